What follows belongs to an exercise in optimizing a design on an open flow for small area, a short achievable clock period and few clock cycles per item; a production flow would make more cautious choices.
In this exercise RTL edits were held to simulation tests only and were not proved equivalent to the original.
Order is by start time. A run may have started before the one above it ended, and the first run may already hold edits.
The series may have gaps, and a smaller design here may also do less where the tests do not look.

==> flow/design.v <==
module adsb_nl (
    input  wire [31:0] lat,
    output wire [5:0]  nl
);
    localparam [30:0] LAT_87 = 31'd1037950430;   
    wire        s = lat[31];
    wire [31:0] as = {lat[30:0] ^ {31{s}}, s};
    wire [64:0] t;    
    assign t[0] = 1'b1;
    assign t[1] = as <= {31'd1032407177, 1'b0};
    assign t[2] = as <= {31'd1023101966, 1'b0};
    assign t[3] = as <= {31'd1012796976, 1'b0};
    assign t[4] = as <= {31'd1002060437, 1'b0};
    assign t[5] = as <= {31'd991087498, 1'b0};
    assign t[6] = as <= {31'd979963238, 1'b0};
    assign t[7] = as <= {31'd968730034, 1'b0};
    assign t[8] = as <= {31'd957410632, 1'b0};
    assign t[9] = as <= {31'd946017636, 1'b0};
    assign t[10] = as <= {31'd934557930, 1'b0};
    assign t[11] = as <= {31'd923034936, 1'b0};
    assign t[12] = as <= {31'd911449850, 1'b0};
    assign t[13] = as <= {31'd899802360, 1'b0};
    assign t[14] = as <= {31'd888091077, 1'b0};
    assign t[15] = as <= {31'd876313802, 1'b0};
    assign t[16] = as <= {31'd864467698, 1'b0};
    assign t[17] = as <= {31'd852549394, 1'b0};
    assign t[18] = as <= {31'd840555054, 1'b0};
    assign t[19] = as <= {31'd828480416, 1'b0};
    assign t[20] = as <= {31'd816320814, 1'b0};
    assign t[21] = as <= {31'd804071180, 1'b0};
    assign t[22] = as <= {31'd791726040, 1'b0};
    assign t[23] = as <= {31'd779279499, 1'b0};
    assign t[24] = as <= {31'd766725216, 1'b0};
    assign t[25] = as <= {31'd754056370, 1'b0};
    assign t[26] = as <= {31'd741265620, 1'b0};
    assign t[27] = as <= {31'd728345060, 1'b0};
    assign t[28] = as <= {31'd715286153, 1'b0};
    assign t[29] = as <= {31'd702079665, 1'b0};
    assign t[30] = as <= {31'd688715585, 1'b0};
    assign t[31] = as <= {31'd675183027, 1'b0};
    assign t[32] = as <= {31'd661470113, 1'b0};
    assign t[33] = as <= {31'd647563848, 1'b0};
    assign t[34] = as <= {31'd633449950, 1'b0};
    assign t[35] = as <= {31'd619112672, 1'b0};
    assign t[36] = as <= {31'd604534562, 1'b0};
    assign t[37] = as <= {31'd589696198, 1'b0};
    assign t[38] = as <= {31'd574575848, 1'b0};
    assign t[39] = as <= {31'd559149056, 1'b0};
    assign t[40] = as <= {31'd543388133, 1'b0};
    assign t[41] = as <= {31'd527261513, 1'b0};
    assign t[42] = as <= {31'd510732935, 1'b0};
    assign t[43] = as <= {31'd493760396, 1'b0};
    assign t[44] = as <= {31'd476294774, 1'b0};
    assign t[45] = as <= {31'd458278008, 1'b0};
    assign t[46] = as <= {31'd439640620, 1'b0};
    assign t[47] = as <= {31'd420298293, 1'b0};
    assign t[48] = as <= {31'd400147003, 1'b0};
    assign t[49] = as <= {31'd379055882, 1'b0};
    assign t[50] = as <= {31'd356856387, 1'b0};
    assign t[51] = as <= {31'd333325099, 1'b0};
    assign t[52] = as <= {31'd308154920, 1'b0};
    assign t[53] = as <= {31'd280903326, 1'b0};
    assign t[54] = as <= {31'd250890454, 1'b0};
    assign t[55] = as <= {31'd216970575, 1'b0};
    assign t[56] = as <= {31'd176907011, 1'b0};
    assign t[57] = as <= {31'd124917588, 1'b0};
    assign t[64:58] = 7'd0;
    reg [5:0] c;
    integer j, m;
    always @* begin
        for (j = 0; j < 6; j = j + 1) begin
            c[j] = 1'b0;
            for (m = 1; (m << j) < 64; m = m + 2)
                c[j] = c[j] | (t[m << j] & ~t[(m + 1) << j]);
        end
    end
    wire far = as >= {LAT_87 - 31'd1, 1'b1};
    assign nl = far ? 6'd1 : c + 6'd2;
endmodule
module adsb_cpr (
    input  wire [31:0] lat,
    input  wire [31:0] lon,
    input  wire        surface,
    output wire [16:0] yz_e,
    output wire [16:0] xz_e,
    output wire [16:0] yz_o,
    output wire [16:0] xz_o
);
    wire [5:0] nl;
    adsb_nl u_nl (.lat(lat), .nl(nl));
    wire [31:0] lat_e = lat * 32'd60;
    wire [31:0] lat_o = lat_e - lat;                    
    wire [31:0] lon_e = lon * {26'd0, nl};
    wire [31:0] lon_o = (nl == 6'd1) ? lon : lon_e - lon;
    function [16:0] cpr_round(input [31:0] frac, input surf);
        reg [17:0] t;
        begin
            t = surf ? frac[27:10] : frac[31:14];
            cpr_round = t[17:1] + {16'd0, t[0]};
        end
    endfunction
    assign yz_e = cpr_round(lat_e, surface);
    assign yz_o = cpr_round(lat_o, surface);
    assign xz_e = cpr_round(lon_e, surface);
    assign xz_o = cpr_round(lon_o, surface);
endmodule
module adsb_crc2 (
    input  wire [87:0] m,
    input  wire [33:0] ol,
    output wire [23:0] ce,
    output wire [23:0] co
);
    wire t122 = m[48] ^ m[84];
    wire t123 = m[47] ^ m[85];
    wire t124 = m[51] ^ m[83];
    wire t125 = m[55] ^ m[76];
    wire t126 = m[46] ^ m[82];
    wire t127 = m[86] ^ t122;
    wire t128 = m[56] ^ m[68];
    wire t129 = m[57] ^ m[69];
    wire t130 = m[45] ^ m[65];
    wire t131 = m[42] ^ m[87];
    wire t132 = m[66] ^ m[74];
    wire t133 = m[38] ^ t124;
    wire t134 = m[39] ^ m[52];
    wire t135 = m[49] ^ m[67];
    wire t136 = m[73] ^ m[77];
    wire t137 = m[40] ^ m[53];
    wire t138 = m[50] ^ t123;
    wire t139 = m[41] ^ m[79];
    wire t140 = m[64] ^ m[80];
    wire t141 = m[43] ^ m[81];
    wire t142 = m[70] ^ t134;
    wire t143 = m[25] ^ m[30];
    wire t144 = m[71] ^ t137;
    wire t145 = m[54] ^ m[72];
    wire t146 = m[0] ^ m[26];
    wire t147 = m[35] ^ t127;
    wire t148 = ol[25] ^ ol[30];
    wire t149 = ol[0] ^ ol[26];
    wire t150 = m[24] ^ m[28];
    wire t151 = m[58] ^ t130;
    wire t152 = m[75] ^ t126;
    wire t153 = t125 ^ t136;
    wire t154 = m[59] ^ t131;
    wire t155 = m[78] ^ t128;
    wire t156 = m[44] ^ m[61];
    wire t157 = m[36] ^ t141;
    wire t158 = ol[24] ^ ol[28];
    wire t159 = m[77] ^ t138;
    wire t160 = t132 ^ t155;
    wire t161 = m[43] ^ t135;
    wire t162 = t129 ^ t139;
    wire t163 = m[66] ^ m[80];
    wire t164 = m[63] ^ t123;
    wire t165 = m[37] ^ t140;
    wire t166 = m[45] ^ m[81];
    wire t167 = m[17] ^ t143;
    wire t168 = m[13] ^ t146;
    wire t169 = ol[17] ^ t148;
    wire t170 = ol[13] ^ t149;
    wire t171 = m[16] ^ m[21];
    wire t172 = m[22] ^ m[29];
    wire t173 = m[49] ^ m[69];
    wire t174 = m[15] ^ m[23];
    wire t175 = m[51] ^ m[60];
    wire t176 = m[70] ^ m[78];
    wire t177 = m[75] ^ t145;
    wire t178 = m[84] ^ t156;
    wire t179 = m[46] ^ m[62];
    wire t180 = m[72] ^ t147;
    wire t181 = t125 ^ t163;
    wire t182 = m[56] ^ t147;
    wire t183 = m[87] ^ t126;
    wire t184 = t157 ^ t164;
    wire t185 = m[44] ^ t138;
    wire t186 = t133 ^ t152;
    wire t187 = t133 ^ t142;
    wire t188 = m[64] ^ m[67];
    wire t189 = m[65] ^ t153;
    wire t190 = m[85] ^ t144;
    wire t191 = m[62] ^ t128;
    wire t192 = ol[16] ^ ol[21];
    wire t193 = ol[22] ^ ol[29];
    wire t194 = ol[15] ^ ol[23];
    wire t195 = m[1] ^ m[27];
    wire t196 = m[31] ^ t150;
    wire t197 = m[32] ^ t167;
    wire t198 = m[18] ^ m[33];
    wire t199 = m[19] ^ m[34];
    wire t200 = m[14] ^ m[20];
    wire t201 = ol[1] ^ ol[27];
    wire t202 = ol[31] ^ t158;
    wire t203 = ol[32] ^ t169;
    wire t204 = ol[18] ^ ol[33];
    wire t205 = ol[19] ^ t170;
    wire t206 = ol[14] ^ ol[20];
    wire t207 = m[41] ^ t124;
    wire t208 = m[68] ^ t127;
    wire t209 = t151 ^ t153;
    wire t210 = m[65] ^ m[76];
    wire t211 = m[83] ^ t144;
    wire t212 = t122 ^ t210;
    wire t213 = t154 ^ t160;
    wire t214 = m[2] ^ m[3];
    wire t215 = t161 ^ t162;
    wire t216 = t175 ^ t177;
    wire t217 = t176 ^ t215;
    wire t218 = m[39] ^ t178;
    wire t219 = m[54] ^ t131;
    wire t220 = m[71] ^ t139;
    wire t221 = m[78] ^ m[83];
    wire t222 = m[4] ^ m[5];
    wire t223 = m[40] ^ t179;
    wire t224 = m[42] ^ t130;
    wire t225 = t141 ^ t224;
    wire t226 = m[44] ^ t136;
    wire t227 = t183 ^ t184;
    wire t228 = m[6] ^ m[7];
    wire t229 = m[35] ^ m[36];
    wire t230 = m[48] ^ m[68];
    wire t231 = m[57] ^ m[82];
    wire t232 = m[74] ^ t166;
    wire t233 = m[8] ^ m[50];
    wire t234 = m[37] ^ m[79];
    wire t235 = m[37] ^ m[59];
    wire t236 = m[9] ^ m[10];
    wire t237 = m[60] ^ t187;
    wire t238 = m[11] ^ m[12];
    wire t239 = m[63] ^ m[76];
    wire t240 = t126 ^ t151;
    wire t241 = m[73] ^ t125;
    wire t242 = t150 ^ t168;
    wire t243 = t165 ^ t191;
    wire t244 = m[86] ^ t132;
    wire t245 = t129 ^ t133;
    wire t246 = m[39] ^ t161;
    wire t247 = m[40] ^ m[48];
    wire t248 = ol[2] ^ ol[3];
    wire t249 = ol[4] ^ ol[5];
    wire t250 = ol[6] ^ ol[7];
    wire t251 = m[50] ^ ol[8];
    wire t252 = ol[9] ^ ol[10];
    wire t253 = ol[11] ^ ol[12];
    wire t254 = m[23] ^ m[29];
    wire t255 = t171 ^ t195;
    wire t256 = m[32] ^ t159;
    wire t257 = t143 ^ t174;
    wire t258 = m[24] ^ t172;
    wire t259 = m[22] ^ t189;
    wire t260 = m[12] ^ t146;
    wire t261 = m[30] ^ t174;
    wire t262 = ol[23] ^ ol[29];
    wire t263 = t192 ^ t201;
    wire t264 = ol[32] ^ t159;
    wire t265 = t148 ^ t194;
    wire t266 = ol[24] ^ t193;
    wire t267 = ol[22] ^ t158;
    wire t268 = t189 ^ t267;
    wire t269 = ol[12] ^ t149;
    wire t270 = t205 ^ t251;
    wire t271 = ol[30] ^ t194;
    wire t272 = m[0] ^ m[13];
    wire t273 = m[47] ^ m[64];
    wire t274 = t135 ^ t142;
    wire t275 = t152 ^ t207;
    wire t276 = t208 ^ t209;
    wire t277 = t254 ^ t255;
    wire t278 = t273 ^ t274;
    wire t279 = t275 ^ t276;
    wire t280 = t278 ^ t279;
    wire t281 = m[2] ^ m[14];
    wire t282 = m[46] ^ m[52];
    wire t283 = t159 ^ t173;
    wire t284 = t196 ^ t197;
    wire t285 = t211 ^ t212;
    wire t286 = t213 ^ t282;
    wire t287 = t283 ^ t285;
    wire t288 = t286 ^ t287;
    wire t289 = m[26] ^ m[31];
    wire t290 = m[29] ^ t256;
    wire t291 = m[53] ^ m[66];
    wire t292 = t127 ^ t216;
    wire t293 = t198 ^ t214;
    wire t294 = t217 ^ t291;
    wire t295 = t292 ^ t294;
    wire t296 = m[3] ^ m[4];
    wire t297 = m[21] ^ m[28];
    wire t298 = m[33] ^ t168;
    wire t299 = t130 ^ t140;
    wire t300 = t152 ^ t218;
    wire t301 = t219 ^ t220;
    wire t302 = t221 ^ t296;
    wire t303 = t299 ^ t300;
    wire t304 = t301 ^ t303;
    wire t305 = m[33] ^ t222;
    wire t306 = m[34] ^ t181;
    wire t307 = m[78] ^ m[79];
    wire t308 = t123 ^ t124;
    wire t309 = t180 ^ t200;
    wire t310 = t223 ^ t225;
    wire t311 = t307 ^ t308;
    wire t312 = t310 ^ t311;
    wire t313 = m[5] ^ m[6];
    wire t314 = m[52] ^ t135;
    wire t315 = t139 ^ t163;
    wire t316 = t182 ^ t226;
    wire t317 = t227 ^ t314;
    wire t318 = t315 ^ t316;
    wire t319 = t317 ^ t318;
    wire t320 = m[16] ^ t231;
    wire t321 = m[53] ^ m[86];
    wire t322 = t131 ^ t135;
    wire t323 = t165 ^ t185;
    wire t324 = t229 ^ t230;
    wire t325 = t232 ^ t321;
    wire t326 = t322 ^ t323;
    wire t327 = t324 ^ t325;
    wire t328 = t326 ^ t327;
    wire t329 = m[7] ^ m[87];
    wire t330 = m[23] ^ t186;
    wire t331 = m[27] ^ t234;
    wire t332 = m[54] ^ t151;
    wire t333 = t157 ^ t173;
    wire t334 = t197 ^ t233;
    wire t335 = t208 ^ t332;
    wire t336 = t330 ^ t334;
    wire t337 = t333 ^ t335;
    wire t338 = m[8] ^ m[9];
    wire t339 = m[84] ^ t173;
    wire t340 = t183 ^ t185;
    wire t341 = t187 ^ t235;
    wire t342 = t339 ^ t340;
    wire t343 = t341 ^ t342;
    wire t344 = m[27] ^ t166;
    wire t345 = m[67] ^ t144;
    wire t346 = t182 ^ t199;
    wire t347 = t236 ^ t237;
    wire t348 = m[10] ^ m[11];
    wire t349 = m[20] ^ t188;
    wire t350 = m[57] ^ m[61];
    wire t351 = t123 ^ t176;
    wire t352 = t177 ^ t209;
    wire t353 = t211 ^ t229;
    wire t354 = t350 ^ t351;
    wire t355 = t352 ^ t353;
    wire t356 = t354 ^ t355;
    wire t357 = m[21] ^ t145;
    wire t358 = m[36] ^ m[58];
    wire t359 = t127 ^ t160;
    wire t360 = t179 ^ t220;
    wire t361 = t235 ^ t358;
    wire t362 = t238 ^ t357;
    wire t363 = t359 ^ t360;
    wire t364 = t361 ^ t363;
    wire t365 = m[22] ^ t260;
    wire t366 = m[85] ^ t162;
    wire t367 = t143 ^ t240;
    wire t368 = t165 ^ t180;
    wire t369 = t213 ^ t239;
    wire t370 = t366 ^ t368;
    wire t371 = t369 ^ t370;
    wire t372 = m[38] ^ m[45];
    wire t373 = m[61] ^ m[82];
    wire t374 = t146 ^ t154;
    wire t375 = t157 ^ t162;
    wire t376 = t175 ^ t181;
    wire t377 = t190 ^ t230;
    wire t378 = t372 ^ t373;
    wire t379 = t375 ^ t376;
    wire t380 = t377 ^ t378;
    wire t381 = t379 ^ t380;
    wire t382 = m[18] ^ m[20];
    wire t383 = m[25] ^ t222;
    wire t384 = m[35] ^ m[47];
    wire t385 = m[69] ^ t122;
    wire t386 = t156 ^ t171;
    wire t387 = t216 ^ t225;
    wire t388 = t238 ^ t242;
    wire t389 = t241 ^ t243;
    wire t390 = t384 ^ t385;
    wire t391 = t387 ^ t389;
    wire t392 = t390 ^ t391;
    wire t393 = m[14] ^ m[19];
    wire t394 = m[41] ^ m[58];
    wire t395 = m[75] ^ t184;
    wire t396 = t188 ^ t191;
    wire t397 = t218 ^ t244;
    wire t398 = t245 ^ t394;
    wire t399 = t395 ^ t396;
    wire t400 = t397 ^ t398;
    wire t401 = t399 ^ t400;
    wire t402 = m[37] ^ m[49];
    wire t403 = m[55] ^ t129;
    wire t404 = t164 ^ t207;
    wire t405 = t223 ^ t226;
    wire t406 = t402 ^ t403;
    wire t407 = t404 ^ t405;
    wire t408 = t406 ^ t407;
    wire t409 = m[19] ^ t246;
    wire t410 = m[42] ^ m[60];
    wire t411 = m[63] ^ m[74];
    wire t412 = t155 ^ t410;
    wire t413 = t242 ^ t259;
    wire t414 = t411 ^ t412;
    wire t415 = m[28] ^ t247;
    wire t416 = m[55] ^ m[56];
    wire t417 = m[73] ^ t200;
    wire t418 = t217 ^ t244;
    wire t419 = t416 ^ t418;
    wire t420 = m[44] ^ m[62];
    wire t421 = m[71] ^ m[79];
    wire t422 = t132 ^ t134;
    wire t423 = t140 ^ t154;
    wire t424 = t420 ^ t421;
    wire t425 = t422 ^ t423;
    wire t426 = t424 ^ t425;
    wire t427 = m[18] ^ t142;
    wire t428 = m[41] ^ m[57];
    wire t429 = m[60] ^ t137;
    wire t430 = t140 ^ t160;
    wire t431 = t227 ^ t241;
    wire t432 = t428 ^ t429;
    wire t433 = t430 ^ t431;
    wire t434 = t432 ^ t433;
    wire t435 = m[36] ^ m[46];
    wire t436 = m[51] ^ t125;
    wire t437 = t128 ^ t129;
    wire t438 = t178 ^ t190;
    wire t439 = t219 ^ t232;
    wire t440 = t435 ^ t436;
    wire t441 = t437 ^ t438;
    wire t442 = t439 ^ t440;
    wire t443 = t441 ^ t442;
    wire t444 = t190 ^ t212;
    wire t445 = t243 ^ t245;
    wire t446 = t444 ^ t445;
    wire t447 = t129 ^ t132;
    wire t448 = t145 ^ t185;
    wire t449 = t186 ^ t239;
    wire t450 = t447 ^ t448;
    wire t451 = t449 ^ t450;
    wire t452 = ol[0] ^ ol[13];
    wire t453 = t262 ^ t263;
    wire t454 = ol[2] ^ ol[14];
    wire t455 = t202 ^ t203;
    wire t456 = ol[26] ^ ol[31];
    wire t457 = ol[29] ^ t264;
    wire t458 = t204 ^ t248;
    wire t459 = ol[3] ^ ol[4];
    wire t460 = ol[21] ^ ol[28];
    wire t461 = t221 ^ t459;
    wire t462 = ol[33] ^ t249;
    wire t463 = t180 ^ t206;
    wire t464 = ol[5] ^ ol[6];
    wire t465 = ol[16] ^ t231;
    wire t466 = m[87] ^ ol[7];
    wire t467 = ol[23] ^ t186;
    wire t468 = ol[27] ^ t234;
    wire t469 = t203 ^ t467;
    wire t470 = ol[8] ^ ol[9];
    wire t471 = ol[19] ^ ol[25];
    wire t472 = ol[27] ^ t166;
    wire t473 = t182 ^ t252;
    wire t474 = ol[10] ^ ol[11];
    wire t475 = ol[20] ^ t170;
    wire t476 = ol[21] ^ t145;
    wire t477 = t253 ^ t476;
    wire t478 = ol[15] ^ t252;
    wire t479 = ol[22] ^ t269;
    wire t480 = t148 ^ t240;
    wire t481 = t149 ^ t154;
    wire t482 = ol[18] ^ t158;
    wire t483 = t156 ^ t192;
    wire t484 = t253 ^ t482;
    wire t485 = t204 ^ t270;
    wire t486 = m[73] ^ t206;
    wire t487 = ol[28] ^ t247;
    assign ce[0] = m[30] ^ t196 ^ t272 ^ t277 ^ t280;
    assign ce[1] = m[1] ^ t172 ^ t281 ^ t284 ^ t288;
    assign ce[2] = t257 ^ t289 ^ t290 ^ t293 ^ t295;
    assign ce[3] = m[1] ^ t199 ^ t254 ^ t256 ^ t297 ^ t298 ^ t302 ^ t304;
    assign ce[4] = m[2] ^ m[30] ^ t195 ^ t258 ^ t305 ^ t306 ^ t309 ^ t312;
    assign ce[5] = m[31] ^ m[34] ^ t214 ^ t257 ^ t297 ^ t313 ^ t319;
    assign ce[6] = m[32] ^ t228 ^ t258 ^ t289 ^ t302 ^ t320 ^ t328;
    assign ce[7] = t305 ^ t329 ^ t331 ^ t336 ^ t337;
    assign ce[8] = m[26] ^ t196 ^ t198 ^ t306 ^ t313 ^ t338 ^ t343;
    assign ce[9] = m[25] ^ t228 ^ t290 ^ t344 ^ t345 ^ t346 ^ t347;
    assign ce[10] = m[8] ^ m[24] ^ m[31] ^ t277 ^ t298 ^ t329 ^ t348 ^ t349 ^ t356;
    assign ce[11] = m[34] ^ t150 ^ t195 ^ t197 ^ t259 ^ t281 ^ t338 ^ t362 ^ t364;
    assign ce[12] = m[15] ^ m[24] ^ t255 ^ t293 ^ t347 ^ t365 ^ t367 ^ t371;
    assign ce[13] = m[4] ^ m[21] ^ t167 ^ t199 ^ t214 ^ t258 ^ t348 ^ t374 ^ t381;
    assign ce[14] = m[3] ^ t172 ^ t382 ^ t383 ^ t386 ^ t388 ^ t392;
    assign ce[15] = m[6] ^ m[16] ^ m[17] ^ t196 ^ t365 ^ t383 ^ t393 ^ t401;
    assign ce[16] = m[5] ^ m[15] ^ t171 ^ t228 ^ t284 ^ t374 ^ t382 ^ t408;
    assign ce[17] = t198 ^ t228 ^ t336 ^ t409 ^ t413 ^ t414;
    assign ce[18] = m[7] ^ m[9] ^ t168 ^ t198 ^ t199 ^ t233 ^ t367 ^ t386 ^ t415 ^ t417 ^ t419;
    assign ce[19] = m[17] ^ t200 ^ t233 ^ t236 ^ t261 ^ t320 ^ t346 ^ t413 ^ t426;
    assign ce[20] = m[11] ^ m[15] ^ m[28] ^ t167 ^ t236 ^ t272 ^ t309 ^ t427 ^ t434;
    assign ce[21] = m[10] ^ t261 ^ t331 ^ t388 ^ t393 ^ t427 ^ t443;
    assign ce[22] = m[0] ^ t257 ^ t362 ^ t409 ^ t417 ^ t446;
    assign ce[23] = t172 ^ t260 ^ t261 ^ t344 ^ t349 ^ t415 ^ t451;
    assign co[0] = (ol[30] ^ t202 ^ t280 ^ t452 ^ t453);
    assign co[1] = (ol[1] ^ t193 ^ t288 ^ t454 ^ t455);
    assign co[2] = (t265 ^ t295 ^ t456 ^ t457 ^ t458);
    assign co[3] = ~(ol[1] ^ ol[33] ^ t205 ^ t262 ^ t264 ^ t304 ^ t460 ^ t461);
    assign co[4] = ~(ol[2] ^ ol[30] ^ t181 ^ t201 ^ t266 ^ t312 ^ t462 ^ t463);
    assign co[5] = ~(ol[31] ^ t248 ^ t265 ^ t319 ^ t460 ^ t464);
    assign co[6] = (ol[32] ^ t250 ^ t266 ^ t328 ^ t456 ^ t461 ^ t465);
    assign co[7] = (t251 ^ t337 ^ t462 ^ t466 ^ t468 ^ t469);
    assign co[8] = ~(ol[26] ^ t181 ^ t202 ^ t204 ^ t343 ^ t464 ^ t470);
    assign co[9] = ~(t237 ^ t250 ^ t345 ^ t457 ^ t471 ^ t472 ^ t473);
    assign co[10] = (ol[8] ^ ol[24] ^ ol[31] ^ ol[33] ^ t188 ^ t356 ^ t453 ^ t466 ^ t474 ^ t475);
    assign co[11] = ~(t201 ^ t203 ^ t268 ^ t364 ^ t454 ^ t470 ^ t477);
    assign co[12] = (ol[24] ^ t237 ^ t263 ^ t371 ^ t458 ^ t478 ^ t479 ^ t480);
    assign co[13] = ~(ol[4] ^ ol[19] ^ ol[21] ^ t169 ^ t248 ^ t266 ^ t381 ^ t474 ^ t481);
    assign co[14] = (ol[3] ^ ol[25] ^ t193 ^ t249 ^ t392 ^ t475 ^ t483 ^ t484);
    assign co[15] = (ol[6] ^ ol[14] ^ ol[16] ^ ol[17] ^ t202 ^ t249 ^ t401 ^ t471 ^ t479);
    assign co[16] = (ol[5] ^ ol[15] ^ ol[18] ^ ol[20] ^ t192 ^ t250 ^ t408 ^ t455 ^ t481);
    assign co[17] = (t246 ^ t250 ^ t268 ^ t414 ^ t469 ^ t485);
    assign co[18] = ~(ol[7] ^ ol[9] ^ t419 ^ t480 ^ t483 ^ t485 ^ t486 ^ t487);
    assign co[19] = ~(ol[17] ^ t206 ^ t268 ^ t270 ^ t271 ^ t426 ^ t465 ^ t473);
    assign co[20] = (ol[11] ^ ol[18] ^ ol[28] ^ t142 ^ t169 ^ t434 ^ t452 ^ t463 ^ t478);
    assign co[21] = (ol[10] ^ ol[14] ^ t142 ^ t205 ^ t271 ^ t443 ^ t468 ^ t484);
    assign co[22] = (ol[0] ^ ol[19] ^ t246 ^ t265 ^ t446 ^ t477 ^ t486);
    assign co[23] = (ol[20] ^ t188 ^ t193 ^ t269 ^ t271 ^ t451 ^ t472 ^ t487);
endmodule
module adsb_encoder (
    input  wire         clk,
    input  wire         rst,
    input  wire         in_valid,
    output wire         in_ready,
    input  wire [1:0]   op,
    input  wire [23:0]  icao,
    input  wire [2:0]   ca,
    input  wire [4:0]   tc,
    input  wire [1:0]   ss,
    input  wire         nicsb,
    input  wire         tbit,
    input  wire         surface,
    input  wire [31:0]  alt,       
    input  wire [31:0]  lat,       
    input  wire [31:0]  lon,       
    input  wire [63:0]  name,      
    input  wire [87:0]  msg,       
    output wire         out_valid,
    input  wire         out_ready,
    output wire [111:0] frame_e,   
    output wire [111:0] frame_o,
    output wire [7:0]   diag,
    output wire [23:0]  crc,
    output wire         err
);
    localparam [1:0] OP_POS = 2'd0, OP_ID = 2'd1;
    localparam [11:0] INV25 = 12'd3113;    
    wire [11:0] alt_y = {2'd0, alt[9:0]} + {2'd0, alt[29:20]} + {2'd0, ~alt[19:10]}
                      + {10'd0, alt[31], 1'b0} + {11'd0, ~alt[30]} + 12'd1;
    wire [8:0]  alt_z = {4'd0, alt_y[4:0]} + {1'b0, alt_y[9:5], 3'd0} - {4'd0, alt_y[9:5]}
                      - {7'd0, alt_y[11:10]} + 9'd25;
    wire [4:0]  alt_r = alt_z % 9'd25;
    wire [11:0] alt_n = (alt[11:0] - {7'd0, alt_r}) * INV25 + 12'd40;
    wire [11:0] alt12 = {alt_n[9:5], 1'b0, alt_n[4], 1'b1, alt_n[3:0]};
    wire [16:0] yz_e, xz_e, yz_o, xz_o;
    adsb_cpr u_cpr (.lat(lat), .lon(lon), .surface(surface),
                    .yz_e(yz_e), .xz_e(xz_e), .yz_o(yz_o), .xz_o(xz_o));
    function [6:0] char_code(input [7:0] ch);
        begin
            if (ch >= 8'h30 && ch <= 8'h39)
                char_code = {1'b0, ch[5:0]};
            else if ((ch >= 8'h41 && ch <= 8'h5A) || (ch >= 8'h61 && ch <= 8'h7A))
                char_code = {2'b00, ch[4:0]};
            else if (ch == 8'h5F)
                char_code = {1'b0, 6'd32};
            else
                char_code = {1'b1, 6'd32};
        end
    endfunction
    reg [47:0] id_chars;
    reg [7:0]  id_diag;
    integer i;
    always @* begin
        for (i = 0; i < 8; i = i + 1)
            {id_diag[i], id_chars[47 - 6*i -: 6]} = char_code(name[63 - 8*i -: 8]);
    end
    wire [31:0] hdr = {5'd17, ca, icao};
    wire [87:0] m_d  = (op == OP_POS) ? {hdr, tc, ss, nicsb, alt12, tbit, 1'b0, yz_e, xz_e} :
                       (op == OP_ID)  ? {hdr, 5'd1, 3'd0, id_chars} : msg;
    wire [33:0] ol_d = {yz_o, xz_o[16:8], (op == OP_ID) ? id_diag : xz_o[7:0]};
    reg        full;
    reg [87:0] m_r;
    reg [33:0] ol_r;
    reg        err_r;
    assign in_ready = ~full | out_ready;
    wire accept = in_valid & in_ready;
    always @(posedge clk) begin
        if (rst)
            full <= 1'b0;
        else if (accept)
            full <= 1'b1;
        else if (out_ready)
            full <= 1'b0;
    end
    always @(posedge clk) begin
        if (accept) begin
            m_r   <= m_d;
            ol_r  <= ol_d;
            err_r <= (op == 2'd3);
        end
    end
    wire [23:0] crc_e, crc_o;
    adsb_crc2 u_crc (.m(m_r), .ol(ol_r), .ce(crc_e), .co(crc_o));
    assign out_valid = full;
    assign frame_e   = {m_r, crc_e};
    assign frame_o   = {m_r[87:35], 1'b1, ol_r, crc_o};
    assign crc       = crc_e;
    assign diag      = ol_r[7:0];
    assign err       = err_r;
endmodule
==> flow/run.sh <==
#!/bin/bash
# synth_recipe.tcl (not shown) runs the flow's synth.tcl, then flattens the netlist and writes it again
# the make line also repeats each setting of config.mk as NAME=value (left out here)
make -C /OpenROAD-flow-scripts/flow DESIGN_CONFIG=/design/flow/config.mk WORK_HOME=/design/flow/orfs CLKGATE_MAP_FILE= SYNTH_SCRIPT=/design/flow/synth_recipe.tcl finish
==> flow/config.mk <==
export PLATFORM = sky130hd
export DESIGN_NAME = adsb_encoder
export DESIGN_NICKNAME = adsb_encoder
export VERILOG_FILES = /design/flow/design.v
export SDC_FILE = /design/flow/constraint.sdc
export NUM_CORES = 4
export LEC_CHECK = 0
export CAP_MARGIN = 20
export CORE_MARGIN = 2
export CORE_UTILIZATION = 40
export PLACE_DENSITY = 0.6
export SLEW_MARGIN = 20
==> flow/constraint.sdc <==
create_clock -name core_clock -period 34.0 [get_ports {clk}]
set_input_delay 6.8000 -clock core_clock [delete_from_list [all_inputs] [get_ports {clk}]]
set_output_delay 6.8000 -clock core_clock [all_outputs]
set_load 0.01 [all_outputs]
==> out/metrics.csv, run 1 <==
metric,value,unit
status,finished clean,
coreArea,96300,µm²
drive_above_1_share,6.61,%
max_slew_margin,9.79,%
grt_pass1_vias,41200,
grt_max_degree,163,
ioPinCount,550,
syn_area,38700,µm²
synth_cell_type_count,110,
end_kind,flop,
hp-class,flop to flop,
critical_path_required,34.18,ns
synthMostInstantiatedCell,xnor2_1,
dr_wl_met2,103000,µm
synthFlopType,edfxtp_1,
wl_met1,85800,µm
ctsResizeCount,0,
cts_root_buf,clkbuf_16,
syn_avg_cell_area,7.81,µm²
synth_edf_count,123,
start_util,40.2,%
multi_input_area,32000,µm²
grt_overflow,0,
drt_iter0_drc,5959,
drt_first_pass_iters,8,
fin_crit_sh,61.4,%
synth_comb_area_leader,compound AO/OA/AOI/OAI gates,
syn_inst,4951,
seq_area_frac_synth,9.60,%
highest_layer,met5,
synthSimpleGateAreaFrac,21.7,%
path_buf_inv,12,
die_x,315,µm
yosys.area.top_type,xnor2_1,
ctsLongestPathBuffers,2,
clock_latency,0.47,ns
ys_ff_latch,124,
seq_area,3710,µm²
synthAdderAreaFrac,16.0,%
die-area,99200,µm²
vias_per_cell,6.71,
antenna_left,0,
whs,0.878,ns
io_buffers,548,
grt_usage,46.4,%
fp-row-count,114,
grt_pass1_wl,325000,µm
cp_slowest_cell,o31ai_1,
yosysWarnings,3,
wirelength,238000,µm
final_nets,5953,
cts_setup_buffers,0,
async_reset_ff_share,0,%
wire_per_inst,36.1,µm
synth-xor-area-share,19.3,%
period_needed,20.88,ns
cp-start-kind,primary input,
cp_top_family,adder cells,
fin_tns_setup,0,ns
fp.dieH,315,µm
grt_setup_unrepaired,false,
criticalPathCategory,primary input to flop,
synthTopCellsByCount,"641 x xnor2_1, 381 x nand2_1, 294 x inv_1",
antenna_found_initial,29,
worstPathArrival,21.07,ns
fin_worst_skew,0.0133,ns
synth_compound_area_share,22.4,%
setup_viol,0,
h-tree-depth,4,
synth_top_area_share,14.5,%
gp_congestion,1.12,
cts_buffers,17,
cts_tree,built,
dr_wl_met3,26300,µm
num_vias,44200,
fmax,47.9,MHz
hold_buffers,0,
nFillCells,9638,
crit_fanout,7,
worst_path_largest_cell_delay,0.55,ns
cts_sinks,124,
area_growth,17.7,%
remaining_drc_errors,0,
path_clk_slew,0.07,ns
finalHoldViolCount,0,
maxCapViolCount,0,
place_hpwl,192000,µm
yosys-top-cells-area,"xnor2_1 15%, fa_1 9.6%, edfxtp_1 9.6%",
cp_common_cell,inv_1,
finalMaxSlewViolations,0,
synthMuxAreaShare,3.18,%
ff2ff_setup_slack,31.14,ns
worst-slew-pin-transition,1.35,ns
worst min-delay path, cell delays in order, from the launching register on:
cell      delay [ns]
dfxtp_1         0.31
nand2b_1        0.40
a21oi_1         0.13
stage by stage:
step | util (%) | cells | setup WS [ns] | cell area (µm²)
floorplan | - | 4951 | 15.02 | 38700
global placement | 46.5 | 6535 | 12.93 | 44800
detailed placement | 46.5 | 6535 | 12.79 | 44800
CTS | 47.2 | 6566 | 13.22 | 45400
global route | 47.2 | 6580 | 12.15 | 45500
finish | 47.3 | 6587 | 13.12 | 45500
layer usage:
metal  up-vias  global-route usage (%)
met2      3354                    70.9
met5         -                   0.629
met3       879                    13.2
li1      18500                       -
met4        14                    36.2
met1     21400                    54.7
cell type report:
cell class	instances	area share (%)
Tap cell	1276	3.51
Clock buffer	19	0.951
Timing Repair Buffer	673	14.1
Sequential cell	124	8.16
Clock inverter	12	0.357
Multi-Input combinational cell	4168	70.4
Inverter	296	2.44
Antenna cell	19	0.104
logic make-up (layout without fill, tap and decap cells):
| logic type | count (synthesis) | in the layout |
|---|---|---|
| simple gates | 1565 | 1565 |
| compound gates | 1268 | 1268 |
| xor+xnor | 840 | 840 |
| buf+inv | 659 | 1000 |
| fa+ha+maj | 382 | 382 |
| flops | 124 | 124 |
| mux | 112 | 112 |
| other cells | 1 | 20 |
placed cells by master, fill, tap and decap left out, types with 52 or more instances in the layout:
master and n:
xnor2_1 639, o21ai_0 216, nand2b_1 101, and2_1 75, a31oi_1 52, mux2_2 57, clkdlybuf4s50_1 538, o22ai_1 146
nand3_1 133, a211oi_1 58, a21o_1 62, xor2_1 192, nor2_1 245, buf_4 124, ha_1 196, nand2_1 381
a21oi_1 225, fa_1 186, nor3_1 149, inv_1 294, edfxtp_1 123
worst paths after layout:
kind                            endpoint  cells after the start   start
worst max-delay path             m_r[47]                     65  alt[1]
worst min-delay path                full                      2    full
worst max register to register   m_r[69]                      3    full
worst min register to register      full                      2    full
registers in the layout, indices dropped and copies added, names as in the netlist:
| name | cells |
|---|---|
| err_r | 1 |
| ol_r | 34 |
| m_r | 88 |
| full | 1 |
Testbench counts, summed over its fixed seeds: cycles 1,928, items 1,920.
Power of run 1 is left out: the tool's default activity adds up to more than one toggle a clock period on the data nets, which glitch-free logic cannot reach.
--- run 2: outline of the changes from run 1 ---
flow/design.v: 618 -> 2544 lines; modules unchanged: 1
  adsb_nl: edited, 79 -> 46 lines
  adsb_cpr_lat: new, 550 lines, not shown
  adsb_cpr_lon: new, 955 lines, shown in part
  adsb_encoder: edited, 91 -> 90 lines
  adsb_alt: new, 482 lines
  removed: adsb_cpr
==> module adsb_nl as of run 2 <==
module adsb_nl (
    input  wire [31:0] lat,
    output wire [5:0]  base,    
    output wire        past,    
    output wire        far      
);
    wire        s = lat[31];
    wire [30:0] a = lat[30:0] ^ {31{s}};
    wire [7:0]  h = a[29:22];
    localparam [255:0] NB0 = 256'hff739c639c718e38e38e38e1c70e1e3c3c3c3e1f07c0fc07f00ff8003fffffff;
    localparam [255:0] NB1 = 256'h00f07c1f83f07e07e07e07e03f01fe03fc03fe00ffc003fff00007ffffffffff;
    localparam [255:0] NB2 = 256'h000ffc007ff001ffe001ffe000fffe0003fffe00003ffffff000000000000000;
    localparam [255:0] NB3 = 256'h000003fffff000001fffffe0000001fffffffe00000000000fffffffffffffff;
    localparam [255:0] NB4 = 256'h00000000000fffffffffffe000000000000001ffffffffffffffffffffffffff;
    localparam [255:0] NB5 = 256'h00000000000000000000001fffffffffffffffffffffffffffffffffffffffff;
    localparam [255:0] NH = 256'h00ca525252494924924924912489112222222110842082040808040020000000;
    localparam [255:0] NW0 = 256'h00c0400000080000020004912000000222000010802080000008040000000000;
    localparam [255:0] NW1 = 256'h0008124042014904020800010081100002020000842080040808040000000000;
    localparam [255:0] NW2 = 256'h0088420200080104800120000080100202220110000000040808000020000000;
    localparam [255:0] NW3 = 256'h00c8101052410104920004000480010020202100840082040008000000000000;
    localparam [255:0] NW4 = 256'h0082404012404800100900810080000000022010800000040800000020000000;
    localparam [255:0] NW5 = 256'h0002024252404124004820812009010200022110800082000000000000000000;
    localparam [255:0] NW6 = 256'h0080021242494000104120100488110220022000002000000808000020000000;
    localparam [255:0] NW7 = 256'h00c0504042494020120924812088110202200000000000040800000000000000;
    localparam [255:0] NW8 = 256'h0080125210080824900020112081000220200000040080000008040020000000;
    localparam [255:0] NW9 = 256'h0002500002004920900004902401000022220110842082040000040020000000;
    localparam [255:0] NW10 = 256'h008a025212410800924804100081110020222010040000040008000020000000;
    localparam [255:0] NW11 = 256'h00ca521042014920024820012488100022220010040000040800000000000000;
    localparam [255:0] NW12 = 256'h0080400242094924020900112001012220000010002002040008000020000000;
    localparam [255:0] NW13 = 256'h0000405050494000800824912089002202220110042080040008040000000000;
    localparam [255:0] NW14 = 256'h00c8101010410900124904910009012220002100840000000800040000000000;
    localparam [255:0] NW15 = 256'h0080105002404920120920900088002000022000840000000008000000000000;
    localparam [255:0] NW16 = 256'h00c8024202490120804820002480012222020010842000000000040000000000;
    localparam [255:0] NW17 = 256'h000a500202094000024104010008112200220000040082040008040020000000;
    localparam [255:0] NW18 = 256'h0082004050084000800100112008110020200110042082040808000000000000;
    localparam [255:0] NW19 = 256'h00ca424000090104800120912401010020200010800082040008040000000000;
    localparam [255:0] NW20 = 256'h008a505042010900124800810400012002002100840082040800000020000000;
    localparam [255:0] NW21 = 256'h0008424240490024924924012008110222220100000000040808000020000000;
    wire [5:0] base0 = {NB5[h], NB4[h], NB3[h], NB2[h], NB1[h], NB0[h]};
    wire       has  = NH[h];
    wire [21:0] w = {NW21[h], NW20[h], NW19[h], NW18[h], NW17[h], NW16[h], NW15[h], NW14[h], NW13[h], NW12[h], NW11[h], NW10[h], NW9[h], NW8[h], NW7[h], NW6[h], NW5[h], NW4[h], NW3[h], NW2[h], NW1[h], NW0[h]};
    wire [22:0] diff = {1'b0, a[21:0]} + {1'b0, ~w} + {22'd0, s};
    assign far  = a[30];
    assign past = has & diff[22] & ~far;
    assign base = far ? 6'd1 : base0;
endmodule
==> module adsb_cpr_lon as of run 2, first 23 of 955 lines <==
module adsb_cpr_lon (
    input  wire [31:0] lo,
    input  wire [5:0]  base,
    input  wire        past,
    output wire [16:0] xz_e,
    output wire [16:0] xz_o
);
    wire gs = (base > 6'd2) | (base == 6'd2 & ~past);
    wire x0 = (base[0] & lo[5]) ^ (base[1] & lo[4]);
    wire x1 = (base[0] & lo[5]) & (base[1] & lo[4]);
    wire x2 = (base[0] & lo[6]) ^ (base[1] & lo[5]) ^ (base[2] & lo[4]);
    wire x3 = ((base[0] & lo[6]) & (base[1] & lo[5])) | ((base[0] & lo[6]) & (base[2] & lo[4])) | ((base[1] & lo[5]) & (base[2] & lo[4]));
    wire x4 = (base[0] & lo[7]) ^ (base[1] & lo[6]) ^ (base[2] & lo[5]);
    wire x5 = ((base[0] & lo[7]) & (base[1] & lo[6])) | ((base[0] & lo[7]) & (base[2] & lo[5])) | ((base[1] & lo[6]) & (base[2] & lo[5]));
    wire x6 = (base[0] & lo[8]) ^ (base[1] & lo[7]) ^ (base[2] & lo[6]);
    wire x7 = ((base[0] & lo[8]) & (base[1] & lo[7])) | ((base[0] & lo[8]) & (base[2] & lo[6])) | ((base[1] & lo[7]) & (base[2] & lo[6]));
    wire x8 = (base[0] & lo[9]) ^ (base[1] & lo[8]) ^ (base[2] & lo[7]);
    wire x9 = ((base[0] & lo[9]) & (base[1] & lo[8])) | ((base[0] & lo[9]) & (base[2] & lo[7])) | ((base[1] & lo[8]) & (base[2] & lo[7]));
    wire x10 = (base[0] & lo[10]) ^ (base[1] & lo[9]) ^ (base[2] & lo[8]);
    wire x11 = ((base[0] & lo[10]) & (base[1] & lo[9])) | ((base[0] & lo[10]) & (base[2] & lo[8])) | ((base[1] & lo[9]) & (base[2] & lo[8]));
    wire x12 = (base[0] & lo[11]) ^ (base[1] & lo[10]) ^ (base[2] & lo[9]);
    wire x13 = ((base[0] & lo[11]) & (base[1] & lo[10])) | ((base[0] & lo[11]) & (base[2] & lo[9])) | ((base[1] & lo[10]) & (base[2] & lo[9]));
    wire x14 = (base[0] & lo[12]) ^ (base[1] & lo[11]) ^ (base[2] & lo[10]);
==> module adsb_encoder, changes in run 2 <==
@@ -25,17 +25,16 @@
     output wire         err
 );
     localparam [1:0] OP_POS = 2'd0, OP_ID = 2'd1;
-    localparam [11:0] INV25 = 12'd3113;    
-    wire [11:0] alt_y = {2'd0, alt[9:0]} + {2'd0, alt[29:20]} + {2'd0, ~alt[19:10]}
-                      + {10'd0, alt[31], 1'b0} + {11'd0, ~alt[30]} + 12'd1;
-    wire [8:0]  alt_z = {4'd0, alt_y[4:0]} + {1'b0, alt_y[9:5], 3'd0} - {4'd0, alt_y[9:5]}
-                      - {7'd0, alt_y[11:10]} + 9'd25;
-    wire [4:0]  alt_r = alt_z % 9'd25;
-    wire [11:0] alt_n = (alt[11:0] - {7'd0, alt_r}) * INV25 + 12'd40;
-    wire [11:0] alt12 = {alt_n[9:5], 1'b0, alt_n[4], 1'b1, alt_n[3:0]};
+    wire [11:0] alt12;
+    adsb_alt u_alt (.alt(alt), .alt12(alt12));
+    wire [31:0] la = surface ? {lat[27:0], 4'd0} : lat;
+    wire [31:0] lo = surface ? {lon[27:0], 4'd0} : lon;
+    wire [5:0]  nl_base;
+    wire        nl_past, nl_far;
+    adsb_nl u_nl (.lat(lat), .base(nl_base), .past(nl_past), .far(nl_far));
     wire [16:0] yz_e, xz_e, yz_o, xz_o;
-    adsb_cpr u_cpr (.lat(lat), .lon(lon), .surface(surface),
-                    .yz_e(yz_e), .xz_e(xz_e), .yz_o(yz_o), .xz_o(xz_o));
+    adsb_cpr_lat u_lat (.la(la), .yz_e(yz_e), .yz_o(yz_o));
+    adsb_cpr_lon u_lon (.lo(lo), .base(nl_base), .past(nl_past), .xz_e(xz_e), .xz_o(xz_o));
     function [6:0] char_code(input [7:0] ch);
         begin
             if (ch >= 8'h30 && ch <= 8'h39)
==> module adsb_alt as of run 2 <==
module adsb_alt (
    input  wire [31:0] alt,
    output wire [11:0] alt12
);
    wire a0 = alt[0] ^ alt[20];
    wire a1 = alt[0] & alt[20];
    wire a2 = alt[1] ^ alt[21];
    wire a3 = alt[1] & alt[21];
    wire a4 = ~alt[10] ^ ~alt[30];
    wire a5 = ~alt[10] & ~alt[30];
    wire a6 = ~alt[11] ^ alt[31] ^ a1;
    wire a7 = (~alt[11] & alt[31]) | (~alt[11] & a1) | (alt[31] & a1);
    wire a8 = alt[2] ^ alt[22] ^ ~alt[12];
    wire a9 = (alt[2] & alt[22]) | (alt[2] & ~alt[12]) | (alt[22] & ~alt[12]);
    wire a10 = alt[3] ^ alt[23];
    wire a11 = alt[3] & alt[23];
    wire a12 = alt[4] ^ alt[24];
    wire a13 = alt[4] & alt[24];
    wire a14 = alt[5] ^ alt[25];
    wire a15 = alt[5] & alt[25];
    wire a16 = alt[6] ^ alt[26];
    wire a17 = alt[6] & alt[26];
    wire a18 = alt[7] ^ alt[27];
    wire a19 = alt[7] & alt[27];
    wire a20 = alt[8] ^ alt[28];
    wire a21 = alt[8] & alt[28];
    wire a22 = alt[9] ^ alt[29];
    wire a23 = alt[9] & alt[29];
    wire a24 = 1'b1 ^ a4;
    wire a25 = 1'b1 & a4;
    wire a26 = a5 ^ a2 ^ a6;
    wire a27 = (a5 & a2) | (a5 & a6) | (a2 & a6);
    wire a28 = a3 ^ a8 ^ a7;
    wire a29 = (a3 & a8) | (a3 & a7) | (a8 & a7);
    wire a30 = ~alt[13] ^ a10 ^ a9;
    wire a31 = (~alt[13] & a10) | (~alt[13] & a9) | (a10 & a9);
    wire a32 = ~alt[14] ^ a11 ^ a12;
    wire a33 = (~alt[14] & a11) | (~alt[14] & a12) | (a11 & a12);
    wire a34 = ~alt[15] ^ a13 ^ a14;
    wire a35 = (~alt[15] & a13) | (~alt[15] & a14) | (a13 & a14);
    wire a36 = ~alt[16] ^ a15 ^ a16;
    wire a37 = (~alt[16] & a15) | (~alt[16] & a16) | (a15 & a16);
    wire a38 = ~alt[17] ^ a17 ^ a18;
    wire a39 = (~alt[17] & a17) | (~alt[17] & a18) | (a17 & a18);
    wire a40 = ~alt[18] ^ a19 ^ a20;
    wire a41 = (~alt[18] & a19) | (~alt[18] & a20) | (a19 & a20);
    wire a42 = ~alt[19] ^ a21 ^ a22;
    wire a43 = (~alt[19] & a21) | (~alt[19] & a22) | (a21 & a22);
    wire a44 = a24 & a0;
    wire a45 = a24 ^ a0;
    wire a46 = a25 & a26;
    wire a47 = a25 ^ a26;
    wire a48 = a27 & a28;
    wire a49 = a27 ^ a28;
    wire a50 = a29 & a30;
    wire a51 = a29 ^ a30;
    wire a52 = a31 & a32;
    wire a53 = a31 ^ a32;
    wire a54 = a33 & a34;
    wire a55 = a33 ^ a34;
    wire a56 = a35 & a36;
    wire a57 = a35 ^ a36;
    wire a58 = a37 & a38;
    wire a59 = a37 ^ a38;
    wire a60 = a39 & a40;
    wire a61 = a39 ^ a40;
    wire a62 = a41 & a42;
    wire a63 = a41 ^ a42;
    wire a64 = a43 & a23;
    wire a65 = a43 ^ a23;
    wire a66 = a46 | (a47 & a44);
    wire a67 = a47 & a45;
    wire a68 = a50 | (a51 & a48);
    wire a69 = a51 & a49;
    wire a70 = a54 | (a55 & a52);
    wire a71 = a55 & a53;
    wire a72 = a58 | (a59 & a56);
    wire a73 = a59 & a57;
    wire a74 = a62 | (a63 & a60);
    wire a75 = a63 & a61;
    wire a76 = a48 | (a49 & a66);
    wire a77 = a49 & a67;
    wire a78 = a68 | (a69 & a66);
    wire a79 = a69 & a67;
    wire a80 = a56 | (a57 & a70);
    wire a81 = a57 & a71;
    wire a82 = a72 | (a73 & a70);
    wire a83 = a73 & a71;
    wire a84 = a64 | (a65 & a74);
    wire a85 = a65 & a75;
    wire a86 = a52 | (a53 & a78);
    wire a87 = a53 & a79;
    wire a88 = a70 | (a71 & a78);
    wire a89 = a71 & a79;
    wire a90 = a80 | (a81 & a78);
    wire a91 = a81 & a79;
    wire a92 = a82 | (a83 & a78);
    wire a93 = a83 & a79;
    wire a94 = a60 | (a61 & a92);
    wire a95 = a61 & a93;
    wire a96 = a74 | (a75 & a92);
    wire a97 = a75 & a93;
    wire a98 = a84 | (a85 & a92);
    wire a99 = a85 & a93;
    wire a100 = a47 ^ a44;
    wire a101 = a47 & a44;
    wire a102 = (a49 ^ a46) ^ a101;
    wire a103 = a49 & a66;
    wire a104 = (a51 ^ a48) ^ a103;
    wire a105 = a69 & a66;
    wire a106 = (a53 ^ a68) ^ a105;
    wire a107 = a53 & a78;
    wire a108 = (a55 ^ a52) ^ a107;
    wire a109 = a71 & a78;
    wire a110 = (a57 ^ a70) ^ a109;
    wire a111 = a81 & a78;
    wire a112 = (a59 ^ a80) ^ a111;
    wire a113 = a83 & a78;
    wire a114 = (a61 ^ a82) ^ a113;
    wire a115 = a61 & a92;
    wire a116 = (a63 ^ a60) ^ a115;
    wire a117 = a75 & a92;
    wire a118 = (a65 ^ a74) ^ a117;
    wire a119 = a85 & a92;
    wire a120 = (1'b0 ^ a84) ^ a119;
    wire [11:0] y = {a120, a118, a116, a114, a112, a110, a108, a106, a104, a102, a100, a45};
    wire a121 = y[0] ^ y[2];
    wire a122 = y[0] & y[2];
    wire a123 = y[1] ^ y[3] ^ y[6];
    wire a124 = (y[1] & y[3]) | (y[1] & y[6]) | (y[3] & y[6]);
    wire a125 = y[2] ^ y[4] ^ y[7];
    wire a126 = (y[2] & y[4]) | (y[2] & y[7]) | (y[4] & y[7]);
    wire a127 = y[3] ^ y[5] ^ y[8];
    wire a128 = (y[3] & y[5]) | (y[3] & y[8]) | (y[5] & y[8]);
    wire a129 = y[4] ^ y[6] ^ y[9];
    wire a130 = (y[4] & y[6]) | (y[4] & y[9]) | (y[6] & y[9]);
    wire a131 = y[5] ^ y[7] ^ y[10];
    wire a132 = (y[5] & y[7]) | (y[5] & y[10]) | (y[7] & y[10]);
    wire a133 = y[6] ^ y[8] ^ y[11];
    wire a134 = (y[6] & y[8]) | (y[6] & y[11]) | (y[8] & y[11]);
    wire a135 = y[7] ^ y[9];
    wire a136 = y[7] & y[9];
    wire a137 = y[8] ^ y[10];
    wire a138 = y[8] & y[10];
    wire a139 = y[9] ^ y[11];
    wire a140 = y[9] & y[11];
    wire a141 = y[0] ^ y[3];
    wire a142 = y[0] & y[3];
    wire a143 = y[1] ^ y[4] ^ ~y[9];
    wire a144 = (y[1] & y[4]) | (y[1] & ~y[9]) | (y[4] & ~y[9]);
    wire a145 = y[5] ^ ~y[10] ^ a121;
    wire a146 = (y[5] & ~y[10]) | (y[5] & a121) | (~y[10] & a121);
    wire a147 = ~y[11] ^ a122 ^ a123;
    wire a148 = (~y[11] & a122) | (~y[11] & a123) | (a122 & a123);
    wire a149 = 1'b1 ^ a124 ^ a125;
    wire a150 = (1'b1 & a124) | (1'b1 & a125) | (a124 & a125);
    wire a151 = 1'b1 ^ a126 ^ a127;
    wire a152 = (1'b1 & a126) | (1'b1 & a127) | (a126 & a127);
    wire a153 = 1'b1 ^ a128 ^ a129;
    wire a154 = (1'b1 & a128) | (1'b1 & a129) | (a128 & a129);
    wire a155 = 1'b1 ^ a130 ^ a131;
    wire a156 = (1'b1 & a130) | (1'b1 & a131) | (a130 & a131);
    wire a157 = 1'b1 ^ a132 ^ a133;
    wire a158 = (1'b1 & a132) | (1'b1 & a133) | (a132 & a133);
    wire a159 = 1'b1 ^ a135 ^ a134;
    wire a160 = (1'b1 & a135) | (1'b1 & a134) | (a135 & a134);
    wire a161 = 1'b1 ^ a136 ^ a137;
    wire a162 = (1'b1 & a136) | (1'b1 & a137) | (a136 & a137);
    wire a163 = 1'b1 ^ a138 ^ a139;
    wire a164 = (1'b1 & a138) | (1'b1 & a139) | (a138 & a139);
    wire a165 = y[10] ^ 1'b1 ^ a140;
    wire a166 = (y[10] & 1'b1) | (y[10] & a140) | (1'b1 & a140);
    wire a167 = y[11] ^ 1'b1;
    wire a168 = 1'b1 & ~y[0];
    wire a169 = 1'b1 ^ ~y[0];
    wire a170 = y[0] & ~y[5];
    wire a171 = y[0] ^ ~y[5];
    wire a172 = y[1] & ~y[6];
    wire a173 = y[1] ^ ~y[6];
    wire a174 = y[2] & ~y[7];
    wire a175 = y[2] ^ ~y[7];
    wire a176 = a141 & ~y[8];
    wire a177 = a141 ^ ~y[8];
    wire a178 = a142 & a143;
    wire a179 = a142 ^ a143;
    wire a180 = a144 & a145;
    wire a181 = a144 ^ a145;
    wire a182 = a146 & a147;
    wire a183 = a146 ^ a147;
    wire a184 = a148 & a149;
    wire a185 = a148 ^ a149;
    wire a186 = a150 & a151;
    wire a187 = a150 ^ a151;
    wire a188 = a152 & a153;
    wire a189 = a152 ^ a153;
    wire a190 = a154 & a155;
    wire a191 = a154 ^ a155;
    wire a192 = a156 & a157;
    wire a193 = a156 ^ a157;
    wire a194 = a158 & a159;
    wire a195 = a158 ^ a159;
    wire a196 = a160 & a161;
    wire a197 = a160 ^ a161;
    wire a198 = a162 & a163;
    wire a199 = a162 ^ a163;
    wire a200 = a164 & a165;
    wire a201 = a164 ^ a165;
    wire a202 = a166 & a167;
    wire a203 = a166 ^ a167;
    wire a204 = ~y[1] & a168;
    wire a205 = ~y[1] & a169;
    wire a206 = ~y[3] & ~y[2];
    wire a207 = a171 & ~y[4];
    wire a208 = a174 | (a175 & a172);
    wire a209 = a175 & a173;
    wire a210 = a178 | (a179 & a176);
    wire a211 = a179 & a177;
    wire a212 = a182 | (a183 & a180);
    wire a213 = a183 & a181;
    wire a214 = a186 | (a187 & a184);
    wire a215 = a187 & a185;
    wire a216 = a190 | (a191 & a188);
    wire a217 = a191 & a189;
    wire a218 = a194 | (a195 & a192);
    wire a219 = a195 & a193;
    wire a220 = a198 | (a199 & a196);
    wire a221 = a199 & a197;
    wire a222 = ~y[2] & a204;
    wire a223 = ~y[2] & a205;
    wire a224 = a206 & a204;
    wire a225 = a206 & a205;
    wire a226 = a172 | (a173 & a170);
    wire a227 = a173 & a207;
    wire a228 = a208 | (a209 & a170);
    wire a229 = a209 & a207;
    wire a230 = a180 | (a181 & a210);
    wire a231 = a181 & a211;
    wire a232 = a212 | (a213 & a210);
    wire a233 = a213 & a211;
    wire a234 = a188 | (a189 & a214);
    wire a235 = a189 & a215;
    wire a236 = a216 | (a217 & a214);
    wire a237 = a217 & a215;
    wire a238 = a196 | (a197 & a218);
    wire a239 = a197 & a219;
    wire a240 = a220 | (a221 & a218);
    wire a241 = a221 & a219;
    wire a242 = ~y[4] & a224;
    wire a243 = ~y[4] & a225;
    wire a244 = a170 | (a207 & a224);
    wire a245 = a207 & a225;
    wire a246 = a226 | (a227 & a224);
    wire a247 = a227 & a225;
    wire a248 = a228 | (a229 & a224);
    wire a249 = a229 & a225;
    wire a250 = a184 | (a185 & a232);
    wire a251 = a185 & a233;
    wire a252 = a214 | (a215 & a232);
    wire a253 = a215 & a233;
    wire a254 = a234 | (a235 & a232);
    wire a255 = a235 & a233;
    wire a256 = a236 | (a237 & a232);
    wire a257 = a237 & a233;
    wire a258 = a200 | (a201 & a240);
    wire a259 = a201 & a241;
    wire a260 = a176 | (a177 & a248);
    wire a261 = a177 & a249;
    wire a262 = a210 | (a211 & a248);
    wire a263 = a211 & a249;
    wire a264 = a230 | (a231 & a248);
    wire a265 = a231 & a249;
    wire a266 = a232 | (a233 & a248);
    wire a267 = a233 & a249;
    wire a268 = a250 | (a251 & a248);
    wire a269 = a251 & a249;
    wire a270 = a252 | (a253 & a248);
    wire a271 = a253 & a249;
    wire a272 = a254 | (a255 & a248);
    wire a273 = a255 & a249;
    wire a274 = a256 | (a257 & a248);
    wire a275 = a257 & a249;
    wire a276 = a192 | (a193 & a274);
    wire a277 = a193 & a275;
    wire a278 = a218 | (a219 & a274);
    wire a279 = a219 & a275;
    wire a280 = a238 | (a239 & a274);
    wire a281 = a239 & a275;
    wire a282 = a240 | (a241 & a274);
    wire a283 = a241 & a275;
    wire a284 = a258 | (a259 & a274);
    wire a285 = a259 & a275;
    wire a286 = a255 & a248;
    wire a287 = (a191 ^ a254) ^ a286;
    wire a288 = a257 & a248;
    wire a289 = (a193 ^ a256) ^ a288;
    wire a290 = a193 & a274;
    wire a291 = (a195 ^ a192) ^ a290;
    wire a292 = a219 & a274;
    wire a293 = (a197 ^ a218) ^ a292;
    wire a294 = a239 & a274;
    wire a295 = (a199 ^ a238) ^ a294;
    wire a296 = a241 & a274;
    wire a297 = (a201 ^ a240) ^ a296;
    wire a298 = a259 & a274;
    wire a299 = (a203 ^ a258) ^ a298;
    wire [6:0] q = {a299, a297, a295, a293, a291, a289, a287};
    wire [1:0] t = y[1:0] - alt[1:0];
    wire a300 = alt[5] ^ alt[2];
    wire a301 = alt[5] & alt[2];
    wire a302 = alt[6] ^ alt[3] ^ alt[1];
    wire a303 = (alt[6] & alt[3]) | (alt[6] & alt[1]) | (alt[3] & alt[1]);
    wire a304 = 1'b1 ^ ~y[6];
    wire a305 = 1'b1 & ~y[6];
    wire a306 = alt[7] ^ alt[4] ^ alt[2];
    wire a307 = (alt[7] & alt[4]) | (alt[7] & alt[2]) | (alt[4] & alt[2]);
    wire a308 = alt[8] ^ alt[5];
    wire a309 = alt[8] & alt[5];
    wire a310 = alt[9] ^ alt[6];
    wire a311 = alt[9] & alt[6];
    wire a312 = alt[10] ^ alt[7] ^ alt[5];
    wire a313 = (alt[10] & alt[7]) | (alt[10] & alt[5]) | (alt[7] & alt[5]);
    wire a314 = alt[11] ^ alt[8] ^ alt[6];
    wire a315 = alt[3] ^ alt[0];
    wire a316 = alt[3] & alt[0];
    wire a317 = alt[4] ^ alt[1] ^ 1'b1;
    wire a318 = (alt[4] & alt[1]) | (alt[4] & 1'b1) | (alt[1] & 1'b1);
    wire a319 = ~y[4] ^ ~y[1];
    wire a320 = ~y[4] & ~y[1];
    wire a321 = alt[0] ^ a300 ^ ~y[5];
    wire a322 = (alt[0] & a300) | (alt[0] & ~y[5]) | (a300 & ~y[5]);
    wire a323 = ~y[2] ^ ~y[0] ^ q[5];
    wire a324 = (~y[2] & ~y[0]) | (~y[2] & q[5]) | (~y[0] & q[5]);
    wire a325 = a301 ^ a302 ^ ~y[3];
    wire a326 = (a301 & a302) | (a301 & ~y[3]) | (a302 & ~y[3]);
    wire a327 = ~y[1] ^ a304 ^ q[6];
    wire a328 = (~y[1] & a304) | (~y[1] & q[6]) | (a304 & q[6]);
    wire a329 = a303 ^ a306 ^ ~y[7];
    wire a330 = (a303 & a306) | (a303 & ~y[7]) | (a306 & ~y[7]);
    wire a331 = ~y[4] ^ ~y[2] ^ a305;
    wire a332 = (~y[4] & ~y[2]) | (~y[4] & a305) | (~y[2] & a305);
    wire a333 = alt[3] ^ a308 ^ a307;
    wire a334 = (alt[3] & a308) | (alt[3] & a307) | (a308 & a307);
    wire a335 = ~y[8] ^ ~y[5] ^ ~y[3];
    wire a336 = (~y[8] & ~y[5]) | (~y[8] & ~y[3]) | (~y[5] & ~y[3]);
    wire a337 = alt[4] ^ a309 ^ a310;
    wire a338 = (alt[4] & a309) | (alt[4] & a310) | (a309 & a310);
    wire a339 = ~y[9] ^ ~y[6] ^ ~y[4];
    wire a340 = (~y[9] & ~y[6]) | (~y[9] & ~y[4]) | (~y[6] & ~y[4]);
    wire a341 = a311 ^ a312 ^ ~y[10];
    wire a342 = (a311 & a312) | (a311 & ~y[10]) | (a312 & ~y[10]);
    wire a343 = ~y[7] ^ ~y[5] ^ t[0];
    wire a344 = (~y[7] & ~y[5]) | (~y[7] & t[0]) | (~y[5] & t[0]);
    wire a345 = a313 ^ a314 ^ ~y[11];
    wire a346 = ~y[8] ^ ~y[6] ^ t[1];
    wire a347 = alt[0] ^ 1'b1;
    wire a348 = alt[0] & 1'b1;
    wire a349 = alt[1] ^ ~y[1];
    wire a350 = alt[1] & ~y[1];
    wire a351 = alt[2] ^ ~y[2];
    wire a352 = alt[2] & ~y[2];
    wire a353 = a315 ^ ~y[3] ^ ~y[0];
    wire a354 = (a315 & ~y[3]) | (a315 & ~y[0]) | (~y[3] & ~y[0]);
    wire a355 = a316 ^ a317 ^ a319;
    wire a356 = (a316 & a317) | (a316 & a319) | (a317 & a319);
    wire a357 = a318 ^ a320 ^ a321;
    wire a358 = (a318 & a320) | (a318 & a321) | (a320 & a321);
    wire a359 = a322 ^ a325 ^ a324;
    wire a360 = (a322 & a325) | (a322 & a324) | (a325 & a324);
    wire a361 = a326 ^ a329 ^ a331;
    wire a362 = (a326 & a329) | (a326 & a331) | (a329 & a331);
    wire a363 = a333 ^ a330 ^ a335;
    wire a364 = (a333 & a330) | (a333 & a335) | (a330 & a335);
    wire a365 = a337 ^ a334 ^ a336;
    wire a366 = (a337 & a334) | (a337 & a336) | (a334 & a336);
    wire a367 = a338 ^ a340 ^ a341;
    wire a368 = (a338 & a340) | (a338 & a341) | (a340 & a341);
    wire a369 = a342 ^ a345 ^ a344;
    wire a370 = a347 ^ ~y[0];
    wire a371 = a347 & ~y[0];
    wire a372 = a348 ^ a349 ^ q[1];
    wire a373 = (a348 & a349) | (a348 & q[1]) | (a349 & q[1]);
    wire a374 = a350 ^ a351 ^ q[2];
    wire a375 = (a350 & a351) | (a350 & q[2]) | (a351 & q[2]);
    wire a376 = a352 ^ a353 ^ q[3];
    wire a377 = (a352 & a353) | (a352 & q[3]) | (a353 & q[3]);
    wire a378 = a354 ^ a355 ^ q[4];
    wire a379 = (a354 & a355) | (a354 & q[4]) | (a355 & q[4]);
    wire a380 = a356 ^ a357 ^ a323;
    wire a381 = (a356 & a357) | (a356 & a323) | (a357 & a323);
    wire a382 = a358 ^ a327 ^ a359;
    wire a383 = (a358 & a327) | (a358 & a359) | (a327 & a359);
    wire a384 = a361 ^ a328 ^ a360;
    wire a385 = (a361 & a328) | (a361 & a360) | (a328 & a360);
    wire a386 = a332 ^ a363 ^ a362;
    wire a387 = (a332 & a363) | (a332 & a362) | (a363 & a362);
    wire a388 = a339 ^ a364 ^ a365;
    wire a389 = (a339 & a364) | (a339 & a365) | (a364 & a365);
    wire a390 = a343 ^ a366 ^ a367;
    wire a391 = (a343 & a366) | (a343 & a367) | (a366 & a367);
    wire a392 = a346 ^ a368 ^ a369;
    wire a393 = a370 & q[0];
    wire a394 = a370 ^ q[0];
    wire a395 = a371 & a372;
    wire a396 = a371 ^ a372;
    wire a397 = a373 & a374;
    wire a398 = a373 ^ a374;
    wire a399 = a375 & a376;
    wire a400 = a375 ^ a376;
    wire a401 = a377 & a378;
    wire a402 = a377 ^ a378;
    wire a403 = a379 & a380;
    wire a404 = a379 ^ a380;
    wire a405 = a381 & a382;
    wire a406 = a381 ^ a382;
    wire a407 = a383 & a384;
    wire a408 = a383 ^ a384;
    wire a409 = a385 & a386;
    wire a410 = a385 ^ a386;
    wire a411 = a387 & a388;
    wire a412 = a387 ^ a388;
    wire a413 = a389 & a390;
    wire a414 = a389 ^ a390;
    wire a415 = a391 & a392;
    wire a416 = a391 ^ a392;
    wire a417 = a395 | (a396 & a393);
    wire a418 = a396 & a394;
    wire a419 = a399 | (a400 & a397);
    wire a420 = a400 & a398;
    wire a421 = a403 | (a404 & a401);
    wire a422 = a404 & a402;
    wire a423 = a407 | (a408 & a405);
    wire a424 = a408 & a406;
    wire a425 = a411 | (a412 & a409);
    wire a426 = a412 & a410;
    wire a427 = a397 | (a398 & a417);
    wire a428 = a398 & a418;
    wire a429 = a419 | (a420 & a417);
    wire a430 = a420 & a418;
    wire a431 = a405 | (a406 & a421);
    wire a432 = a406 & a422;
    wire a433 = a423 | (a424 & a421);
    wire a434 = a424 & a422;
    wire a435 = a413 | (a414 & a425);
    wire a436 = a414 & a426;
    wire a437 = a401 | (a402 & a429);
    wire a438 = a402 & a430;
    wire a439 = a421 | (a422 & a429);
    wire a440 = a422 & a430;
    wire a441 = a431 | (a432 & a429);
    wire a442 = a432 & a430;
    wire a443 = a433 | (a434 & a429);
    wire a444 = a434 & a430;
    wire a445 = a409 | (a410 & a443);
    wire a446 = a410 & a444;
    wire a447 = a425 | (a426 & a443);
    wire a448 = a426 & a444;
    wire a449 = a435 | (a436 & a443);
    wire a450 = a436 & a444;
    wire a451 = a396 ^ a393;
    wire a452 = a396 & a393;
    wire a453 = (a398 ^ a395) ^ a452;
    wire a454 = a398 & a417;
    wire a455 = (a400 ^ a397) ^ a454;
    wire a456 = a420 & a417;
    wire a457 = (a402 ^ a419) ^ a456;
    wire a458 = a402 & a429;
    wire a459 = (a404 ^ a401) ^ a458;
    wire a460 = a422 & a429;
    wire a461 = (a406 ^ a421) ^ a460;
    wire a462 = a432 & a429;
    wire a463 = (a408 ^ a431) ^ a462;
    wire a464 = a434 & a429;
    wire a465 = (a410 ^ a433) ^ a464;
    wire a466 = a410 & a443;
    wire a467 = (a412 ^ a409) ^ a466;
    wire a468 = a426 & a443;
    wire a469 = (a414 ^ a425) ^ a468;
    wire a470 = a436 & a443;
    wire a471 = (a416 ^ a435) ^ a470;
    wire [11:0] n = {a471, a469, a467, a465, a463, a461, a459, a457, a455, a453, a451, a394};
    assign alt12 = {n[9:5], 1'b0, n[4], 1'b1, n[3:0]};
endmodule
==> run 2 against run 1 <==
  * Maximum frequency increased by 13%
  * Die area decreased by 13%
  * Non-clock buffer count decreased by 77
  * Sequential share of layout area increased by 1.1 points
  * Wire length decreased by 40%
  * Clock skew decreased by 0.00063 ns
  * Cell count decreased by 17%
  * Highest routed layer unchanged
==> out/metrics.csv, run 2 <==
metric,value,unit
ys_ff_latch,124,
antenna_found_initial,5,
die-area,86600,µm²
async_reset_ff_share,0,%
fin_tns_setup,0,ns
cp_slowest_cell,ha_2,
drt_first_pass_iters,5,
synth_top_area_share,16.6,%
cts_root_buf,clkbuf_16,
io_buffers,548,
antenna_left,0,
cts_buffers,17,
critical_path_required,34.17,ns
ctsLongestPathBuffers,2,
path_clk_slew,0.06,ns
period_needed,18.42,ns
crit_fanout,67,
fp.dieH,294,µm
hp-class,flop to flop,
reg.largest.list,"m_r x88, ol_r x34",
grt_setup_unrepaired,false,
yosys.area.top_type,xnor2_1,
fin_worst_skew,0.0127,ns
grt_overflow,0,
yosysWarnings,1,
die_x,294,µm
worst_path_largest_cell_delay,0.85,ns
layout_commonest_cell,xnor2_1,
h-tree-depth,4,
synthFlopType,edfxtp_1,
ioPinCount,550,
final_nets,5187,
drive_above_1_share,4.68,%
fp-row-count,106,
ff2ff_setup_slack,31.60,ns
cts_tree,built,
worst-slew-pin-transition,1.23,ns
coreArea,83600,µm²
remaining_drc_errors,0,
setup_viol,0,
maxCapViolCount,0,
criticalPathCategory,primary input to flop,
yosys-top-cells-area,"xnor2_1 17%, fa_1 15%, edfxtp_1 11%",
fmax,54.3,MHz
start_util,40.4,%
worstPathArrival,18.59,ns
hold_buffers,0,
clock_latency,0.43,ns
synth_edf_count,123,
end_kind,flop,
fin_crit_sh,54.2,%
finalHoldViolCount,0,
place_hpwl,118000,µm
status,finished clean,
syn_avg_cell_area,8.46,µm²
ctsResizeCount,0,
grt_pass1_wl,207000,µm
num_vias,31000,
cp-start-kind,primary input,
synthTopCellsByCount,"640 x xnor2_1, 396 x inv_1, 293 x ha_1",
cts_setup_buffers,0,
seq_area_frac_synth,11.0,%
max_slew_margin,16.1,%
synthMostInstantiatedCell,xnor2_1,
layout_common_cells,"637 x xnor2_1, 542 x clkdlybuf4s50_1, 396 x inv_1, 292 x ha_1, 285 x nor2_1",
grt_max_degree,68,
vias_per_cell,5.70,
syn_area,33700,µm²
drt_iter0_drc,2784,
finalMaxSlewViolations,0,
grt_usage,32.3,%
grt_pass1_vias,30800,
area_growth,19.2,%
largest_reg_flops,88,
synth_cell_type_count,97,
wire_per_inst,26.4,µm
wirelength,144000,µm
gp_congestion,1.03,
syn_inst,3988,
cts_sinks,124,
top_register,m_r,
run 2: changes by cell type after synthesis, sizes merged, moves of 53 or more:
cell / before / now
a21oi: 227 / 171
nand3: 133 / 62
clkbuf: 163 / 110
ha: 196 / 293
nand2: 381 / 235
fa: 186 / 261
nor3: 151 / 39
and2: 77 / 22
o22ai: 150 / 35
inv: 295 / 399
run 2: cells by family after synthesis:
group           share of synthesized area, %
compound gates                          15.1
xor+xnor                                22.5
fa+ha+maj                               26.4
buf+inv                                 8.68
flops                                   11.0
mux                                     3.38
other cells                           0.0223
simple gates                            13.0
run 2: path summary, 6_finish.rpt:
path,start,endpoint,cells past startpoint
worst max-delay path,lat[31],ol_r[16],39
worst min-delay path,full,full,2
worst max register to register,full,m_r[73],3
worst min register to register,full,full,2
run 2: worst max-delay path, delay by kind of cell:
family,cells,cell delay (ns)
AOI/OAI and AO/OA,14,3.23
xor gates and xnor gates,2,0.72
and+or+nand+nor,9,2.51
buffers and inverters,5,1.49
adders and majority gates,9,3.78
run 2: metrics by stage:
step / cell area (µm²) / std cells / utilization (%) / hold WS (ns) / worst slack [ns]
after floorplan: 33700 / 3989 / - / 0.593 / 17.42
after global placement: 39600 / 5403 / 47.3 / 0.519 / 15.48
after detailed placement: 39600 / 5403 / 47.3 / 0.535 / 15.38
after CTS: 40200 / 5435 / 48.1 / 0.547 / 15.78
after global routing: 40200 / 5436 / 48.1 / 0.586 / 14.75
final: 40200 / 5437 / 48.1 / 0.537 / 15.58
run 2: metal layers:
| layer | share of wire, % | global-route usage, % | vias to the layer above |
|---|---|---|---|
| met4 | 5.7 | 16.0 | 2 |
| met5 | 0.0090 | 0 | - |
| li1 | - | - | 14100 |
| met1 | 40 | 40.7 | 15000 |
| met2 | 46 | 53.0 | 1591 |
| met3 | 8.5 | 6.06 | 309 |
run 2: layout make-up:
type / count / area (µm²)
inverter: 400 / 1500
clock buffer: 20 / 467
fill: 8193 / 43400
multi-input combinational: 3203 / 27200
sequential: 124 / 3710
tap: 1080 / 1350
clock inverter: 12 / 163
antenna: 2 / 5.00
timing repair buffer: 596 / 5820
Testbench counts for the RTL of run 2, summed over its fixed seeds: cycles 1,928, items 1,920.
Power of run 2 is left out for the same reason.
## Run 3: large edit since run 2, in outline
flow/design.v: 2544 -> 2395 lines; modules unchanged: 0
  adsb_nl: edited, 46 -> 46 lines
  adsb_cpr_lat: edited, 550 -> 478 lines, not shown
  adsb_cpr_lon: edited, 955 -> 955 lines, shown in part
  adsb_crc_hi: new, 310 lines, not shown
  adsb_crc_mid: new, 50 lines
  adsb_crc_lo: new, 52 lines
  adsb_encoder: edited, 90 -> 107 lines
  adsb_alt_a: new, 211 lines
  adsb_alt_b: new, 186 lines
  removed: adsb_crc2, adsb_alt
==> module adsb_nl as of run 3 <==
module adsb_nl (
    input  wire [31:0] lat,
    output wire [5:0]  base,    
    output wire        past,    
    output wire        far      
);
    wire        s = lat[31];
    wire [30:0] a = lat[30:0] ^ {31{s}};
    wire [7:0]  h = a[29:22];
    localparam [255:0] NB0 = 256'hff739c639c718e38e38e38e1c70e1e3c3c3c3e1f07c0fc07f00ff8003fffffff;
    localparam [255:0] NB1 = 256'h00f07c1f83f07e07e07e07e03f01fe03fc03fe00ffc003fff00007ffffffffff;
    localparam [255:0] NB2 = 256'h000ffc007ff001ffe001ffe000fffe0003fffe00003ffffff000000000000000;
    localparam [255:0] NB3 = 256'h000003fffff000001fffffe0000001fffffffe00000000000fffffffffffffff;
    localparam [255:0] NB4 = 256'h00000000000fffffffffffe000000000000001ffffffffffffffffffffffffff;
    localparam [255:0] NB5 = 256'h00000000000000000000001fffffffffffffffffffffffffffffffffffffffff;
    localparam [255:0] NH = 256'h00ca525252494924924924912489112222222110842082040808040020000000;
    localparam [63:0] NW0 = 64'h06361c07c201004c;
    localparam [63:0] NW1 = 64'h07bc50d20a5e5390;
    localparam [63:0] NW2 = 64'h0b83749030d10954;
    localparam [63:0] NW3 = 64'h02eda91843d2f49c;
    localparam [63:0] NW4 = 64'h0986c012990ce264;
    localparam [63:0] NW5 = 64'h0067c566ac74fb20;
    localparam [63:0] NW6 = 64'h0b10cdb93507dd04;
    localparam [63:0] NW7 = 64'h018035b6fb27d2cc;
    localparam [63:0] NW8 = 64'h0e282c5721e92f84;
    localparam [63:0] NW9 = 64'h0cff784dc1bc40e0;
    localparam [63:0] NW10 = 64'h0a8ae9d14f8aef34;
    localparam [63:0] NW11 = 64'h018a78be2e3e55fc;
    localparam [63:0] NW12 = 64'h0ad20f471a7f5844;
    localparam [63:0] NW13 = 64'h06bb7677e887b640;
    localparam [63:0] NW14 = 64'h050d8f63df1aa49c;
    localparam [63:0] NW15 = 64'h020cc231bb3cc684;
    localparam [63:0] NW16 = 64'h041e5f1c2cb3cb1c;
    localparam [63:0] NW17 = 64'h0ee867a2560748f0;
    localparam [63:0] NW18 = 64'h03fb29a710853224;
    localparam [63:0] NW19 = 64'h06e6294fb0d3037c;
    localparam [63:0] NW20 = 64'h09ed930a8f1a56f4;
    localparam [63:0] NW21 = 64'h0b817da67fe39b50;
    wire [5:0] base0 = {NB5[h], NB4[h], NB3[h], NB2[h], NB1[h], NB0[h]};
    wire       has  = NH[h];
    wire [21:0] w = {NW21[base0], NW20[base0], NW19[base0], NW18[base0], NW17[base0], NW16[base0], NW15[base0], NW14[base0], NW13[base0], NW12[base0], NW11[base0], NW10[base0], NW9[base0], NW8[base0], NW7[base0], NW6[base0], NW5[base0], NW4[base0], NW3[base0], NW2[base0], NW1[base0], NW0[base0]};
    wire [22:0] diff = {1'b0, a[21:0]} + {1'b0, ~w} + {22'd0, s};
    assign far  = a[30];
    assign past = has & diff[22] & ~far;
    assign base = far ? 6'd1 : base0;
endmodule
==> module adsb_cpr_lon, changes in run 3, first 22 of 293 lines <==
@@ -102,116 +102,116 @@
     wire x93 = (base[3] & lo[1]) & (base[4] & lo[0]);
     wire x94 = (base[2] & lo[3]) ^ (base[3] & lo[2]) ^ (base[4] & lo[1]);
     wire x95 = ((base[2] & lo[3]) & (base[3] & lo[2])) | ((base[2] & lo[3]) & (base[4] & lo[1])) | ((base[3] & lo[2]) & (base[4] & lo[1]));
-    wire x96 = (base[5] & lo[0]) ^ x0 ^ (past & ~lo[5]);
-    wire x97 = ((base[5] & lo[0]) & x0) | ((base[5] & lo[0]) & (past & ~lo[5])) | (x0 & (past & ~lo[5]));
+    wire x96 = (base[5] & lo[0]) ^ (past & ~lo[5]) ^ x0;
+    wire x97 = ((base[5] & lo[0]) & (past & ~lo[5])) | ((base[5] & lo[0]) & x0) | ((past & ~lo[5]) & x0);
     wire x98 = (base[3] & lo[3]) ^ (base[4] & lo[2]) ^ (base[5] & lo[1]);
     wire x99 = ((base[3] & lo[3]) & (base[4] & lo[2])) | ((base[3] & lo[3]) & (base[5] & lo[1])) | ((base[4] & lo[2]) & (base[5] & lo[1]));
-    wire x100 = x1 ^ x2 ^ (past & ~lo[6]);
-    wire x101 = (x1 & x2) | (x1 & (past & ~lo[6])) | (x2 & (past & ~lo[6]));
+    wire x100 = (past & ~lo[6]) ^ x1 ^ x2;
+    wire x101 = ((past & ~lo[6]) & x1) | ((past & ~lo[6]) & x2) | (x1 & x2);
     wire x102 = (base[3] & lo[4]) ^ (base[4] & lo[3]) ^ (base[5] & lo[2]);
     wire x103 = ((base[3] & lo[4]) & (base[4] & lo[3])) | ((base[3] & lo[4]) & (base[5] & lo[2])) | ((base[4] & lo[3]) & (base[5] & lo[2]));
-    wire x104 = x3 ^ x4 ^ (past & ~lo[7]);
-    wire x105 = (x3 & x4) | (x3 & (past & ~lo[7])) | (x4 & (past & ~lo[7]));
+    wire x104 = (past & ~lo[7]) ^ x3 ^ x4;
+    wire x105 = ((past & ~lo[7]) & x3) | ((past & ~lo[7]) & x4) | (x3 & x4);
     wire x106 = (base[3] & lo[5]) ^ (base[4] & lo[4]) ^ (base[5] & lo[3]);
     wire x107 = ((base[3] & lo[5]) & (base[4] & lo[4])) | ((base[3] & lo[5]) & (base[5] & lo[3])) | ((base[4] & lo[4]) & (base[5] & lo[3]));
==> module adsb_crc_mid as of run 3 <==
module adsb_crc_mid (
    input  wire [11:0] x,
    output wire [23:0] c
);
    wire t12 = x[10] ^ x[11];
    wire t13 = x[4] ^ x[9];
    wire t14 = x[6] ^ x[8];
    wire t15 = x[2] ^ x[3];
    wire t16 = x[5] ^ x[7];
    wire t17 = x[1] ^ x[10];
    wire t18 = x[0] ^ t16;
    wire t19 = x[5] ^ x[9];
    wire t20 = x[3] ^ t12;
    wire t21 = x[8] ^ t12;
    wire t22 = x[0] ^ t17;
    wire t23 = x[1] ^ t14;
    wire t24 = x[11] ^ t23;
    wire t25 = x[3] ^ t14;
    wire t26 = x[11] ^ t13;
    wire t27 = x[9] ^ t24;
    wire t28 = x[6] ^ t15;
    wire t29 = x[4] ^ t12;
    wire t30 = t19 ^ t20;
    wire t31 = x[6] ^ t13;
    wire t32 = x[1] ^ t15;
    assign c[0] = t30;
    assign c[1] = x[6] ^ t29;
    assign c[2] = x[11] ^ t16;
    assign c[3] = t14 ^ t30;
    assign c[4] = x[7] ^ t12 ^ t31;
    assign c[5] = t18 ^ t21;
    assign c[6] = x[0] ^ t27;
    assign c[7] = x[2] ^ x[7] ^ x[9] ^ t22;
    assign c[8] = t21 ^ t32;
    assign c[9] = t15 ^ t26;
    assign c[10] = x[0] ^ t26;
    assign c[11] = x[5] ^ t22;
    assign c[12] = t17 ^ t19 ^ t28;
    assign c[13] = x[2] ^ t18 ^ t31;
    assign c[14] = x[7] ^ t27;
    assign c[15] = x[8] ^ x[11] ^ t15 ^ t18;
    assign c[16] = x[5] ^ t23 ^ t29;
    assign c[17] = x[7] ^ x[10] ^ t28;
    assign c[18] = x[8] ^ x[10] ^ t13 ^ t16;
    assign c[19] = t25;
    assign c[20] = x[4] ^ t18 ^ t20;
    assign c[21] = t13 ^ t22 ^ t25;
    assign c[22] = x[4] ^ x[7] ^ t32;
    assign c[23] = x[2] ^ t13 ^ t21;
endmodule
==> module adsb_crc_lo as of run 3 <==
module adsb_crc_lo (
    input  wire [16:0] x,
    output wire [23:0] c
);
    wire t17 = x[0] ^ x[13];
    wire t18 = x[16] ^ t17;
    wire t19 = x[8] ^ x[9];
    wire t20 = x[14] ^ x[15];
    wire t21 = x[1] ^ x[2];
    wire t22 = x[6] ^ x[7];
    wire t23 = x[10] ^ x[11];
    wire t24 = x[3] ^ x[4];
    wire t25 = x[0] ^ x[12];
    wire t26 = x[4] ^ x[5];
    wire t27 = x[3] ^ x[15];
    wire t28 = x[14] ^ t21;
    wire t29 = t18 ^ t19;
    wire t30 = t17 ^ t20;
    wire t31 = x[5] ^ x[6];
    wire t32 = x[2] ^ t27;
    wire t33 = x[7] ^ x[8];
    wire t34 = x[9] ^ x[10];
    wire t35 = t23 ^ t30;
    wire t36 = x[1] ^ t18;
    wire t37 = x[16] ^ t22;
    wire t38 = x[11] ^ x[12];
    wire t39 = x[16] ^ t25;
    assign c[0] = t36;
    assign c[1] = t28;
    assign c[2] = t32;
    assign c[3] = x[1] ^ t17 ^ t24;
    assign c[4] = t26 ^ t28;
    assign c[5] = t31 ^ t32;
    assign c[6] = t24 ^ t37;
    assign c[7] = t26 ^ t33;
    assign c[8] = t19 ^ t31;
    assign c[9] = t22 ^ t34;
    assign c[10] = t23 ^ t33 ^ t36;
    assign c[11] = t19 ^ t28 ^ t38;
    assign c[12] = t21 ^ t27 ^ t34 ^ t39;
    assign c[13] = x[0] ^ x[2] ^ t23 ^ t24;
    assign c[14] = x[5] ^ t18 ^ t24 ^ t38;
    assign c[15] = x[6] ^ x[14] ^ t26 ^ t39;
    assign c[16] = x[0] ^ x[5] ^ x[15] ^ t37;
    assign c[17] = x[8] ^ t17 ^ t22;
    assign c[18] = x[7] ^ x[14] ^ t29;
    assign c[19] = x[10] ^ t20 ^ t29;
    assign c[20] = x[9] ^ t35;
    assign c[21] = x[12] ^ t35;
    assign c[22] = x[11] ^ t20 ^ t25;
    assign c[23] = x[15] ^ t25;
endmodule
==> module adsb_encoder as of run 3 <==
module adsb_encoder (
    input  wire         clk,
    input  wire         rst,
    input  wire         in_valid,
    output wire         in_ready,
    input  wire [1:0]   op,
    input  wire [23:0]  icao,
    input  wire [2:0]   ca,
    input  wire [4:0]   tc,
    input  wire [1:0]   ss,
    input  wire         nicsb,
    input  wire         tbit,
    input  wire         surface,
    input  wire [31:0]  alt,       
    input  wire [31:0]  lat,       
    input  wire [31:0]  lon,       
    input  wire [63:0]  name,      
    input  wire [87:0]  msg,       
    output wire         out_valid,
    input  wire         out_ready,
    output wire [111:0] frame_e,   
    output wire [111:0] frame_o,
    output wire [7:0]   diag,
    output wire [23:0]  crc,
    output wire         err
);
    localparam [1:0] OP_POS = 2'd0, OP_ID = 2'd1;
    wire [8:0]  alt_z;
    adsb_alt_a u_alt_a (.alt(alt), .z(alt_z));
    wire [31:0] la = surface ? {lat[27:0], 4'd0} : lat;
    wire [31:0] lo = surface ? {lon[27:0], 4'd0} : lon;
    wire [5:0]  nl_base;
    wire        nl_past, nl_far;
    adsb_nl u_nl (.lat(lat), .base(nl_base), .past(nl_past), .far(nl_far));
    wire [16:0] yz_e, yz_o;
    adsb_cpr_lat u_lat (.la(la), .yz_e(yz_e), .yz_o(yz_o));
    function [6:0] char_code(input [7:0] ch);
        begin
            if (ch >= 8'h30 && ch <= 8'h39)
                char_code = {1'b0, ch[5:0]};
            else if ((ch >= 8'h41 && ch <= 8'h5A) || (ch >= 8'h61 && ch <= 8'h7A))
                char_code = {2'b00, ch[4:0]};
            else if (ch == 8'h5F)
                char_code = {1'b0, 6'd32};
            else
                char_code = {1'b1, 6'd32};
        end
    endfunction
    reg [47:0] id_chars;
    reg [7:0]  id_diag;
    integer i;
    always @* begin
        for (i = 0; i < 8; i = i + 1)
            {id_diag[i], id_chars[47 - 6*i -: 6]} = char_code(name[63 - 8*i -: 8]);
    end
    wire        is_pos = (op == OP_POS);
    wire [31:0] hdr = {5'd17, ca, icao};
    wire [87:0] m_d  = is_pos ? {hdr, tc, ss, nicsb, alt[11:0], tbit, lo[17], yz_e, lo[16:0]} :
                       (op == OP_ID) ? {hdr, 5'd1, 3'd0, id_chars} : msg;
    wire [33:0] ol_d = {yz_o, nl_base, nl_past, lo[27:26], (op == OP_ID) ? id_diag : lo[25:18]};
    reg        full;
    reg [87:0] m_r;
    reg [33:0] ol_r;
    reg [3:0]  ex_r;
    reg [8:0]  z_r;
    reg        pos_r, err_r;
    assign in_ready = ~full | out_ready;
    wire accept = in_valid & in_ready;
    always @(posedge clk) begin
        if (rst)
            full <= 1'b0;
        else if (accept)
            full <= 1'b1;
        else if (out_ready)
            full <= 1'b0;
    end
    always @(posedge clk) begin
        if (accept) begin
            m_r   <= m_d;
            ol_r  <= ol_d;
            ex_r  <= lo[31:28];
            z_r   <= alt_z;
            pos_r <= is_pos;
            err_r <= (op == 2'd3);
        end
    end
    wire [31:0] lo_r = {ex_r, ol_r[9:0], m_r[34], m_r[16:0]};
    wire [16:0] xz_e, xz_o;
    adsb_cpr_lon u_lon (.lo(lo_r), .base(ol_r[16:11]), .past(ol_r[10]), .xz_e(xz_e), .xz_o(xz_o));
    wire [11:0] alt12;
    adsb_alt_b u_alt_b (.a(m_r[47:36]), .z(z_r), .alt12(alt12));
    wire [87:0] me = {m_r[87:48], pos_r ? alt12 : m_r[47:36], m_r[35], m_r[34] & ~pos_r,
                      m_r[33:17], pos_r ? xz_e : m_r[16:0]};
    wire [23:0] ce_hi, co_hi, c_mid, ce_lo, co_lo;
    adsb_crc_hi  u_crc_hi (.m(me[87:17]), .yo(ol_r[33:17]), .ce(ce_hi), .co(co_hi));
    adsb_crc_mid u_crc_md (.x(me[47:36]), .c(c_mid));
    adsb_crc_lo  u_crc_le (.x(me[16:0]), .c(ce_lo));
    adsb_crc_lo  u_crc_lo (.x(xz_o), .c(co_lo));
    wire [23:0] crc_e = ce_hi ^ c_mid ^ ce_lo;
    wire [23:0] crc_o = co_hi ^ c_mid ^ co_lo;
    assign out_valid = full;
    assign frame_e   = {me, crc_e};
    assign frame_o   = {me[87:35], 1'b1, ol_r[33:17], xz_o, crc_o};
    assign crc       = crc_e;
    assign diag      = ol_r[7:0];
    assign err       = err_r;
endmodule
==> module adsb_alt_a as of run 3 <==
module adsb_alt_a (
    input  wire [31:0] alt,
    output wire [8:0]  z
);
    wire a0 = alt[0] ^ alt[20];
    wire a1 = alt[0] & alt[20];
    wire a2 = alt[1] ^ alt[21];
    wire a3 = alt[1] & alt[21];
    wire a4 = ~alt[10] ^ ~alt[30];
    wire a5 = ~alt[10] & ~alt[30];
    wire a6 = ~alt[11] ^ alt[31] ^ a1;
    wire a7 = (~alt[11] & alt[31]) | (~alt[11] & a1) | (alt[31] & a1);
    wire a8 = alt[2] ^ alt[22] ^ ~alt[12];
    wire a9 = (alt[2] & alt[22]) | (alt[2] & ~alt[12]) | (alt[22] & ~alt[12]);
    wire a10 = alt[3] ^ alt[23];
    wire a11 = alt[3] & alt[23];
    wire a12 = alt[4] ^ alt[24];
    wire a13 = alt[4] & alt[24];
    wire a14 = alt[5] ^ alt[25];
    wire a15 = alt[5] & alt[25];
    wire a16 = alt[6] ^ alt[26];
    wire a17 = alt[6] & alt[26];
    wire a18 = alt[7] ^ alt[27];
    wire a19 = alt[7] & alt[27];
    wire a20 = alt[8] ^ alt[28];
    wire a21 = alt[8] & alt[28];
    wire a22 = alt[9] ^ alt[29];
    wire a23 = alt[9] & alt[29];
    wire a24 = 1'b1 ^ a4;
    wire a25 = 1'b1 & a4;
    wire a26 = a5 ^ a2 ^ a6;
    wire a27 = (a5 & a2) | (a5 & a6) | (a2 & a6);
    wire a28 = a3 ^ a8 ^ a7;
    wire a29 = (a3 & a8) | (a3 & a7) | (a8 & a7);
    wire a30 = ~alt[13] ^ a10 ^ a9;
    wire a31 = (~alt[13] & a10) | (~alt[13] & a9) | (a10 & a9);
    wire a32 = ~alt[14] ^ a11 ^ a12;
    wire a33 = (~alt[14] & a11) | (~alt[14] & a12) | (a11 & a12);
    wire a34 = ~alt[15] ^ a13 ^ a14;
    wire a35 = (~alt[15] & a13) | (~alt[15] & a14) | (a13 & a14);
    wire a36 = ~alt[16] ^ a15 ^ a16;
    wire a37 = (~alt[16] & a15) | (~alt[16] & a16) | (a15 & a16);
    wire a38 = ~alt[17] ^ a17 ^ a18;
    wire a39 = (~alt[17] & a17) | (~alt[17] & a18) | (a17 & a18);
    wire a40 = ~alt[18] ^ a19 ^ a20;
    wire a41 = (~alt[18] & a19) | (~alt[18] & a20) | (a19 & a20);
    wire a42 = ~alt[19] ^ a21 ^ a22;
    wire a43 = (~alt[19] & a21) | (~alt[19] & a22) | (a21 & a22);
    wire a44 = a24 & a0;
    wire a45 = a24 ^ a0;
    wire a46 = a25 & a26;
    wire a47 = a25 ^ a26;
    wire a48 = a27 & a28;
    wire a49 = a27 ^ a28;
    wire a50 = a29 & a30;
    wire a51 = a29 ^ a30;
    wire a52 = a31 & a32;
    wire a53 = a31 ^ a32;
    wire a54 = a33 & a34;
    wire a55 = a33 ^ a34;
    wire a56 = a35 & a36;
    wire a57 = a35 ^ a36;
    wire a58 = a37 & a38;
    wire a59 = a37 ^ a38;
    wire a60 = a39 & a40;
    wire a61 = a39 ^ a40;
    wire a62 = a41 & a42;
    wire a63 = a41 ^ a42;
    wire a64 = a43 & a23;
    wire a65 = a43 ^ a23;
    wire a66 = a46 | (a47 & a44);
    wire a67 = a47 & a45;
    wire a68 = a50 | (a51 & a48);
    wire a69 = a51 & a49;
    wire a70 = a54 | (a55 & a52);
    wire a71 = a55 & a53;
    wire a72 = a58 | (a59 & a56);
    wire a73 = a59 & a57;
    wire a74 = a62 | (a63 & a60);
    wire a75 = a63 & a61;
    wire a76 = a48 | (a49 & a66);
    wire a77 = a49 & a67;
    wire a78 = a68 | (a69 & a66);
    wire a79 = a69 & a67;
    wire a80 = a56 | (a57 & a70);
    wire a81 = a57 & a71;
    wire a82 = a72 | (a73 & a70);
    wire a83 = a73 & a71;
    wire a84 = a64 | (a65 & a74);
    wire a85 = a65 & a75;
    wire a86 = a52 | (a53 & a78);
    wire a87 = a53 & a79;
    wire a88 = a70 | (a71 & a78);
    wire a89 = a71 & a79;
    wire a90 = a80 | (a81 & a78);
    wire a91 = a81 & a79;
    wire a92 = a82 | (a83 & a78);
    wire a93 = a83 & a79;
    wire a94 = a60 | (a61 & a92);
    wire a95 = a61 & a93;
    wire a96 = a74 | (a75 & a92);
    wire a97 = a75 & a93;
    wire a98 = a84 | (a85 & a92);
    wire a99 = a85 & a93;
    wire a100 = a47 ^ a44;
    wire a101 = a47 & a44;
    wire a102 = (a49 ^ a46) ^ a101;
    wire a103 = a49 & a66;
    wire a104 = (a51 ^ a48) ^ a103;
    wire a105 = a69 & a66;
    wire a106 = (a53 ^ a68) ^ a105;
    wire a107 = a53 & a78;
    wire a108 = (a55 ^ a52) ^ a107;
    wire a109 = a71 & a78;
    wire a110 = (a57 ^ a70) ^ a109;
    wire a111 = a81 & a78;
    wire a112 = (a59 ^ a80) ^ a111;
    wire a113 = a83 & a78;
    wire a114 = (a61 ^ a82) ^ a113;
    wire a115 = a61 & a92;
    wire a116 = (a63 ^ a60) ^ a115;
    wire a117 = a75 & a92;
    wire a118 = (a65 ^ a74) ^ a117;
    wire a119 = a85 & a92;
    wire a120 = (1'b0 ^ a84) ^ a119;
    wire [11:0] y = {a120, a118, a116, a114, a112, a110, a108, a106, a104, a102, a100, a45};
    wire a121 = y[0] ^ ~y[5];
    wire a122 = y[0] & ~y[5];
    wire a123 = y[1] ^ ~y[6] ^ ~y[11];
    wire a124 = (y[1] & ~y[6]) | (y[1] & ~y[11]) | (~y[6] & ~y[11]);
    wire a125 = y[2] ^ ~y[7];
    wire a126 = y[2] & ~y[7];
    wire a127 = y[5] ^ y[3];
    wire a128 = y[5] & y[3];
    wire a129 = y[6] ^ y[4] ^ ~y[9];
    wire a130 = (y[6] & y[4]) | (y[6] & ~y[9]) | (y[4] & ~y[9]);
    wire a131 = ~y[10] ^ 1'b1;
    wire a132 = ~y[10] & 1'b1;
    wire a133 = 1'b1 ^ a122 ^ a123;
    wire a134 = (1'b1 & a122) | (1'b1 & a123) | (a122 & a123);
    wire a135 = 1'b1 ^ a125 ^ a124;
    wire a136 = (1'b1 & a125) | (1'b1 & a124) | (a125 & a124);
    wire a137 = ~y[8] ^ a126 ^ a127;
    wire a138 = (~y[8] & a126) | (~y[8] & a127) | (a126 & a127);
    wire a139 = 1'b1 ^ a128 ^ a129;
    wire a140 = (1'b1 & a128) | (1'b1 & a129) | (a128 & a129);
    wire a141 = y[7] ^ 1'b1 ^ a130;
    wire a142 = (y[7] & 1'b1) | (y[7] & a130) | (1'b1 & a130);
    wire a143 = y[8] ^ 1'b1;
    wire a144 = y[8] & 1'b1;
    wire a145 = y[9] ^ 1'b1;
    wire a146 = y[9] & 1'b1;
    wire a147 = a131 & a121;
    wire a148 = a131 ^ a121;
    wire a149 = a132 & a133;
    wire a150 = a132 ^ a133;
    wire a151 = a134 & a135;
    wire a152 = a134 ^ a135;
    wire a153 = a136 & a137;
    wire a154 = a136 ^ a137;
    wire a155 = a138 & a139;
    wire a156 = a138 ^ a139;
    wire a157 = a140 & a141;
    wire a158 = a140 ^ a141;
    wire a159 = a142 & a143;
    wire a160 = a142 ^ a143;
    wire a161 = a144 & a145;
    wire a162 = a144 ^ a145;
    wire a163 = a146 & 1'b1;
    wire a164 = a146 ^ 1'b1;
    wire a165 = a149 | (a150 & a147);
    wire a166 = a150 & a148;
    wire a167 = a153 | (a154 & a151);
    wire a168 = a154 & a152;
    wire a169 = a157 | (a158 & a155);
    wire a170 = a158 & a156;
    wire a171 = a161 | (a162 & a159);
    wire a172 = a162 & a160;
    wire a173 = a151 | (a152 & a165);
    wire a174 = a152 & a166;
    wire a175 = a167 | (a168 & a165);
    wire a176 = a168 & a166;
    wire a177 = a159 | (a160 & a169);
    wire a178 = a160 & a170;
    wire a179 = a171 | (a172 & a169);
    wire a180 = a172 & a170;
    wire a181 = a155 | (a156 & a175);
    wire a182 = a156 & a176;
    wire a183 = a169 | (a170 & a175);
    wire a184 = a170 & a176;
    wire a185 = a177 | (a178 & a175);
    wire a186 = a178 & a176;
    wire a187 = a179 | (a180 & a175);
    wire a188 = a180 & a176;
    wire a189 = a150 ^ a147;
    wire a190 = a150 & a147;
    wire a191 = (a152 ^ a149) ^ a190;
    wire a192 = a152 & a165;
    wire a193 = (a154 ^ a151) ^ a192;
    wire a194 = a168 & a165;
    wire a195 = (a156 ^ a167) ^ a194;
    wire a196 = a156 & a175;
    wire a197 = (a158 ^ a155) ^ a196;
    wire a198 = a170 & a175;
    wire a199 = (a160 ^ a169) ^ a198;
    wire a200 = a178 & a175;
    wire a201 = (a162 ^ a177) ^ a200;
    wire a202 = a180 & a175;
    wire a203 = (a164 ^ a179) ^ a202;
    assign z = {a203, a201, a199, a197, a195, a193, a191, a189, a148};
endmodule
==> module adsb_alt_b as of run 3 <==
module adsb_alt_b (
    input  wire [11:0] a,       
    input  wire [8:0]  z,
    output wire [11:0] alt12
);
    wire t1 = z >= 9'd25;
    wire t2 = z >= 9'd50;
    wire t3 = z >= 9'd75;
    wire t4 = z >= 9'd100;
    wire t5 = z >= 9'd125;
    wire t6 = z >= 9'd150;
    wire t7 = z >= 9'd175;
    wire t8 = z >= 9'd200;
    wire t9 = z >= 9'd225;
    wire t10 = z >= 9'd250;
    wire [3:0] q = {t8, t4 & ~t8, (t2 & ~t4) | (t6 & ~t8) | t10, (t1 & ~t2) | (t3 & ~t4) | (t5 & ~t6) | (t7 & ~t8) | (t9 & ~t10)};
    wire [1:0] t = z[1:0] - a[1:0];
    wire b0 = a[6] ^ ~z[6];
    wire b1 = a[6] & ~z[6];
    wire b2 = a[7] ^ ~z[7];
    wire b3 = a[7] & ~z[7];
    wire b4 = a[8] ^ ~z[8];
    wire b5 = a[8] & ~z[8];
    wire b6 = a[9] ^ 1'b1;
    wire b7 = a[9] & 1'b1;
    wire b8 = a[10] ^ 1'b1 ^ a[7];
    wire b9 = (a[10] & 1'b1) | (a[10] & a[7]) | (1'b1 & a[7]);
    wire b10 = a[11] ^ 1'b1 ^ a[8];
    wire b11 = a[3] ^ ~z[3];
    wire b12 = a[3] & ~z[3];
    wire b13 = a[4] ^ ~z[4] ^ a[1];
    wire b14 = (a[4] & ~z[4]) | (a[4] & a[1]) | (~z[4] & a[1]);
    wire b15 = a[5] ^ ~z[5] ^ a[2];
    wire b16 = (a[5] & ~z[5]) | (a[5] & a[2]) | (~z[5] & a[2]);
    wire b17 = ~z[2] ^ a[0];
    wire b18 = ~z[2] & a[0];
    wire b19 = a[3] ^ ~z[3] ^ a[1];
    wire b20 = (a[3] & ~z[3]) | (a[3] & a[1]) | (~z[3] & a[1]);
    wire b21 = ~z[1] ^ 1'b1 ^ b0;
    wire b22 = (~z[1] & 1'b1) | (~z[1] & b0) | (1'b1 & b0);
    wire b23 = a[4] ^ ~z[4] ^ a[2];
    wire b24 = (a[4] & ~z[4]) | (a[4] & a[2]) | (~z[4] & a[2]);
    wire b25 = ~z[2] ^ b1 ^ b2;
    wire b26 = (~z[2] & b1) | (~z[2] & b2) | (b1 & b2);
    wire b27 = a[5] ^ ~z[5] ^ a[3];
    wire b28 = (a[5] & ~z[5]) | (a[5] & a[3]) | (~z[5] & a[3]);
    wire b29 = ~z[3] ^ b3 ^ b4;
    wire b30 = (~z[3] & b3) | (~z[3] & b4) | (b3 & b4);
    wire b31 = a[6] ^ ~z[6] ^ a[4];
    wire b32 = (a[6] & ~z[6]) | (a[6] & a[4]) | (~z[6] & a[4]);
    wire b33 = ~z[4] ^ b5 ^ b6;
    wire b34 = (~z[4] & b5) | (~z[4] & b6) | (b5 & b6);
    wire b35 = ~z[7] ^ a[5] ^ ~z[5];
    wire b36 = (~z[7] & a[5]) | (~z[7] & ~z[5]) | (a[5] & ~z[5]);
    wire b37 = b7 ^ b8 ^ t[0];
    wire b38 = (b7 & b8) | (b7 & t[0]) | (b8 & t[0]);
    wire b39 = ~z[8] ^ a[6] ^ ~z[6];
    wire b40 = b9 ^ b10 ^ t[1];
    wire b41 = a[0] ^ ~z[0];
    wire b42 = a[0] & ~z[0];
    wire b43 = a[1] ^ ~z[1];
    wire b44 = a[1] & ~z[1];
    wire b45 = a[2] ^ ~z[2];
    wire b46 = a[2] & ~z[2];
    wire b47 = a[0] ^ ~z[0] ^ b11;
    wire b48 = (a[0] & ~z[0]) | (a[0] & b11) | (~z[0] & b11);
    wire b49 = ~z[1] ^ 1'b1 ^ b12;
    wire b50 = (~z[1] & 1'b1) | (~z[1] & b12) | (1'b1 & b12);
    wire b51 = ~z[0] ^ b17 ^ b14;
    wire b52 = (~z[0] & b17) | (~z[0] & b14) | (b17 & b14);
    wire b53 = b18 ^ b16 ^ b19;
    wire b54 = (b18 & b16) | (b18 & b19) | (b16 & b19);
    wire b55 = b20 ^ b23 ^ b22;
    wire b56 = (b20 & b23) | (b20 & b22) | (b23 & b22);
    wire b57 = b24 ^ b27 ^ b26;
    wire b58 = (b24 & b27) | (b24 & b26) | (b27 & b26);
    wire b59 = b28 ^ b31 ^ b30;
    wire b60 = (b28 & b31) | (b28 & b30) | (b31 & b30);
    wire b61 = b32 ^ b35 ^ b34;
    wire b62 = (b32 & b35) | (b32 & b34) | (b35 & b34);
    wire b63 = b36 ^ b39 ^ b38;
    wire b64 = 1'b1 ^ b41;
    wire b65 = 1'b1 & b41;
    wire b66 = b42 ^ b43 ^ q[1];
    wire b67 = (b42 & b43) | (b42 & q[1]) | (b43 & q[1]);
    wire b68 = b44 ^ b45 ^ q[2];
    wire b69 = (b44 & b45) | (b44 & q[2]) | (b45 & q[2]);
    wire b70 = b46 ^ b47 ^ q[3];
    wire b71 = (b46 & b47) | (b46 & q[3]) | (b47 & q[3]);
    wire b72 = b13 ^ b48 ^ b49;
    wire b73 = (b13 & b48) | (b13 & b49) | (b48 & b49);
    wire b74 = b15 ^ b50 ^ b51;
    wire b75 = (b15 & b50) | (b15 & b51) | (b50 & b51);
    wire b76 = b21 ^ b52 ^ b53;
    wire b77 = (b21 & b52) | (b21 & b53) | (b52 & b53);
    wire b78 = b25 ^ b54 ^ b55;
    wire b79 = (b25 & b54) | (b25 & b55) | (b54 & b55);
    wire b80 = b29 ^ b56 ^ b57;
    wire b81 = (b29 & b56) | (b29 & b57) | (b56 & b57);
    wire b82 = b33 ^ b58 ^ b59;
    wire b83 = (b33 & b58) | (b33 & b59) | (b58 & b59);
    wire b84 = b60 ^ b37 ^ b61;
    wire b85 = (b60 & b37) | (b60 & b61) | (b37 & b61);
    wire b86 = b62 ^ b40 ^ b63;
    wire b87 = b64 & q[0];
    wire b88 = b64 ^ q[0];
    wire b89 = b65 & b66;
    wire b90 = b65 ^ b66;
    wire b91 = b67 & b68;
    wire b92 = b67 ^ b68;
    wire b93 = b69 & b70;
    wire b94 = b69 ^ b70;
    wire b95 = b71 & b72;
    wire b96 = b71 ^ b72;
    wire b97 = b73 & b74;
    wire b98 = b73 ^ b74;
    wire b99 = b75 & b76;
    wire b100 = b75 ^ b76;
    wire b101 = b77 & b78;
    wire b102 = b77 ^ b78;
    wire b103 = b79 & b80;
    wire b104 = b79 ^ b80;
    wire b105 = b81 & b82;
    wire b106 = b81 ^ b82;
    wire b107 = b83 & b84;
    wire b108 = b83 ^ b84;
    wire b109 = b85 & b86;
    wire b110 = b85 ^ b86;
    wire b111 = b89 | (b90 & b87);
    wire b112 = b90 & b88;
    wire b113 = b93 | (b94 & b91);
    wire b114 = b94 & b92;
    wire b115 = b97 | (b98 & b95);
    wire b116 = b98 & b96;
    wire b117 = b101 | (b102 & b99);
    wire b118 = b102 & b100;
    wire b119 = b105 | (b106 & b103);
    wire b120 = b106 & b104;
    wire b121 = b91 | (b92 & b111);
    wire b122 = b92 & b112;
    wire b123 = b113 | (b114 & b111);
    wire b124 = b114 & b112;
    wire b125 = b99 | (b100 & b115);
    wire b126 = b100 & b116;
    wire b127 = b117 | (b118 & b115);
    wire b128 = b118 & b116;
    wire b129 = b107 | (b108 & b119);
    wire b130 = b108 & b120;
    wire b131 = b95 | (b96 & b123);
    wire b132 = b96 & b124;
    wire b133 = b115 | (b116 & b123);
    wire b134 = b116 & b124;
    wire b135 = b125 | (b126 & b123);
    wire b136 = b126 & b124;
    wire b137 = b127 | (b128 & b123);
    wire b138 = b128 & b124;
    wire b139 = b103 | (b104 & b137);
    wire b140 = b104 & b138;
    wire b141 = b119 | (b120 & b137);
    wire b142 = b120 & b138;
    wire b143 = b129 | (b130 & b137);
    wire b144 = b130 & b138;
    wire b145 = b90 ^ b87;
    wire b146 = b90 & b87;
    wire b147 = (b92 ^ b89) ^ b146;
    wire b148 = b92 & b111;
    wire b149 = (b94 ^ b91) ^ b148;
    wire b150 = b114 & b111;
    wire b151 = (b96 ^ b113) ^ b150;
    wire b152 = b96 & b123;
    wire b153 = (b98 ^ b95) ^ b152;
    wire b154 = b116 & b123;
    wire b155 = (b100 ^ b115) ^ b154;
    wire b156 = b126 & b123;
    wire b157 = (b102 ^ b125) ^ b156;
    wire b158 = b128 & b123;
    wire b159 = (b104 ^ b127) ^ b158;
    wire b160 = b104 & b137;
    wire b161 = (b106 ^ b103) ^ b160;
    wire b162 = b120 & b137;
    wire b163 = (b108 ^ b119) ^ b162;
    wire b164 = b130 & b137;
    wire b165 = (b110 ^ b129) ^ b164;
    wire [11:0] n = {b165, b163, b161, b159, b157, b155, b153, b151, b149, b147, b145, b88};
    assign alt12 = {n[9:5], 1'b0, n[4], 1'b1, n[3:0]};
endmodule
==> run 3 against run 2 <==
  * Critical endpoint is now frame_o[11]
  * Maximum frequency up 18%
  * Count of clock-buffer cells in the layout down 3
  * First-iteration DRC count down 4.1%
  * Non-clock buffer count down 8
  * Global-route usage down 4.1 points
  * Critical path depth down 16
==> out/metrics.csv, run 3 <==
metric,value,unit
status,finished clean,
async_reset_ff_share,0,%
coreArea,86300,µm²
fp.dieH,299,µm
clock_latency,0.49,ns
synth_top_area_share,15.1,%
antenna_found_initial,5,
hold_buffers,0,
cts_sinks,138,
seq_area_frac_synth,11.9,%
gp_congestion,1.01,
start_util,40.2,%
finalMaxSlewViolations,0,
largest_reg_flops,88,
synthMostInstantiatedCell,xnor2_1,
yosys.area.top_type,fa_1,
grt_max_degree,78,
num_vias,29500,
crit_fanout,31,
final_nets,5074,
cts_root_buf,clkbuf_16,
ioPinCount,550,
grt_usage,28.2,%
gr-usage-met2,46.1,%
layout_common_cells,"583 x xnor2_1, 544 x clkdlybuf4s50_1, 456 x inv_1, 300 x ha_1, 261 x fa_1",
syn_avg_cell_area,8.75,µm²
globalRouteMet3Util,4.41,%
drt_first_pass_iters,6,
worst-slew-pin-transition,1.09,ns
die-area,89100,µm²
antenna_left,0,
wire_per_inst,23.6,µm
yosys-top-cells-area,"fa_1 15%, xnor2_1 15%, edfxtp_1 12%",
period_needed,15.58,ns
maxCapViolCount,0,
area_growth,16.9,%
ctsLongestPathBuffers,2,
synthFlopType,edfxtp_1,
syn_area,34700,µm²
ys_ff_latch,138,
synth_edf_count,137,
cts_tree,built,
cts_setup_buffers,0,
io_buffers,548,
ctsResizeCount,0,
grt_overflow,0,
finalHoldViolCount,0,
max_slew_margin,26.2,%
grt_pass1_wl,190000,µm
yosysWarnings,1,
worstPathArrival,8.78,ns
cp-start-kind,flop,
drive_above_1_share,4.49,%
whs,0.551,ns
grt_busiest_layer,met2,
criticalPathCategory,flop to output port,
cts_buffers,17,
place_hpwl,106000,µm
fin_tns_setup,0,ns
critical_path_required,27.20,ns
fin_worst_skew,0.0172,ns
path_clk_slew,0.08,ns
synth_cell_type_count,97,
wirelength,127000,µm
synthTopCellsByCount,"583 x xnor2_1, 456 x inv_1, 300 x ha_1",
reg.largest.list,"m_r x88, ol_r x34, z_r x9",
die_x,299,µm
hp-class,flop to flop,
end_kind,output port,
fin_crit_sh,45.8,%
syn_inst,3966,
grt_setup_unrepaired,false,
top_register,m_r,
layout_commonest_cell,xnor2_1,
fmax,64.2,MHz
drt_iter0_drc,2670,
grt_pass1_vias,29400,
setup_viol,0,
fp-row-count,108,
vias_per_cell,5.47,
remaining_drc_errors,0,
h-tree-depth,4,
grt_util_met1,38.9,%
==> run 3: changes by cell type after synthesis, sizes merged, moves of 35 or more <==
| cell | before | now |
|---|---|---|
| inv | 399 | 457 |
| buf | 152 | 215 |
| and2 | 22 | 138 |
| xnor2 | 641 | 586 |
| nor2 | 289 | 187 |
| xor2 | 218 | 173 |
| o21ai | 189 | 154 |
==> run 3: area by class of cell <==
cell class / instances / area [µm²]
Clock inverter: 15 / 176
Antenna cell: 3 / 7.51
Multi-Input combinational cell: 3017 / 26900
Fill cell: 8435 / 45800
Inverter: 460 / 1730
Tap cell: 1155 / 1450
Sequential cell: 138 / 4130
Clock buffer: 17 / 425
Timing Repair Buffer: 588 / 5770
==> run 3: per-stage QoR <==
stage                     setup WS, ns  utilization [%]  area, µm²  instances
after global placement           19.13             46.3      39900       5358
after detailed placement         18.98             46.3      40000       5358
after global routing             18.01             47.0      40600       5390
final                            18.42             47.0      40600       5393
after floorplan                  20.22                -      34700       3966
after CTS                        18.44             47.0      40600       5390
==> run 3: worst paths after layout <==
| check | start | to | slack (ns) | cells past startpoint |
|---|---|---|---|---|
| setup reg to reg | full | m_r[6] | 31.25 | 4 |
| setup / recovery | ol_r[13] | frame_o[11] | 18.42 | 23 |
| hold / removal | full | full | 0.55 | 2 |
| hold reg to reg | full | full | 0.55 | 2 |
==> run 3: worst max-delay path, stage by stage (launching register included) <==
cell             delay (ns)
edfxtp_1               0.79
and2_1                 0.33
fa_1                   0.48
inv_1                  0.05
fa_1                   0.37
inv_1                  0.08
fa_1                   0.43
fa_1                   0.45
ha_1                   0.31
inv_1                  0.05
fa_1                   0.52
inv_1                  0.05
ha_1                   0.33
and3_1                 0.25
nand4_1                0.16
a2111oi_1              0.61
or2_2                  0.32
nor4bb_1               0.32
a211o_1                0.16
xor2_1                 0.67
xor3_1                 0.60
xnor2_1                0.25
xnor2_1                0.15
clkdlybuf4s50_1        0.56
==> run 3: routing by layer <==
layer	wire (µm)	part of all wire, %	vias to the layer above
met5	10	0.0078	-
met3	9980	7.8	166
li1	-	-	13600
met4	3330	2.6	2
met2	59000	46	1256
met1	55000	43	14400
==> run 3: cells by family (layout without fill, tap and decap cells) <==
group / Yosys count / after routing / synth area share (%)
other cells: 1 / 4 / 0.0108
xor+xnor: 801 / 801 / 22.0
simple gates: 862 / 862 / 12.5
flops: 138 / 138 / 11.9
fa+ha+maj: 561 / 561 / 25.9
compound gates: 676 / 676 / 13.1
buf+inv: 811 / 1080 / 10.8
mux: 116 / 116 / 3.81
Testbench counts for the RTL of run 3, summed over its fixed seeds: cycles 1,928, items 1,920.
Power of run 3 is left out for the same reason.
==> run 4: changes to the inputs <==
==> flow/flow/run.sh (new file) <==
#!/bin/bash
# The standard layout (standard.sh: ORFS synthesis to final layout, unchanged),
# with the port buffers that global placement inserts on every input and output
# made from sky130_fd_sc_hd__buf_2 instead of the cell buffer_ports picks by
# default (clkdlybuf4s50_1, a delay cell of twice the area and about 0.4 ns more
# delay). Every port still gets its own buffer.
set -euo pipefail
export BUFFER_PORTS_ARGS="-buffer_cell sky130_fd_sc_hd__buf_2"
bash standard.sh finish > standard_flow.log 2>&1
==> flow/standard.sh (new file) <==
#!/bin/bash
# synth_recipe.tcl (not shown) runs the flow's synth.tcl, then flattens the netlist and writes it again
# the make line also repeats each setting of config.mk as NAME=value (left out here)
make -C /OpenROAD-flow-scripts/flow DESIGN_CONFIG=/design/flow/config.mk WORK_HOME=/design/flow/orfs CLKGATE_MAP_FILE= SYNTH_SCRIPT=/design/flow/synth_recipe.tcl "${@:-finish}"
removed: flow/run.sh
==> run 4 against run 3 <==
  * Utilization is 3.2 points lower
  * Wire length fell by 1.5%
  * Area after synthesis unchanged
  * Critical path depth is 2 higher
  * Sequential share of layout area increased by 0.73 points
  * Global-route usage decreased by 0.74 points
  * Die area is the same
  * Highest routed layer unchanged
  * Setup slack improved by 0.64 ns
  * Design area shrank 6.7%
  * Register-to-register slack is essentially flat
  * Clock skew about the same
==> out/metrics.csv, run 4 <==
metric,value,unit
cts_setup_buffers,0,
syn_inst,3966,
cp-start-kind,flop,
ctsResizeCount,0,
top_register,m_r,
syn_avg_cell_area,8.75,µm²
worstHoldPathCells,2,
final_cells,5389,
reg.largest.list,"m_r x88, ol_r x34, z_r x9",
stdcell_area,37800,µm²
maxCapViolCount,0,
yosys-top-cells-area,"fa_1 15%, xnor2_1 15%, edfxtp_1 12%",
criticalPathCategory,flop to output port,
end_kind,output port,
fin_worst_skew,0.0174,ns
synthMostInstantiatedCell,xnor2_1,
seq_area_frac_synth,11.9,%
worstReg2RegEnd,z_r[3],
die-area,89100,µm²
antenna_left,0,
cts_buffers,17,
start_util,40.2,%
ctsLongestPathBuffers,2,
grt_max_degree,78,
async_reset_ff_share,0,%
drt_first_pass_iters,9,
reg2reg_depth,4,
area_growth,9.01,%
place_hpwl,104000,µm
fmax,66.9,MHz
yosysWarnings,1,
worst_path_largest_cell_delay,0.62,ns
fp.dieH,299,µm
status,finished clean,
period_needed,14.94,ns
cts_root_buf,clkbuf_16,
finalHoldViolCount,0,
worstPathArrival,8.14,ns
finalMaxSlewViolations,0,
fp-row-count,108,
synth_top_area_share,15.1,%
cp_slowest_cell,edfxtp_1,
fin_tns_setup,0,ns
placed_area,37200,µm²
hold_path_end,full,
synth_cell_type_count,97,
vias_per_cell,5.50,
drive_above_1_share,17.3,%
critical_path_required,27.20,ns
grt_pass1_wl,185000,µm
h-tree-depth,4,
cts_tree,built,
wirelength,125000,µm
remaining_drc_errors,0,
dp_cells,5354,
synthFlopType,edfxtp_1,
layout_common_cells,"583 x xnor2_1, 546 x buf_2, 456 x inv_1, 300 x ha_1, 261 x fa_1",
r2r_start,full,
ioPinCount,550,
grt_pass1_vias,28700,
hold_buffers,0,
final_nets,5070,
wire_per_inst,23.3,µm
path_clk_slew,0.08,ns
gp_congestion,0.996,
whs,0.536,ns
worst-slew-pin-transition,1.08,ns
synth_edf_count,137,
cp_common_cell,fa_1,
antenna_found_initial,10,
grt_overflow,0,
io_buffers,548,
yosys.area.top_type,fa_1,
coreArea,86300,µm²
layout_commonest_cell,xnor2_1,
clock_latency,0.48,ns
setup_viol,0,
synthTopCellsByCount,"583 x xnor2_1, 456 x inv_1, 300 x ha_1",
ff2ff_setup_slack,31.24,ns
crit_fanout,19,
largest_reg_flops,88,
hp-class,flop to flop,
ys_ff_latch,138,
die_x,299,µm
max_slew_margin,27.8,%
grt_usage,27.5,%
holdCritStartpoint,full,
cts_sinks,138,
drt_iter0_drc,2849,
syn_area,34700,µm²
num_vias,29600,
fin_crit_sh,43.9,%
grt_setup_unrepaired,false,
run 4: cell count changes in the layout (fill, tap and decap cells not counted), sizes merged:
cell           change
bufinv             +1
buf              +540
clkinv             -2
inv                +1
clkdlybuf4s50    -544
run 4: worst max path at each step:
stage	startpoint	to	slack, ns	depth (start not counted)
after CTS	ol_r[11]	frame_o[11]	19.04	23
final	ol_r[11]	frame_o[11]	19.06	25
after floorplan	out_ready	in_ready	20.22	1
after detailed placement	lat[31]	ol_r[10]	19.41	27
after global placement	lat[31]	ol_r[10]	19.41	28
after global routing	ol_r[11]	frame_o[11]	18.65	21
run 4: critical path, delay by kind of cell, from the launching register on:
kind	cells	cell delay, ns
fa+ha+maj	7	2.81
xor+xnor	4	1.60
simple gates	5	1.02
compound gates	3	0.95
buf+inv	6	0.68
flops	1	0.62
run 4: cell families (layout without fill, tap and decap cells):
| family | after synthesis | count (layout) | share of synthesized area (%) |
|---|---|---|---|
| AND/OR/NAND/NOR | 862 | 862 | 12.5 |
| buffers and inverters | 811 | 1076 | 10.8 |
| XOR/XNOR | 801 | 801 | 22.0 |
| AO/OA/AOI/OAI | 676 | 676 | 13.1 |
| adder cells (fa/ha/maj) | 561 | 561 | 25.9 |
| flip-flops | 138 | 138 | 11.9 |
| multiplexers | 116 | 116 | 3.81 |
| other | 1 | 4 | 0.0108 |
run 4: final cells by class:
| class | instances | area (µm²) |
|---|---|---|
| antenna | 3 | 7.51 |
| clock buffer | 17 | 425 |
| clock inverter | 15 | 198 |
| fill | 8568 | 48500 |
| inverter | 460 | 1730 |
| multi-input combinational | 3017 | 26900 |
| sequential | 138 | 4130 |
| tap | 1155 | 1450 |
| timing repair buffer | 584 | 3020 |
run 4: per-layer routing:
layer,GRT usage [%],vias to the layer above,part of all wire [%]
met3,4.05,146,8.1
met4,6.34,4,2.3
met1,38.4,14600,43
met2,44.9,1296,46
li1,-,13600,-
met5,0,-,0.022
run 4: metrics by stage:
step | worst slack, ns | utilization [%]
3_5_place_dp | 19.41 | 43.1
2_1_floorplan | 20.22 | -
6_report | 19.06 | 43.8
5_1_grt | 18.65 | 43.8
3_3_place_gp | 19.41 | 43.1
4_1_cts | 19.04 | 43.8
Power of run 4 is left out for the same reason.
==> run 5: too many edits to list; what changed since run 4 <==
flow/design.v: 2395 -> 2278 lines; modules unchanged: 5
  adsb_cpr_lon: edited, 955 -> 825 lines, shown in part
  adsb_crc_hi: edited, 310 -> 372 lines
  adsb_encoder: edited, 107 -> 108 lines
  removed: adsb_crc_mid
==> module adsb_cpr_lon as of run 5, first 39 of 825 lines <==
module adsb_cpr_lon (
    input  wire [31:0] lo,
    input  wire [5:0]  nl,
    output wire [16:0] xz_e,
    output wire [16:0] xz_o
);
    wire gs = nl[5:1] != 5'd0;
    wire x0 = 1'b1 ^ (nl[0] & lo[14]);
    wire x1 = 1'b1 & (nl[0] & lo[14]);
    wire x2 = (nl[0] & lo[15]) ^ (nl[1] & lo[14]);
    wire x3 = (nl[0] & lo[15]) & (nl[1] & lo[14]);
    wire x4 = (nl[0] & lo[16]) ^ (nl[1] & lo[15]);
    wire x5 = (nl[0] & lo[16]) & (nl[1] & lo[15]);
    wire x6 = (nl[0] & lo[17]) ^ (nl[1] & lo[16]);
    wire x7 = (nl[0] & lo[17]) & (nl[1] & lo[16]);
    wire x8 = (nl[0] & lo[18]) ^ (nl[1] & lo[17]);
    wire x9 = (nl[0] & lo[18]) & (nl[1] & lo[17]);
    wire x10 = (nl[0] & lo[19]) ^ (nl[1] & lo[18]);
    wire x11 = (nl[0] & lo[19]) & (nl[1] & lo[18]);
    wire x12 = (nl[0] & lo[20]) ^ (nl[1] & lo[19]);
    wire x13 = (nl[0] & lo[20]) & (nl[1] & lo[19]);
    wire x14 = (nl[0] & lo[21]) ^ (nl[1] & lo[20]);
    wire x15 = (nl[0] & lo[21]) & (nl[1] & lo[20]);
    wire x16 = (nl[0] & lo[22]) ^ (nl[1] & lo[21]);
    wire x17 = (nl[0] & lo[22]) & (nl[1] & lo[21]);
    wire x18 = (nl[0] & lo[23]) ^ (nl[1] & lo[22]);
    wire x19 = (nl[0] & lo[23]) & (nl[1] & lo[22]);
    wire x20 = (nl[0] & lo[24]) ^ (nl[1] & lo[23]);
    wire x21 = (nl[0] & lo[24]) & (nl[1] & lo[23]);
    wire x22 = (nl[0] & lo[25]) ^ (nl[1] & lo[24]);
    wire x23 = (nl[0] & lo[25]) & (nl[1] & lo[24]);
    wire x24 = (nl[0] & lo[26]) ^ (nl[1] & lo[25]);
    wire x25 = (nl[0] & lo[26]) & (nl[1] & lo[25]);
    wire x26 = (nl[0] & lo[27]) ^ (nl[1] & lo[26]);
    wire x27 = (nl[0] & lo[27]) & (nl[1] & lo[26]);
    wire x28 = (nl[0] & lo[28]) ^ (nl[1] & lo[27]);
    wire x29 = (nl[0] & lo[28]) & (nl[1] & lo[27]);
    wire x30 = (nl[0] & lo[29]) ^ (nl[1] & lo[28]);
    wire x31 = (nl[0] & lo[29]) & (nl[1] & lo[28]);
==> module adsb_crc_hi as of run 5 <==
module adsb_crc_hi (
    input  wire [87:17] m,
    input  wire [16:0]  yo,
    output wire [23:0]  ce,
    output wire [23:0]  co
);
    wire t88 = m[48] ^ m[84];
    wire t89 = m[47] ^ m[85];
    wire t90 = m[55] ^ m[76];
    wire t91 = m[51] ^ m[69];
    wire t92 = m[86] ^ t88;
    wire t93 = m[83] ^ t89;
    wire t94 = m[46] ^ m[82];
    wire t95 = m[56] ^ m[74];
    wire t96 = m[65] ^ m[78];
    wire t97 = m[57] ^ m[64];
    wire t98 = m[80] ^ m[87];
    wire t99 = m[66] ^ m[79];
    wire t100 = m[45] ^ m[81];
    wire t101 = m[49] ^ m[50];
    wire t102 = m[73] ^ m[77];
    wire t103 = m[68] ^ t95;
    wire t104 = m[37] ^ t91;
    wire t105 = m[40] ^ m[53];
    wire t106 = m[39] ^ m[52];
    wire t107 = yo[8] ^ yo[13];
    wire t108 = m[25] ^ m[30];
    wire t109 = m[67] ^ m[75];
    wire t110 = m[42] ^ m[44];
    wire t111 = m[41] ^ m[43];
    wire t112 = m[71] ^ t105;
    wire t113 = m[70] ^ t106;
    wire t114 = m[35] ^ t92;
    wire t115 = m[54] ^ m[72];
    wire t116 = m[24] ^ m[26];
    wire t117 = yo[7] ^ yo[9];
    wire t118 = t90 ^ t102;
    wire t119 = t94 ^ t98;
    wire t120 = t90 ^ t100;
    wire t121 = t99 ^ t111;
    wire t122 = m[38] ^ t93;
    wire t123 = m[36] ^ t97;
    wire t124 = m[58] ^ t96;
    wire t125 = m[63] ^ t103;
    wire t126 = m[65] ^ m[68];
    wire t127 = m[38] ^ m[83];
    wire t128 = yo[1] ^ yo[11];
    wire t129 = m[28] ^ t116;
    wire t130 = yo[0] ^ t107;
    wire t131 = m[17] ^ t108;
    wire t132 = yo[5] ^ t117;
    wire t133 = m[45] ^ t124;
    wire t134 = m[61] ^ t120;
    wire t135 = t94 ^ t101;
    wire t136 = m[44] ^ m[66];
    wire t137 = m[42] ^ m[60];
    wire t138 = m[54] ^ m[79];
    wire t139 = m[62] ^ t99;
    wire t140 = t113 ^ t114;
    wire t141 = m[87] ^ t104;
    wire t142 = m[57] ^ t121;
    wire t143 = m[41] ^ m[59];
    wire t144 = m[56] ^ m[67];
    wire t145 = m[43] ^ m[80];
    wire t146 = t93 ^ t96;
    wire t147 = m[22] ^ m[29];
    wire t148 = m[46] ^ t103;
    wire t149 = m[85] ^ t112;
    wire t150 = t109 ^ t118;
    wire t151 = t122 ^ t136;
    wire t152 = m[82] ^ t98;
    wire t153 = t91 ^ t109;
    wire t154 = m[76] ^ t97;
    wire t155 = m[23] ^ m[33];
    wire t156 = yo[12] ^ yo[15];
    wire t157 = m[32] ^ t131;
    wire t158 = yo[3] ^ yo[4];
    wire t159 = yo[2] ^ yo[6];
    wire t160 = m[20] ^ m[21];
    wire t161 = m[19] ^ m[34];
    wire t162 = m[18] ^ t129;
    wire t163 = m[62] ^ t145;
    wire t164 = m[75] ^ t138;
    wire t165 = m[57] ^ t141;
    wire t166 = t125 ^ t140;
    wire t167 = t126 ^ t163;
    wire t168 = m[70] ^ t133;
    wire t169 = t93 ^ t123;
    wire t170 = t110 ^ t152;
    wire t171 = m[43] ^ t135;
    wire t172 = m[36] ^ t92;
    wire t173 = m[73] ^ t167;
    wire t174 = m[77] ^ t101;
    wire t175 = m[81] ^ t119;
    wire t176 = t88 ^ t115;
    wire t177 = t104 ^ t154;
    wire t178 = t89 ^ t175;
    wire t179 = m[40] ^ m[55];
    wire t180 = yo[10] ^ yo[13];
    wire t181 = m[41] ^ m[64];
    wire t182 = m[71] ^ t118;
    wire t183 = m[60] ^ m[78];
    wire t184 = m[50] ^ t100;
    wire t185 = yo[4] ^ yo[11];
    wire t186 = m[49] ^ t144;
    wire t187 = m[39] ^ t125;
    wire t188 = m[36] ^ t134;
    wire t189 = m[23] ^ m[30];
    wire t190 = t127 ^ t177;
    wire t191 = m[61] ^ m[86];
    wire t192 = m[21] ^ m[28];
    wire t193 = m[48] ^ m[67];
    wire t194 = yo[15] ^ t130;
    wire t195 = t111 ^ t123;
    wire t196 = t127 ^ t171;
    wire t197 = t149 ^ t188;
    wire t198 = t114 ^ t139;
    wire t199 = m[84] ^ t151;
    wire t200 = m[87] ^ t112;
    wire t201 = m[72] ^ t166;
    wire t202 = m[42] ^ t146;
    wire t203 = m[45] ^ t181;
    wire t204 = yo[6] ^ yo[14];
    wire t205 = t110 ^ t165;
    wire t206 = t115 ^ t153;
    wire t207 = m[51] ^ t150;
    wire t208 = t173 ^ t176;
    wire t209 = m[58] ^ t126;
    wire t210 = m[63] ^ t102;
    wire t211 = m[35] ^ t169;
    wire t212 = yo[9] ^ yo[16];
    wire t213 = m[24] ^ m[27];
    wire t214 = m[29] ^ m[31];
    wire t215 = t117 ^ t128;
    wire t216 = t132 ^ t137;
    wire t217 = yo[5] ^ yo[7];
    wire t218 = yo[10] ^ yo[16];
    wire t219 = yo[12] ^ t180;
    wire t220 = m[18] ^ t108;
    wire t221 = t89 ^ t92;
    wire t222 = t192 ^ t203;
    wire t223 = m[71] ^ t110;
    wire t224 = yo[3] ^ t198;
    wire t225 = m[44] ^ t178;
    wire t226 = m[47] ^ m[83];
    wire t227 = m[68] ^ t170;
    wire t228 = t211 ^ t227;
    wire t229 = m[46] ^ m[62];
    wire t230 = m[59] ^ t90;
    wire t231 = m[36] ^ t114;
    wire t232 = t164 ^ t172;
    wire t233 = m[53] ^ t100;
    wire t234 = m[27] ^ t189;
    wire t235 = m[40] ^ t219;
    wire t236 = m[85] ^ t119;
    wire t237 = t168 ^ t200;
    wire t238 = t152 ^ t197;
    wire t239 = m[52] ^ t148;
    wire t240 = t183 ^ t195;
    wire t241 = m[74] ^ t154;
    wire t242 = m[31] ^ t210;
    wire t243 = m[65] ^ t170;
    wire t244 = m[27] ^ t155;
    wire t245 = m[64] ^ t104;
    wire t246 = t95 ^ t243;
    wire t247 = m[58] ^ t199;
    wire t248 = t122 ^ t140;
    wire t249 = t191 ^ t195;
    wire t250 = t107 ^ t142;
    wire t251 = yo[11] ^ t132;
    wire t252 = m[59] ^ t238;
    wire t253 = t149 ^ t186;
    wire t254 = m[59] ^ t239;
    wire t255 = t115 ^ t139;
    wire t256 = t106 ^ t246;
    wire t257 = m[48] ^ t94;
    wire t258 = m[62] ^ m[81];
    wire t259 = m[50] ^ m[77];
    wire t260 = m[52] ^ t231;
    wire t261 = t182 ^ t256;
    wire t262 = t200 ^ t254;
    wire t263 = t183 ^ t206;
    wire t264 = m[46] ^ m[72];
    wire t265 = m[66] ^ t88;
    wire t266 = m[69] ^ t179;
    wire t267 = m[84] ^ t119;
    wire t268 = m[37] ^ t101;
    wire t269 = t141 ^ t232;
    wire t270 = m[47] ^ m[56];
    wire t271 = m[38] ^ t252;
    wire t272 = m[39] ^ t267;
    wire t273 = m[49] ^ t179;
    wire t274 = t148 ^ t182;
    wire t275 = m[69] ^ t262;
    wire t276 = m[61] ^ t146;
    wire t277 = t119 ^ t230;
    wire t278 = t151 ^ t241;
    wire t279 = t133 ^ t143;
    wire t280 = m[73] ^ t95;
    wire t281 = m[75] ^ t134;
    wire t282 = t110 ^ t208;
    wire t283 = m[20] ^ t147;
    wire t284 = t247 ^ t249;
    wire t285 = t101 ^ t113;
    wire t286 = t174 ^ t263;
    wire t287 = t121 ^ t260;
    wire t288 = m[86] ^ t228;
    wire t289 = t225 ^ t287;
    wire t290 = t92 ^ t207;
    wire t291 = t112 ^ t144;
    wire t292 = t270 ^ t282;
    wire t293 = t205 ^ t215;
    wire t294 = t194 ^ t196;
    wire t295 = t202 ^ t265;
    wire t296 = t168 ^ t266;
    wire t297 = m[84] ^ t148;
    wire t298 = m[33] ^ t220;
    wire t299 = m[39] ^ t190;
    wire t300 = t245 ^ t292;
    wire t301 = t164 ^ t276;
    wire t302 = m[44] ^ t280;
    wire t303 = m[31] ^ t147;
    wire t304 = t157 ^ t162;
    wire t305 = t258 ^ t284;
    wire t306 = yo[0] ^ t251;
    wire t307 = t143 ^ t229;
    wire t308 = m[48] ^ t142;
    wire t309 = m[63] ^ t184;
    wire t310 = m[32] ^ t155;
    wire t311 = t128 ^ t158;
    wire t312 = m[76] ^ t295;
    wire t313 = t143 ^ t172;
    wire t314 = t223 ^ t272;
    wire t315 = t209 ^ t290;
    wire t316 = m[66] ^ t240;
    wire t317 = m[74] ^ t193;
    wire t318 = m[53] ^ t286;
    wire t319 = m[49] ^ t94;
    wire t320 = t206 ^ t278;
    wire t321 = t150 ^ t237;
    wire t322 = m[70] ^ t221;
    wire t323 = m[78] ^ t268;
    wire t324 = t91 ^ t271;
    wire t325 = t113 ^ t138;
    wire t326 = t317 ^ t323;
    wire t327 = t113 ^ t315;
    wire t328 = t135 ^ t296;
    wire t329 = m[50] ^ m[59];
    wire t330 = m[73] ^ t316;
    wire t331 = t208 ^ t253;
    wire t332 = t275 ^ t312;
    wire t333 = t99 ^ t190;
    wire t334 = t120 ^ t202;
    wire t335 = m[21] ^ t137;
    wire t336 = t124 ^ t274;
    wire t337 = m[68] ^ t324;
    wire t338 = t226 ^ t319;
    wire t339 = m[35] ^ m[60];
    wire t340 = t105 ^ t178;
    wire t341 = t104 ^ t285;
    wire t342 = t97 ^ t329;
    wire t343 = t327 ^ t338;
    wire t344 = m[61] ^ t115;
    wire t345 = m[51] ^ t334;
    wire t346 = m[23] ^ t108;
    wire t347 = t116 ^ t335;
    wire t348 = t255 ^ t336;
    wire t349 = m[17] ^ m[22];
    wire t350 = m[77] ^ t291;
    wire t351 = t201 ^ t333;
    wire t352 = t236 ^ t279;
    wire t353 = t318 ^ t322;
    wire t354 = t184 ^ t248;
    wire t355 = t233 ^ t326;
    wire t356 = t308 ^ t337;
    wire t357 = t185 ^ t204;
    wire t358 = m[19] ^ t187;
    wire t359 = m[60] ^ t354;
    wire t360 = yo[4] ^ t216;
    wire t361 = t197 ^ t297;
    wire t362 = m[26] ^ t161;
    wire t363 = t156 ^ t212;
    wire t364 = t193 ^ t302;
    wire t365 = m[33] ^ m[34];
    wire t366 = t281 ^ t339;
    wire t367 = t211 ^ t344;
    wire t368 = t90 ^ t201;
    wire t369 = t351 ^ t352;
    wire t370 = t325 ^ t361;
    wire t371 = t93 ^ t273;
    wire t372 = t277 ^ t341;
    wire t373 = t96 ^ t207;
    wire t374 = t100 ^ t269;
    wire t375 = t259 ^ t301;
    wire t376 = t328 ^ t364;
    wire t377 = t309 ^ t320;
    wire t378 = t186 ^ t289;
    wire t379 = t350 ^ t359;
    wire t380 = yo[14] ^ t156;
    wire t381 = t129 ^ t349;
    wire t382 = t145 ^ t264;
    wire t383 = t199 ^ t372;
    wire t384 = m[51] ^ t379;
    wire t385 = t209 ^ t374;
    wire t386 = m[37] ^ t348;
    wire t387 = m[40] ^ t283;
    wire t388 = t300 ^ t366;
    wire t389 = t345 ^ t382;
    wire t390 = t257 ^ t377;
    wire t391 = t299 ^ t331;
    wire t392 = t330 ^ t340;
    wire t393 = t191 ^ t376;
    wire t394 = t174 ^ t332;
    wire t395 = t314 ^ t375;
    wire t396 = t313 ^ t386;
    wire t397 = t307 ^ t371;
    wire t398 = yo[2] ^ yo[8];
    wire t399 = t153 ^ t305;
    wire t400 = t261 ^ t342;
    wire t401 = t288 ^ t355;
    wire t402 = t368 ^ t392;
    wire t403 = m[34] ^ t192;
    wire t404 = t321 ^ t367;
    assign ce[0] = t189 ^ t213 ^ t214 ^ t222 ^ t343;
    assign ce[1] = m[24] ^ m[28] ^ t157 ^ t303 ^ t394;
    assign ce[2] = m[26] ^ t142 ^ t214 ^ t220 ^ t310 ^ t353;
    assign ce[3] = m[29] ^ t222 ^ t310 ^ t362 ^ t395;
    assign ce[4] = m[30] ^ t198 ^ t213 ^ t365 ^ t387 ^ t389;
    assign ce[5] = t242 ^ t346 ^ t378 ^ t403;
    assign ce[6] = m[32] ^ t116 ^ t303 ^ t401;
    assign ce[7] = t157 ^ t196 ^ t244 ^ t385;
    assign ce[8] = m[31] ^ t162 ^ t365 ^ t383;
    assign ce[9] = m[25] ^ m[27] ^ m[29] ^ m[32] ^ t161 ^ t384;
    assign ce[10] = t116 ^ t160 ^ t214 ^ t244 ^ t404;
    assign ce[11] = m[22] ^ t157 ^ t213 ^ t396 ^ t403;
    assign ce[12] = m[22] ^ m[27] ^ t298 ^ t347 ^ t369;
    assign ce[13] = t131 ^ t147 ^ t161 ^ t347 ^ t356;
    assign ce[14] = m[25] ^ t147 ^ t160 ^ t162 ^ t388;
    assign ce[15] = m[25] ^ m[31] ^ t358 ^ t381 ^ t399;
    assign ce[16] = t160 ^ t205 ^ t242 ^ t304 ^ t397;
    assign ce[17] = m[22] ^ t137 ^ t155 ^ t196 ^ t304 ^ t358 ^ t373;
    assign ce[18] = m[28] ^ t142 ^ t160 ^ t298 ^ t362 ^ t393;
    assign ce[19] = m[20] ^ t161 ^ t189 ^ t198 ^ t381 ^ t400;
    assign ce[20] = m[18] ^ m[20] ^ m[28] ^ t131 ^ t402;
    assign ce[21] = m[19] ^ t162 ^ t205 ^ t234 ^ t370;
    assign ce[22] = m[19] ^ t160 ^ t346 ^ t391;
    assign ce[23] = m[26] ^ m[28] ^ t234 ^ t387 ^ t390;
    assign co[0] = yo[7] ^ t203 ^ t219 ^ t343 ^ t357;
    assign co[1] = yo[11] ^ t130 ^ t217 ^ t380 ^ t394;
    assign co[2] = yo[1] ^ t204 ^ t250 ^ t353 ^ t363;
    assign co[3] = ~(t159 ^ t185 ^ t203 ^ t363 ^ t395);
    assign co[4] = ~(yo[16] ^ t217 ^ t224 ^ t235 ^ t389);
    assign co[5] = ~(t107 ^ t210 ^ t357 ^ t378);
    assign co[6] = t132 ^ t380 ^ t401;
    assign co[7] = yo[6] ^ t218 ^ t294 ^ t385;
    assign co[8] = ~(yo[14] ^ yo[16] ^ t215 ^ t383);
    assign co[9] = ~(yo[10] ^ t156 ^ t384 ^ t398);
    assign co[10] = yo[12] ^ t117 ^ t158 ^ t204 ^ t218 ^ t404;
    assign co[11] = ~(yo[10] ^ t185 ^ t194 ^ t217 ^ t396);
    assign co[12] = yo[1] ^ t107 ^ t218 ^ t360 ^ t369;
    assign co[13] = ~(yo[2] ^ yo[12] ^ t130 ^ t356 ^ t360);
    assign co[14] = yo[8] ^ yo[12] ^ t132 ^ t311 ^ t388;
    assign co[15] = yo[14] ^ t187 ^ t306 ^ t398 ^ t399;
    assign co[16] = yo[14] ^ t158 ^ t194 ^ t210 ^ t293 ^ t397;
    assign co[17] = yo[16] ^ t128 ^ t159 ^ t187 ^ t216 ^ t294 ^ t373;
    assign co[18] = ~(yo[2] ^ t212 ^ t250 ^ t311 ^ t393);
    assign co[19] = ~(yo[13] ^ t159 ^ t224 ^ t306 ^ t400);
    assign co[20] = yo[3] ^ t128 ^ t130 ^ t402;
    assign co[21] = t159 ^ t180 ^ t293 ^ t370;
    assign co[22] = t107 ^ t158 ^ t159 ^ t391;
    assign co[23] = yo[3] ^ yo[5] ^ yo[6] ^ yo[9] ^ yo[11] ^ t235 ^ t390;
endmodule
==> module adsb_encoder, changes in run 5 <==
@@ -34,6 +34,8 @@
     adsb_nl u_nl (.lat(lat), .base(nl_base), .past(nl_past), .far(nl_far));
     wire [16:0] yz_e, yz_o;
     adsb_cpr_lat u_lat (.la(la), .yz_e(yz_e), .yz_o(yz_o));
+    wire [5:0]  nl_base_m1 = nl_base - 6'd1;
+    wire [5:0]  nl = nl_past ? nl_base_m1 : nl_base;    
     function [6:0] char_code(input [7:0] ch);
         begin
             if (ch >= 8'h30 && ch <= 8'h39)
@@ -57,11 +59,11 @@
     wire [31:0] hdr = {5'd17, ca, icao};
     wire [87:0] m_d  = is_pos ? {hdr, tc, ss, nicsb, alt[11:0], tbit, lo[17], yz_e, lo[16:0]} :
                        (op == OP_ID) ? {hdr, 5'd1, 3'd0, id_chars} : msg;
-    wire [33:0] ol_d = {yz_o, nl_base, nl_past, lo[27:26], (op == OP_ID) ? id_diag : lo[25:18]};
+    wire [33:0] ol_d = {yz_o, nl, lo[28:26], (op == OP_ID) ? id_diag : lo[25:18]};
     reg        full;
     reg [87:0] m_r;
     reg [33:0] ol_r;
-    reg [3:0]  ex_r;
+    reg [2:0]  ex_r;
     reg [8:0]  z_r;
     reg        pos_r, err_r;
     assign in_ready = ~full | out_ready;
@@ -78,26 +80,25 @@
         if (accept) begin
             m_r   <= m_d;
             ol_r  <= ol_d;
-            ex_r  <= lo[31:28];
+            ex_r  <= lo[31:29];
             z_r   <= alt_z;
             pos_r <= is_pos;
             err_r <= (op == 2'd3);
         end
     end
-    wire [31:0] lo_r = {ex_r, ol_r[9:0], m_r[34], m_r[16:0]};
+    wire [31:0] lo_r = {ex_r, ol_r[10:0], m_r[34], m_r[16:0]};
     wire [16:0] xz_e, xz_o;
-    adsb_cpr_lon u_lon (.lo(lo_r), .base(ol_r[16:11]), .past(ol_r[10]), .xz_e(xz_e), .xz_o(xz_o));
+    adsb_cpr_lon u_lon (.lo(lo_r), .nl(ol_r[16:11]), .xz_e(xz_e), .xz_o(xz_o));
     wire [11:0] alt12;
     adsb_alt_b u_alt_b (.a(m_r[47:36]), .z(z_r), .alt12(alt12));
     wire [87:0] me = {m_r[87:48], pos_r ? alt12 : m_r[47:36], m_r[35], m_r[34] & ~pos_r,
                       m_r[33:17], pos_r ? xz_e : m_r[16:0]};
-    wire [23:0] ce_hi, co_hi, c_mid, ce_lo, co_lo;
-    adsb_crc_hi  u_crc_hi (.m(me[87:17]), .yo(ol_r[33:17]), .ce(ce_hi), .co(co_hi));
-    adsb_crc_mid u_crc_md (.x(me[47:36]), .c(c_mid));
-    adsb_crc_lo  u_crc_le (.x(me[16:0]), .c(ce_lo));
-    adsb_crc_lo  u_crc_lo (.x(xz_o), .c(co_lo));
-    wire [23:0] crc_e = ce_hi ^ c_mid ^ ce_lo;
-    wire [23:0] crc_o = co_hi ^ c_mid ^ co_lo;
+    wire [23:0] ce_hi, co_hi, ce_lo, co_lo;
+    adsb_crc_hi u_crc_hi (.m(me[87:17]), .yo(ol_r[33:17]), .ce(ce_hi), .co(co_hi));
+    adsb_crc_lo u_crc_le (.x(me[16:0]), .c(ce_lo));
+    adsb_crc_lo u_crc_lo (.x(xz_o), .c(co_lo));
+    wire [23:0] crc_e = ce_hi ^ ce_lo;
+    wire [23:0] crc_o = co_hi ^ co_lo;
     assign out_valid = full;
     assign frame_e   = {me, crc_e};
     assign frame_o   = {me[87:35], 1'b1, ol_r[33:17], xz_o, crc_o};
==> run 5 against run 4 <==
  * Cell count fell by 3.3%
  * Wire length rose by 0.32%
  * Synthesized cell count fell by 2.5%
  * Utilization barely moved
  * Setup slack improved by 0.42 ns
  * Design area fell by 3.6%
  * Count of clock-buffer cells in the layout did not move
  * First-iteration DRC count rose by 4.4%
  * Clock skew fell by 0.0027 ns
  * Non-clock buffer count rose by 6
  * Area after synthesis fell by 3.5%
  * Critical endpoint is now frame_o[14]
  * Largest cell class unchanged
==> out/metrics.csv, run 5 <==
metric,value,unit
synthTopCellsByCount,"567 x xnor2_1, 378 x inv_1, 263 x ha_1",
fin_crit_sh,42.7,%
cp-endpoint,frame_o[14],
syn_inst,3865,
h-tree-depth,4,
yosys.area.top_type,xnor2_1,
worst-slew-pin-transition,1.05,ns
cp-start-kind,flop,
largest_reg_flops,88,
criticalPathCategory,flop to output port,
end_kind,output port,
ctsLongestPathBuffers,2,
finalMaxSlewViolations,0,
drt_iter0_drc,2973,
grt_max_degree,76,
worstReg2RegEnd,z_r[2],
yosys-top-cells-area,"xnor2_1 15%, fa_1 14%, edfxtp_1 12%",
synth_compound_area_share,14.8,%
grt_pass1_vias,28600,
synthFlopType,edfxtp_1,
top_register,m_r,
whs,0.550,ns
cp_slowest_cell,a32oi_1,
worstPathArrival,7.72,ns
syn_avg_cell_area,8.66,µm²
seq_area,4100,µm²
num_vias,29500,
fp.dieH,293,µm
start_util,40.2,%
die-area,86000,µm²
wire_per_inst,24.2,µm
fin_tns_setup,0,ns
multi_input_area,25900,µm²
die_x,293,µm
clock_latency,0.48,ns
antenna_found_initial,6,
yosysWarnings,1,
coreArea,83300,µm²
remaining_drc_errors,0,
ys_ff_latch,137,
max_slew_margin,30.1,%
io_buffers,548,
dr_wl_met2,57500,µm
vias_per_cell,5.66,
syn_area,33500,µm²
critical_path_required,27.20,ns
finalHoldViolCount,0,
reg2reg_depth,3,
status,finished clean,
ctsResizeCount,0,
grt_overflow,0,
fin_worst_skew,0.0147,ns
drive_above_1_share,17.9,%
period_needed,14.52,ns
synthMuxAreaShare,3.65,%
critPathLaunch,ol_r[11],
antenna_left,0,
dr_wl_met3,10800,µm
hold_buffers,0,
async_reset_ff_share,0,%
grt_setup_unrepaired,false,
synth_edf_count,136,
place_hpwl,103000,µm
hp-class,flop to flop,
synth-xor-area-share,22.4,%
fmax,68.9,MHz
cts_sinks,137,
area_growth,8.89,%
setup_viol,0,
highest_layer,met5,
path_buf_inv,3,
synthAdderAreaFrac,23.7,%
holdCritStartpoint,full,
grt_pass1_wl,185000,µm
cts_setup_buffers,0,
maxCapViolCount,0,
crit_cells,20,
synth_comb_area_leader,adder cells,
cts_root_buf,clkbuf_16,
wl_met1,52800,µm
drt_first_pass_iters,6,
synthMostInstantiatedCell,xnor2_1,
seq_area_frac_synth,12.3,%
reg.largest.list,"m_r x88, ol_r x34, z_r x9",
crit_fanout,32,
grt_usage,28.7,%
layout_commonest_cell,xnor2_1,
fp-row-count,106,
synth_cell_type_count,103,
wirelength,126000,µm
synthSimpleGateAreaFrac,12.6,%
layout_common_cells,"566 x xnor2_1, 546 x buf_2, 378 x inv_1, 263 x ha_1, 253 x nand2_1",
synth_top_area_share,14.8,%
ff2ff_setup_slack,31.42,ns
cts_buffers,17,
cts_tree,built,
ioPinCount,550,
worst_path_largest_cell_delay,0.74,ns
path_clk_slew,0.08,ns
final_nets,4902,
nFillCells,8431,
cp_cell_sequence,buf_4 -> nand2_1 -> fa_1 -> inv_1 -> fa_1 -> fa_1 -> fa_1 -> ha_1 -> a21o_1 -> a21oi_1 -> o211ai_1 -> a32oi_1 -> nand2_1 -> xnor2_1 -> xor2_1 -> xnor2_1 -> xnor3_1 -> xnor2_1 -> xnor2_1 -> buf_2,
cp_top_family,adder cells,
gp_congestion,0.989,
r2r_start,full,
-- run 5: tightest hold or removal path, stage by stage, from the launching register on --
cell	delay, ns
dfxtp_1	0.32
nand2b_1	0.11
a21oi_1	0.08
-- run 5: cells by family after synthesis --
group,Yosys count
adders and majority gates,495
DFF,137
and+or+nand+nor,850
xor gates and xnor gates,795
other,1
AOI/OAI and AO/OA,736
muxes,113
buffers and inverters,738
-- run 5: metal layers --
metal / up-vias / track usage [%]
met5: - / 0
li1: 13500 / -
met1: 14400 / 38.9
met4: 8 / 10.2
met2: 1346 / 45.6
met3: 206 / 5.39
-- run 5: worst min path at each step --
stage	end	slack [ns]	depth (start not counted)
detailed placement	full	0.53	2
CTS	full	0.55	2
global route	full	0.58	2
floorplan	full	0.59	2
global placement	full	0.52	2
finish	full	0.55	2
-- run 5: cell type report --
type,instances,area share (%)
diodes,1,0.00686
clock buffers,17,1.17
clock inverters,15,0.460
inverters,380,3.91
multi-input cells,2990,71.1
flip-flops and latches,137,11.3
well taps,1080,3.71
repair buffers,590,8.40
-- run 5: metrics by stage --
| step | area (µm²) | std cells | util (%) | setup WS (ns) |
|---|---|---|---|---|
| 3_3_place_gp | 35800 | 5177 | 43.0 | 19.28 |
| 3_5_place_dp | 35800 | 5177 | 43.0 | 19.22 |
| 2_1_floorplan | 33500 | 3865 | - | 20.03 |
| 5_1_grt | 36500 | 5209 | 43.8 | 18.98 |
| 4_1_cts | 36400 | 5209 | 43.8 | 19.61 |
| 6_report | 36500 | 5210 | 43.8 | 19.48 |
Testbench counts for the RTL of run 5, summed over its fixed seeds: cycles 1,928, items 1,920.
Power of run 5 is left out for the same reason.
==> run 6: changes to the inputs <==
--- a/flow/config.mk
+++ b/flow/config.mk
@@ -7,6 +7,6 @@
 export LEC_CHECK = 0
 export CAP_MARGIN = 20
 export CORE_MARGIN = 2
-export CORE_UTILIZATION = 40
-export PLACE_DENSITY = 0.6
+export CORE_UTILIZATION = 55
+export PLACE_DENSITY = 0.75
 export SLEW_MARGIN = 20
==> run 6 against run 5 <==
  * Critical path depth is 9 higher
  * Utilization is 16 points higher
  * Area after synthesis stayed put
  * Global-route usage is 7.9 points higher
==> out/metrics.csv, run 6 <==
metric,value,unit
syn_inst,3865,
cp-start-kind,primary input,
io_buffers,548,
synthMostInstantiatedCell,xnor2_1,
synth_cell_type_count,103,
fp-row-count,90,
end_kind,flop,
ctsResizeCount,0,
cts_buffers,17,
area_growth,7.60,%
fin_crit_sh,43.7,%
largest_reg_flops,88,
critical_path_required,34.23,ns
grt_pass1_wl,174000,µm
ff2ff_setup_slack,31.43,ns
remaining_drc_errors,0,
criticalPathCategory,primary input to flop,
placed_area,35400,µm²
place_hpwl,94300,µm
final_nets,4898,
max_slew_margin,28.4,%
synthFlopType,edfxtp_1,
finalHoldViolCount,0,
hp-class,flop to flop,
synth_top_area_share,14.8,%
cp_common_cell,a21o_1,
critPathLaunch,lat[31],
syn_area,33500,µm²
fp.dieH,251,µm
grt_setup_unrepaired,false,
fmax,67.4,MHz
fin_tns_setup,0,ns
reg.largest.list,"m_r x88, ol_r x34, z_r x9",
setup_viol,0,
clock_latency,0.49,ns
antenna_left,0,
worst_path_largest_cell_delay,0.69,ns
fin_worst_skew,0.0116,ns
grt_usage,36.6,%
nFillCells,5411,
maxCapViolCount,0,
wire_per_inst,23.8,µm
cts_sinks,137,
reg2reg_depth,4,
ctsLongestPathBuffers,2,
crit_fanout,62,
r2r_start,full,
seq_area_frac_synth,12.3,%
worstReg2RegEnd,m_r[33],
yosys.area.top_type,xnor2_1,
grt_overflow,0,
finalMaxSlewViolations,0,
die_x,251,µm
ioPinCount,550,
period_needed,14.84,ns
hold_buffers,0,
cp_slowest_cell,inv_1,
ys_ff_latch,137,
top_register,m_r,
drt_iter0_drc,3289,
async_reset_ff_share,0,%
h-tree-depth,4,
status,finished clean,
synthTopCellsByCount,"567 x xnor2_1, 378 x inv_1, 263 x ha_1",
vias_per_cell,6.05,
layout_commonest_cell,xnor2_1,
antenna_found_initial,5,
cts_tree,built,
synth_edf_count,136,
final_cells,4908,
grt_max_degree,74,
syn_avg_cell_area,8.66,µm²
yosys-top-cells-area,"xnor2_1 15%, fa_1 14%, edfxtp_1 12%",
num_vias,29700,
cts_root_buf,clkbuf_16,
yosysWarnings,1,
worst-slew-pin-transition,1.07,ns
layout_common_cells,"567 x xnor2_1, 546 x buf_2, 378 x inv_1, 263 x ha_1, 253 x nand2_1",
dp_cells,4874,
die-area,62900,µm²
grt_pass1_vias,28300,
cp-endpoint,ol_r[16],
gp_congestion,1.05,
stdcell_area,36000,µm²
wirelength,117000,µm
worstPathArrival,15.07,ns
start_util,55.6,%
drt_first_pass_iters,8,
coreArea,60200,µm²
whs,0.538,ns
cts_setup_buffers,0,
drive_above_1_share,17.7,%
path_clk_slew,0.07,ns
run 6: cell counts after synthesis:
No cell type changed its count.
run 6: worst min path at each step:
stage          startpoint  endpoint  slack [ns]  depth (start not counted)
6_report             full      full        0.54                          2
4_1_cts              full      full        0.53                          2
3_5_place_dp         full      full        0.52                          2
2_1_floorplan        full      full        0.59                          2
5_1_grt              full      full        0.60                          2
3_3_place_gp         full      full        0.51                          2
run 6: layout make-up:
cell class / count / area (µm²) / share of cell area [%]
multi-input combinational: 2990 / 25900 / 71.9
sequential: 137 / 4100 / 11.4
timing repair buffer: 586 / 3040 / 8.44
inverter: 380 / 1430 / 3.96
tap: 782 / 978 / 2.72
clock buffer: 17 / 425 / 1.18
clock inverter: 15 / 154 / 0.427
antenna: 1 / 2.50 / 0.00695
run 6: metrics by stage:
| step | setup WS [ns] | util (%) |
|---|---|---|
| detailed placement | 18.83 | 58.8 |
| global route | 18.46 | 59.8 |
| CTS | 19.36 | 59.8 |
| floorplan | 20.03 | - |
| finish | 19.16 | 59.8 |
| global placement | 18.96 | 58.8 |
run 6: cell families after synthesis:
family | Yosys count | synth area share [%]
compound gates | 736 | 14.8
xor+xnor | 795 | 22.4
fa+ha+maj | 495 | 23.7
buf+inv | 738 | 10.5
flops | 137 | 12.3
mux | 113 | 3.65
other cells | 1 | 0.0112
simple gates | 850 | 12.6
run 6: worst max-delay path, delay by kind of cell:
kind            cells  cell delay [ns]
xor+xnor            1             0.32
buf+inv             6             2.57
compound gates     17             3.94
simple gates        3             0.40
fa+ha+maj           2             0.97
run 6: per-layer routing:
metal | routed length, µm | track usage, % | up-vias
li1 | - | - | 13400
met1 | 47500 | 49.8 | 14400
met2 | 52100 | 56.7 | 1586
met3 | 11800 | 7.67 | 253
met4 | 5200 | 15.2 | 4
met5 | 25 | 0 | -
Power of run 6 is left out for the same reason.
==> run 7: changes to the inputs <==
--- a/flow/config.mk
+++ b/flow/config.mk
@@ -7,6 +7,6 @@
 export LEC_CHECK = 0
 export CAP_MARGIN = 20
 export CORE_MARGIN = 2
-export CORE_UTILIZATION = 55
-export PLACE_DENSITY = 0.75
-export SLEW_MARGIN = 20
+export CORE_UTILIZATION = 40
+export PLACE_DENSITY = 0.6
+export SLEW_MARGIN = 60
==> run 7 against run 6 <==
  * Sequential share of layout area is 0.33 points lower
  * Flip-flop and latch count did not move
  * Wire length grew 8.0%
  * Worst hold slack improved by 0.017 ns
  * Maximum frequency increased by 4.3%
  * Die area is 37% higher
  * Setup slack better by 0.61 ns
  * Register-to-register slack improved by 0.56 ns
  * Non-clock buffer count rose by 19
  * Global-route usage fell by 8.0 points
  * Critical path depth decreased by 4
  * Largest cell class unchanged
==> out/metrics.csv, run 7 <==
metric,value,unit
antenna_found_initial,11,
yosys-top-cells-area,"xnor2_1 15%, fa_1 14%, edfxtp_1 12%",
place_hpwl,104000,µm
wirelength,126000,µm
synth_edf_count,136,
final_nets,4917,
maxCapViolCount,0,
synthFlopType,edfxtp_1,
cts_sinks,137,
gp_congestion,0.989,
final_util,44.5,%
cts_tree,built,
fin_tns_setup,0,ns
finalHoldViolCount,0,
critical_path_required,27.20,ns
fp-row-count,106,
path_clk_slew,0.07,ns
top_register,m_r,
setup_viol,0,
synthMostInstantiatedCell,xnor2_1,
holdCritStartpoint,full,
die-area,86000,µm²
layout_commonest_cell,xnor2_1,
finalMaxSlewViolations,0,
drt_iter0_drc,3242,
max_slew_margin,56.3,%
critPathLaunch,ol_r[12],
cts_buffers,17,
grt_pass1_wl,185000,µm
r2r_start,full,
fp.dieH,293,µm
ioPinCount,550,
cts_root_buf,clkbuf_16,
synth_top_area_share,14.8,%
fin_worst_skew,0.0166,ns
wire_per_inst,24.1,µm
reg.largest.list,"m_r x88, ol_r x34, z_r x9",
layout_common_cells,"546 x xnor2_1, 545 x buf_2, 376 x inv_1, 258 x ha_1, 252 x nand2_1",
worstPathArrival,7.43,ns
async_reset_ff_share,0,%
num_vias,29600,
syn_inst,3865,
worst-slew-pin-transition,0.655,ns
synth_cell_type_count,103,
cp-start-kind,flop,
grt_overflow,0,
ys_ff_latch,137,
crit_fanout,32,
grt_setup_unrepaired,false,
seq_area_frac_synth,12.3,%
end_kind,output port,
ctsLongestPathBuffers,2,
status,finished clean,
largest_reg_flops,88,
fin_crit_sh,41.9,%
clock_latency,0.48,ns
syn_avg_cell_area,8.66,µm²
area_growth,10.8,%
hold_buffers,0,
yosys.area.top_type,xnor2_1,
die_x,293,µm
criticalPathCategory,flop to output port,
period_needed,14.23,ns
fmax,70.3,MHz
hp-class,flop to flop,
cts_setup_buffers,0,
yosysWarnings,1,
remaining_drc_errors,0,
antenna_left,0,
io_buffers,548,
nFillCells,8310,
drt_first_pass_iters,9,
coreArea,83300,µm²
synthTopCellsByCount,"567 x xnor2_1, 378 x inv_1, 263 x ha_1",
dp_cells,5192,
drive_above_1_share,19.6,%
final_cells,5224,
grt_usage,28.6,%
syn_area,33500,µm²
grt_max_degree,76,
vias_per_cell,5.66,
antennaDiodeCount,0,
h-tree-depth,4,
start_util,40.2,%
grt_pass1_vias,28500,
ctsResizeCount,0,
## run 7: worst paths after layout
| path | slack (ns) | cells after the start | end |
|---|---|---|---|
| setup / recovery | 19.77 | 25 | frame_o[12] |
| hold / removal | 0.56 | 2 | full |
| hold reg to reg | 0.56 | 2 | full |
| setup reg to reg | 31.99 | 5 | m_r[7] |
## run 7: final cells by class
type                       instances  area, µm²  area share (%)
clock inverter                    15        178           0.479
inverter                         380       1430            3.85
clock buffer                      17        425            1.15
tap                             1080       1350            3.64
multi-input combinational       2990      26300            71.0
timing repair buffer             605       3280            8.84
sequential                       137       4100            11.1
## run 7: routing by layer
layer  up-vias  routed length (µm)  GRT usage [%]  part of all wire (%)
met3       219               10200           4.56                   8.1
li1      13500                   -              -                     -
met5         -                  35              0                 0.028
met4         6                5020           10.8                   4.0
met1     14500               53300           39.0                    42
met2      1379               57400           45.5                    46
## run 7: kinds of logic after synthesis
| logic type | Yosys count | synth area share, % |
|---|---|---|
| muxes | 113 | 3.65 |
| and+or+nand+nor | 850 | 12.6 |
| buffers and inverters | 738 | 10.5 |
| xor gates and xnor gates | 795 | 22.4 |
| DFF | 137 | 12.3 |
| other | 1 | 0.0112 |
| adders and majority gates | 495 | 23.7 |
| AOI/OAI and AO/OA | 736 | 14.8 |
## run 7: critical path, stage by stage, from the launching register on
cell and delay (ns):
edfxtp_1 0.38, buf_4 0.27, and2_1 0.22, ha_1 0.26
inv_1 0.04, fa_1 0.35, inv_1 0.09, fa_1 0.43
fa_1 0.58, fa_1 0.47, ha_1 0.45, nor2b_1 0.20
o21a_1 0.20, o21a_1 0.23, o21ai_1 0.19, inv_1 0.11
fa_1 0.43, xor2_1 0.27, xor2_1 0.20, xor2_1 0.39
xnor2_1 0.18, xnor3_1 0.25, xnor2_1 0.25, xnor2_1 0.19
xnor2_1 0.15, buf_2 0.16
## run 7: stage by stage
| step | hold slack, ns | area [µm²] | setup slack, ns |
|---|---|---|---|
| after CTS | 0.551 | 37000 | 19.77 |
| final | 0.555 | 37100 | 19.77 |
| after global placement | 0.517 | 35800 | 19.28 |
| after detailed placement | 0.529 | 36400 | 19.45 |
| after floorplan | 0.593 | 33500 | 20.03 |
| after global routing | 0.563 | 37100 | 19.36 |
Power of run 7 is left out for the same reason.
==> run 8: changes to the inputs <==
==> flow/flow/run.sh (replaced) <==
#!/bin/bash
# The standard layout (standard.sh: ORFS synthesis to final layout, unchanged),
# with the port buffers that global placement inserts on every input and output
# made from sky130_fd_sc_hd__buf_1 instead of the cell buffer_ports picks by
# default (clkdlybuf4s50_1, a delay cell of 2.7 times the area and about 0.4 ns more
# delay). Every port still gets its own buffer.
set -euo pipefail
export BUFFER_PORTS_ARGS="-buffer_cell sky130_fd_sc_hd__buf_1"
bash standard.sh finish > standard_flow.log 2>&1
--- a/flow/config.mk
+++ b/flow/config.mk
@@ -9,4 +9,4 @@
 export CORE_MARGIN = 2
 export CORE_UTILIZATION = 40
 export PLACE_DENSITY = 0.6
-export SLEW_MARGIN = 60
+export SLEW_MARGIN = 20
==> run 8 against run 7 <==
  * Area after synthesis stayed put
  * Utilization shrank 1.6 points
  * Design area down 3.6%
  * Die area is the same
  * Sequential share of layout area increased by 0.42 points
  * Largest cell class unchanged
  * Worst hold slack worse by 0.012 ns
  * Via count down 1.1%
  * Highest routed layer unchanged
  * Register-to-register slack lost 0.69 ns
  * Flip-flop and latch count stayed put
  * Maximum frequency down 2.2%
  * Setup slack got worse by 0.32 ns
==> out/metrics.csv, run 8 <==
metric,value,unit
ctsResizeCount,0,
worstReg2RegEnd,z_r[4],
path_clk_slew,0.07,ns
num_vias,29300,
die_x,293,µm
finalHoldViolCount,0,
start_util,40.2,%
io_buffers,548,
remaining_drc_errors,0,
worstPathArrival,7.76,ns
synthFlopType,edfxtp_1,
synth_cell_type_count,103,
synth_top_area_share,14.8,%
critical_path_required,27.20,ns
clock_latency,0.48,ns
crit_fanout,17,
grt_max_degree,75,
final_nets,4902,
ioPinCount,550,
period_needed,14.56,ns
wire_per_inst,24.4,µm
reg.largest.list,"m_r x88, ol_r x34, z_r x9",
dp_cells,5176,
grt_usage,29.0,%
grt_setup_unrepaired,false,
place_hpwl,104000,µm
gp_congestion,0.986,
r2r_start,full,
largest_reg_flops,88,
grt_overflow,0,
fmax,68.7,MHz
grt_pass1_wl,187000,µm
ff2ff_setup_slack,31.30,ns
cts_root_buf,clkbuf_16,
drive_above_1_share,4.72,%
layout_common_cells,"567 x xnor2_1, 541 x buf_1, 377 x inv_1, 263 x ha_1, 253 x nand2_1",
ys_ff_latch,137,
antenna_left,0,
syn_avg_cell_area,8.66,µm²
final_cells,5209,
antennaDiodeCount,0,
critPathLaunch,ol_r[11],
yosys-top-cells-area,"xnor2_1 15%, fa_1 14%, edfxtp_1 12%",
worst-slew-pin-transition,1.18,ns
fin_worst_skew,0.0182,ns
cp-start-kind,flop,
syn_inst,3865,
cts_tree,built,
drt_iter0_drc,2652,
end_kind,output port,
setup_viol,0,
seq_area_frac_synth,12.3,%
ctsLongestPathBuffers,2,
cts_buffers,17,
max_slew_margin,20.5,%
grt_pass1_vias,28600,
cts_sinks,137,
async_reset_ff_share,0,%
final_util,42.9,%
criticalPathCategory,flop to output port,
antenna_found_initial,4,
status,finished clean,
h-tree-depth,4,
drt_first_pass_iters,6,
setup_slack,19.44,ns
hold_buffers,0,
layout_commonest_cell,xnor2_1,
coreArea,83300,µm²
fin_tns_setup,0,ns
syn_area,33500,µm²
area_growth,6.74,%
die-area,86000,µm²
hp-class,flop to flop,
fp-row-count,106,
synth_edf_count,136,
maxCapViolCount,0,
fp.dieH,293,µm
yosys.area.top_type,xnor2_1,
synthTopCellsByCount,"567 x xnor2_1, 378 x inv_1, 263 x ha_1",
reg2reg_depth,4,
vias_per_cell,5.62,
cts_setup_buffers,0,
cp-endpoint,frame_o[14],
synthMostInstantiatedCell,xnor2_1,
fin_crit_sh,42.8,%
place_ws,19.41,ns
yosysWarnings,1,
finalMaxSlewViolations,0,
top_register,m_r,
wirelength,127000,µm
## run 8: changes by cell type in the layout (fill, tap and decap cells not counted), moves of 5 or more
cell     before  now
buf_1         0  541
buf_2       545    1
buf_4        47   41
ha_1        258  263
ha_2          5    0
mux2i_1      41   52
mux2i_2      11    3
o21ai_0     164  169
xnor2_1     546  567
xnor2_2      25    5
## run 8: critical path: stages (launching register included)
cell	delay, ns
edfxtp_1	0.84
nand2_1	0.17
fa_1	0.57
inv_1	0.05
fa_1	0.45
fa_1	0.54
fa_1	0.44
ha_1	0.20
or3_1	0.37
o211ai_1	0.10
o211ai_1	0.35
a32oi_1	0.68
nand2_1	0.28
xnor2_1	0.53
xor2_1	0.15
xnor2_1	0.56
xnor3_1	0.46
xnor2_1	0.19
xnor2_1	0.14
buf_1	0.20
## run 8: how the worst min path moves through the flow
stage,slack (ns),from,cells past startpoint,end
floorplan,0.59,full,2,full
CTS,0.54,full,2,full
finish,0.54,full,2,full
global route,0.57,full,2,full
global placement,0.53,full,2,full
detailed placement,0.52,full,2,full
## run 8: routing by layer
layer | routed length, µm | track usage (%) | vias up
met5 | 26 | 0 | -
met4 | 4640 | 9.96 | 4
met3 | 10300 | 4.48 | 175
met2 | 57800 | 46.4 | 1317
met1 | 54200 | 39.7 | 14300
li1 | - | - | 13500
## run 8: final cells by class
class	instances	area (µm²)
repair buffers	590	2390
well taps	1080	1350
fillers	8484	47600
clock buffers	17	425
inverters	380	1430
flip-flops and latches	137	4100
clock inverters	15	133
multi-input cells	2990	25900
## run 8: metrics by stage
stage / hold slack [ns] / area (µm²)
5_1_grt: 0.567 / 35700
2_1_floorplan: 0.593 / 33500
3_3_place_gp: 0.533 / 35200
4_1_cts: 0.540 / 35700
3_5_place_dp: 0.523 / 35200
6_report: 0.543 / 35700
## run 8: kinds of logic after synthesis
| group | share of synthesized area [%] |
|---|---|
| simple gates | 12.6 |
| xor+xnor | 22.4 |
| buf+inv | 10.5 |
| compound gates | 14.8 |
| fa+ha+maj | 23.7 |
| flops | 12.3 |
| mux | 3.65 |
| other cells | 0.0112 |
Power of run 8 is left out for the same reason.
==> run 9: changes to the inputs <==
--- a/flow/config.mk
+++ b/flow/config.mk
@@ -9,4 +9,4 @@
 export CORE_MARGIN = 2
 export CORE_UTILIZATION = 40
 export PLACE_DENSITY = 0.6
-export SLEW_MARGIN = 20
+export SLEW_MARGIN = 60
==> run 9 against run 8 <==
  * Maximum frequency increased by 2.2%
  * Non-clock buffer count is 20 higher
  * Critical path depth up 6
  * Global-route usage up 0.21 points
  * Design area increased by 1.9%
  * Synthesized cell count is the same
  * Die area is the same
==> out/metrics.csv, run 9 <==
metric,value,unit
seq_area,4100,µm²
nFillCells,8406,
finalMaxSlewViolations,0,
synthMostInstantiatedCell,xnor2_1,
yosys.area.top_type,xnor2_1,
dp_cells,5195,
cts_tree,built,
ctsResizeCount,0,
setup_viol,0,
multi_input_area,26300,µm²
syn_area,33500,µm²
remaining_drc_errors,0,
ctsLongestPathBuffers,2,
synth_edf_count,136,
final_cells,5230,
crit_fanout,32,
grt_pass1_wl,189000,µm
drt_iter0_drc,2851,
clock_latency,0.49,ns
hp-class,flop to flop,
start_util,40.2,%
syn_avg_cell_area,8.66,µm²
grt_usage,29.2,%
antenna_left,0,
fmax,70.2,MHz
fin_crit_sh,41.9,%
final_nets,4922,
end_kind,output port,
seq_area_frac_synth,12.3,%
async_reset_ff_share,0,%
die_x,293,µm
yosysWarnings,1,
h-tree-depth,4,
critPathLaunch,ol_r[12],
grt_overflow,0,
fp-row-count,106,
finalHoldViolCount,0,
cp-endpoint,frame_o[12],
cts_setup_buffers,0,
layout_common_cells,"547 x xnor2_1, 540 x buf_1, 375 x inv_1, 259 x ha_1, 252 x nand2_1",
worstReg2RegEnd,z_r[0],
gp_congestion,0.986,
drt_first_pass_iters,5,
num_vias,29500,
cp-start-kind,flop,
yosys-top-cells-area,"xnor2_1 15%, fa_1 14%, edfxtp_1 12%",
reg2reg_depth,5,
grt_setup_unrepaired,false,
fin_worst_skew,0.0130,ns
reg.largest.list,"m_r x88, ol_r x34, z_r x9",
ys_ff_latch,137,
antenna_found_initial,5,
whs,0.548,ns
cts_sinks,137,
area_growth,8.75,%
worstPathArrival,7.45,ns
worst-slew-pin-transition,0.640,ns
synthTopCellsByCount,"567 x xnor2_1, 378 x inv_1, 263 x ha_1",
r2r_start,full,
drive_above_1_share,6.70,%
wire_per_inst,24.4,µm
syn_inst,3865,
synthFlopType,edfxtp_1,
cts_buffers,17,
cts_root_buf,clkbuf_16,
hold_buffers,0,
wirelength,128000,µm
maxCapViolCount,0,
top_register,m_r,
ff2ff_setup_slack,31.83,ns
grt_max_degree,75,
max_slew_margin,57.0,%
vias_per_cell,5.64,
io_buffers,548,
synth_top_area_share,14.8,%
fp.dieH,293,µm
ioPinCount,550,
coreArea,83300,µm²
path_clk_slew,0.07,ns
critical_path_required,27.20,ns
die-area,86000,µm²
synth_cell_type_count,103,
period_needed,14.25,ns
place_hpwl,105000,µm
layout_commonest_cell,xnor2_1,
fin_tns_setup,0,ns
criticalPathCategory,flop to output port,
grt_pass1_vias,28800,
status,finished clean,
largest_reg_flops,88,
[run 9: cell counts after synthesis]
No cell type changed its count.
[run 9: per-layer routing]
layer,global-route usage (%),part of all wire [%],vias to the layer above
met5,0,0.032,-
met4,9.59,3.8,6
met3,4.67,8.4,198
met2,46.8,45,1355
met1,40.1,42,14500
li1,-,-,13500
[run 9: logic make-up (layout without fill, tap and decap cells)]
kind of cell               after synthesis  after routing  share of synthesized area [%]
AOI/OAI and AO/OA                      736            736                           14.8
adders and majority gates              495            495                           23.7
xor gates and xnor gates               795            795                           22.4
and+or+nand+nor                        850            850                           12.6
muxes                                  113            113                           3.65
other                                    1              2                         0.0112
buffers and inverters                  738           1022                           10.5
DFF                                    137            137                           12.3
[run 9: stage by stage]
step / util (%) / instance area (µm²) / setup WS, ns
final: 43.7 / 36400 / 19.75
after global routing: 43.7 / 36400 / 19.35
after CTS: 43.5 / 36300 / 19.79
after detailed placement: 42.9 / 35700 / 19.62
after global placement: 42.2 / 35200 / 19.51
after floorplan: - / 33500 / 20.03
[run 9: layout make-up]
class	instances	area share [%]
repair buffers	610	7.22
multi-input cells	2990	72.3
diodes	1	0.00687
well taps	1080	3.71
clock inverters	15	0.361
inverters	380	3.92
flip-flops and latches	137	11.3
clock buffers	17	1.17
[run 9: worst min path at each step]
stage	start	endpoint	slack (ns)	cells past startpoint
after floorplan	full	full	0.59	2
after global placement	full	full	0.53	2
after detailed placement	full	full	0.52	2
after CTS	full	full	0.54	2
after global routing	full	full	0.58	2
final	full	full	0.55	2
[run 9: critical path: stages, from the launching register on]
cell	delay (ns)
edfxtp_1	0.37
buf_4	0.25
and2_1	0.21
ha_1	0.26
inv_1	0.04
fa_1	0.35
inv_1	0.08
fa_1	0.43
fa_1	0.56
fa_1	0.49
ha_1	0.45
nor2b_1	0.19
o21a_1	0.19
o21a_1	0.22
o21ai_1	0.22
inv_1	0.13
fa_1	0.43
xor2_1	0.30
xor2_1	0.21
xor2_1	0.36
xnor2_1	0.17
xnor3_1	0.24
xnor2_1	0.25
xnor2_1	0.20
xnor2_1	0.16
buf_1	0.18
Power of run 9 is left out for the same reason.
==> run 10: changes to the inputs <==
--- a/flow/config.mk
+++ b/flow/config.mk
@@ -9,4 +9,4 @@
 export CORE_MARGIN = 2
 export CORE_UTILIZATION = 40
 export PLACE_DENSITY = 0.6
-export SLEW_MARGIN = 60
+export SLEW_MARGIN = 75
==> run 10 against run 9 <==
  * Synthesized cell count unchanged
  * Flip-flop and latch count unchanged
  * Clock skew up 0.0019 ns
  * Die area unchanged
  * Via count up 3.0%
  * Global-route usage up 0.19 points
  * Wire length up 1.5%
  * Sequential share of layout area down 0.97 points
  * Still clean on timing, DRC and antenna
  * Count of clock-buffer cells in the layout up 1
==> out/metrics.csv, run 10 <==
metric,value,unit
status,finished clean,
fmax,69.3,MHz
vias_per_cell,5.62,
wire_per_inst,23.9,µm
seq_area,4100,µm²
gp_congestion,0.986,
num_vias,30400,
holdCritStartpoint,full,
area_growth,19.0,%
cp_common_cell,fa_1,
cp_slowest_cell,fa_1,
synth_top_area_share,14.8,%
finalHoldViolCount,0,
grt_pass1_vias,30000,
ioPinCount,550,
synth_edf_count,136,
maxCapViolCount,0,
die_x,293,µm
crit_fanout,19,
worstHoldPathCells,2,
multi_input_area,28400,µm²
end_kind,output port,
finalMaxSlewViolations,0,
synthMostInstantiatedCell,xnor2_1,
drt_iter0_drc,2703,
h-tree-depth,4,
yosys-top-cells-area,"xnor2_1 15%, fa_1 14%, edfxtp_1 12%",
grt_max_degree,65,
critical_path_required,27.20,ns
cts_setup_buffers,0,
cts_buffers,17,
grt_usage,29.4,%
grt_setup_unrepaired,false,
setup_slack,19.56,ns
fin_worst_skew,0.0149,ns
fin_tns_setup,0,ns
cts_tree,built,
critPathLaunch,ol_r[12],
die-area,86000,µm²
yosysWarnings,1,
r2r_start,full,
syn_avg_cell_area,8.66,µm²
cts_sinks,137,
fp.dieH,293,µm
fin_crit_sh,42.5,%
async_reset_ff_share,0,%
fp-row-count,106,
path_clk_slew,0.07,ns
worstPathArrival,7.64,ns
hp-class,flop to flop,
layout_common_cells,"524 x buf_1, 443 x xnor2_1, 373 x inv_1, 248 x nand2_1, 246 x ha_1",
syn_area,33500,µm²
place_ws,20.00,ns
ctsLongestPathBuffers,2,
yosys.area.top_type,xnor2_1,
top_register,m_r,
syn_inst,3865,
nFillCells,8015,
layout_commonest_cell,buf_1,
coreArea,83300,µm²
grt_overflow,0,
clock_latency,0.48,ns
whs,0.546,ns
antenna_left,0,
synth_cell_type_count,103,
io_buffers,548,
period_needed,14.44,ns
synthTopCellsByCount,"567 x xnor2_1, 378 x inv_1, 263 x ha_1",
worst_path_largest_cell_delay,0.57,ns
largest_reg_flops,88,
criticalPathCategory,flop to output port,
place_hpwl,108000,µm
reg.largest.list,"m_r x88, ol_r x34, z_r x9",
setup_viol,0,
ys_ff_latch,137,
final_nets,5105,
cts_root_buf,clkbuf_16,
synthFlopType,edfxtp_1,
drive_above_1_share,16.8,%
antenna_found_initial,4,
remaining_drc_errors,0,
seq_area_frac_synth,12.3,%
drt_first_pass_iters,6,
wirelength,129000,µm
grt_pass1_wl,191000,µm
ctsResizeCount,0,
start_util,40.2,%
hold_buffers,0,
reg2reg_depth,7,
cp-start-kind,flop,
ff2ff_setup_slack,31.77,ns
-- run 10: cell count changes in the layout (fill, tap and decap cells not counted), moves of 17 or more --
cell / change
buf_2: +142
xnor2_1: -104
xor2_2: +23
o21ai_0: -17
xor2_1: -31
xnor2_2: +96
-- run 10: final timing paths --
kind | endpoint
hold / removal | full
hold reg to reg | full
setup / recovery | frame_o[12]
setup reg to reg | m_r[2]
-- run 10: kinds of logic after synthesis --
family | after synthesis | synth area share, %
DFF | 137 | 12.3
adders and majority gates | 495 | 23.7
other | 1 | 0.0112
buffers and inverters | 738 | 10.5
muxes | 113 | 3.65
xor gates and xnor gates | 795 | 22.4
and+or+nand+nor | 850 | 12.6
AOI/OAI and AO/OA | 736 | 14.8
-- run 10: worst max-delay path: cells and delay by family (launching register included) --
| family | cells | cell delay (ns) |
|---|---|---|
| buffers and inverters | 6 | 0.86 |
| flip-flops | 1 | 0.37 |
| adder cells (fa/ha/maj) | 7 | 2.92 |
| XOR/XNOR | 8 | 1.90 |
| AND/OR/NAND/NOR | 2 | 0.33 |
| AO/OA/AOI/OAI | 3 | 0.75 |
-- run 10: final cells by class --
| type | instances | area share (%) |
|---|---|---|
| Antenna cell | 1 | 0.00628 |
| Clock buffer | 18 | 1.10 |
| Clock inverter | 14 | 0.320 |
| Inverter | 380 | 3.58 |
| Multi-Input combinational cell | 2990 | 71.3 |
| Sequential cell | 137 | 10.3 |
| Tap cell | 1080 | 3.39 |
| Timing Repair Buffer | 793 | 10.0 |
-- run 10: metal layers --
metal	up-vias	GRT usage [%]	part of all wire, %	wire length (µm)
li1	13900	-	-	-
met1	15000	39.5	42	54600
met2	1377	47.8	46	59600
met3	202	5.11	8.1	10500
met4	4	9.56	3.6	4710
met5	-	0	0.021	27
-- run 10: through the flow --
stage          area, µm²  util [%]  instances
2_1_floorplan      33500         -       3865
3_3_place_gp       35200      42.2       5176
3_5_place_dp       38500      46.3       5364
4_1_cts            39100      47.0       5396
5_1_grt            39800      47.8       5413
6_report           39800      47.8       5413
Power of run 10 is left out for the same reason.
==> run 11: changes to the inputs <==
--- a/flow/config.mk
+++ b/flow/config.mk
@@ -9,4 +9,4 @@
 export CORE_MARGIN = 2
 export CORE_UTILIZATION = 40
 export PLACE_DENSITY = 0.6
-export SLEW_MARGIN = 75
+export SLEW_MARGIN = 50
==> run 11 against run 10 <==
  * Still clean on timing, DRC and antenna
  * Worst hold slack worse by 0.0015 ns
  * Setup slack better by 0.18 ns
  * First-iteration DRC count is 2.7% lower
  * Sequential share of layout area is 1.1 points higher
  * Non-clock buffer count is 197 lower
  * Count of clock-buffer cells in the layout is 1 lower
  * Utilization is 4.6 points lower
  * Cell count is 3.6% lower
  * Flip-flop and latch count stayed put
  * Via count is 3.5% lower
  * Highest routed layer unchanged
==> out/metrics.csv, run 11 <==
metric,value,unit
status,finished clean,
remaining_drc_errors,0,
largest_reg_flops,88,
wirelength,127000,µm
critical_path_required,27.20,ns
grt_overflow,0,
seq_area,4100,µm²
synth_cell_type_count,103,
worst-slew-pin-transition,0.765,ns
fin_worst_skew,0.0110,ns
fin_crit_sh,41.9,%
fmax,70.1,MHz
start_util,40.2,%
die-area,86000,µm²
grt_usage,29.1,%
max_slew_margin,48.6,%
drive_above_1_share,5.32,%
grt_pass1_vias,28600,
yosys.area.top_type,xnor2_1,
layout_common_cells,"563 x xnor2_1, 540 x buf_1, 377 x inv_1, 263 x ha_1, 252 x nand2_1",
grt_max_degree,75,
synthFlopType,edfxtp_1,
criticalPathCategory,flop to output port,
antenna_left,0,
top_register,m_r,
final_nets,4908,
multi_input_area,26000,µm²
period_needed,14.26,ns
area_growth,7.40,%
fp-row-count,106,
stdcell_area,36000,µm²
synth_edf_count,136,
ctsLongestPathBuffers,2,
cts_sinks,137,
cts_root_buf,clkbuf_16,
yosys-top-cells-area,"xnor2_1 15%, fa_1 14%, edfxtp_1 12%",
cp-start-kind,flop,
async_reset_ff_share,0,%
ys_ff_latch,137,
vias_per_cell,5.62,
coreArea,83300,µm²
finalMaxSlewViolations,0,
final_cells,5219,
fp.dieH,293,µm
ioPinCount,550,
clock_latency,0.48,ns
syn_inst,3865,
place_hpwl,104000,µm
dp_cells,5181,
cts_buffers,17,
setup_viol,0,
end_kind,output port,
yosysWarnings,1,
antenna_found_initial,5,
grt_pass1_wl,187000,µm
syn_avg_cell_area,8.66,µm²
maxCapViolCount,0,
path_clk_slew,0.08,ns
wire_per_inst,24.4,µm
synth_top_area_share,14.8,%
cts_tree,built,
finalHoldViolCount,0,
io_buffers,548,
grt_setup_unrepaired,false,
cts_setup_buffers,0,
seq_area_frac_synth,12.3,%
synthMostInstantiatedCell,xnor2_1,
die_x,293,µm
synthTopCellsByCount,"567 x xnor2_1, 378 x inv_1, 263 x ha_1",
worstPathArrival,7.46,ns
num_vias,29400,
syn_area,33500,µm²
gp_congestion,0.986,
fin_tns_setup,0,ns
h-tree-depth,4,
hp-class,flop to flop,
layout_commonest_cell,xnor2_1,
placed_area,35300,µm²
ctsResizeCount,0,
drt_iter0_drc,2629,
nFillCells,8432,
hold_buffers,0,
reg.largest.list,"m_r x88, ol_r x34, z_r x9",
crit_fanout,32,
drt_first_pass_iters,6,
run 11: cell counts after synthesis:
Identical to the previous run, type by type.
run 11: metrics by stage:
step | setup slack, ns | util, % | hold slack, ns
3_3_place_gp | 19.51 | 42.2 | 0.533
6_report | 19.74 | 43.2 | 0.544
5_1_grt | 19.19 | 43.2 | 0.577
4_1_cts | 19.75 | 43.1 | 0.541
2_1_floorplan | 20.03 | - | 0.593
3_5_place_dp | 19.49 | 42.4 | 0.527
run 11: cell families (layout without fill, tap and decap cells):
| group | count (synthesis) | count (layout) | synth area share (%) |
|---|---|---|---|
| adder cells (fa/ha/maj) | 495 | 495 | 23.7 |
| AND/OR/NAND/NOR | 850 | 850 | 12.6 |
| other | 1 | 5 | 0.0112 |
| multiplexers | 113 | 113 | 3.65 |
| flip-flops | 137 | 137 | 12.3 |
| XOR/XNOR | 795 | 795 | 22.4 |
| AO/OA/AOI/OAI | 736 | 736 | 14.8 |
| buffers and inverters | 738 | 1008 | 10.5 |
run 11: area by class of cell:
cell class,instances,area share [%]
clock inverters,15,0.369
flip-flops and latches,137,11.4
multi-input cells,2990,72.4
inverters,380,3.97
repair buffers,596,6.93
clock buffers,17,1.18
well taps,1080,3.76
diodes,4,0.0278
run 11: per-layer routing:
layer  share of wire, %  global-route usage, %
met2                 46                   46.5
met5              0.011                      0
met1                 43                   39.5
met4                3.4                   9.61
met3                7.8                   5.54
run 11: path summary, 6_finish.rpt:
path                            slack [ns]           to  startpoint  cells after the start
worst min-delay path                  0.54         full        full                      2
worst min register to register        0.54         full        full                      2
worst max register to register       31.73       z_r[6]        full                      4
worst max-delay path                 19.74  frame_o[12]    ol_r[12]                     25
run 11: critical path, cell delays in order (launching register included):
cell	delay, ns
edfxtp_1	0.40
buf_4	0.27
and2_1	0.21
ha_1	0.26
inv_1	0.04
fa_1	0.35
inv_1	0.08
fa_1	0.43
fa_1	0.56
fa_1	0.49
ha_1	0.45
nor2b_1	0.19
o21a_1	0.19
o21a_1	0.23
o21ai_1	0.19
inv_1	0.12
fa_1	0.43
xor2_1	0.27
xor2_1	0.22
xor2_1	0.38
xnor2_1	0.18
xnor3_1	0.24
xnor2_1	0.25
xnor2_1	0.20
xnor2_1	0.15
buf_1	0.18
Power of run 11 is left out for the same reason.
==> run 12: changes to the inputs <==
--- a/flow/config.mk
+++ b/flow/config.mk
@@ -5,8 +5,8 @@
 export SDC_FILE = /design/flow/constraint.sdc
 export NUM_CORES = 4
 export LEC_CHECK = 0
-export CAP_MARGIN = 20
+export CAP_MARGIN = 40
 export CORE_MARGIN = 2
 export CORE_UTILIZATION = 40
 export PLACE_DENSITY = 0.6
-export SLEW_MARGIN = 50
+export SLEW_MARGIN = 60
==> run 12 against run 11 <==
  * Still clean on timing, DRC and antenna
  * Via count increased by 0.59%
  * Count of clock-buffer cells in the layout unchanged
  * Design area increased by 1.3%
  * First-iteration DRC count increased by 8.4%
  * Setup slack improved by 0.0076 ns
==> out/metrics.csv, run 12 <==
metric,value,unit
status,finished clean,
layout_commonest_cell,xnor2_1,
ioPinCount,550,
gp_congestion,0.986,
final_util,43.7,%
die-area,86000,µm²
cp-start-kind,flop,
path_clk_slew,0.07,ns
start_util,40.2,%
setup_viol,0,
hold_buffers,0,
cts_root_buf,clkbuf_16,
syn_avg_cell_area,8.66,µm²
largest_reg_flops,88,
coreArea,83300,µm²
crit_fanout,32,
yosys-top-cells-area,"xnor2_1 15%, fa_1 14%, edfxtp_1 12%",
vias_per_cell,5.64,
placed_area,35700,µm²
maxCapViolCount,0,
cts_tree,built,
yosys.area.top_type,xnor2_1,
stdcell_area,36400,µm²
cts_buffers,17,
cp_slowest_cell,fa_1,
worst-slew-pin-transition,0.640,ns
fin_crit_sh,41.9,%
fmax,70.2,MHz
hp-class,flop to flop,
grt_pass1_vias,28800,
fp.dieH,293,µm
worstPathArrival,7.45,ns
final_nets,4922,
max_slew_margin,57.0,%
ctsLongestPathBuffers,2,
fp-row-count,106,
syn_area,33500,µm²
grt_setup_unrepaired,false,
setup_slack,19.75,ns
io_buffers,548,
area_growth,8.75,%
wirelength,128000,µm
synthTopCellsByCount,"567 x xnor2_1, 378 x inv_1, 263 x ha_1",
cts_setup_buffers,0,
cp_top_family,adder cells,
syn_inst,3865,
finalMaxSlewViolations,0,
wire_per_inst,24.4,µm
cts_sinks,137,
remaining_drc_errors,0,
synth_cell_type_count,103,
place_hpwl,105000,µm
cp_common_cell,fa_1,
grt_pass1_wl,189000,µm
clock_latency,0.49,ns
num_vias,29500,
critical_path_required,27.20,ns
seq_area_frac_synth,12.3,%
antenna_left,0,
antenna_found_initial,5,
finalHoldViolCount,0,
drt_first_pass_iters,5,
criticalPathCategory,flop to output port,
grt_overflow,0,
synthMostInstantiatedCell,xnor2_1,
drive_above_1_share,6.70,%
yosysWarnings,1,
h-tree-depth,4,
nFillCells,8406,
layout_common_cells,"547 x xnor2_1, 540 x buf_1, 375 x inv_1, 259 x ha_1, 252 x nand2_1",
fin_tns_setup,0,ns
fin_worst_skew,0.0130,ns
path_buf_inv,5,
worst_path_largest_cell_delay,0.56,ns
synthFlopType,edfxtp_1,
synth_top_area_share,14.8,%
ctsResizeCount,0,
synth_edf_count,136,
top_register,m_r,
end_kind,output port,
grt_max_degree,75,
grt_usage,29.2,%
place_ws,19.62,ns
period_needed,14.25,ns
die_x,293,µm
reg.largest.list,"m_r x88, ol_r x34, z_r x9",
ys_ff_latch,137,
drt_iter0_drc,2851,
async_reset_ff_share,0,%
[run 12: changes by cell type in the layout (fill, tap and decap cells not counted), sizes merged]
cell,previous run,this run
clkinv,5,6
buf,586,599
diode,4,1
clkinvlp,3,2
clkdlybuf4s18,0,1
[run 12: final timing paths]
| kind | end | depth (start not counted) | slack (ns) | start |
|---|---|---|---|---|
| max | frame_o[12] | 25 | 19.75 | ol_r[12] |
| min | full | 2 | 0.55 | full |
| max reg2reg | z_r[0] | 5 | 31.83 | full |
| min reg2reg | full | 2 | 0.55 | full |
[run 12: worst min-delay path: cells and delay by family (launching register included)]
kind / cells / cell delay, ns
AO/OA/AOI/OAI: 1 / 0.08
flip-flops: 1 / 0.32
AND/OR/NAND/NOR: 1 / 0.11
[run 12: metrics by stage]
stage / cells / hold slack, ns
floorplan: 3865 / 0.593
global placement: 5176 / 0.533
detailed placement: 5195 / 0.524
CTS: 5227 / 0.543
global route: 5229 / 0.582
finish: 5230 / 0.548
[run 12: area by class of cell]
cell class                 instances  area (µm²)  share of cell area [%]
multi-input combinational       2990       26300                    72.3
sequential                       137        4100                    11.3
timing repair buffer             610        2630                    7.22
inverter                         380        1430                    3.92
tap                             1080        1350                    3.71
clock buffer                      17         425                    1.17
clock inverter                    15         131                   0.361
antenna                            1        2.50                 0.00687
[run 12: metal layers]
metal  wire (µm)  global-route usage [%]  up-vias
met5          41                       0        -
met4        4830                    9.59        6
met3       10800                    4.67      198
met2       57900                    46.8     1355
met1       54000                    40.1    14500
li1            -                       -    13500
[run 12: cells by family after synthesis]
group                    Yosys count  share of synthesized area (%)
AND/OR/NAND/NOR                  850                           12.6
XOR/XNOR                         795                           22.4
buffers and inverters            738                           10.5
AO/OA/AOI/OAI                    736                           14.8
adder cells (fa/ha/maj)          495                           23.7
flip-flops                       137                           12.3
multiplexers                     113                           3.65
other                              1                         0.0112
Power of run 12 is left out for the same reason.
==> run 13: changes to the inputs <==
--- a/flow/design.v
+++ b/flow/design.v
@@ -1348,376 +1348,220 @@
     assign xz_o = {x814, x812, x810, x808, x806, x804, x802, x800, x798, x796, x794, x792, x790, x788, x786, x784, x782};
 endmodule
 module adsb_crc_hi (
-    input  wire [87:17] m,
-    input  wire [16:0]  yo,
-    output wire [23:0]  ce,
-    output wire [23:0]  co
+    input  wire [70:0] x,
+    output wire [23:0] c
+);
+    wire t71 = x[13] ^ x[31];
+    wire t72 = x[30] ^ x[68];
+    wire t73 = x[7] ^ x[59];
+    wire t74 = x[11] ^ x[29];
+    wire t75 = x[9] ^ x[40];
+    wire t76 = x[49] ^ t71;
+    wire t77 = x[8] ^ x[39];
+    wire t78 = x[67] ^ x[69];
+    wire t79 = x[34] ^ x[52];
+    wire t80 = x[66] ^ t72;
+    wire t81 = x[38] ^ t73;
+    wire t82 = x[12] ^ x[28];
+    wire t83 = x[65] ^ x[70];
+    wire t84 = x[4] ^ x[56];
+    wire t85 = x[5] ^ x[25];
+    wire t86 = x[62] ^ t76;
+    wire t87 = x[51] ^ x[57];
+    wire t88 = x[48] ^ x[61];
+    wire t89 = x[63] ^ t83;
+    wire t90 = x[14] ^ x[32];
+    wire t91 = x[6] ^ x[60];
+    wire t92 = x[26] ^ x[64];
+    wire t93 = x[2] ^ x[22];
+    wire t94 = x[20] ^ t79;
+    wire t95 = x[24] ^ t74;
+    wire t96 = x[3] ^ x[23];
+    wire t97 = x[27] ^ t75;
+    wire t98 = x[15] ^ x[33];
+    wire t99 = x[18] ^ x[47];
+    wire t100 = x[16] ^ t88;
+    wire t101 = x[50] ^ x[58];
+    wire t102 = t80 ^ t82;
+    wire t103 = t78 ^ t86;
+    wire t104 = x[1] ^ x[53];
+    wire t105 = x[37] ^ x[55];
+    wire t106 = t77 ^ t87;
+    wire t107 = x[36] ^ x[54];
+    wire t108 = x[19] ^ t92;
+    wire t109 = x[10] ^ x[41];
+    wire t110 = t84 ^ t95;
+    wire t111 = x[35] ^ t89;
+    wire t112 = t81 ^ t85;
+    wire t113 = x[0] ^ x[42];
+    wire t114 = x[21] ^ t93;
+    wire t115 = x[17] ^ t103;
+    wire t116 = x[23] ^ t107;
+    wire t117 = t91 ^ t101;
+    wire t118 = x[67] ^ t94;
+    wire t119 = x[46] ^ t106;
+    wire t120 = x[48] ^ x[51];
+    wire t121 = x[50] ^ t77;
+    wire t122 = x[33] ^ x[57];
+    wire t123 = t78 ^ t108;
+    wire t124 = x[43] ^ t75;
+    wire t125 = x[37] ^ x[62];
+    wire t126 = t90 ^ t98;
+    wire t127 = x[45] ^ t105;
+    wire t128 = x[28] ^ t104;
+    wire t129 = t90 ^ t110;
+    wire t130 = x[35] ^ t116;
+    wire t131 = x[32] ^ x[66];
+    wire t132 = x[0] ^ t123;
+    wire t133 = x[64] ^ t102;
+    wire t134 = x[24] ^ t79;
+    wire t135 = x[7] ^ t97;
+    wire t136 = t96 ^ t100;
+    wire t137 = x[9] ^ x[27];
+    wire t138 = t81 ^ t109;
+    wire t139 = t99 ^ t111;
+    wire t140 = t97 ^ t122;
+    wire t141 = x[60] ^ t113;
+    wire t142 = x[17] ^ x[44];
+    wire t143 = x[36] ^ x[61];
+    wire t144 = t71 ^ t120;
+    wire t145 = x[59] ^ t96;
+    wire t146 = x[16] ^ x[21];
+    wire t147 = x[45] ^ t135;
+    wire t148 = x[63] ^ t112;
+    wire t149 = t94 ^ t109;
+    wire t150 = t89 ^ t142;
+    wire t151 = t98 ^ t100;
+    wire t152 = x[10] ^ x[34];
+    wire t153 = x[53] ^ t138;
+    wire t154 = t118 ^ t137;
+    wire t155 = t76 ^ t145;
+    wire t156 = x[12] ^ t126;
+    wire t157 = x[70] ^ t141;
+    wire t158 = x[47] ^ t101;
+    wire t159 = x[56] ^ t119;
+    wire t160 = t72 ^ t143;
+    wire t161 = x[4] ^ t150;
+    wire t162 = x[47] ^ t144;
+    wire t163 = t88 ^ t106;
+    wire t164 = x[68] ^ t118;
+    wire t165 = x[5] ^ t158;
+    wire t166 = x[19] ^ x[70];
+    wire t167 = x[13] ^ x[25];
+    wire t168 = x[6] ^ t131;
+    wire t169 = x[26] ^ t121;
+    wire t170 = t91 ^ t115;
+    wire t171 = t80 ^ t147;
+    wire t172 = t104 ^ t160;
+    wire t173 = x[68] ^ t124;
+    wire t174 = x[22] ^ t139;
+    wire t175 = x[43] ^ t114;
+    wire t176 = t84 ^ t127;
+    wire t177 = t102 ^ t136;
+    wire t178 = x[55] ^ t174;
+    wire t179 = x[65] ^ t74;
+    wire t180 = x[14] ^ x[44];
+    wire t181 = t74 ^ t81;
+    wire t182 = x[39] ^ t93;
+    wire t183 = x[46] ^ t129;
+    wire t184 = t117 ^ t153;
+    wire t185 = x[31] ^ t133;
+    wire t186 = x[29] ^ t149;
+    wire t187 = t73 ^ t85;
+    wire t188 = x[19] ^ x[20];
+    wire t189 = t112 ^ t113;
+    wire t190 = x[6] ^ x[10];
+    wire t191 = t92 ^ t148;
+    wire t192 = x[58] ^ t125;
+    wire t193 = x[18] ^ t152;
+    wire t194 = x[30] ^ t82;
+    wire t195 = x[21] ^ t173;
+    wire t196 = x[8] ^ t134;
+    wire t197 = x[3] ^ x[11];
+    wire t198 = x[26] ^ t117;
+    wire t199 = x[2] ^ t86;
+    assign c[0] = x[22] ^ x[34] ^ x[35] ^ x[65] ^ x[66] ^ t78 ^ t129 ^ t162 ^ t184 ^ t194;
+    assign c[1] = x[52] ^ x[67] ^ t74 ^ t76 ^ t80 ^ t130 ^ t156 ^ t157 ^ t163 ^ t187;
+    assign c[2] = x[16] ^ t103 ^ t105 ^ t124 ^ t156 ^ t172 ^ t196 ^ t198;
+    assign c[3] = x[25] ^ x[47] ^ x[54] ^ x[67] ^ t91 ^ t93 ^ t95 ^ t102 ^ t137 ^ t151 ^ t161 ^ t192;
+    assign c[4] = x[29] ^ x[45] ^ x[55] ^ t115 ^ t177 ^ t191 ^ t193;
+    assign c[5] = x[18] ^ x[27] ^ t72 ^ t108 ^ t111 ^ t121 ^ t170 ^ t183;
+    assign c[6] = x[50] ^ x[69] ^ t85 ^ t87 ^ t89 ^ t99 ^ t126 ^ t135 ^ t143 ^ t185 ^ t188;
+    assign c[7] = x[8] ^ x[28] ^ t83 ^ t98 ^ t132 ^ t144 ^ t146 ^ t168 ^ t186 ^ t192;
+    assign c[8] = x[17] ^ x[22] ^ x[33] ^ x[42] ^ x[49] ^ t80 ^ t90 ^ t104 ^ t111 ^ t146 ^ t154 ^ t181;
+    assign c[9] = x[17] ^ x[53] ^ x[60] ^ t78 ^ t98 ^ t121 ^ t130 ^ t175 ^ t185 ^ t193;
+    assign c[10] = t75 ^ t84 ^ t99 ^ t105 ^ t107 ^ t166 ^ t177 ^ t180 ^ t184;
+    assign c[11] = x[5] ^ x[15] ^ x[54] ^ t110 ^ t115 ^ t127 ^ t138 ^ t141 ^ t163 ^ t188;
+    assign c[12] = x[4] ^ x[24] ^ x[42] ^ x[66] ^ t100 ^ t103 ^ t119 ^ t128 ^ t178 ^ t186 ^ t187 ^ t195;
+    assign c[13] = x[51] ^ t82 ^ t108 ^ t116 ^ t161 ^ t189 ^ t195 ^ t196 ^ t199;
+    assign c[14] = x[1] ^ x[31] ^ x[43] ^ x[44] ^ x[58] ^ t77 ^ t99 ^ t120 ^ t154 ^ t176 ^ t191 ^ t194 ^ t197;
+    assign c[15] = x[11] ^ x[41] ^ x[49] ^ t114 ^ t119 ^ t132 ^ t134 ^ t165 ^ t171 ^ t180;
+    assign c[16] = x[1] ^ x[8] ^ x[15] ^ x[38] ^ t94 ^ t96 ^ t157 ^ t167 ^ t171 ^ t183;
+    assign c[17] = x[0] ^ x[1] ^ x[9] ^ x[13] ^ x[34] ^ t112 ^ t131 ^ t151 ^ t159 ^ t175 ^ t179 ^ t198;
+    assign c[18] = x[32] ^ x[38] ^ x[41] ^ x[52] ^ x[65] ^ x[69] ^ t110 ^ t128 ^ t136 ^ t140 ^ t142 ^ t169 ^ t199;
+    assign c[19] = x[45] ^ x[48] ^ x[54] ^ x[56] ^ t139 ^ t140 ^ t170 ^ t182 ^ t189 ^ t197;
+    assign c[20] = x[38] ^ x[40] ^ x[43] ^ t95 ^ t132 ^ t155 ^ t159 ^ t172 ^ t178;
+    assign c[21] = x[44] ^ x[64] ^ t87 ^ t97 ^ t125 ^ t128 ^ t130 ^ t164 ^ t166 ^ t167 ^ t181 ^ t182 ^ t190;
+    assign c[22] = x[40] ^ x[63] ^ t107 ^ t114 ^ t145 ^ t162 ^ t164 ^ t168 ^ t169 ^ t176;
+    assign c[23] = x[21] ^ x[46] ^ t79 ^ t105 ^ t133 ^ t140 ^ t155 ^ t165 ^ t179 ^ t190;
+endmodule
+module adsb_crc_mid (
+    input  wire [16:0] x,
+    output wire [23:0] c
 );
-    wire t88 = m[48] ^ m[84];
-    wire t89 = m[47] ^ m[85];
-    wire t90 = m[55] ^ m[76];
-    wire t91 = m[51] ^ m[69];
-    wire t92 = m[86] ^ t88;
-    wire t93 = m[83] ^ t89;
-    wire t94 = m[46] ^ m[82];
-    wire t95 = m[56] ^ m[74];
-    wire t96 = m[65] ^ m[78];
-    wire t97 = m[57] ^ m[64];
-    wire t98 = m[80] ^ m[87];
-    wire t99 = m[66] ^ m[79];
-    wire t100 = m[45] ^ m[81];
-    wire t101 = m[49] ^ m[50];
-    wire t102 = m[73] ^ m[77];
-    wire t103 = m[68] ^ t95;
-    wire t104 = m[37] ^ t91;
-    wire t105 = m[40] ^ m[53];
-    wire t106 = m[39] ^ m[52];
-    wire t107 = yo[8] ^ yo[13];
-    wire t108 = m[25] ^ m[30];
-    wire t109 = m[67] ^ m[75];
-    wire t110 = m[42] ^ m[44];
-    wire t111 = m[41] ^ m[43];
-    wire t112 = m[71] ^ t105;
-    wire t113 = m[70] ^ t106;
-    wire t114 = m[35] ^ t92;
-    wire t115 = m[54] ^ m[72];
-    wire t116 = m[24] ^ m[26];
-    wire t117 = yo[7] ^ yo[9];
-    wire t118 = t90 ^ t102;
-    wire t119 = t94 ^ t98;
-    wire t120 = t90 ^ t100;
-    wire t121 = t99 ^ t111;
-    wire t122 = m[38] ^ t93;
-    wire t123 = m[36] ^ t97;
-    wire t124 = m[58] ^ t96;
-    wire t125 = m[63] ^ t103;
-    wire t126 = m[65] ^ m[68];
-    wire t127 = m[38] ^ m[83];
-    wire t128 = yo[1] ^ yo[11];
-    wire t129 = m[28] ^ t116;
-    wire t130 = yo[0] ^ t107;
-    wire t131 = m[17] ^ t108;
-    wire t132 = yo[5] ^ t117;
-    wire t133 = m[45] ^ t124;
-    wire t134 = m[61] ^ t120;
-    wire t135 = t94 ^ t101;
-    wire t136 = m[44] ^ m[66];
-    wire t137 = m[42] ^ m[60];
-    wire t138 = m[54] ^ m[79];
-    wire t139 = m[62] ^ t99;
-    wire t140 = t113 ^ t114;
-    wire t141 = m[87] ^ t104;
-    wire t142 = m[57] ^ t121;
-    wire t143 = m[41] ^ m[59];
-    wire t144 = m[56] ^ m[67];
-    wire t145 = m[43] ^ m[80];
-    wire t146 = t93 ^ t96;
-    wire t147 = m[22] ^ m[29];
-    wire t148 = m[46] ^ t103;
-    wire t149 = m[85] ^ t112;
-    wire t150 = t109 ^ t118;
-    wire t151 = t122 ^ t136;
-    wire t152 = m[82] ^ t98;
-    wire t153 = t91 ^ t109;
-    wire t154 = m[76] ^ t97;
-    wire t155 = m[23] ^ m[33];
-    wire t156 = yo[12] ^ yo[15];
-    wire t157 = m[32] ^ t131;
-    wire t158 = yo[3] ^ yo[4];
-    wire t159 = yo[2] ^ yo[6];
-    wire t160 = m[20] ^ m[21];
-    wire t161 = m[19] ^ m[34];
-    wire t162 = m[18] ^ t129;
-    wire t163 = m[62] ^ t145;
-    wire t164 = m[75] ^ t138;
-    wire t165 = m[57] ^ t141;
-    wire t166 = t125 ^ t140;
-    wire t167 = t126 ^ t163;
-    wire t168 = m[70] ^ t133;
-    wire t169 = t93 ^ t123;
-    wire t170 = t110 ^ t152;
-    wire t171 = m[43] ^ t135;
-    wire t172 = m[36] ^ t92;
-    wire t173 = m[73] ^ t167;
-    wire t174 = m[77] ^ t101;
-    wire t175 = m[81] ^ t119;
-    wire t176 = t88 ^ t115;
-    wire t177 = t104 ^ t154;
-    wire t178 = t89 ^ t175;
-    wire t179 = m[40] ^ m[55];
-    wire t180 = yo[10] ^ yo[13];
-    wire t181 = m[41] ^ m[64];
-    wire t182 = m[71] ^ t118;
-    wire t183 = m[60] ^ m[78];
-    wire t184 = m[50] ^ t100;
-    wire t185 = yo[4] ^ yo[11];
-    wire t186 = m[49] ^ t144;
-    wire t187 = m[39] ^ t125;
-    wire t188 = m[36] ^ t134;
-    wire t189 = m[23] ^ m[30];
-    wire t190 = t127 ^ t177;
-    wire t191 = m[61] ^ m[86];
-    wire t192 = m[21] ^ m[28];
-    wire t193 = m[48] ^ m[67];
-    wire t194 = yo[15] ^ t130;
-    wire t195 = t111 ^ t123;
-    wire t196 = t127 ^ t171;
-    wire t197 = t149 ^ t188;
-    wire t198 = t114 ^ t139;
-    wire t199 = m[84] ^ t151;
-    wire t200 = m[87] ^ t112;
-    wire t201 = m[72] ^ t166;
-    wire t202 = m[42] ^ t146;
-    wire t203 = m[45] ^ t181;
-    wire t204 = yo[6] ^ yo[14];
-    wire t205 = t110 ^ t165;
-    wire t206 = t115 ^ t153;
-    wire t207 = m[51] ^ t150;
-    wire t208 = t173 ^ t176;
-    wire t209 = m[58] ^ t126;
-    wire t210 = m[63] ^ t102;
-    wire t211 = m[35] ^ t169;
-    wire t212 = yo[9] ^ yo[16];
-    wire t213 = m[24] ^ m[27];
-    wire t214 = m[29] ^ m[31];
-    wire t215 = t117 ^ t128;
-    wire t216 = t132 ^ t137;
-    wire t217 = yo[5] ^ yo[7];
-    wire t218 = yo[10] ^ yo[16];
-    wire t219 = yo[12] ^ t180;
-    wire t220 = m[18] ^ t108;
-    wire t221 = t89 ^ t92;
-    wire t222 = t192 ^ t203;
-    wire t223 = m[71] ^ t110;
-    wire t224 = yo[3] ^ t198;
-    wire t225 = m[44] ^ t178;
-    wire t226 = m[47] ^ m[83];
-    wire t227 = m[68] ^ t170;
-    wire t228 = t211 ^ t227;
-    wire t229 = m[46] ^ m[62];
-    wire t230 = m[59] ^ t90;
-    wire t231 = m[36] ^ t114;
-    wire t232 = t164 ^ t172;
-    wire t233 = m[53] ^ t100;
-    wire t234 = m[27] ^ t189;
-    wire t235 = m[40] ^ t219;
-    wire t236 = m[85] ^ t119;
-    wire t237 = t168 ^ t200;
-    wire t238 = t152 ^ t197;
-    wire t239 = m[52] ^ t148;
-    wire t240 = t183 ^ t195;
-    wire t241 = m[74] ^ t154;
-    wire t242 = m[31] ^ t210;
-    wire t243 = m[65] ^ t170;
-    wire t244 = m[27] ^ t155;
-    wire t245 = m[64] ^ t104;
-    wire t246 = t95 ^ t243;
-    wire t247 = m[58] ^ t199;
-    wire t248 = t122 ^ t140;
-    wire t249 = t191 ^ t195;
-    wire t250 = t107 ^ t142;
-    wire t251 = yo[11] ^ t132;
-    wire t252 = m[59] ^ t238;
-    wire t253 = t149 ^ t186;
-    wire t254 = m[59] ^ t239;
-    wire t255 = t115 ^ t139;
-    wire t256 = t106 ^ t246;
-    wire t257 = m[48] ^ t94;
-    wire t258 = m[62] ^ m[81];
-    wire t259 = m[50] ^ m[77];
-    wire t260 = m[52] ^ t231;
-    wire t261 = t182 ^ t256;
-    wire t262 = t200 ^ t254;
-    wire t263 = t183 ^ t206;
-    wire t264 = m[46] ^ m[72];
-    wire t265 = m[66] ^ t88;
-    wire t266 = m[69] ^ t179;
-    wire t267 = m[84] ^ t119;
-    wire t268 = m[37] ^ t101;
-    wire t269 = t141 ^ t232;
-    wire t270 = m[47] ^ m[56];
-    wire t271 = m[38] ^ t252;
-    wire t272 = m[39] ^ t267;
-    wire t273 = m[49] ^ t179;
-    wire t274 = t148 ^ t182;
-    wire t275 = m[69] ^ t262;
-    wire t276 = m[61] ^ t146;
-    wire t277 = t119 ^ t230;
-    wire t278 = t151 ^ t241;
-    wire t279 = t133 ^ t143;
-    wire t280 = m[73] ^ t95;
-    wire t281 = m[75] ^ t134;
-    wire t282 = t110 ^ t208;
-    wire t283 = m[20] ^ t147;
-    wire t284 = t247 ^ t249;
-    wire t285 = t101 ^ t113;
-    wire t286 = t174 ^ t263;
-    wire t287 = t121 ^ t260;
-    wire t288 = m[86] ^ t228;
-    wire t289 = t225 ^ t287;
-    wire t290 = t92 ^ t207;
-    wire t291 = t112 ^ t144;
-    wire t292 = t270 ^ t282;
-    wire t293 = t205 ^ t215;
-    wire t294 = t194 ^ t196;
-    wire t295 = t202 ^ t265;
-    wire t296 = t168 ^ t266;
-    wire t297 = m[84] ^ t148;
-    wire t298 = m[33] ^ t220;
-    wire t299 = m[39] ^ t190;
-    wire t300 = t245 ^ t292;
-    wire t301 = t164 ^ t276;
-    wire t302 = m[44] ^ t280;
-    wire t303 = m[31] ^ t147;
-    wire t304 = t157 ^ t162;
-    wire t305 = t258 ^ t284;
-    wire t306 = yo[0] ^ t251;
-    wire t307 = t143 ^ t229;
-    wire t308 = m[48] ^ t142;
-    wire t309 = m[63] ^ t184;
-    wire t310 = m[32] ^ t155;
-    wire t311 = t128 ^ t158;
-    wire t312 = m[76] ^ t295;
-    wire t313 = t143 ^ t172;
-    wire t314 = t223 ^ t272;
-    wire t315 = t209 ^ t290;
-    wire t316 = m[66] ^ t240;
-    wire t317 = m[74] ^ t193;
-    wire t318 = m[53] ^ t286;
-    wire t319 = m[49] ^ t94;
-    wire t320 = t206 ^ t278;
-    wire t321 = t150 ^ t237;
-    wire t322 = m[70] ^ t221;
-    wire t323 = m[78] ^ t268;
-    wire t324 = t91 ^ t271;
-    wire t325 = t113 ^ t138;
-    wire t326 = t317 ^ t323;
-    wire t327 = t113 ^ t315;
-    wire t328 = t135 ^ t296;
-    wire t329 = m[50] ^ m[59];
-    wire t330 = m[73] ^ t316;
-    wire t331 = t208 ^ t253;
-    wire t332 = t275 ^ t312;
-    wire t333 = t99 ^ t190;
-    wire t334 = t120 ^ t202;
-    wire t335 = m[21] ^ t137;
-    wire t336 = t124 ^ t274;
-    wire t337 = m[68] ^ t324;
-    wire t338 = t226 ^ t319;
-    wire t339 = m[35] ^ m[60];
-    wire t340 = t105 ^ t178;
-    wire t341 = t104 ^ t285;
-    wire t342 = t97 ^ t329;
-    wire t343 = t327 ^ t338;
-    wire t344 = m[61] ^ t115;
-    wire t345 = m[51] ^ t334;
-    wire t346 = m[23] ^ t108;
-    wire t347 = t116 ^ t335;
-    wire t348 = t255 ^ t336;
-    wire t349 = m[17] ^ m[22];
-    wire t350 = m[77] ^ t291;
-    wire t351 = t201 ^ t333;
-    wire t352 = t236 ^ t279;
-    wire t353 = t318 ^ t322;
-    wire t354 = t184 ^ t248;
-    wire t355 = t233 ^ t326;
-    wire t356 = t308 ^ t337;
-    wire t357 = t185 ^ t204;
-    wire t358 = m[19] ^ t187;
-    wire t359 = m[60] ^ t354;
-    wire t360 = yo[4] ^ t216;
-    wire t361 = t197 ^ t297;
-    wire t362 = m[26] ^ t161;
-    wire t363 = t156 ^ t212;
-    wire t364 = t193 ^ t302;
-    wire t365 = m[33] ^ m[34];
-    wire t366 = t281 ^ t339;
-    wire t367 = t211 ^ t344;
-    wire t368 = t90 ^ t201;
-    wire t369 = t351 ^ t352;
-    wire t370 = t325 ^ t361;
-    wire t371 = t93 ^ t273;
-    wire t372 = t277 ^ t341;
-    wire t373 = t96 ^ t207;
-    wire t374 = t100 ^ t269;
-    wire t375 = t259 ^ t301;
-    wire t376 = t328 ^ t364;
-    wire t377 = t309 ^ t320;
-    wire t378 = t186 ^ t289;
-    wire t379 = t350 ^ t359;
-    wire t380 = yo[14] ^ t156;
-    wire t381 = t129 ^ t349;
-    wire t382 = t145 ^ t264;
-    wire t383 = t199 ^ t372;
-    wire t384 = m[51] ^ t379;
-    wire t385 = t209 ^ t374;
-    wire t386 = m[37] ^ t348;
-    wire t387 = m[40] ^ t283;
-    wire t388 = t300 ^ t366;
-    wire t389 = t345 ^ t382;
-    wire t390 = t257 ^ t377;
-    wire t391 = t299 ^ t331;
-    wire t392 = t330 ^ t340;
-    wire t393 = t191 ^ t376;
-    wire t394 = t174 ^ t332;
-    wire t395 = t314 ^ t375;
-    wire t396 = t313 ^ t386;
-    wire t397 = t307 ^ t371;
-    wire t398 = yo[2] ^ yo[8];
-    wire t399 = t153 ^ t305;
-    wire t400 = t261 ^ t342;
-    wire t401 = t288 ^ t355;
-    wire t402 = t368 ^ t392;
-    wire t403 = m[34] ^ t192;
-    wire t404 = t321 ^ t367;
-    assign ce[0] = t189 ^ t213 ^ t214 ^ t222 ^ t343;
-    assign ce[1] = m[24] ^ m[28] ^ t157 ^ t303 ^ t394;
-    assign ce[2] = m[26] ^ t142 ^ t214 ^ t220 ^ t310 ^ t353;
-    assign ce[3] = m[29] ^ t222 ^ t310 ^ t362 ^ t395;
-    assign ce[4] = m[30] ^ t198 ^ t213 ^ t365 ^ t387 ^ t389;
-    assign ce[5] = t242 ^ t346 ^ t378 ^ t403;
-    assign ce[6] = m[32] ^ t116 ^ t303 ^ t401;
-    assign ce[7] = t157 ^ t196 ^ t244 ^ t385;
-    assign ce[8] = m[31] ^ t162 ^ t365 ^ t383;
-    assign ce[9] = m[25] ^ m[27] ^ m[29] ^ m[32] ^ t161 ^ t384;
-    assign ce[10] = t116 ^ t160 ^ t214 ^ t244 ^ t404;
-    assign ce[11] = m[22] ^ t157 ^ t213 ^ t396 ^ t403;
-    assign ce[12] = m[22] ^ m[27] ^ t298 ^ t347 ^ t369;
-    assign ce[13] = t131 ^ t147 ^ t161 ^ t347 ^ t356;
-    assign ce[14] = m[25] ^ t147 ^ t160 ^ t162 ^ t388;
-    assign ce[15] = m[25] ^ m[31] ^ t358 ^ t381 ^ t399;
-    assign ce[16] = t160 ^ t205 ^ t242 ^ t304 ^ t397;
-    assign ce[17] = m[22] ^ t137 ^ t155 ^ t196 ^ t304 ^ t358 ^ t373;
-    assign ce[18] = m[28] ^ t142 ^ t160 ^ t298 ^ t362 ^ t393;
-    assign ce[19] = m[20] ^ t161 ^ t189 ^ t198 ^ t381 ^ t400;
-    assign ce[20] = m[18] ^ m[20] ^ m[28] ^ t131 ^ t402;
-    assign ce[21] = m[19] ^ t162 ^ t205 ^ t234 ^ t370;
-    assign ce[22] = m[19] ^ t160 ^ t346 ^ t391;
-    assign ce[23] = m[26] ^ m[28] ^ t234 ^ t387 ^ t390;
-    assign co[0] = yo[7] ^ t203 ^ t219 ^ t343 ^ t357;
-    assign co[1] = yo[11] ^ t130 ^ t217 ^ t380 ^ t394;
-    assign co[2] = yo[1] ^ t204 ^ t250 ^ t353 ^ t363;
-    assign co[3] = ~(t159 ^ t185 ^ t203 ^ t363 ^ t395);
-    assign co[4] = ~(yo[16] ^ t217 ^ t224 ^ t235 ^ t389);
-    assign co[5] = ~(t107 ^ t210 ^ t357 ^ t378);
-    assign co[6] = t132 ^ t380 ^ t401;
-    assign co[7] = yo[6] ^ t218 ^ t294 ^ t385;
-    assign co[8] = ~(yo[14] ^ yo[16] ^ t215 ^ t383);
-    assign co[9] = ~(yo[10] ^ t156 ^ t384 ^ t398);
-    assign co[10] = yo[12] ^ t117 ^ t158 ^ t204 ^ t218 ^ t404;
-    assign co[11] = ~(yo[10] ^ t185 ^ t194 ^ t217 ^ t396);
-    assign co[12] = yo[1] ^ t107 ^ t218 ^ t360 ^ t369;
-    assign co[13] = ~(yo[2] ^ yo[12] ^ t130 ^ t356 ^ t360);
-    assign co[14] = yo[8] ^ yo[12] ^ t132 ^ t311 ^ t388;
-    assign co[15] = yo[14] ^ t187 ^ t306 ^ t398 ^ t399;
-    assign co[16] = yo[14] ^ t158 ^ t194 ^ t210 ^ t293 ^ t397;
-    assign co[17] = yo[16] ^ t128 ^ t159 ^ t187 ^ t216 ^ t294 ^ t373;
-    assign co[18] = ~(yo[2] ^ t212 ^ t250 ^ t311 ^ t393);
-    assign co[19] = ~(yo[13] ^ t159 ^ t224 ^ t306 ^ t400);
-    assign co[20] = yo[3] ^ t128 ^ t130 ^ t402;
-    assign co[21] = t159 ^ t180 ^ t293 ^ t370;
-    assign co[22] = t107 ^ t158 ^ t159 ^ t391;
-    assign co[23] = yo[3] ^ yo[5] ^ yo[6] ^ yo[9] ^ yo[11] ^ t235 ^ t390;
+    wire t17 = x[8] ^ x[13];
+    wire t18 = x[7] ^ x[9];
+    wire t19 = x[1] ^ x[11];
+    wire t20 = x[5] ^ t18;
+    wire t21 = x[0] ^ t17;
+    wire t22 = x[6] ^ x[11];
+    wire t23 = x[10] ^ x[12];
+    wire t24 = x[3] ^ x[4];
+    wire t25 = x[15] ^ t21;
+    wire t26 = x[6] ^ x[16];
+    wire t27 = x[2] ^ t20;
+    wire t28 = x[13] ^ t23;
+    wire t29 = x[12] ^ x[15];
+    wire t30 = x[5] ^ x[7];
+    wire t31 = x[14] ^ t18;
+    wire t32 = x[4] ^ t22;
+    wire t33 = t19 ^ t24;
+    wire t34 = x[14] ^ t32;
+    wire t35 = t25 ^ t26;
+    wire t36 = x[14] ^ t29;
+    wire t37 = x[11] ^ t30;
+    wire t38 = x[1] ^ t17;
+    wire t39 = x[0] ^ t27;
+    wire t40 = x[4] ^ x[10];
+    wire t41 = x[2] ^ x[16];
+    wire t42 = x[9] ^ t41;
+    wire t43 = x[3] ^ t22;
+    wire t44 = t25 ^ t37;
+    wire t45 = x[2] ^ x[6];
+    assign c[0] = x[7] ^ t28 ^ t34;
+    assign c[1] = x[12] ^ x[14] ^ t44;
+    assign c[2] = x[9] ^ t26 ^ t36 ^ t38;
+    assign c[3] = t29 ^ t32 ^ t42;
+    assign c[4] = x[3] ^ x[16] ^ t28 ^ t30;
+    assign c[5] = t17 ^ t34;
+    assign c[6] = t20 ^ t36;
+    assign c[7] = x[10] ^ t35;
+    assign c[8] = x[16] ^ t19 ^ t31;
+    assign c[9] = x[2] ^ x[8] ^ x[15] ^ t23;
+    assign c[10] = t23 ^ t24 ^ t26 ^ t31;
+    assign c[11] = t40 ^ t44;
+    assign c[12] = x[16] ^ t20 ^ t38 ^ t40;
+    assign c[13] = x[4] ^ x[12] ^ t21 ^ t27;
+    assign c[14] = x[8] ^ x[12] ^ t20 ^ t33;
+    assign c[15] = x[8] ^ x[11] ^ x[14] ^ t39;
+    assign c[16] = t25 ^ t31 ^ t33;
+    assign c[17] = t19 ^ t27 ^ t35;
+    assign c[18] = t17 ^ t33 ^ t42;
+    assign c[19] = x[13] ^ t39 ^ t43;
+    assign c[20] = x[3] ^ t19 ^ t21;
+    assign c[21] = x[10] ^ x[13] ^ t18 ^ t19 ^ t45;
+    assign c[22] = t17 ^ t24 ^ t45;
+    assign c[23] = x[5] ^ x[9] ^ t28 ^ t43;
 endmodule
 module adsb_crc_lo (
     input  wire [16:0] x,
@@ -1866,12 +1710,14 @@
     adsb_alt_b u_alt_b (.a(m_r[47:36]), .z(z_r), .alt12(alt12));
     wire [87:0] me = {m_r[87:48], pos_r ? alt12 : m_r[47:36], m_r[35], m_r[34] & ~pos_r,
                       m_r[33:17], pos_r ? xz_e : m_r[16:0]};
-    wire [23:0] ce_hi, co_hi, ce_lo, co_lo;
-    adsb_crc_hi u_crc_hi (.m(me[87:17]), .yo(ol_r[33:17]), .ce(ce_hi), .co(co_hi));
-    adsb_crc_lo u_crc_le (.x(me[16:0]), .c(ce_lo));
-    adsb_crc_lo u_crc_lo (.x(xz_o), .c(co_lo));
-    wire [23:0] crc_e = ce_hi ^ ce_lo;
-    wire [23:0] crc_o = co_hi ^ co_lo;
+    wire [23:0] c_hi, c_dy, ce_lo, co_lo;
+    adsb_crc_hi  u_crc_hi (.x(me[87:17]), .c(c_hi));
+    adsb_crc_mid u_crc_dy (.x(me[33:17] ^ ol_r[33:17]), .c(c_dy));
+    adsb_crc_lo  u_crc_le (.x(me[16:0]), .c(ce_lo));
+    adsb_crc_lo  u_crc_lo (.x(xz_o), .c(co_lo));
+    localparam [23:0] CRC_B34 = 24'h0c2b38;      
+    wire [23:0] crc_e = c_hi ^ ce_lo;
+    wire [23:0] crc_o = c_hi ^ c_dy ^ co_lo ^ CRC_B34;
     assign out_valid = full;
     assign frame_e   = {me, crc_e};
     assign frame_o   = {me[87:35], 1'b1, ol_r[33:17], xz_o, crc_o};
--- a/flow/config.mk
+++ b/flow/config.mk
@@ -5,8 +5,8 @@
 export SDC_FILE = /design/flow/constraint.sdc
 export NUM_CORES = 4
 export LEC_CHECK = 0
-export CAP_MARGIN = 40
+export CAP_MARGIN = 20
 export CORE_MARGIN = 2
 export CORE_UTILIZATION = 40
 export PLACE_DENSITY = 0.6
-export SLEW_MARGIN = 60
+export SLEW_MARGIN = 50
==> run 13 against run 12 <==
  * Wire length about the same
  * Highest routed layer is now met4
  * Largest cell class unchanged
  * Sequential share of layout area is 0.33 points higher
  * Critical path depth grew 7
  * Non-clock buffer count down 12
  * Maximum frequency down 4.0%
  * Synthesized cell count fell by 2.5%
  * Cell count decreased by 2.2%
  * Worst hold slack got worse by 0.00083 ns
  * Critical path type is now primary input to flop
  * Design area is 2.8% lower
  * Flip-flop and latch count stayed put
==> out/metrics.csv, run 13 <==
metric,value,unit
status,finished clean,
vias_per_cell,5.57,
async_reset_ff_share,0,%
yosys-top-cells-area,"xnor2_1 16%, fa_1 14%, edfxtp_1 12%",
finalMaxSlewViolations,0,
hold_buffers,0,
layout_common_cells,"592 x xnor2_1, 541 x buf_1, 356 x inv_1, 262 x nand2_1, 262 x ha_1",
top_register,m_r,
coreArea,80800,µm²
gr-usage-met2,45.2,%
maxCapViolCount,0,
grt_setup_unrepaired,false,
period_needed,14.85,ns
worst-slew-pin-transition,0.838,ns
worstPathArrival,15.07,ns
grt_pass1_vias,27700,
syn_inst,3767,
drt_iter0_drc,2834,
worst_path_largest_cell_delay,0.58,ns
area_growth,8.19,%
clock_latency,0.50,ns
cts_tree,built,
wirelength,128000,µm
holdCritStartpoint,full,
reg.largest.list,"m_r x88, ol_r x34, z_r x9",
synth_top_area_share,16.2,%
criticalPathCategory,primary input to flop,
cp_slowest_cell,o21ai_2,
whs,0.547,ns
setup_viol,0,
ctsLongestPathBuffers,2,
fin_worst_skew,0.0186,ns
seq_area_frac_synth,12.5,%
critical_path_required,34.23,ns
synthFlopType,edfxtp_1,
yosys.area.top_type,xnor2_1,
cp-start-kind,primary input,
fmax,67.4,MHz
place_hpwl,105000,µm
ys_ff_latch,137,
ioPinCount,550,
cts_setup_buffers,0,
grt_pass1_wl,186000,µm
end_kind,flop,
fin_crit_sh,43.7,%
syn_area,32700,µm²
antenna_left,0,
layout_commonest_cell,xnor2_1,
io_buffers,548,
final_util,43.8,%
synth_cell_type_count,101,
worstHoldPathCells,2,
fp-row-count,104,
hp-class,flop to flop,
ctsResizeCount,0,
start_util,40.5,%
die-area,84100,µm²
synthTopCellsByCount,"605 x xnor2_1, 356 x inv_1, 263 x ha_1",
wire_per_inst,24.9,µm
synth_edf_count,136,
r2r_start,full,
antenna_found_initial,5,
syn_avg_cell_area,8.68,µm²
globalRouteMet3Util,6.25,%
cts_sinks,137,
max_slew_margin,44.1,%
cts_root_buf,clkbuf_16,
reg2reg_depth,3,
largest_reg_flops,88,
gp_congestion,1.01,
yosysWarnings,1,
grt_util_met1,41.9,%
grt_usage,29.7,%
die_x,290,µm
path_clk_slew,0.08,ns
crit_fanout,74,
hold_path_end,full,
fin_tns_setup,0,ns
fp.dieH,290,µm
final_nets,4826,
worstReg2RegEnd,z_r[8],
ff2ff_setup_slack,32.20,ns
finalHoldViolCount,0,
nFillCells,8089,
grt_overflow,0,
remaining_drc_errors,0,
h-tree-depth,4,
grt_busiest_layer,met2,
cts_buffers,17,
grt_max_degree,75,
drive_above_1_share,5.97,%
synthMostInstantiatedCell,xnor2_1,
num_vias,28500,
drt_first_pass_iters,9,
==> run 13: cell count changes in the layout (fill, tap and decap cells not counted), sizes merged, moves of 14 or more <==
cell	delta
a21oi	-30
nand2b	+15
xnor3	-23
xnor2	+46
a31oi	+14
inv	-22
and3	-14
==> run 13: through the flow <==
step                      cells  cell area, µm²  setup WS (ns)
final                      5116           35400          19.15
after global routing       5114           35400          18.62
after CTS                  5113           35400          19.40
after detailed placement   5081           34700          18.85
after global placement     5079           34500          18.90
after floorplan            3767           32700          20.20
==> run 13: worst max-delay path: cells and delay by family <==
kind / cells / cell delay [ns]
AOI/OAI and AO/OA: 16 / 3.74
and+or+nand+nor: 6 / 1.24
adders and majority gates: 3 / 1.21
buffers and inverters: 4 / 1.16
xor gates and xnor gates: 1 / 0.55
muxes: 2 / 0.34
==> run 13: worst max path at each step <==
stage | startpoint | to | slack (ns) | depth (start not counted)
floorplan | lat[31] | ol_r[11] | 20.20 | 37
global placement | lat[31] | ol_r[11] | 18.90 | 32
detailed placement | lat[31] | ol_r[12] | 18.85 | 32
CTS | lat[31] | ol_r[12] | 19.40 | 32
global route | lat[31] | ol_r[12] | 18.62 | 32
finish | lat[31] | ol_r[12] | 19.15 | 32
==> run 13: final cells by class <==
class,count,area [µm²],share of cell area [%]
Sequential cell,137,4100,11.6
Clock inverter,15,194,0.548
Antenna cell,3,7.51,0.0212
Inverter,361,1360,3.83
Timing Repair Buffer,598,2470,6.98
Multi-Input combinational cell,2925,25500,72.1
Tap cell,1060,1330,3.75
Clock buffer,17,425,1.20
==> run 13: logic make-up (layout without fill, tap and decap cells) <==
logic type	Yosys count	count (layout)	share of synthesized area, %
simple gates	837	837	12.5
mux	117	117	3.99
xor+xnor	813	813	22.7
fa+ha+maj	495	495	24.3
flops	137	137	12.5
buf+inv	705	991	10.2
other cells	1	4	0.0115
compound gates	662	662	13.7
==> run 13: layer usage <==
| metal | part of all wire, % | vias up |
|---|---|---|
| met5 | 0 | - |
| met4 | 3.1 | 0 |
| met3 | 9.3 | 184 |
| met2 | 43 | 1303 |
| met1 | 44 | 14000 |
| li1 | - | 13000 |
Testbench counts for the RTL of run 13, summed over its fixed seeds: cycles 1,928, items 1,920.
Power of run 13 is left out for the same reason.
==> run 14: changes to the inputs <==
--- a/flow/config.mk
+++ b/flow/config.mk
@@ -9,4 +9,4 @@
 export CORE_MARGIN = 2
 export CORE_UTILIZATION = 40
 export PLACE_DENSITY = 0.6
-export SLEW_MARGIN = 50
+export SLEW_MARGIN = 60
==> run 14 against run 13 <==
  * Still clean on timing, DRC and antenna
  * Worst hold slack better by 0.013 ns
  * Non-clock buffer count up 10
  * Via count up 0.47%
  * Register-to-register slack better by 0.08 ns
  * Global-route usage up 0.093 points
  * Clock skew up 0.0058 ns
  * Utilization up 0.59 points
  * Design area up 1.3%
  * Cell count up 0.16%
  * Critical path type unchanged
  * Critical endpoint is now ol_r[11]
  * Largest cell class unchanged
==> out/metrics.csv, run 14 <==
metric,value,unit
status,finished clean,
ctsResizeCount,0,
cts_buffers,17,
syn_avg_cell_area,8.68,µm²
finalHoldViolCount,0,
cts_sinks,137,
critical_path_required,34.24,ns
area_growth,9.63,%
synthFlopType,edfxtp_1,
worstHoldPathCells,2,
grt_overflow,0,
worst-slew-pin-transition,0.655,ns
fin_worst_skew,0.0243,ns
num_vias,28600,
wirelength,128000,µm
finalMaxSlewViolations,0,
syn_inst,3767,
synth_edf_count,136,
drive_above_1_share,7.53,%
top_register,m_r,
crit_fanout,50,
criticalPathCategory,primary input to flop,
wire_per_inst,24.9,µm
vias_per_cell,5.59,
grt_pass1_vias,27900,
clock_latency,0.51,ns
cp-start-kind,primary input,
grt_usage,29.8,%
reg2reg_depth,3,
path_clk_slew,0.09,ns
maxCapViolCount,0,
layout_common_cells,"569 x xnor2_1, 534 x buf_1, 355 x inv_1, 262 x nand2_1, 260 x ha_1",
io_buffers,548,
async_reset_ff_share,0,%
synth_cell_type_count,101,
hp-class,flop to flop,
grt_util_met1,42.7,%
worstPathArrival,14.61,ns
ctsLongestPathBuffers,2,
drt_iter0_drc,3236,
remaining_drc_errors,0,
yosysWarnings,1,
grt_busiest_layer,met2,
max_slew_margin,56.3,%
cp_slowest_cell,ha_1,
end_kind,flop,
grt_max_degree,75,
gr-usage-met2,45.9,%
place_hpwl,105000,µm
antenna_found_initial,6,
synthTopCellsByCount,"605 x xnor2_1, 356 x inv_1, 263 x ha_1",
worst_path_largest_cell_delay,0.41,ns
cts_tree,built,
antenna_left,0,
globalRouteMet3Util,5.28,%
final_nets,4836,
period_needed,14.37,ns
ioPinCount,550,
yosys.area.top_type,xnor2_1,
fp-row-count,104,
die-area,84100,µm²
fin_tns_setup,0,ns
cts_setup_buffers,0,
yosys-top-cells-area,"xnor2_1 16%, fa_1 14%, edfxtp_1 12%",
hold_buffers,0,
h-tree-depth,4,
ys_ff_latch,137,
grt_setup_unrepaired,false,
synth_top_area_share,16.2,%
fp.dieH,290,µm
start_util,40.5,%
synthMostInstantiatedCell,xnor2_1,
grt_pass1_wl,187000,µm
drt_first_pass_iters,8,
fmax,69.6,MHz
largest_reg_flops,88,
cts_root_buf,clkbuf_16,
reg.largest.list,"m_r x88, ol_r x34, z_r x9",
die_x,290,µm
setup_viol,0,
gp_congestion,1.01,
layout_commonest_cell,xnor2_1,
syn_area,32700,µm²
seq_area_frac_synth,12.5,%
coreArea,80800,µm²
fin_crit_sh,42.3,%
[run 14: final timing paths]
check                from        to  slack (ns)
setup / recovery  lat[31]  ol_r[11]       19.63
hold / removal       full      full        0.56
setup reg to reg     full   m_r[38]       32.28
hold reg to reg      full      full        0.56
[run 14: cell type report]
class                   count  area [µm²]
well taps                1060        1330
clock inverters            15         186
flip-flops and latches    137        4100
inverters                 361        1360
clock buffers              17         425
fillers                  8126       44900
diodes                      1        2.50
multi-input cells        2925       25800
repair buffers            608        2640
[run 14: cell families after synthesis]
| logic type | synth area share [%] |
|---|---|
| AO/OA/AOI/OAI | 13.7 |
| XOR/XNOR | 22.7 |
| adder cells (fa/ha/maj) | 24.3 |
| buffers and inverters | 10.2 |
| flip-flops | 12.5 |
| multiplexers | 3.99 |
| other | 0.0115 |
| AND/OR/NAND/NOR | 12.5 |
[run 14: stage by stage]
stage	std cells	util [%]	worst slack (ns)	cell area, µm²	hold slack [ns]
after floorplan	3767	-	20.20	32700	0.593
after global placement	5079	42.7	18.90	34500	0.524
after detailed placement	5087	43.4	18.92	35100	0.558
after CTS	5119	44.2	19.44	35700	0.567
after global routing	5123	44.4	19.30	35900	0.640
final	5124	44.4	19.63	35900	0.560
[run 14: layer usage]
layer	vias to the layer above	wire length [µm]
li1	13100	-
met1	14100	57400
met2	1313	56100
met3	149	10900
met4	6	3390
met5	-	35
[run 14: worst max-delay path: cells and delay by family]
| kind | cells | cell delay, ns |
|---|---|---|
| AOI/OAI and AO/OA | 17 | 3.67 |
| xor gates and xnor gates | 2 | 0.51 |
| adders and majority gates | 3 | 0.90 |
| buffers and inverters | 7 | 1.37 |
| muxes | 1 | 0.18 |
| and+or+nand+nor | 6 | 1.12 |
Power of run 14 is left out for the same reason.
==> run 15: changes to the inputs <==
==> flow/design.v: back to that of run 5 <==
--- a/flow/config.mk
+++ b/flow/config.mk
@@ -9,4 +9,4 @@
 export CORE_MARGIN = 2
 export CORE_UTILIZATION = 40
 export PLACE_DENSITY = 0.6
-export SLEW_MARGIN = 60
+export SLEW_MARGIN = 55
==> run 15 against run 14 <==
  * Clock skew fell by 0.012 ns
  * Highest routed layer unchanged
  * Synthesized cell count rose by 2.6%
  * Critical path type is now flop to output port
  * Still clean on timing, DRC and antenna
  * First-iteration DRC count fell by 12%
  * Count of clock-buffer cells in the layout did not move
==> out/metrics.csv, run 15 <==
metric,value,unit
crit_fanout,32,
drive_above_1_share,5.80,%
num_vias,29500,
async_reset_ff_share,0,%
ys_ff_latch,137,
synthTopCellsByCount,"567 x xnor2_1, 378 x inv_1, 263 x ha_1",
status,finished clean,
finalMaxSlewViolations,0,
cts_setup_buffers,0,
largest_reg_flops,88,
worst_path_largest_cell_delay,0.56,ns
cts_sinks,137,
wire_per_inst,24.3,µm
layout_common_cells,"558 x xnor2_1, 540 x buf_1, 377 x inv_1, 261 x ha_1, 252 x nand2_1",
period_needed,14.22,ns
drt_iter0_drc,2852,
synth_edf_count,136,
syn_avg_cell_area,8.66,µm²
hp-class,flop to flop,
ctsLongestPathBuffers,2,
vias_per_cell,5.65,
reg.largest.list,"m_r x88, ol_r x34, z_r x9",
yosysWarnings,1,
clock_latency,0.48,ns
path_clk_slew,0.07,ns
ctsResizeCount,0,
cp_top_family,adder cells,
drt_first_pass_iters,7,
grt_usage,29.1,%
die-area,86000,µm²
ff2ff_setup_slack,31.83,ns
yosys.area.top_type,xnor2_1,
syn_area,33500,µm²
fin_crit_sh,41.8,%
worstHoldPathCells,2,
end_kind,output port,
cts_buffers,17,
antenna_left,0,
setup_viol,0,
max_slew_margin,52.3,%
hold_buffers,0,
final_nets,4914,
reg2reg_depth,4,
grt_max_degree,75,
fmax,70.3,MHz
yosys-top-cells-area,"xnor2_1 15%, fa_1 14%, edfxtp_1 12%",
wirelength,127000,µm
cts_root_buf,clkbuf_16,
fin_worst_skew,0.0119,ns
critical_path_required,27.20,ns
synth_top_area_share,14.8,%
area_growth,7.80,%
synth_cell_type_count,103,
holdCritStartpoint,full,
gp_congestion,0.986,
grt_pass1_vias,28700,
maxCapViolCount,0,
path_buf_inv,5,
finalHoldViolCount,0,
io_buffers,548,
cp_slowest_cell,fa_1,
start_util,40.2,%
layout_commonest_cell,xnor2_1,
cp_common_cell,fa_1,
cp-start-kind,flop,
criticalPathCategory,flop to output port,
worst-slew-pin-transition,0.709,ns
h-tree-depth,4,
top_register,m_r,
coreArea,83300,µm²
synthFlopType,edfxtp_1,
cts_tree,built,
hold_path_end,full,
place_hpwl,104000,µm
r2r_start,full,
fin_tns_setup,0,ns
grt_overflow,0,
ioPinCount,550,
worstReg2RegEnd,ol_r[0],
nFillCells,8467,
grt_setup_unrepaired,false,
worstPathArrival,7.42,ns
fp-row-count,106,
syn_inst,3865,
antenna_found_initial,5,
synthMostInstantiatedCell,xnor2_1,
remaining_drc_errors,0,
fp.dieH,293,µm
seq_area_frac_synth,12.3,%
grt_pass1_wl,187000,µm
die_x,293,µm
==> run 15: cells by family (layout without fill, tap and decap cells) <==
group | after synthesis | count (layout) | synth area share [%]
AND/OR/NAND/NOR | 850 | 850 | 12.6
buffers and inverters | 738 | 1014 | 10.5
adder cells (fa/ha/maj) | 495 | 495 | 23.7
AO/OA/AOI/OAI | 736 | 736 | 14.8
flip-flops | 137 | 137 | 12.3
other | 1 | 2 | 0.0112
multiplexers | 113 | 113 | 3.65
XOR/XNOR | 795 | 795 | 22.4
==> run 15: per-stage QoR <==
| step | worst slack, ns | hold slack, ns | cells | utilization (%) | cell area (µm²) |
|---|---|---|---|---|---|
| final | 19.78 | 0.542 | 5222 | 43.3 | 36100 |
| after global routing | 19.32 | 0.572 | 5221 | 43.3 | 36100 |
| after CTS | 19.78 | 0.544 | 5219 | 43.2 | 36000 |
| after detailed placement | 19.60 | 0.528 | 5187 | 42.6 | 35500 |
| after global placement | 19.51 | 0.533 | 5176 | 42.2 | 35200 |
| after floorplan | 20.03 | 0.593 | 3865 | - | 33500 |
==> run 15: how the worst max path moves through the flow <==
stage,from,endpoint,slack (ns),cells past startpoint
after global placement,lat[23],ol_r[15],19.51,28
after global routing,ol_r[12],frame_o[12],19.32,25
after floorplan,lat[31],ol_r[15],20.03,38
after detailed placement,lat[25],ol_r[16],19.60,31
after CTS,ol_r[12],frame_o[12],19.78,25
final,ol_r[12],frame_o[12],19.78,25
==> run 15: layer usage <==
metal	track usage, %	vias up	wire length, µm
met1	39.3	14500	53600
met2	46.1	1327	57500
met3	5.76	193	11200
met4	10.2	8	4670
li1	-	13500	-
met5	0	-	51
==> run 15: cell type report <==
cell class,count,area (µm²),area share [%]
diodes,1,2.50,0.00693
clock buffers,17,425,1.18
clock inverters,15,134,0.371
inverters,380,1430,3.95
multi-input cells,2990,26100,72.3
flip-flops and latches,137,4100,11.4
well taps,1080,1350,3.74
repair buffers,602,2550,7.08
==> run 15: tightest hold or removal path, delay by kind of cell (launching register included) <==
kind             cells  cell delay, ns
AND/OR/NAND/NOR      1            0.11
AO/OA/AOI/OAI        1            0.07
flip-flops           1            0.32
Testbench counts for the RTL of run 15, summed over its fixed seeds: cycles 1,928, items 1,920.
Power of run 15 is left out for the same reason.

[port drivers added, routing unchanged]
The flow's constraints put no driver on any port. The routed layouts listed below were extracted and timed again, unchanged, in two steps. Step 1 sets driving cells, clkbuf_16 on the clock port and buf_2 on the other inputs (assumed; they add their load-dependent delay and slew). Step 2 times the ports against the registers' clock, not the clock port: input delays grow and output delays shrink by t, the midpoint of the rising clock arrivals with the driver on. a / b / c = ideal / step 1 / step 2; a / b = the first two.
run | shift t [ns] | setup WS [ns] | hold slack, ns | worst setup path after step 2 | slew at the worst register clock pin (ns)
run 1 | 0.526 | 13.116 / 13.131 / 12.604 | 0.878 / 0.878 / 0.878 | input to register | 0.07 / 0.07
run 2 | 0.481 | 15.580 / 15.604 / 15.123 | 0.537 / 0.537 / 0.537 | input to register | 0.07 / 0.07
run 3 | 0.552 | 18.417 / 18.342 / 18.895 | 0.551 / 0.551 / 0.551 | register to output | 0.08 / 0.08
run 4 | 0.534 | 19.060 / 18.993 / 19.412 | 0.536 / 0.536 / 0.536 | input to register | 0.08 / 0.08
run 5 | 0.546 | 19.479 / 19.410 / 19.050 | 0.550 / 0.550 / 0.550 | input to register | 0.08 / 0.08
run 6 | 0.550 | 19.155 / 19.198 / 18.648 | 0.538 / 0.538 / 0.538 | input to register | 0.08 / 0.08
run 7 | 0.539 | 19.767 / 19.701 / 19.465 | 0.555 / 0.555 / 0.555 | input to register | 0.08 / 0.08
run 8 | 0.537 | 19.443 / 19.380 / 19.189 | 0.543 / 0.543 / 0.543 | input to register | 0.07 / 0.07
run 9 | 0.544 | 19.751 / 19.692 / 19.406 | 0.548 / 0.548 / 0.548 | input to register | 0.08 / 0.08
run 10 | 0.541 | 19.563 / 19.496 / 19.883 | 0.546 / 0.546 / 0.546 | input to register | 0.07 / 0.07
run 11 | 0.536 | 19.743 / 19.685 / 19.261 | 0.544 / 0.544 / 0.544 | input to register | 0.08 / 0.08
run 12 | 0.544 | 19.751 / 19.692 / 19.406 | 0.548 / 0.548 / 0.548 | input to register | 0.08 / 0.08
run 13 | 0.554 | 19.155 / 19.189 / 18.635 | 0.547 / 0.547 / 0.547 | input to register | 0.10 / 0.10
run 14 | 0.554 | 19.628 / 19.657 / 19.103 | 0.560 / 0.560 / 0.560 | input to register | 0.09 / 0.09
run 15 | 0.544 | 19.778 / 19.713 / 19.410 | 0.542 / 0.542 / 0.542 | input to register | 0.08 / 0.08
After both steps setup and hold are still met in every run listed. For run 14, which loses most, drivers alone change the setup slack by +0.029 ns; drivers and shift together by -0.525 ns.
